From an optimization exercise on the open Yosys and OpenROAD flow, aimed at small area and few clock cycles; shortcuts taken in it are not production practice. Where RTL was checked, it was by simulation tests only, not by an equivalence proof against the original. Runs are listed by start time; runs that overlapped did not see each other's results, and the first one shown may already differ from the original design. Not every run is shown, and edits may drop behaviour that the tests do not exercise. For runs 7, 10 and 11, only the layout was checked, not whether the RTL still works. Power and IR drop assume default switching activity.

--- run.sh ---
#!/bin/bash
# synth_recipe.tcl (not shown) runs the flow's synth.tcl, then flattens the netlist and writes it again
# the make line also repeats each setting of config.mk as NAME=value (left out here)
make -C /OpenROAD-flow-scripts/flow DESIGN_CONFIG=/design/flow/config.mk WORK_HOME=/design/flow/orfs CLKGATE_MAP_FILE= SYNTH_SCRIPT=/design/flow/synth_recipe.tcl finish
--- config.mk ---
export PLATFORM = sky130hd
export DESIGN_NAME = mec_core
export DESIGN_NICKNAME = mec_core
export VERILOG_FILES = /design/flow/design.v
export SDC_FILE = /design/flow/constraint.sdc
export NUM_CORES = 4
export LEC_CHECK = 0
export CAP_MARGIN = 30
export CORE_MARGIN = 2
export CORE_UTILIZATION = 30
export SLEW_MARGIN = 20
--- constraint.sdc ---
create_clock -name core_clock -period 12.0 [get_ports {CLK}]
set_input_delay 2.4000 -clock core_clock [delete_from_list [all_inputs] [get_ports {CLK}]]
set_output_delay 2.4000 -clock core_clock [all_outputs]
set_load 0.01 [all_outputs]
--- design.v ---
module mec_scan (
    input  wire [63:0] v,
    input  wire [6:0]  w,
    output reg  [6:0]  len
);
    reg        p;
    reg [63:0] below;    
    reg [63:0] diff;     
    reg        found;
    reg [5:0]  pos;      
    reg [6:0]  run;
    integer    i;
    always @* begin
        p     = 1'b0;
        below = 64'd0;
        diff  = 64'd0;
        found = 1'b0;
        pos   = 6'd0;
        run   = 7'd0;
        len   = 7'd0;
        if (w >= 7'd2 && w <= 7'd64) begin
            p     = v[w[5:0] - 6'd1];
            below = ~(64'hFFFF_FFFF_FFFF_FFFF << (w - 7'd1));
            diff  = (v ^ {64{p}}) & below;
            for (i = 0; i < 64; i = i + 1) begin
                if (diff[i]) begin
                    found = 1'b1;
                    pos   = i[5:0];
                end
            end
            if (found) begin
                run = w - 7'd1 - {1'b0, pos};
                len = {run[5:0], 1'b1};
            end
        end
    end
endmodule
module mec_core (
    input  wire        CLK,
    input  wire        RST,
    input  wire        CMD_VALID,
    output wire        CMD_READY,
    input  wire [15:0] CMD,
    input  wire [63:0] A_VAL,
    input  wire [6:0]  A_LEN,
    input  wire [63:0] B_VAL,
    input  wire [6:0]  B_LEN,
    input  wire [31:0] S0,
    input  wire [31:0] S1,
    input  wire [63:0] BIN,
    output reg  [63:0] R_VAL,
    output reg  [6:0]  R_LEN,
    output reg  [63:0] Q_VAL,
    output reg  [6:0]  Q_LEN,
    output reg  [31:0] R_SCL,
    output reg  [63:0] BOUT,
    output wire [31:0] STATUS
);
    localparam [3:0] OP_ENC   = 4'h1, OP_CLEN  = 4'h2, OP_DEC   = 4'h3,
                     OP_LEAD  = 4'h4, OP_EQ    = 4'h5, OP_CAT   = 4'h6,
                     OP_SPLIT = 4'h7, OP_ALIGN = 4'h8, OP_WRITE = 4'h9,
                     OP_READ  = 4'hA;
    localparam [2:0] C_OK = 3'd0, C_MALFORMED = 3'd1, C_NOSPACE = 3'd2,
                     C_CONTRACT = 3'd3, C_REJECTED = 3'd4;
    localparam [3:0] M_NO_MARKER = 4'd1, M_OVERRUN = 4'd2,
                     M_EMPTY_SOURCE = 4'd3, M_ZERO_COUNT = 4'd4;
    localparam [3:0] X_BAD_OPCODE = 4'd1, X_RESERVED_BITS = 4'd2,
                     X_BAD_LENGTH = 4'd3, X_ENC_RANGE = 4'd4,
                     X_BAD_WINDOW = 4'd5, X_NOT_A_CODE = 4'd6,
                     X_EMPTY_CODEWORD = 4'd7, X_CAT_OVERFLOW = 4'd8;
    localparam [63:0] ONES = 64'hFFFF_FFFF_FFFF_FFFF;
    reg        busy;
    reg        fault;
    reg [3:0]  fcause;
    reg [2:0]  code;
    reg [3:0]  cause;
    reg [15:0] l_cmd;
    reg [63:0] l_a_val;
    reg [6:0]  l_a_len;
    reg [63:0] l_b_val;
    reg [6:0]  l_b_len;
    reg [31:0] l_s0;
    reg [31:0] l_s1;
    reg [63:0] l_bin;
    reg        rd_active;
    reg [6:0]  rd_used;
    reg [4:0]  rd_found;
    assign CMD_READY = ~busy;
    assign STATUS    = {16'd0, fcause, 2'b00, busy, fault, cause, 1'b0, code};
    function [63:0] mask;
        input [6:0] n;
        begin
            mask = ~(ONES << n);
        end
    endfunction
    function [31:0] cct;
        input [4:0] k;
        begin
            cct = (32'd2 << k) - 32'd2;
        end
    endfunction
    function [7:0] rev8;
        input [7:0] b;
        integer j;
        begin
            for (j = 0; j < 8; j = j + 1)
                rev8[j] = b[7 - j];
        end
    endfunction
    wire [3:0]  op    = l_cmd[3:0];
    wire        hi    = l_cmd[4];
    wire        a_ok  = (l_a_len <= 7'd64);
    wire        b_ok  = (l_b_len <= 7'd64);
    wire [63:0] a_c   = l_a_val & mask(l_a_len);    
    wire [63:0] b_c   = l_b_val & mask(l_b_len);    
    wire [6:0]  a_win = (op == OP_CLEN) ? l_s0[6:0] : l_a_len;
    wire [6:0]  a_scan;
    mec_scan u_scan_a (.v(a_c), .w(a_win), .len(a_scan));
    reg  [63:0] acc;
    reg  [3:0]  rd_n;
    integer     bi;
    always @* begin
        rd_n = (l_s0 > 32'd8) ? 4'd8 : l_s0[3:0];
        acc  = 64'd0;
        for (bi = 0; bi < 8; bi = bi + 1)
            if (bi < rd_n)
                acc = (acc << 8) | {56'd0, rev8(l_bin[8*bi +: 8])};
    end
    wire [6:0]  rd_total = {rd_n, 3'b000};             
    wire [6:0]  rd_win   = rd_total - rd_used;         
    wire [6:0]  rd_scan;
    mec_scan u_scan_rd (.v(acc), .w(rd_win), .len(rd_scan));
    reg         done;           
    reg [2:0]   n_code;
    reg [3:0]   n_cause;
    reg [63:0]  n_r_val;
    reg [6:0]   n_r_len;
    reg [63:0]  n_q_val;
    reg [6:0]   n_q_len;
    reg [31:0]  n_scl;
    reg [63:0]  n_bout;
    reg [6:0]   n_rd_used;
    reg [4:0]   n_rd_found;
    reg [4:0]   enc_k;
    reg [31:0]  enc_off;
    reg [63:0]  enc_val;
    reg [4:0]   dec_k;
    reg [63:0]  dec_pay;
    reg [6:0]   sp_rest;
    reg [2:0]   al_pad;
    reg [63:0]  al_val;
    reg [6:0]   al_len;
    reg [63:0]  wr_top;
    reg [3:0]   wr_n;
    reg [6:0]   rd_new_used;
    integer     k, li;
    always @* begin
        done       = 1'b1;
        n_code     = C_OK;
        n_cause    = 4'd0;
        n_r_val    = 64'd0;
        n_r_len    = 7'd0;
        n_q_val    = 64'd0;
        n_q_len    = 7'd0;
        n_scl      = 32'd0;
        n_bout     = 64'd0;
        n_rd_used  = rd_used;
        n_rd_found = rd_found;
        enc_k       = 5'd0;
        enc_off     = 32'd0;
        enc_val     = 64'd0;
        dec_k       = 5'd0;
        dec_pay     = 64'd0;
        sp_rest     = 7'd0;
        al_pad      = 3'd0;
        al_val      = 64'd0;
        al_len      = 7'd0;
        wr_top      = 64'd0;
        wr_n        = 4'd0;
        rd_new_used = 7'd0;
        if (fault) begin
            n_code = C_REJECTED;
        end else if (op == 4'h0 || op > OP_READ) begin
            n_code  = C_CONTRACT;
            n_cause = X_BAD_OPCODE;
        end else if (l_cmd[15:5] != 11'd0 || (op != OP_ENC && hi)) begin
            n_code  = C_CONTRACT;
            n_cause = X_RESERVED_BITS;
        end else if (op != OP_ENC && op != OP_READ && !a_ok) begin
            n_code  = C_CONTRACT;
            n_cause = X_BAD_LENGTH;
        end else if ((op == OP_EQ || op == OP_CAT) && !b_ok) begin
            n_code  = C_CONTRACT;
            n_cause = X_BAD_LENGTH;
        end else begin
            case (op)
            OP_ENC: begin
                if (l_s0 >= cct(5'd31)) begin
                    n_code  = C_CONTRACT;
                    n_cause = X_ENC_RANGE;
                end else begin
                    for (k = 31; k >= 1; k = k - 1)
                        if (cct(k[4:0]) > l_s0)
                            enc_k = k[4:0];
                    enc_off = l_s0 - cct(enc_k - 5'd1);
                    enc_val = ((hi ? mask({2'b00, enc_k}) : 64'd0) << (enc_k + 6'd1))
                            | ({63'd0, ~hi} << enc_k)
                            | {32'd0, enc_off};
                    n_r_val = enc_val;
                    n_r_len = {1'b0, enc_k, 1'b1};
                end
            end
            OP_CLEN: begin
                if (l_s0 > 32'd64) begin
                    n_code  = C_CONTRACT;
                    n_cause = X_BAD_WINDOW;
                end else if (a_scan == 7'd0) begin
                    n_code  = C_MALFORMED;
                    n_cause = M_NO_MARKER;
                end else begin
                    n_scl = {25'd0, a_scan};
                end
            end
            OP_DEC: begin
                if (!(l_a_len[0] && l_a_len > 7'd2 && a_scan == l_a_len)) begin
                    n_code  = C_CONTRACT;
                    n_cause = X_NOT_A_CODE;
                end else begin
                    dec_k = l_a_len[5:1];
                    dec_pay = a_c & mask({2'b00, dec_k});
                    n_scl   = cct(dec_k - 5'd1) + dec_pay[31:0];
                end
            end
            OP_LEAD: begin
                if (l_a_len == 7'd0) begin
                    n_code  = C_CONTRACT;
                    n_cause = X_EMPTY_CODEWORD;
                end else begin
                    n_scl = {31'd0, a_c[l_a_len[5:0] - 6'd1]};
                end
            end
            OP_EQ: begin
                n_scl = {31'd0, (l_a_len == l_b_len) && (a_c == b_c)};
            end
            OP_CAT: begin
                if ({1'b0, l_a_len} + {1'b0, l_b_len} > 8'd64) begin
                    n_code  = C_CONTRACT;
                    n_cause = X_CAT_OVERFLOW;
                end else begin
                    n_r_val = (a_c << l_b_len) | b_c;
                    n_r_len = l_a_len + l_b_len;
                end
            end
            OP_SPLIT: begin
                if (a_scan == 7'd0) begin
                    n_code  = C_MALFORMED;
                    n_cause = M_NO_MARKER;
                end else if (a_scan > l_a_len) begin
                    n_code  = C_MALFORMED;
                    n_cause = M_OVERRUN;
                end else begin
                    sp_rest = l_a_len - a_scan;
                    n_r_val = a_c >> sp_rest;
                    n_r_len = a_scan;
                    n_q_val = a_c & mask(sp_rest);
                    n_q_len = sp_rest;
                end
            end
            OP_ALIGN, OP_WRITE: begin
                al_pad = 3'd0 - l_a_len[2:0];
                al_val = a_c << al_pad;
                al_len = l_a_len + {4'd0, al_pad};
                if (op == OP_ALIGN) begin
                    n_r_val = al_val;
                    n_r_len = al_len;
                end else begin
                    wr_n = al_len[6:3];
                    if ({28'd0, wr_n} > l_s0) begin
                        n_code = C_NOSPACE;
                    end else begin
                        wr_top = al_val << (7'd64 - al_len);
                        for (li = 0; li < 8; li = li + 1)
                            if (li < wr_n)
                                n_bout[8*li +: 8] = rev8(wr_top[56 - 8*li +: 8]);
                        n_scl = {28'd0, wr_n};
                    end
                end
            end
            OP_READ: begin
                if (!rd_active) begin
                    if (l_s0 == 32'd0) begin
                        n_code  = C_MALFORMED;
                        n_cause = M_EMPTY_SOURCE;
                    end else if (l_s1 == 32'd0) begin
                        n_code  = C_MALFORMED;
                        n_cause = M_ZERO_COUNT;
                    end else begin
                        done       = 1'b0;
                        n_rd_used  = 7'd0;
                        n_rd_found = 5'd0;
                    end
                end else if (rd_scan == 7'd0) begin
                    n_code  = C_MALFORMED;
                    n_cause = M_NO_MARKER;
                end else if (rd_scan > rd_win) begin
                    n_code  = C_MALFORMED;
                    n_cause = M_OVERRUN;
                end else begin
                    rd_new_used = rd_used + rd_scan;
                    if ({27'd0, rd_found} + 32'd1 == l_s1) begin
                        n_r_val = acc >> (rd_total - rd_new_used);
                        n_r_len = rd_new_used;
                        n_scl   = {25'd0, rd_new_used + 7'd7} >> 3;
                    end else begin
                        done       = 1'b0;
                        n_rd_used  = rd_new_used;
                        n_rd_found = rd_found + 5'd1;
                    end
                end
            end
            default: ;
            endcase
        end
        if (n_code != C_OK) begin
            n_r_val = 64'd0;
            n_r_len = 7'd0;
            n_q_val = 64'd0;
            n_q_len = 7'd0;
            n_scl   = 32'd0;
            n_bout  = 64'd0;
        end
    end
    always @(posedge CLK) begin
        if (!RST && !busy && CMD_VALID) begin
            l_cmd   <= CMD;
            l_a_val <= A_VAL;
            l_a_len <= A_LEN;
            l_b_val <= B_VAL;
            l_b_len <= B_LEN;
            l_s0    <= S0;
            l_s1    <= S1;
            l_bin   <= BIN;
        end
    end
    always @(posedge CLK) begin
        if (busy && !done) begin
            rd_used  <= n_rd_used;
            rd_found <= n_rd_found;
        end
    end
    always @(posedge CLK) begin
        if (RST) begin
            busy      <= 1'b0;
            fault     <= 1'b0;
            fcause    <= 4'd0;
            code      <= C_OK;
            cause     <= 4'd0;
            rd_active <= 1'b0;
            R_VAL     <= 64'd0;
            R_LEN     <= 7'd0;
            Q_VAL     <= 64'd0;
            Q_LEN     <= 7'd0;
            R_SCL     <= 32'd0;
            BOUT      <= 64'd0;
        end else if (!busy) begin
            if (CMD_VALID) begin
                busy      <= 1'b1;
                rd_active <= 1'b0;
            end
        end else if (done) begin
            busy      <= 1'b0;
            rd_active <= 1'b0;
            code      <= n_code;
            cause     <= n_cause;
            R_VAL     <= n_r_val;
            R_LEN     <= n_r_len;
            Q_VAL     <= n_q_val;
            Q_LEN     <= n_q_len;
            R_SCL     <= n_scl;
            BOUT      <= n_bout;
            if (n_code == C_CONTRACT) begin
                fault  <= 1'b1;
                fcause <= n_cause;
            end
        end else begin
            rd_active <= 1'b1;
        end
    end
endmodule
==> results.sh, run 1 <==
export IMPL_grtUsageTotal_pct=40.34
export IMPL_dp_hpwl_um=347200
export IMPL_antenna_found_initial=39
export IMPL_viasPerCell=6.353
export IMPL_critPathMaxStageDelay_ns=0.64
export IMPL_vias=76542
export IMPL_core_um2=199500
export IMPL_synth_area_leader_cell="edfxtp_1"
export IMPL_post_dp_cell_area_um2=74610
export IMPL_avgSynthCellArea_um2=7.163
export IMPL_synth_seq_area_share_pct=23.30
export IMPL_drc=0
export IMPL_finalCritPeriodShare_pct=95.50
export IMPL_area_delta_synth_final_pct=28.24
export IMPL_critPathMaxFanout=7
export IMPL_synth_area_leaders="edfxtp_1 15%, dfxtp_1 8.4%, o21ai_0 7.6%, nand2_1 7.1%, a21oi_1 6.5%"
export IMPL_cp_end_kind="flop"
export IMPL_cts_tree="done"
export IMPL_grt_max_degree=136
export IMPL_skew_ns=0.04990
export IMPL_dieArea_um2=203800
export IMPL_cp_arrival_ns=12.08
export IMPL_place_congestion=1.064
export IMPL_portBuffers=540
export IMPL_fin_crit_ns=11.46
export IMPL_synth_cell_area_um2=60070
export IMPL_cp_start_kind="flop"
export IMPL_clkTransAtPathRegs_ns=0.06
export IMPL_power_density_nw_per_um2=118.5
export IMPL_initial_utilization_pct=30.12
export IMPL_clock_latency_ns=0.73
export IMPL_synth_edf_count=298
export IMPL_layout_drive_gt1_share_pct=14.92
export IMPL_synth_top_area_share_pct=14.90
export IMPL_pin_count=560
export IMPL_synth_cell_types=114
export IMPL_die_h_um=451.5
export IMPL_nets=9816
export IMPL_async_flop_share_pct=0
export IMPL_cts_root_buf="clkbuf_16"
export IMPL_ant_nets=0
export IMPL_wl_per_cell_um=35.90
export IMPL_ys_ff_latch=550
export IMPL_postSynthCellCount=8386
export IMPL_setup_tns_final_ns=0
export IMPL_crit_slowest_cell="nor2_1"
export IMPL_path_class="flop to flop"
export IMPL_drtIter0Drc=12338
export IMPL_hold_viol=0
export IMPL_grt_pass1_vias=69790
export IMPL_status="finished clean"
export IMPL_slew_violations=0
export IMPL_row_count=164
export IMPL_grt_pass1_wl_um=579500
export IMPL_postLayoutCellArea_um2=77030
export IMPL_cp_required_ns=12.62
export IMPL_dr_pass1_iters=7
export IMPL_leakagePower_nw=29.46
export IMPL_clock_fmax_mhz=87.26
export IMPL_yosysWarnings=2
export IMPL_grt_overflow_total=0
export IMPL_fillers=20997
export IMPL_cts_made_buffers=68
export IMPL_holdCritPathClass="flop to flop"
export IMPL_slew_limit_headroom_pct=21.40
export IMPL_drt_total_wl_um=432500
export IMPL_cts_sinks=550
export IMPL_total_power_mw=9.131
export IMPL_setup_violations=0
export IMPL_cts_max_path_buffers=3
export IMPL_ir_drop_mv=0.1268
export IMPL_cp_common_cell="a21oi_1"
export IMPL_max_slew_worst_pin_slew_ns=1.179
export IMPL_cts_htree_levels=3
export IMPL_die_w_um=451.5
export IMPL_rsz0062_at_grt="no"
export IMPL_ys_flop_type="edfxtp_1"
export IMPL_cap_violations=0
[state kept, by name, summed over array words and instances (netlist names)]
register / cells
fcause: 4
cause: 4
fault: 1
rd_found: 5
R_VAL: 64
R_LEN: 7
l_s1: 32
l_a_len: 7
Q_LEN: 7
code: 3
Q_VAL: 64
l_b_len: 7
rd_used: 7
l_cmd: 16
l_s0: 32
BOUT: 64
rd_active: 1
R_SCL: 32
busy: 1
l_b_val: 64
l_a_val: 64
l_bin: 64
[cells in the mapped netlist (81+ instances only)]
| cell type | n |
|---|---|
| a211oi_1 | 112 |
| a21oi_1 | 785 |
| a31oi_1 | 98 |
| buf_1 | 96 |
| clkbuf_1 | 529 |
| dfxtp_1 | 252 |
| edfxtp_1 | 298 |
| ha_1 | 198 |
| inv_1 | 173 |
| mux2i_1 | 367 |
| nand2_1 | 1131 |
| nand3_1 | 200 |
| nor2_1 | 965 |
| nor3_1 | 165 |
| o211ai_1 | 170 |
| o21a_1 | 81 |
| o21ai_0 | 915 |
| o21ai_1 | 87 |
| xnor2_1 | 219 |
[area by class of cell]
cell class	count	area, um^2	share of cell area [%]
clock inverters	37	437.9	0.5685
multi-input cells	6988	43370	56.30
flip-flops and latches	550	13990	18.17
repair buffers	1528	13330	17.30
well taps	2656	3323	4.314
inverters	186	698.2	0.9064
diodes	17	42.54	0.05523
clock buffers	86	1841	2.389
[worst max-delay path: cells and delay by family, from the launching register on]
family	cells	cell delay (ns)
simple gates	7	1.98
flops	1	0.56
buf+inv	6	0.92
compound gates	24	5.36
fa+ha+maj	5	1.79
mux	1	0.51
xor+xnor	1	0.22
[final timing paths]
check,from,end,slack [ns],cells past startpoint
setup / recovery,l_a_len[0]$_DFFE_PP_,R_VAL[27]$_SDFFE_PP0P_,0.54,44
hold / removal,R_VAL[53]$_SDFFE_PP0P_,R_VAL[53]$_SDFFE_PP0P_,0.45,2
setup reg to reg,l_a_len[0]$_DFFE_PP_,R_VAL[27]$_SDFFE_PP0P_,0.54,44
hold reg to reg,R_VAL[53]$_SDFFE_PP0P_,R_VAL[53]$_SDFFE_PP0P_,0.45,2
[stage by stage]
stage | util, % | setup WS, ns | hold WS, ns | instances
after global placement | 37.38 | 0.6994 | 0.4345 | 11890
after global routing | 38.61 | 0.03228 | 0.4606 | 12039
after CTS | 38.55 | 0.6045 | 0.4484 | 12023
after detailed placement | 37.41 | 0.7003 | 0.4382 | 11900
after floorplan | - | 1.141 | 0.4625 | 8404
final | 38.62 | 0.5397 | 0.4497 | 12048
[placed cells by master (no fill, tap or decap), drive strengths merged, types with 55 or more instances in the layout]
cell type,instances
buf,987
nor3,171
edfxtp,298
nand4,64
o21ai,1005
nor4,68
dfxtp,252
nand3,201
ha,198
or3,57
nand2,1131
and2,68
mux2i,368
nor2,968
o21a,81
inv,188
clkdlybuf4s50,539
a21oi,785
xor2,56
a21o,64
a211oi,113
mux2,64
o211ai,172
a31oi,99
a22o,55
xnor2,219
o22ai,72
clkbuf,87
[layer usage]
| layer | vias to the layer above | routed length [um] | track usage (%) |
|---|---|---|---|
| met5 | - | 703 | 1.772 |
| met4 | 29 | 28200 | 22.24 |
| met3 | 989 | 52830 | 13.28 |
| met2 | 5350 | 171300 | 56.12 |
| met1 | 37297 | 179400 | 54.20 |
| li1 | 32877 | - | - |
[logic make-up after synthesis]
kind of cell    Yosys count  synth area share [%]
compound gates         3056                 31.99
simple gates           2961                 21.87
buf+inv                 866                 5.628
flops                   550                 23.30
mux                     471                 8.801
xor+xnor                276                 4.049
fa+ha+maj               205                 4.358
other cells               1              0.006243
[repair_timing]
item,CTS,global route
gates resized for setup,0,6
hold buffers,0,0
setup endpoints to repair,0,149
setup buffers,0,5
[power breakdown]
part           leakage, nW  internal, mW  switching (mW)
Combinational         23.6          1.49            3.38
Clock                 1.10          1.22           0.940
Sequential            4.80          2.04          0.0640
Testbench counts, summed over its fixed seeds: cycles 26,965.
==> run 2: changes to the inputs <==
==> design.v (replaced) <==
module mec_scan (
    input  wire [63:0] v,
    input  wire [5:0]  t,
    input  wire        pz,
    input  wire [6:0]  mask_n,
    input  wire [2:0]  bot,
    output wire        p,
    output wire        found,
    output wire [5:0]  pos
);
    assign p = pz ? 1'b0 : v[t];
    wire [63:0] diff;
    genvar i;
    generate
        for (i = 0; i < 64; i = i + 1) begin : g_d
            assign diff[i] = (v[i] ^ p) & (mask_n > i);
        end
    endgenerate
    wire [31:0] v1; wire [31:0] p1;
    wire [15:0] v2; wire [31:0] p2;
    wire [7:0]  v3; wire [23:0] p3;
    wire [3:0]  v4; wire [15:0] p4;
    wire [1:0]  v5; wire [9:0]  p5;
    generate
        for (i = 0; i < 32; i = i + 1) begin : g_l1
            assign v1[i] = diff[2*i+1] | diff[2*i];
            assign p1[i] = diff[2*i+1];
        end
        for (i = 0; i < 16; i = i + 1) begin : g_l2
            assign v2[i] = v1[2*i+1] | v1[2*i];
            assign p2[2*i+1:2*i] = v1[2*i+1] ? {1'b1, p1[2*i+1]} : {1'b0, p1[2*i]};
        end
        for (i = 0; i < 8; i = i + 1) begin : g_l3
            assign v3[i] = v2[2*i+1] | v2[2*i];
            assign p3[3*i+2:3*i] = v2[2*i+1] ? {1'b1, p2[4*i+3:4*i+2]} : {1'b0, p2[4*i+1:4*i]};
        end
        for (i = 0; i < 4; i = i + 1) begin : g_l4
            assign v4[i] = v3[2*i+1] | v3[2*i];
            assign p4[4*i+3:4*i] = v3[2*i+1] ? {1'b1, p3[6*i+5:6*i+3]} : {1'b0, p3[6*i+2:6*i]};
        end
        for (i = 0; i < 2; i = i + 1) begin : g_l5
            assign v5[i] = v4[2*i+1] | v4[2*i];
            assign p5[5*i+4:5*i] = v4[2*i+1] ? {1'b1, p4[8*i+7:8*i+4]} : {1'b0, p4[8*i+3:8*i]};
        end
    endgenerate
    assign pos   = v5[1] ? {1'b1, p5[9:5]} : {1'b0, p5[4:0]};
    assign found = (v5[1] | v5[0]) & (pos[5:3] >= bot);
endmodule
module mec_core (
    input  wire        CLK,
    input  wire        RST,
    input  wire        CMD_VALID,
    output wire        CMD_READY,
    input  wire [15:0] CMD,
    input  wire [63:0] A_VAL,
    input  wire [6:0]  A_LEN,
    input  wire [63:0] B_VAL,
    input  wire [6:0]  B_LEN,
    input  wire [31:0] S0,
    input  wire [31:0] S1,
    input  wire [63:0] BIN,
    output wire [63:0] R_VAL,
    output wire [6:0]  R_LEN,
    output wire [63:0] Q_VAL,
    output wire [6:0]  Q_LEN,
    output wire [31:0] R_SCL,
    output wire [63:0] BOUT,
    output wire [31:0] STATUS
);
    localparam [3:0] OP_ENC   = 4'h1, OP_CLEN  = 4'h2, OP_DEC   = 4'h3,
                     OP_LEAD  = 4'h4, OP_EQ    = 4'h5, OP_CAT   = 4'h6,
                     OP_SPLIT = 4'h7, OP_ALIGN = 4'h8, OP_WRITE = 4'h9,
                     OP_READ  = 4'hA;
    localparam [2:0] C_OK = 3'd0, C_MALFORMED = 3'd1, C_NOSPACE = 3'd2,
                     C_CONTRACT = 3'd3, C_REJECTED = 3'd4;
    localparam [3:0] M_NO_MARKER = 4'd1, M_OVERRUN = 4'd2,
                     M_EMPTY_SOURCE = 4'd3, M_ZERO_COUNT = 4'd4;
    localparam [3:0] X_BAD_OPCODE = 4'd1, X_RESERVED_BITS = 4'd2,
                     X_BAD_LENGTH = 4'd3, X_ENC_RANGE = 4'd4,
                     X_BAD_WINDOW = 4'd5, X_NOT_A_CODE = 4'd6,
                     X_EMPTY_CODEWORD = 4'd7, X_CAT_OVERFLOW = 4'd8;
    genvar gi;
    reg        busy;
    reg        fault;
    reg [3:0]  fcause;
    reg [2:0]  code;
    reg [3:0]  cause;
    reg [63:0] d;
    reg [6:0]  r_len;
    reg [6:0]  q_len;
    reg [6:0]  w_len;       
    reg        m_scl;       
    reg        m_rd;        
    reg [3:0]  l_op;
    reg [2:0]  l_ecode;     
    reg [3:0]  l_ecause;
    reg [63:0] l_x;
    reg [6:0]  l_a;         
    reg [6:0]  l_b;         
    reg        l_pz;        
    reg        l_eql;       
    reg [6:0]  rd_used;
    reg [4:0]  rd_cnt;
    assign CMD_READY = ~busy;
    assign STATUS    = {16'd0, fcause, 2'b00, busy, fault, cause, 1'b0, code};
    function [63:0] tmask;      
        input [6:0] n;
        integer j;
        begin
            for (j = 0; j < 64; j = j + 1)
                tmask[j] = (n > j);
        end
    endfunction
    function [63:0] brev;
        input [63:0] x;
        integer j;
        begin
            for (j = 0; j < 64; j = j + 1)
                brev[j] = x[63 - j];
        end
    endfunction
    function [3:0] ceil8;
        input [6:0] n;
        begin
            ceil8 = n[6:3] + {3'd0, |n[2:0]};
        end
    endfunction
    wire [3:0] op_in = CMD[3:0];
    wire i_enc   = (op_in == OP_ENC);
    wire i_clen  = (op_in == OP_CLEN);
    wire i_lead  = (op_in == OP_LEAD);
    wire i_eq    = (op_in == OP_EQ);
    wire i_cat   = (op_in == OP_CAT);
    wire i_write = (op_in == OP_WRITE);
    wire i_read  = (op_in == OP_READ);
    wire [32:0] enc_u = {1'b0, S0} + 33'd2;
    reg  [4:0]  enc_k;
    reg  [32:0] enc_hib;        
    integer ek;
    always @* begin
        enc_k = 5'd0;
        for (ek = 1; ek < 32; ek = ek + 1)
            if (enc_u[ek]) enc_k = ek[4:0];
        enc_hib[32] = 1'b1;
        for (ek = 31; ek >= 0; ek = ek - 1)
            enc_hib[ek] = enc_hib[ek + 1] & ~enc_u[ek + 1];
    end
    wire [63:0] enc_code = {{31{CMD[4]}}, enc_u ^ ({33{CMD[4]}} & enc_hib)};
    reg [2:0] e_code;
    reg [3:0] e_cause;
    always @* begin
        e_code  = C_OK;
        e_cause = 4'd0;
        if (fault) begin
            e_code = C_REJECTED;
        end else if (op_in == 4'h0 || op_in > OP_READ) begin
            e_code = C_CONTRACT; e_cause = X_BAD_OPCODE;
        end else if (CMD[15:5] != 11'd0 || (!i_enc && CMD[4])) begin
            e_code = C_CONTRACT; e_cause = X_RESERVED_BITS;
        end else if (!i_enc && !i_read && A_LEN > 7'd64) begin
            e_code = C_CONTRACT; e_cause = X_BAD_LENGTH;
        end else if ((i_eq || i_cat) && B_LEN > 7'd64) begin
            e_code = C_CONTRACT; e_cause = X_BAD_LENGTH;
        end else if (i_enc && enc_u[32]) begin
            e_code = C_CONTRACT; e_cause = X_ENC_RANGE;
        end else if (i_clen && S0 > 32'd64) begin
            e_code = C_CONTRACT; e_cause = X_BAD_WINDOW;
        end else if (i_lead && A_LEN == 7'd0) begin
            e_code = C_CONTRACT; e_cause = X_EMPTY_CODEWORD;
        end else if (i_cat && ({1'b0, A_LEN} + {1'b0, B_LEN} > 8'd64)) begin
            e_code = C_CONTRACT; e_cause = X_CAT_OVERFLOW;
        end else if (i_write && {28'd0, ceil8(A_LEN)} > S0) begin
            e_code = C_NOSPACE;
        end else if (i_read && S0 == 32'd0) begin
            e_code = C_MALFORMED; e_cause = M_EMPTY_SOURCE;
        end else if (i_read && S1 == 32'd0) begin
            e_code = C_MALFORMED; e_cause = M_ZERO_COUNT;
        end
    end
    wire [63:0] cat_top = brev(tmask(B_LEN));    
    wire [63:0] b_rev   = brev(B_VAL);
    reg  [63:0] x_in;
    integer xi;
    always @* begin
        for (xi = 0; xi < 64; xi = xi + 1) begin
            if (i_read)
                x_in[xi] = BIN[63 - xi];
            else if (i_enc)
                x_in[xi] = enc_code[xi];
            else if (i_eq)
                x_in[xi] = A_VAL[xi] ^ B_VAL[xi];
            else if (i_cat && cat_top[xi])
                x_in[xi] = b_rev[xi];
            else
                x_in[xi] = A_VAL[xi];
        end
    end
    wire [3:0] rd_n_in  = (S0 > 32'd8) ? 4'd8 : S0[3:0];
    wire [6:0] clen_t   = (S0[6:0] == 7'd0) ? 7'd0 : S0[6:0] - 7'd1;
    wire [6:0] a_in     = i_enc  ? {1'b0, enc_k, 1'b1} :
                          i_read ? {rd_n_in, 3'b000} : A_LEN;
    wire [6:0] b_in     = i_read ? ((S1 > 32'd31) ? 7'd31 : {2'b00, S1[4:0]}) :
                          i_clen ? clen_t : B_LEN;
    wire       pz_in    = i_eq | (S0[6:0] > A_LEN);
    always @(posedge CLK) begin
        if (!busy) begin
            l_op     <= op_in;
            l_ecode  <= e_code;
            l_ecause <= e_cause;
            l_x      <= x_in;
            l_a      <= a_in;
            l_b      <= b_in;
            l_pz     <= pz_in;
            l_eql    <= (A_LEN == B_LEN);
        end
    end
    wire o_enc   = (l_op == OP_ENC);
    wire o_clen  = (l_op == OP_CLEN);
    wire o_dec   = (l_op == OP_DEC);
    wire o_lead  = (l_op == OP_LEAD);
    wire o_eq    = (l_op == OP_EQ);
    wire o_cat   = (l_op == OP_CAT);
    wire o_split = (l_op == OP_SPLIT);
    wire o_align = (l_op == OP_ALIGN);
    wire o_write = (l_op == OP_WRITE);
    wire o_read  = (l_op == OP_READ);
    wire [6:0] a_m1  = (l_a == 7'd0) ? 7'd0 : l_a - 7'd1;
    wire [5:0] sc_t  = o_read ? ~rd_used[5:0] : o_clen ? l_b[5:0] : a_m1[5:0];
    wire       sc_pz = l_pz & (o_clen | o_eq);
    wire [6:0] sc_mn = sc_pz ? l_a : {1'b0, sc_t};
    wire [2:0] sc_bot = o_read ? (3'd0 - l_a[5:3]) : 3'd0;
    wire       sc_p, sc_f;
    wire [5:0] sc_pos;
    mec_scan u_scan (.v(l_x), .t(sc_t), .pz(sc_pz), .mask_n(sc_mn), .bot(sc_bot),
                     .p(sc_p), .found(sc_f), .pos(sc_pos));
    wire       found = sc_f & ~(o_read & rd_used[6]);
    wire [5:0] run   = sc_t - sc_pos;
    wire [6:0] clen  = found ? {run, 1'b1} : 7'd0;
    wire [6:0] rd_w    = l_a - rd_used;
    wire [6:0] rd_new  = rd_used + clen;
    wire       rd_last = ({2'b00, rd_cnt} + 7'd1 == l_b);
    wire [6:0] sp_rest = l_a - clen;
    reg  [6:0] s7;
    always @* begin
        case (l_op)
        OP_CAT:   s7 = l_b;
        OP_ALIGN: s7 = {4'd0, 3'd0 - l_a[2:0]};
        OP_WRITE: s7 = 7'd64 - l_a;
        OP_SPLIT: s7 = 7'd64 - sp_rest;
        OP_READ:  s7 = rd_new;
        default:  s7 = 7'd0;
        endcase
    end
    wire [63:0] rt0 = s7[0] ? {l_x[62:0], l_x[63]}    : l_x;
    wire [63:0] rt1 = s7[1] ? {rt0[61:0], rt0[63:62]} : rt0;
    wire [63:0] rt2 = s7[2] ? {rt1[59:0], rt1[63:60]} : rt1;
    wire [63:0] rt3 = s7[3] ? {rt2[55:0], rt2[63:56]} : rt2;
    wire [63:0] rt4 = s7[4] ? {rt3[47:0], rt3[63:48]} : rt3;
    wire [63:0] rot = s7[5] ? {rt4[31:0], rt4[63:32]} : rt4;
    wire [63:0] s_m  = tmask(s7);
    wire [63:0] x_rv = brev(l_x);
    wire [63:0] d_rot;
    generate
        for (gi = 0; gi < 64; gi = gi + 1) begin : g_fill
            wire fill = s_m[gi] ? (o_cat | o_align) : o_split;
            assign d_rot[gi] = fill ? (x_rv[gi] & ~o_align) : rot[gi];
        end
    endgenerate
    wire [4:0]  dk      = l_a[5:1];
    wire [31:0] dk_m    = tmask({2'b00, dk})   >> 0;
    wire [31:0] dk_m1   = tmask({1'b0, dk} + 7'd1) >> 0;
    wire [31:0] dec_val = ((l_x[31:0] & dk_m) | (dk_m1 & ~dk_m)) - 32'd2;
    wire eq_res = l_eql & ~found;
    reg [63:0] d_next;
    always @* begin
        d_next = d_rot;
        if (o_dec)
            d_next[31:0] = dec_val;
        else if (o_clen)
            d_next[31:0] = {25'd0, clen};
        else if (o_lead)
            d_next[31:0] = {31'd0, sc_p};
        else if (o_eq)
            d_next[31:0] = {31'd0, eq_res};
    end
    reg        done;
    reg [2:0]  n_code;
    reg [3:0]  n_cause;
    always @* begin
        done    = 1'b1;
        n_code  = l_ecode;
        n_cause = l_ecause;
        if (l_ecode == C_OK) begin
            if (o_clen) begin
                if (!found) begin n_code = C_MALFORMED; n_cause = M_NO_MARKER; end
            end else if (o_dec) begin
                if (!(found && clen == l_a)) begin n_code = C_CONTRACT; n_cause = X_NOT_A_CODE; end
            end else if (o_split) begin
                if (!found) begin n_code = C_MALFORMED; n_cause = M_NO_MARKER; end
                else if (clen > l_a) begin n_code = C_MALFORMED; n_cause = M_OVERRUN; end
            end else if (o_read) begin
                if (!found) begin n_code = C_MALFORMED; n_cause = M_NO_MARKER; end
                else if (clen > rd_w) begin n_code = C_MALFORMED; n_cause = M_OVERRUN; end
                else done = rd_last;
            end
        end
    end
    wire ok = (n_code == C_OK);
    reg [6:0] n_rlen;
    always @* begin
        case (l_op)
        OP_ENC:   n_rlen = l_a;
        OP_CAT:   n_rlen = l_a + l_b;
        OP_SPLIT: n_rlen = clen;
        OP_ALIGN: n_rlen = l_a + s7;
        OP_READ:  n_rlen = rd_new;
        default:  n_rlen = 7'd0;
        endcase
    end
    always @(posedge CLK) begin
        if (!busy) begin
            rd_used <= 7'd0;
            rd_cnt  <= 5'd0;
        end else begin
            rd_used <= rd_new;
            rd_cnt  <= rd_cnt + 5'd1;
        end
    end
    always @(posedge CLK) begin
        if (busy && done)
            d <= d_next;
    end
    always @(posedge CLK) begin
        if (RST) begin
            busy   <= 1'b0;
            fault  <= 1'b0;
            fcause <= 4'd0;
            code   <= C_OK;
            cause  <= 4'd0;
            r_len  <= 7'd0;
            q_len  <= 7'd0;
            w_len  <= 7'd0;
            m_scl  <= 1'b0;
            m_rd   <= 1'b0;
        end else if (!busy) begin
            if (CMD_VALID)
                busy <= 1'b1;
        end else if (done) begin
            busy   <= 1'b0;
            code   <= n_code;
            cause  <= n_cause;
            r_len  <= ok ? n_rlen : 7'd0;
            q_len  <= (ok && o_split) ? sp_rest : 7'd0;
            w_len  <= (ok && o_write) ? l_a : 7'd0;
            m_scl  <= ok && (o_clen || o_dec || o_lead || o_eq);
            m_rd   <= ok && o_read;
            if (n_code == C_CONTRACT) begin
                fault  <= 1'b1;
                fcause <= n_cause;
            end
        end
    end
    wire [63:0] d_rv = brev(d);
    assign R_VAL = d    & tmask(r_len);
    assign Q_VAL = d_rv & tmask(q_len);
    assign BOUT  = d_rv & tmask(w_len);
    assign R_LEN = r_len;
    assign Q_LEN = q_len;
    assign R_SCL = (d[31:0] & {32{m_scl}}) |
                   {28'd0, ceil8(r_len) & {4{m_rd}}} |
                   {28'd0, ceil8(w_len)};
endmodule
==> results.sh, run 2 <==
export IMPL_status="finished clean"
export IMPL_antenna_found_initial=13
export IMPL_drc=0
export IMPL_wl_per_cell_um=31.08
export IMPL_dieArea_um2=106500
export IMPL_postLayoutCellArea_um2=40080
export IMPL_clkTransAtPathRegs_ns=0.07
export IMPL_synth_cell_types=115
export IMPL_fin_crit_ns=11.26
export IMPL_cts_setup_buffers=0
export IMPL_cts_tree="done"
export IMPL_grtUsageTotal_pct=34.91
export IMPL_area_delta_synth_final_pct=28.57
export IMPL_die_h_um=326.4
export IMPL_row_count=118
export IMPL_synth_seq_area_share_pct=18.01
export IMPL_critPathMaxFanout=26
export IMPL_path_class="flop to flop"
export IMPL_finalCritPeriodShare_pct=93.81
export IMPL_drt_total_wl_um=195300
export IMPL_layout_commonest_cell="nand2_1"
export IMPL_die_w_um=326.4
export IMPL_critPathMaxStageDelay_ns=0.62
export IMPL_rrSetupSlack_ns=0.74
export IMPL_clock_latency_ns=0.58
export IMPL_setup_violations=0
export IMPL_dr_pass1_iters=8
export IMPL_clock_fmax_mhz=88.83
export IMPL_cap_violations=0
export IMPL_avgSynthCellArea_um2=7.122
export IMPL_fillers=10944
export IMPL_synth_area_leaders="edfxtp_1 15%, mux2i_1 12%, nand2_1 6.6%, o21ai_0 5.8%, a21oi_1 5.7%"
export IMPL_place_congestion=1.086
export IMPL_slew_limit_headroom_pct=23.20
export IMPL_leakagePower_nw=15.02
export IMPL_cts_max_path_buffers=3
export IMPL_holdCritPathClass="flop to flop"
export IMPL_vias=38777
export IMPL_crit_slowest_cell="a221oi_4"
export IMPL_startpoint="l_a[0]$_SDFFCE_PP1N_"
export IMPL_portBuffers=540
export IMPL_initial_utilization_pct=30.16
export IMPL_cts_root_buf="clkbuf_16"
export IMPL_power_density_nw_per_um2=173.4
export IMPL_rsz0062_at_grt="no"
export IMPL_yosysWarnings=1
export IMPL_cts_htree_levels=1
export IMPL_grt_overflow_total=0
export IMPL_grt_pass1_wl_um=271900
export IMPL_pin_count=560
export IMPL_setup_tns_final_ns=0
export IMPL_hold_viol=0
export IMPL_drtIter0Drc=4978
export IMPL_cp_end_kind="flop"
export IMPL_dp_hpwl_um=156600
export IMPL_cts_made_buffers=26
export IMPL_synth_cell_area_um2=31170
export IMPL_post_dp_cell_area_um2=39080
export IMPL_cp_required_ns=12.42
export IMPL_ys_flop_type="edfxtp_1"
export IMPL_synthTopCellsByCount="545 x nand2_1, 433 x nor2_1, 379 x mux2i_1, 363 x o21ai_0, 355 x a21oi_1"
export IMPL_regArea_um2=5615
export IMPL_ant_nets=0
export IMPL_viasPerCell=6.171
export IMPL_synth_most_common_cell="nand2_1"
export IMPL_multi_input_area_um2=23910
export IMPL_ys_ff_latch=203
export IMPL_cts_hold_buf=0
export IMPL_slew_violations=0
export IMPL_postSynthCellCount=4377
export IMPL_cp_start_kind="flop"
export IMPL_r2r_start="l_a[0]$_SDFFCE_PP1N_"
export IMPL_async_flop_share_pct=0
export IMPL_cp_arrival_ns=11.68
export IMPL_synth_area_leader_cell="edfxtp_1"
export IMPL_cts_resized=0
export IMPL_skew_ns=0.02294
export IMPL_timing_hold_ws_ns=0.4941
export IMPL_grt_pass1_vias=36769
export IMPL_grt_max_degree=89
export IMPL_cp_common_cell="nor2_1"
export IMPL_synth_top_area_share_pct=14.93
export IMPL_nets=5256
export IMPL_layout_drive_gt1_share_pct=8.024
export IMPL_synth_edf_count=155
export IMPL_core_um2=103300
export IMPL_ir_drop_mv=0.1002
export IMPL_largestRegisters="d: 64 flops, l_x: 64 flops"
export IMPL_max_slew_worst_pin_slew_ns=1.152
export IMPL_layout_common_cells="545 x nand2_1, 540 x clkdlybuf4s50_1, 432 x nor2_1, 379 x mux2i_1, 363 x o21ai_0"
export IMPL_cts_sinks=203
export IMPL_hold_path_startpoint="rd_cnt[0]$_SDFF_PN0_"
[run 2: worst paths after layout]
path                           to  depth (start not counted)
max                d[3]$_DFFE_PP_                         43
min          rd_cnt[0]$_SDFF_PN0_                          1
max reg2reg        d[3]$_DFFE_PP_                         43
min reg2reg  rd_cnt[0]$_SDFF_PN0_                          1
[run 2: kinds of logic (layout without fill, tap and decap cells)]
kind of cell,after synthesis,in the layout,synth area share [%]
and+or+nand+nor,1617,1617,24.19
buffers and inverters,451,954,5.928
DFF,203,203,18.01
muxes,410,410,13.38
xor gates and xnor gates,155,155,4.355
AOI/OAI and AO/OA,1448,1448,30.31
adders and majority gates,92,92,3.817
other,1,25,0.01203
[run 2: per-layer routing]
| metal | GRT usage [%] | vias to the layer above | routed length [um] |
|---|---|---|---|
| met4 | 25.84 | 10 | 17190 |
| met1 | 41.59 | 18497 | 73610 |
| met3 | 6.959 | 583 | 18700 |
| met2 | 55.74 | 2577 | 85760 |
| met5 | 0 | - | 72 |
| li1 | - | 17110 | - |
[run 2: final cells by class]
type,instances,area share [%]
flip-flops and latches,203,14.01
inverters,118,1.124
clock buffers,34,1.904
repair buffers,788,18.60
well taps,1380,4.308
diodes,6,0.03746
clock inverters,14,0.3808
multi-input cells,3741,59.64
[run 2: report_power, final]
group,internal (mW),switching (mW)
Sequential,0.946,0.259
Combinational,1.85,3.06
Clock,0.495,0.340
[run 2: critical path: cells and delay by family (launching register included)]
kind / cells / cell delay (ns)
compound gates: 17 / 5.25
simple gates: 13 / 2.04
buf+inv: 5 / 1.10
fa+ha+maj: 3 / 1.02
mux: 2 / 0.68
xor+xnor: 3 / 0.63
flops: 1 / 0.34
[run 2: through the flow]
stage,total power [mW],setup WS (ns),utilization (%),cells
3_3_place_gp,5.937,1.232,37.78,6222
6_report,6.952,0.7425,38.78,6284
4_1_cts,6.792,1.040,38.70,6274
5_1_grt,7.246,0.2289,38.77,6280
2_1_floorplan,3.939,2.108,-,4395
3_5_place_dp,5.937,1.106,37.81,6226
Testbench counts for the RTL of run 2, summed over its fixed seeds: cycles 25,591.
==> run 3: changes to the inputs <==
--- a/config.mk
+++ b/config.mk
@@ -7,2 +7,3 @@
 export LEC_CHECK = 0
+export ABC_AREA = 1
 export CAP_MARGIN = 30
==> results.sh, run 3 <==
export IMPL_fillers=10951
export IMPL_slew_violations=0
export IMPL_yosysWarnings=1
export IMPL_cp_top_family="simple AND/OR/NAND/NOR gates"
export IMPL_die_h_um=318.8
export IMPL_die_w_um=318.8
export IMPL_clock_latency_ns=0.56
export IMPL_layout_common_cells="1362 x nand2_1, 765 x inv_1, 685 x o21ai_0, 540 x clkdlybuf4s50_1, 454 x nor2_1"
export IMPL_nets=6198
export IMPL_setup_violations=0
export IMPL_layout_drive_gt1_share_pct=6.597
export IMPL_largestRegisters="d: 64 flops, l_x: 64 flops"
export IMPL_cts_sinks=203
export IMPL_cp_common_cell="nand3_1"
export IMPL_slew_limit_headroom_pct=16.70
export IMPL_crit_slowest_cell="o21ai_0"
export IMPL_cp_required_ns=12.38
export IMPL_synth_cell_types=80
export IMPL_viasPerCell=5.541
export IMPL_wl_per_cell_um=26.25
export IMPL_skew_ns=0.02072
export IMPL_grtUsageTotal_pct=35.22
export IMPL_cp_start_kind="flop"
export IMPL_highest_layer="met5"
export IMPL_cts_hold_buf=0
export IMPL_row_count=115
export IMPL_grt_overflow_total=0
export IMPL_wl_met2_um=83490
export IMPL_holdCritPathClass="flop to flop"
export IMPL_critPathMaxFanout=48
export IMPL_area_delta_synth_final_pct=29.26
export IMPL_cts_max_path_buffers=3
export IMPL_critPathBufInv=11
export IMPL_leakagePower_nw=16.99
export IMPL_finalCritPeriodShare_pct=92.63
export IMPL_ir_drop_mv=0.09900
export IMPL_fin_crit_ns=11.12
export IMPL_portBuffers=540
export IMPL_synth_area_leader_cell="nand2_1"
export IMPL_cp_arrival_ns=11.50
export IMPL_postSynthCellCount=5247
export IMPL_drt_total_wl_um=187100
export IMPL_clkTransAtPathRegs_ns=0.07
export IMPL_cts_setup_buffers=0
export IMPL_ys_ff_latch=203
export IMPL_synth_compound_area_share_pct=27.12
export IMPL_critPathMaxStageDelay_ns=0.53
export IMPL_dp_hpwl_um=155100
export IMPL_cp_depth=55
export IMPL_synthTopCellsByCount="1367 x nand2_1, 771 x inv_1, 685 x o21ai_0, 459 x nor2_1, 390 x a21oi_1"
export IMPL_initial_utilization_pct=30.26
export IMPL_cts_tree="done"
export IMPL_cts_root_buf="clkbuf_16"
export IMPL_power_density_nw_per_um2=162.0
export IMPL_grt_max_degree=67
export IMPL_dieArea_um2=101600
export IMPL_vias=39494
export IMPL_synth_most_common_cell="nand2_1"
export IMPL_clock_fmax_mhz=89.97
export IMPL_antenna_found_initial=8
export IMPL_synthMuxAreaShare_pct=0
export IMPL_synth_top_area_share_pct=17.26
export IMPL_synth_edf_count=155
export IMPL_ys_flop_type="edfxtp_1"
export IMPL_cap_violations=0
export IMPL_layout_commonest_cell="nand2_1"
export IMPL_async_flop_share_pct=0
export IMPL_cts_resized=0
export IMPL_max_slew_worst_pin_slew_ns=1.234
export IMPL_drtIter0Drc=4697
export IMPL_rsz0062_at_grt="no"
export IMPL_synth_simple_area_share_pct=32.62
export IMPL_grt_pass1_vias=37208
export IMPL_worst_r2r_path_depth=55
export IMPL_synth_xor_area_share_pct=3.446
export IMPL_synth_fa_ha_area_share_pct=3.897
export IMPL_setup_tns_final_ns=0
export IMPL_path_class="flop to flop"
export IMPL_status="finished clean"
export IMPL_core_um2=98280
export IMPL_synth_seq_area_share_pct=18.89
export IMPL_timing_hold_ws_ns=0.4797
export IMPL_dr_wl_met3_um=15810
export IMPL_grt_pass1_wl_um=263500
export IMPL_rrSetupSlack_ns=0.88
export IMPL_cts_htree_levels=1
export IMPL_synth_cell_area_um2=29730
export IMPL_ant_nets=0
export IMPL_avgSynthCellArea_um2=5.667
export IMPL_synth_area_leaders="nand2_1 17%, edfxtp_1 16%, o21ai_0 12%, inv_1 9.7%, a21oi_1 6.6%"
export IMPL_drc=0
export IMPL_wl_met1_um=71910
export IMPL_place_congestion=1.048
export IMPL_hold_depth=2
export IMPL_synth_comb_area_leader="simple AND/OR/NAND/NOR gates"
export IMPL_dr_pass1_iters=6
export IMPL_cp_end_kind="flop"
export IMPL_hold_viol=0
export IMPL_pin_count=560
export IMPL_cts_made_buffers=23
## run 3: through the flow
| step | utilization, % | instance area (um^2) | setup slack (ns) | cells | power, mW |
|---|---|---|---|---|---|
| 3_5_place_dp | 38.31 | 37650 | 1.179 | 7080 | 5.369 |
| 6_report | 39.11 | 38430 | 0.8848 | 7127 | 6.228 |
| 3_3_place_gp | 38.22 | 37560 | 1.056 | 7071 | 5.381 |
| 5_1_grt | 39.10 | 38420 | 0.2432 | 7123 | 6.607 |
| 2_1_floorplan | - | 29800 | 4.237 | 5265 | 3.485 |
| 4_1_cts | 39.08 | 38410 | 1.120 | 7121 | 6.117 |
## run 3: cell families (layout without fill, tap and decap cells)
group / after synthesis / count (layout)
other cells: 1 / 23
flops: 203 / 203
fa+ha+maj: 89 / 89
buf+inv: 1053 / 1624
compound gates: 1454 / 1454
xor+xnor: 117 / 117
simple gates: 2330 / 2330
## run 3: path summary, 6_finish.rpt
check,start,endpoint
setup reg to reg,l_a[0]$_SDFFCE_PP1N_,d[3]$_DFFE_PP_
setup / recovery,l_a[0]$_SDFFCE_PP1N_,d[3]$_DFFE_PP_
hold reg to reg,code[0]$_SDFFE_PP0P_,code[0]$_SDFFE_PP0P_
hold / removal,code[0]$_SDFFE_PP0P_,code[0]$_SDFFE_PP0P_
## run 3: where the power goes
part / total, mW / leakage [nW] / switching (mW) / internal (mW)
combinational: 4.37 / 14.7 / 2.89 / 1.48
clock: 0.733 / 0.372 / 0.318 / 0.414
sequential: 1.13 / 1.93 / 0.192 / 0.937
## run 3: cell type report
| cell class | instances | area [um^2] | area share [%] |
|---|---|---|---|
| well taps | 1287 | 1610 | 4.190 |
| clock buffers | 29 | 661.9 | 1.722 |
| multi-input cells | 4009 | 20070 | 52.22 |
| inverters | 805 | 3027 | 7.875 |
| repair buffers | 778 | 7338 | 19.09 |
| flip-flops and latches | 203 | 5615 | 14.61 |
| diodes | 4 | 10.01 | 0.02604 |
| clock inverters | 12 | 100.1 | 0.2604 |
## run 3: worst register-to-register path, delay by kind of cell, from the launching register on
kind / cells / cell delay (ns)
adders and majority gates: 4 / 1.17
and+or+nand+nor: 31 / 4.86
DFF: 1 / 0.51
AOI/OAI and AO/OA: 9 / 2.59
buffers and inverters: 11 / 1.80
## run 3: metal layers
layer	track usage (%)	vias to the layer above
met2	57.68	2371
met4	24.89	8
met1	42.31	18133
met3	5.226	516
met5	0	-
li1	-	18466
==> run 4: changes to the inputs <==
--- a/design.v
+++ b/design.v
@@ -90,5 +90,5 @@
     reg [6:0]  q_len;
-    reg [6:0]  w_len;       
+    reg        m_wr;        
     reg        m_scl;       
-    reg        m_rd;        
+    reg [3:0]  n_scl;       
     reg [3:0]  l_op;
@@ -97,4 +97,4 @@
     reg [63:0] l_x;
-    reg [6:0]  l_a;         
-    reg [6:0]  l_b;         
+    reg [6:0]  l_len;       
+    reg [6:0]  l_p;         
     reg        l_pz;        
@@ -199,7 +199,22 @@
     wire [6:0] clen_t   = (S0[6:0] == 7'd0) ? 7'd0 : S0[6:0] - 7'd1;
-    wire [6:0] a_in     = i_enc  ? {1'b0, enc_k, 1'b1} :
-                          i_read ? {rd_n_in, 3'b000} : A_LEN;
-    wire [6:0] b_in     = i_read ? ((S1 > 32'd31) ? 7'd31 : {2'b00, S1[4:0]}) :
-                          i_clen ? clen_t : B_LEN;
+    wire [6:0] alen_t   = (A_LEN == 7'd0) ? 7'd0 : A_LEN - 7'd1;
+    wire [2:0] pad_in   = 3'd0 - A_LEN[2:0];
     wire       pz_in    = i_eq | (S0[6:0] > A_LEN);
+    reg  [6:0] len_in;
+    reg  [6:0] p_in;
+    always @* begin
+        len_in = A_LEN;
+        p_in   = alen_t;
+        case (op_in)
+        OP_ENC:   begin len_in = {1'b0, enc_k, 1'b1};        p_in = 7'd0; end
+        OP_CLEN:  begin len_in = pz_in ? A_LEN : clen_t;      p_in = clen_t; end
+        OP_CAT:   begin len_in = A_LEN + B_LEN;               p_in = B_LEN; end
+        OP_SPLIT: begin len_in = 7'd64; end
+        OP_ALIGN: begin len_in = A_LEN + {4'd0, pad_in};      p_in = {4'd0, pad_in}; end
+        OP_WRITE: begin len_in = {3'd0, ceil8(A_LEN)};        p_in = 7'd64 - A_LEN; end
+        OP_READ:  begin len_in = {rd_n_in, 3'b000};
+                        p_in = (S1 > 32'd31) ? 7'd31 : {2'b00, S1[4:0]}; end
+        default: ;
+        endcase
+    end
     always @(posedge CLK) begin
@@ -210,4 +225,4 @@
             l_x      <= x_in;
-            l_a      <= a_in;
-            l_b      <= b_in;
+            l_len    <= len_in;
+            l_p      <= p_in;
             l_pz     <= pz_in;
@@ -226,7 +241,6 @@
     wire o_read  = (l_op == OP_READ);
-    wire [6:0] a_m1  = (l_a == 7'd0) ? 7'd0 : l_a - 7'd1;
-    wire [5:0] sc_t  = o_read ? ~rd_used[5:0] : o_clen ? l_b[5:0] : a_m1[5:0];
+    wire [5:0] sc_t  = o_read ? ~rd_used[5:0] : l_p[5:0];
     wire       sc_pz = l_pz & (o_clen | o_eq);
-    wire [6:0] sc_mn = sc_pz ? l_a : {1'b0, sc_t};
-    wire [2:0] sc_bot = o_read ? (3'd0 - l_a[5:3]) : 3'd0;
+    wire [6:0] sc_mn = (o_clen | o_eq) ? l_len : {1'b0, sc_t};
+    wire [2:0] sc_bot = o_read ? (3'd0 - l_len[5:3]) : 3'd0;
     wire       sc_p, sc_f;
@@ -238,17 +252,6 @@
     wire [6:0] clen  = found ? {run, 1'b1} : 7'd0;
-    wire [6:0] rd_w    = l_a - rd_used;
-    wire [6:0] rd_new  = rd_used + clen;
-    wire       rd_last = ({2'b00, rd_cnt} + 7'd1 == l_b);
-    wire [6:0] sp_rest = l_a - clen;
-    reg  [6:0] s7;
-    always @* begin
-        case (l_op)
-        OP_CAT:   s7 = l_b;
-        OP_ALIGN: s7 = {4'd0, 3'd0 - l_a[2:0]};
-        OP_WRITE: s7 = 7'd64 - l_a;
-        OP_SPLIT: s7 = 7'd64 - sp_rest;
-        OP_READ:  s7 = rd_new;
-        default:  s7 = 7'd0;
-        endcase
-    end
+    wire [6:0] c_end = {1'b1, sc_t} - {sc_pos, 1'b0};
+    wire       c_ovr = c_end > l_len;    
+    wire       rd_last = ({2'b00, rd_cnt} + 7'd1 == l_p);
+    wire [6:0] s7 = (o_split | o_read) ? c_end : l_p;
     wire [63:0] rt0 = s7[0] ? {l_x[62:0], l_x[63]}    : l_x;
@@ -264,7 +267,7 @@
         for (gi = 0; gi < 64; gi = gi + 1) begin : g_fill
-            wire fill = s_m[gi] ? (o_cat | o_align) : o_split;
-            assign d_rot[gi] = fill ? (x_rv[gi] & ~o_align) : rot[gi];
+            wire fill = s_m[gi] ? (o_cat | o_align | o_write) : o_split;
+            assign d_rot[gi] = fill ? (x_rv[gi] & (o_cat | o_split)) : rot[gi];
         end
     endgenerate
-    wire [4:0]  dk      = l_a[5:1];
+    wire [4:0]  dk      = l_p[5:1];
     wire [31:0] dk_m    = tmask({2'b00, dk})   >> 0;
@@ -296,9 +299,9 @@
             end else if (o_dec) begin
-                if (!(found && clen == l_a)) begin n_code = C_CONTRACT; n_cause = X_NOT_A_CODE; end
+                if (!(found && c_end == 7'd64)) begin n_code = C_CONTRACT; n_cause = X_NOT_A_CODE; end
             end else if (o_split) begin
                 if (!found) begin n_code = C_MALFORMED; n_cause = M_NO_MARKER; end
-                else if (clen > l_a) begin n_code = C_MALFORMED; n_cause = M_OVERRUN; end
+                else if (c_ovr) begin n_code = C_MALFORMED; n_cause = M_OVERRUN; end
             end else if (o_read) begin
                 if (!found) begin n_code = C_MALFORMED; n_cause = M_NO_MARKER; end
-                else if (clen > rd_w) begin n_code = C_MALFORMED; n_cause = M_OVERRUN; end
+                else if (c_ovr) begin n_code = C_MALFORMED; n_cause = M_OVERRUN; end
                 else done = rd_last;
@@ -311,7 +314,5 @@
         case (l_op)
-        OP_ENC:   n_rlen = l_a;
-        OP_CAT:   n_rlen = l_a + l_b;
+        OP_ENC, OP_CAT, OP_ALIGN: n_rlen = l_len;
         OP_SPLIT: n_rlen = clen;
-        OP_ALIGN: n_rlen = l_a + s7;
-        OP_READ:  n_rlen = rd_new;
+        OP_READ:  n_rlen = c_end;
         default:  n_rlen = 7'd0;
@@ -324,3 +325,3 @@
         end else begin
-            rd_used <= rd_new;
+            rd_used <= c_end;
             rd_cnt  <= rd_cnt + 5'd1;
@@ -341,5 +342,5 @@
             q_len  <= 7'd0;
-            w_len  <= 7'd0;
+            m_wr   <= 1'b0;
             m_scl  <= 1'b0;
-            m_rd   <= 1'b0;
+            n_scl  <= 4'd0;
         end else if (!busy) begin
@@ -352,6 +353,6 @@
             r_len  <= ok ? n_rlen : 7'd0;
-            q_len  <= (ok && o_split) ? sp_rest : 7'd0;
-            w_len  <= (ok && o_write) ? l_a : 7'd0;
+            q_len  <= (ok && o_split) ? 7'd64 - c_end : 7'd0;
+            m_wr   <= ok && o_write;
             m_scl  <= ok && (o_clen || o_dec || o_lead || o_eq);
-            m_rd   <= ok && o_read;
+            n_scl  <= !ok ? 4'd0 : o_read ? ceil8(c_end) : o_write ? l_len[3:0] : 4'd0;
             if (n_code == C_CONTRACT) begin
@@ -365,8 +366,6 @@
     assign Q_VAL = d_rv & tmask(q_len);
-    assign BOUT  = d_rv & tmask(w_len);
+    assign BOUT  = d_rv & {64{m_wr}};
     assign R_LEN = r_len;
     assign Q_LEN = q_len;
-    assign R_SCL = (d[31:0] & {32{m_scl}}) |
-                   {28'd0, ceil8(r_len) & {4{m_rd}}} |
-                   {28'd0, ceil8(w_len)};
+    assign R_SCL = (d[31:0] & {32{m_scl}}) | {28'd0, n_scl};
 endmodule
==> flow/run.sh (new file) <==
#!/bin/bash
# Standard layout, with the port buffers made of the smallest buffer cell.
set -euo pipefail
export BUFFER_PORTS_ARGS="-buffer_cell sky130_fd_sc_hd__buf_1"
bash standard.sh > standard.log 2>&1
==> standard.sh (new file) <==
#!/bin/bash
# synth_recipe.tcl (not shown) runs the flow's synth.tcl, then flattens the netlist and writes it again
# the make line also repeats each setting of config.mk as NAME=value (left out here)
make -C /OpenROAD-flow-scripts/flow DESIGN_CONFIG=/design/flow/config.mk WORK_HOME=/design/flow/orfs CLKGATE_MAP_FILE= SYNTH_SCRIPT=/design/flow/synth_recipe.tcl "${@:-finish}"
removed: run.sh
==> results.sh, run 4 <==
export IMPL_status="finished clean"
export IMPL_worst_r2r_path_depth=47
export IMPL_clkTransAtPathRegs_ns=0.07
export IMPL_cp_start_kind="flop"
export IMPL_fin_util_pct=34.16
export IMPL_die_w_um=313.2
export IMPL_leakagePower_nw=14.86
export IMPL_cts_tree="done"
export IMPL_crit_slowest_cell="buf_4"
export IMPL_vias=37639
export IMPL_max_slew_worst_pin_slew_ns=1.044
export IMPL_regArea_um2=5557
export IMPL_die_h_um=313.2
export IMPL_cp_common_cell="nand2_1"
export IMPL_fillers=11057
export IMPL_cp_required_ns=12.14
export IMPL_cp_arrival_ns=8.97
export IMPL_setup_tns_final_ns=0
export IMPL_cts_max_path_buffers=2
export IMPL_layout_common_cells="1456 x nand2_1, 723 x inv_1, 604 x o21ai_0, 540 x buf_1, 438 x nor2_1"
export IMPL_p_seq_share_pct=20.6
export IMPL_switching_share_pct=58.41
export IMPL_synth_cell_area_um2=28670
export IMPL_layout_commonest_cell="nand2_1"
export IMPL_pre_cts_slack_ns=3.208
export IMPL_ys_ff_latch=200
export IMPL_critPathMaxStageDelay_ns=0.60
export IMPL_power_density_nw_per_um2=166.8
export IMPL_grt_overflow_total=0
export IMPL_synth_top_area_share_pct=19.07
export IMPL_slew_limit_headroom_pct=29.64
export IMPL_grt_max_degree=102
export IMPL_wl_per_cell_um=24.98
export IMPL_cap_violations=0
export IMPL_dieArea_um2=98070
export IMPL_critPathMaxFanout=66
export IMPL_synthTopCellsByCount="1457 x nand2_1, 725 x inv_1, 605 x o21ai_0, 445 x nor2_1, 369 x nand3_1"
export IMPL_grtUsageTotal_pct=33.26
export IMPL_rrSetupSlack_ns=3.16
export IMPL_multi_input_area_um2=19340
export IMPL_async_flop_share_pct=0
export IMPL_synth_area_leaders="nand2_1 19%, edfxtp_1 16%, o21ai_0 11%, inv_1 9.5%, nand3_1 6.4%"
export IMPL_grt_pass1_vias=34297
export IMPL_clock_latency_ns=0.50
export IMPL_pin_count=560
export IMPL_postSynthCellCount=5097
export IMPL_antenna_found_initial=5
export IMPL_finalCritPeriodShare_pct=73.64
export IMPL_synth_most_common_cell="nand2_1"
export IMPL_drc=0
export IMPL_cts_htree_levels=4
export IMPL_fin_crit_ns=8.837
export IMPL_p_sw_mw=3.157
export IMPL_drtIter0Drc=5268
export IMPL_nets=5850
export IMPL_setup_violations=0
export IMPL_clkPwrFrac_pct=11.0
export IMPL_hold_depth=2
export IMPL_slew_violations=0
export IMPL_synth_area_leader_cell="nand2_1"
export IMPL_place_congestion=1.062
export IMPL_grt_pass1_wl_um=239300
export IMPL_synth_cell_types=71
export IMPL_timing_hold_ws_ns=0.4611
export IMPL_avgSynthCellArea_um2=5.626
export IMPL_holdCritPathClass="flop to flop"
export IMPL_path_class="flop to flop"
export IMPL_p_int_mw=2.247
export IMPL_ys_flop_type="edfxtp_1"
export IMPL_cts_root_buf="clkbuf_16"
export IMPL_r2r_start="l_op[1]$_DFFE_PN_"
export IMPL_cts_resized=0
export IMPL_dr_pass1_iters=9
export IMPL_layout_drive_gt1_share_pct=3.505
export IMPL_row_count=113
export IMPL_postLayoutCellArea_um2=32410
export IMPL_synth_edf_count=155
export IMPL_cts_sinks=200
export IMPL_skew_ns=0.01539
export IMPL_rsz0062_at_grt="no"
export IMPL_comb_power_share_pct=68.4
export IMPL_drt_total_wl_um=169200
export IMPL_ant_nets=0
export IMPL_core_um2=94870
export IMPL_total_power_mw=5.404
export IMPL_viasPerCell=5.558
export IMPL_cp_end_kind="flop"
export IMPL_layout_cells_non_filler=6772
export IMPL_hold_viol=0
export IMPL_portBuffers=540
export IMPL_cts_made_buffers=17
export IMPL_clock_fmax_mhz=113.2
export IMPL_ir_drop_mv=0.1026
export IMPL_synth_seq_area_share_pct=19.37
export IMPL_dp_hpwl_um=138800
export IMPL_fin_ws_ns=3.163
export IMPL_yosysWarnings=1
export IMPL_hold_path_startpoint="m_wr$_SDFFE_PP0P_"
export IMPL_min_to="m_wr$_SDFFE_PP0P_"
export IMPL_cts_hold_buf=0
export IMPL_post_dp_cell_area_um2=31760
export IMPL_timing_rr_end="d[25]$_DFFE_PP_"
export IMPL_dp_cells=6734
export IMPL_largestRegisters="d: 64 flops, l_x: 64 flops"
export IMPL_initial_utilization_pct=30.22
export IMPL_cts_setup_buffers=0
export IMPL_area_delta_synth_final_pct=13.03
## run 4: worst max path at each step
stage	startpoint	endpoint	slack, ns	cells past startpoint
after floorplan	l_op[1]$_DFFE_PN_	n_scl[1]$_SDFFE_PP0P_	5.25	46
final	l_op[1]$_DFFE_PN_	d[25]$_DFFE_PP_	3.16	47
after CTS	l_op[1]$_DFFE_PN_	d[46]$_DFFE_PP_	3.19	46
after detailed placement	l_op[1]$_DFFE_PN_	d[61]$_DFFE_PP_	3.21	45
after global placement	l_op[1]$_DFFE_PN_	d[49]$_DFFE_PP_	3.37	45
after global routing	l_op[1]$_DFFE_PN_	d[54]$_DFFE_PP_	2.55	46
## run 4: metal layers
metal | wire length [um] | up-vias | share of wire [%] | track usage (%)
met5 | 35 | - | 0.021 | 0
met1 | 66190 | 17200 | 39 | 42.29
met2 | 74480 | 2453 | 44 | 52.78
li1 | - | 17557 | - | -
met3 | 16060 | 423 | 9.5 | 5.161
met4 | 12410 | 6 | 7.3 | 20.62
## run 4: critical path, delay by kind of cell (launching register included)
family,cells,cell delay (ns)
DFF,1,0.46
and+or+nand+nor,30,3.26
buffers and inverters,10,2.70
adders and majority gates,2,0.70
AOI/OAI and AO/OA,5,1.27
## run 4: logic make-up (layout without fill, tap and decap cells)
logic type,Yosys count,count (layout),synth area share (%)
flops,200,200,19.37
other cells,1,20,0.01308
compound gates,1271,1271,24.89
fa+ha+maj,68,68,3.046
mux,13,13,0.4582
simple gates,2448,2448,35.48
buf+inv,996,1387,13.68
xor+xnor,100,100,3.055
## run 4: power by group through the flow
stage	Combinational (mW)	Sequential, mW	Clock [mW]
2_1_floorplan	2.40	0.977	0
3_3_place_gp	3.56	1.12	0
3_5_place_dp	3.54	1.12	0
4_1_cts	3.56	1.10	0.605
5_1_grt	4.03	1.11	0.631
6_report	3.70	1.11	0.594
## run 4: final cells by class
| type | instances | share of cell area, % |
|---|---|---|
| Antenna cell | 1 | 0.007721 |
| Clock buffer | 19 | 1.398 |
| Clock inverter | 13 | 0.4131 |
| Inverter | 756 | 8.771 |
| Multi-Input combinational cell | 3919 | 59.68 |
| Sequential cell | 200 | 17.14 |
| Tap cell | 1265 | 4.884 |
| Timing Repair Buffer | 599 | 7.706 |
Testbench counts for the RTL of run 4, summed over its fixed seeds: cycles 25,591.
==> run 5: changes to the inputs <==
==> flow/run.sh (replaced) <==
#!/bin/bash
set -euo pipefail
W=$(pwd)
F="$W/flow"
R="$W/orfs/results/sky130hd/mec_core/base"
export BUFFER_PORTS_ARGS="-buffer_cell sky130_fd_sc_hd__buf_1"

# reference: the standard synthesis
bash standard.sh synth > std_synth.log 2>&1
cp "$R/1_2_yosys.v" std_1_2_yosys.v

# own synthesis: the standard script with the abc step's script replaced
{
  head -n 1 synth_recipe.tcl
  echo 'proc abc {args} {'
  echo '  set i [lsearch -exact $args -script]'
  echo "  if { \$i >= 0 } { lset args [expr { \$i + 1 }] $F/area.abc }"
  echo '  yosys abc {*}$args'
  echo '}'
  tail -n +2 synth_recipe.tcl
} > own_synth.tcl
sed "s#SYNTH_SCRIPT=[^ ]*synth_recipe.tcl#SYNTH_SCRIPT=$W/own_synth.tcl ADDER_MAP_FILE=#" standard.sh > own_standard.sh
rm -f "$R/1_2_yosys.v" "$R/1_2_yosys.sdc" "$R/1_synth.odb" "$R/1_synth.sdc"
bash own_standard.sh synth > own_synth.log 2>&1

flops() { grep -oE '^\s*sky130_fd_sc_hd__(dfxtp|edfxtp|dfrtp|dfstp|dfbbp|sdf[a-z]*|edf[a-z]*|df[a-z]*)_[0-9]+ +[^ ]+' "$1" | sed -E 's/_[0-9]+ +/ /' | sort; }
if ! cmp -s <(flops std_1_2_yosys.v) <(flops "$R/1_2_yosys.v") || [ "$(flops std_1_2_yosys.v | wc -l)" = 0 ]; then
  echo "flip-flops differ from the standard synthesis; using the standard netlist" > own_synth_fallback.log
  rm -f "$R/1_2_yosys.v" "$R/1_2_yosys.sdc" "$R/1_synth.odb" "$R/1_synth.sdc"
  bash standard.sh synth > std_synth2.log 2>&1
fi

bash own_standard.sh > own_flow.log 2>&1
==> flow/area.abc (new file) <==
strash
dch -f
amap
topo
==> results.sh, run 5 <==
export IMPL_path_class="flop to flop"
export IMPL_holdCritPathClass="flop to flop"
export IMPL_power_density_nw_per_um2=168.5
export IMPL_largestRegisters="d: 64 flops, l_x: 64 flops"
export IMPL_switching_share_pct=53.29
export IMPL_postSynthCellCount=3679
export IMPL_grt_pass1_wl_um=213500
export IMPL_wl_per_cell_um=28.05
export IMPL_fin_ws_ns=1.392
export IMPL_p_int_mw=2.310
export IMPL_nets=4624
export IMPL_setup_violations=0
export IMPL_synth_area_leaders="edfxtp_1 19%, nor2_1 13%, o22a_1 9.8%, clkinv_1 7.8%, o21ai_0 7.0%"
export IMPL_antenna_found_initial=2
export IMPL_vias=33269
export IMPL_viasPerCell=6.162
export IMPL_critPathMaxStageDelay_ns=0.68
export IMPL_place_congestion=1.061
export IMPL_p_seq_share_pct=21.2
export IMPL_row_count=103
export IMPL_cts_htree_levels=4
export IMPL_critPathMaxFanout=78
export IMPL_core_um2=79130
export IMPL_dieArea_um2=82360
export IMPL_grtUsageTotal_pct=35.36
export IMPL_slew_limit_headroom_pct=29.18
export IMPL_synth_area_leader_cell="edfxtp_1"
export IMPL_cp_common_cell="nor2_1"
export IMPL_cts_root_buf="clkbuf_16"
export IMPL_ys_flop_type="edfxtp_1"
export IMPL_finalCritPeriodShare_pct=88.40
export IMPL_cp_required_ns=12.21
export IMPL_yosysWarnings=1
export IMPL_ys_ff_latch=200
export IMPL_critPathBufInv=10
export IMPL_area_delta_synth_final_pct=22.21
export IMPL_async_flop_share_pct=0
export IMPL_cp_end_kind="flop"
export IMPL_post_dp_cell_area_um2=28680
export IMPL_cp_start_kind="flop"
export IMPL_postLayoutCellArea_um2=29360
export IMPL_pin_count=560
export IMPL_dr_pass1_iters=6
export IMPL_hold_viol=0
export IMPL_cts_resized=0
export IMPL_max_slew_worst_pin_slew_ns=1.057
export IMPL_clkTransAtPathRegs_ns=0.08
export IMPL_skew_ns=0.01803
export IMPL_cts_tree="done"
export IMPL_regArea_um2=5555
export IMPL_synth_cell_area_um2=24020
export IMPL_cts_sinks=200
export IMPL_synth_edf_count=155
export IMPL_grt_max_degree=102
export IMPL_avgSynthCellArea_um2=6.530
export IMPL_layout_drive_gt1_share_pct=5.520
export IMPL_synth_most_common_cell="nor2_1"
export IMPL_cts_made_buffers=17
export IMPL_synth_cell_types=55
export IMPL_p_sw_mw=2.635
export IMPL_synthTopCellsByCount="836 x nor2_1, 500 x clkinv_1, 335 x o21ai_0, 268 x o22a_1, 254 x a21oi_1"
export IMPL_drtIter0Drc=4442
export IMPL_status="finished clean"
export IMPL_cts_setup_buffers=0
export IMPL_cts_max_path_buffers=2
export IMPL_cp_arrival_ns=10.82
export IMPL_portBuffers=540
export IMPL_rsz0062_at_grt="no"
export IMPL_fin_util_pct=37.10
export IMPL_layout_common_cells="819 x nor2_1, 540 x buf_1, 473 x clkinv_1, 277 x o21ai_0, 268 x o22a_1"
export IMPL_comb_power_share_pct=66.0
export IMPL_drt_total_wl_um=151500
export IMPL_initial_utilization_pct=30.36
export IMPL_fin_crit_ns=10.61
export IMPL_clkPwrFrac_pct=12.7
export IMPL_crit_slowest_cell="inv_2"
export IMPL_grt_overflow_total=0
export IMPL_grt_pass1_vias=30454
export IMPL_cts_hold_buf=0
export IMPL_die_w_um=287.0
export IMPL_clock_latency_ns=0.49
export IMPL_clock_fmax_mhz=94.27
export IMPL_dp_hpwl_um=121200
export IMPL_fillers=8813
export IMPL_cap_violations=0
export IMPL_leakagePower_nw=9.107
export IMPL_drc=0
export IMPL_ant_nets=0
export IMPL_synth_seq_area_share_pct=23.13
export IMPL_pre_cts_slack_ns=1.533
export IMPL_synth_top_area_share_pct=19.37
export IMPL_multi_input_area_um2=17040
export IMPL_cp_top_family="simple AND/OR/NAND/NOR gates"
export IMPL_layout_commonest_cell="nor2_1"
export IMPL_ir_drop_mv=0.1345
export IMPL_timing_hold_ws_ns=0.4655
export IMPL_die_h_um=287.0
export IMPL_slew_violations=0
run 5: logic make-up (layout without fill, tap and decap cells):
kind of cell | after synthesis | in the layout | synth area share, %
AO/OA/AOI/OAI | 1563 | 1563 | 44.31
AND/OR/NAND/NOR | 1393 | 1393 | 24.04
buffers and inverters | 521 | 1172 | 8.469
flip-flops | 200 | 200 | 23.12
other | 1 | 20 | 0.01561
XOR/XNOR | 1 | 1 | 0.03646
run 5: worst paths after layout:
check	from	to	slack, ns	depth (start not counted)
hold / removal	n_scl[0]$_SDFFE_PP0P_	n_scl[0]$_SDFFE_PP0P_	0.47	2
setup / recovery	l_op[2]$_DFFE_PN_	d[32]$_DFFE_PP_	1.39	41
setup reg to reg	l_op[2]$_DFFE_PN_	d[32]$_DFFE_PP_	1.39	41
hold reg to reg	n_scl[0]$_SDFFE_PP0P_	n_scl[0]$_SDFFE_PP0P_	0.47	2
run 5: layer usage:
metal	global-route usage [%]	vias up	part of all wire, %
met5	0	-	0
met4	24.26	0	8.0
met2	56.73	2260	45
met3	6.492	438	9.6
li1	-	15266	-
met1	42.95	15305	38
run 5: stage by stage:
stage / power (mW) / setup TNS [ns] / std cells
3_3_place_gp: 4.206 / 0 / 5360
3_5_place_dp: 4.180 / 0 / 5363
6_report: 4.946 / 0 / 5399
4_1_cts: 4.827 / 0 / 5395
5_1_grt: 5.173 / 0 / 5398
2_1_floorplan: 3.048 / -294.72 / 3697
run 5: cell type report:
type                       count  area share [%]
multi-input combinational   2976           58.03
sequential                   200           18.92
timing repair buffer         640           9.572
inverter                     500           6.815
tap                         1050           4.475
clock buffer                  23           1.888
clock inverter                 9          0.2855
antenna                        1        0.008524
run 5: worst min-delay path, cell delays in order, from the launching register on:
cell	delay (ns)
dfxtp_1	0.30
clkinv_1	0.05
o32ai_1	0.07
run 5: power by group through the flow:
stage	clock, mW	combinational [mW]	sequential, mW
after floorplan	0	2.08	0.965
after global placement	0	3.15	1.05
after detailed placement	0	3.12	1.06
after CTS	0.637	3.15	1.04
after global routing	0.663	3.46	1.05
final	0.628	3.27	1.05
==> run 6: changes to the inputs <==
==> flow/area.abc (replaced) <==
strash
&get -n
&st
&syn3
&synch2
&put
dch -f
amap
&get -n
&st
&syn3
&synch2
&put
dch -f
amap
topo
--- a/config.mk
+++ b/config.mk
@@ -8,5 +8,5 @@
 export ABC_AREA = 1
-export CAP_MARGIN = 30
+export CAP_MARGIN = 0
 export CORE_MARGIN = 2
 export CORE_UTILIZATION = 30
-export SLEW_MARGIN = 20
+export SLEW_MARGIN = 0
==> results.sh, run 6 <==
export IMPL_synth_cell_types=59
export IMPL_synth_seq_area_share_pct=23.64
export IMPL_setup_violations=0
export IMPL_min_to="code[0]$_SDFFE_PP0P_"
export IMPL_cp_top_family="compound AO/OA/AOI/OAI gates"
export IMPL_hold_path_startpoint="code[0]$_SDFFE_PP0P_"
export IMPL_post_dp_cell_area_um2=27830
export IMPL_ys_flop_type="edfxtp_1"
export IMPL_fin_util_pct=36.74
export IMPL_dr_pass1_iters=6
export IMPL_dp_hpwl_um=125500
export IMPL_area_delta_synth_final_pct=21.10
export IMPL_postSynthCellCount=3683
export IMPL_initial_utilization_pct=30.34
export IMPL_timing_rr_end="d[5]$_DFFE_PP_"
export IMPL_ys_ff_latch=200
export IMPL_ant_nets=0
export IMPL_yosysWarnings=1
export IMPL_clock_fmax_mhz=93.60
export IMPL_cts_htree_levels=4
export IMPL_cap_violations=0
export IMPL_skew_ns=0.02260
export IMPL_cp_start_kind="flop"
export IMPL_fillers=8694
export IMPL_layout_drive_gt1_share_pct=4.047
export IMPL_switching_share_pct=55.50
export IMPL_cts_hold_buf=0
export IMPL_postLayoutCellArea_um2=28460
export IMPL_place_congestion=1.120
export IMPL_synth_top_area_share_pct=19.80
export IMPL_layout_cells_non_filler=5392
export IMPL_synth_area_leader_cell="edfxtp_1"
export IMPL_hold_depth=2
export IMPL_synthTopCellsByCount="885 x nor2_1, 452 x clkinv_1, 434 x o22ai_1, 290 x o21ai_0, 252 x a21oi_1"
export IMPL_pre_cts_slack_ns=1.614
export IMPL_grt_pass1_vias=30943
export IMPL_critPathMaxStageDelay_ns=0.65
export IMPL_cp_arrival_ns=10.89
export IMPL_max_slew_worst_pin_slew_ns=1.286
export IMPL_cp_common_cell="clkinv_1"
export IMPL_hold_viol=0
export IMPL_slew_violations=0
export IMPL_grt_overflow_total=0
export IMPL_portBuffers=540
export IMPL_core_um2=77470
export IMPL_cts_made_buffers=17
export IMPL_clkPwrFrac_pct=13.1
export IMPL_grt_max_degree=88
export IMPL_p_sw_mw=2.651
export IMPL_path_class="flop to flop"
export IMPL_crit_slowest_cell="buf_4"
export IMPL_cts_setup_buffers=0
export IMPL_fin_crit_ns=10.68
export IMPL_r2r_start="l_op[0]$_DFFE_PN_"
export IMPL_p_seq_share_pct=22.2
export IMPL_fin_ws_ns=1.316
export IMPL_wl_per_cell_um=28.89
export IMPL_cts_tree="done"
export IMPL_viasPerCell=6.361
export IMPL_drtIter0Drc=4897
export IMPL_synth_edf_count=155
export IMPL_clock_latency_ns=0.51
export IMPL_drc=0
export IMPL_holdCritPathClass="flop to flop"
export IMPL_ir_drop_mv=0.1054
export IMPL_status="finished clean"
export IMPL_critPathBufInv=18
export IMPL_pin_count=560
export IMPL_synth_most_common_cell="nor2_1"
export IMPL_cp_required_ns=12.21
export IMPL_p_int_mw=2.126
export IMPL_comb_power_share_pct=64.7
export IMPL_die_h_um=283.9
export IMPL_cts_sinks=200
export IMPL_avgSynthCellArea_um2=6.382
export IMPL_dp_cells=5357
export IMPL_layout_common_cells="877 x nor2_1, 540 x buf_1, 438 x clkinv_1, 423 x o22ai_1, 274 x o21ai_0"
export IMPL_largestRegisters="d: 64 flops, l_x: 64 flops"
export IMPL_rsz0062_at_grt="no"
export IMPL_nets=4625
export IMPL_vias=34296
export IMPL_rrSetupSlack_ns=1.32
export IMPL_leakagePower_nw=8.946
export IMPL_synth_area_leaders="edfxtp_1 20%, nor2_1 14%, o22ai_1 12%, clkinv_1 7.2%, o21ai_0 6.2%"
export IMPL_clkTransAtPathRegs_ns=0.09
export IMPL_worst_r2r_path_depth=49
export IMPL_layout_commonest_cell="nor2_1"
export IMPL_async_flop_share_pct=0
export IMPL_finalCritPeriodShare_pct=89.03
export IMPL_cts_max_path_buffers=2
export IMPL_critPathMaxFanout=71
export IMPL_cp_end_kind="flop"
export IMPL_grtUsageTotal_pct=36.80
export IMPL_slew_limit_headroom_pct=13.75
export IMPL_dieArea_um2=80600
export IMPL_row_count=102
export IMPL_cts_resized=0
export IMPL_antenna_found_initial=5
export IMPL_cts_root_buf="clkbuf_16"
export IMPL_die_w_um=283.9
export IMPL_drt_total_wl_um=155800
export IMPL_power_density_nw_per_um2=167.8
export IMPL_grt_pass1_wl_um=218100
export IMPL_synth_cell_area_um2=23500
==> run 6: cell types whose count changed after synthesis, moves of 19 or more <==
cell / delta
o21a_1: -23
o221ai_1: -23
a221oi_1: -19
clkinv_1: -48
o22a_1: -217
nor2_1: +49
o22ai_1: +221
nor3_1: +22
o21ai_0: -45
a2111oi_0: +33
a31oi_1: +34
and3_1: +31
==> run 6: area by class of cell <==
cell class | count | area, um^2 | area share (%)
sequential | 200 | 5555 | 19.52
tap | 1040 | 1301 | 4.572
timing repair buffer | 637 | 2818 | 9.899
clock inverter | 14 | 176.4 | 0.6198
clock buffer | 18 | 450.4 | 1.582
antenna | 3 | 7.507 | 0.02637
inverter | 452 | 1743 | 6.123
multi-input combinational | 3028 | 16410 | 57.66
==> run 6: stage by stage <==
step | hold slack [ns] | TNS (ns) | power [mW]
after floorplan | 0.4193 | -19.49 | 2.797
after global placement | 0.4431 | 0 | 4.001
after detailed placement | 0.4504 | 0 | 3.983
after CTS | 0.4743 | 0 | 4.617
after global routing | 0.4945 | 0 | 4.951
final | 0.4682 | 0 | 4.777
==> run 6: cell families (layout without fill, tap and decap cells) <==
group,after synthesis,count (layout),synth area share [%]
other,1,22,0.01595
and+or+nand+nor,1503,1503,26.80
DFF,200,200,23.64
buffers and inverters,473,1121,7.889
AOI/OAI and AO/OA,1506,1506,41.66
==> run 6: tightest hold or removal path: stages, from the launching register on <==
cell     delay [ns]
dfxtp_1        0.34
nand2_1        0.05
o21ai_0        0.05
==> run 6: power groups by stage <==
stage	registers (mW)	logic [mW]	clock network, mW
2_1_floorplan	0.966	1.83	0
3_3_place_gp	1.06	2.94	0
3_5_place_dp	1.06	2.92	0
4_1_cts	1.04	2.94	0.633
5_1_grt	1.06	3.24	0.655
6_report	1.06	3.09	0.626
==> run 6: worst max-delay path by stage <==
stage | cells after the start | endpoint | start | slack (ns)
after floorplan | 43 | q_len[1]$_SDFFE_PP0P_ | l_op[0]$_DFFE_PN_ | -0.79
after global placement | 47 | l_x[2]$_DFFE_PN_ | S0[1] | 1.80
after detailed placement | 47 | l_x[2]$_DFFE_PN_ | S0[1] | 1.61
after CTS | 49 | d[5]$_DFFE_PP_ | l_op[0]$_DFFE_PN_ | 1.63
after global routing | 49 | d[5]$_DFFE_PP_ | l_op[0]$_DFFE_PN_ | 0.57
final | 49 | d[5]$_DFFE_PP_ | l_op[0]$_DFFE_PN_ | 1.32
==> run 6: routing by layer <==
layer / track usage [%] / part of all wire (%) / up-vias
met3: 7.661 / 11 / 538
met1: 44.01 / 37 / 15939
met4: 27.18 / 8.5 / 4
li1: - / - / 15282
met2: 58.29 / 44 / 2533
met5: 0 / 0.016 / -
==> run 7: changes to the inputs <==
--- a/design.v
+++ b/design.v
@@ -3,6 +3,3 @@
     input  wire [5:0]  t,
-    input  wire        pz,
-    input  wire [6:0]  mask_n,
     input  wire [2:0]  bot,
-    output wire        p,
     output wire        found,
@@ -10,3 +7,2 @@
 );
-    assign p = pz ? 1'b0 : v[t];
     wire [63:0] diff;
@@ -14,6 +10,7 @@
     generate
-        for (i = 0; i < 64; i = i + 1) begin : g_d
-            assign diff[i] = (v[i] ^ p) & (mask_n > i);
+        for (i = 0; i < 63; i = i + 1) begin : g_d
+            assign diff[i] = (v[i] ^ v[i+1]) & (t > i);
         end
     endgenerate
+    assign diff[63] = 1'b0;
     wire [31:0] v1; wire [31:0] p1;
@@ -99,6 +96,4 @@
     reg [6:0]  l_p;         
-    reg        l_pz;        
     reg        l_eql;       
     reg [6:0]  rd_used;
-    reg [4:0]  rd_cnt;
     assign CMD_READY = ~busy;
@@ -136,3 +131,2 @@
     wire [32:0] enc_u = {1'b0, S0} + 33'd2;
-    reg  [4:0]  enc_k;
     reg  [32:0] enc_hib;        
@@ -140,5 +134,2 @@
     always @* begin
-        enc_k = 5'd0;
-        for (ek = 1; ek < 32; ek = ek + 1)
-            if (enc_u[ek]) enc_k = ek[4:0];
         enc_hib[32] = 1'b1;
@@ -179,3 +170,4 @@
     end
-    wire [63:0] cat_top = brev(tmask(B_LEN));    
+    wire [6:0]  top_n   = i_cat ? B_LEN : (i_clen | i_eq) ? 7'd64 - A_LEN : 7'd0;
+    wire [63:0] top_m   = brev(tmask(top_n));
     wire [63:0] b_rev   = brev(B_VAL);
@@ -189,6 +181,6 @@
                 x_in[xi] = enc_code[xi];
+            else if (top_m[xi])
+                x_in[xi] = b_rev[xi] & i_cat;
             else if (i_eq)
                 x_in[xi] = A_VAL[xi] ^ B_VAL[xi];
-            else if (i_cat && cat_top[xi])
-                x_in[xi] = b_rev[xi];
             else
@@ -201,3 +193,2 @@
     wire [2:0] pad_in   = 3'd0 - A_LEN[2:0];
-    wire       pz_in    = i_eq | (S0[6:0] > A_LEN);
     reg  [6:0] len_in;
@@ -208,4 +199,6 @@
         case (op_in)
-        OP_ENC:   begin len_in = {1'b0, enc_k, 1'b1};        p_in = 7'd0; end
-        OP_CLEN:  begin len_in = pz_in ? A_LEN : clen_t;      p_in = clen_t; end
+        OP_ENC:   begin p_in = 7'd0; end
+        OP_CLEN:  begin p_in = clen_t; end
+        OP_LEAD:  begin p_in = 7'd64 - A_LEN; end
+        OP_EQ:    begin p_in = 7'd63; end
         OP_CAT:   begin len_in = A_LEN + B_LEN;               p_in = B_LEN; end
@@ -226,6 +219,5 @@
             l_len    <= len_in;
-            l_p      <= p_in;
-            l_pz     <= pz_in;
-            l_eql    <= (A_LEN == B_LEN);
         end
+        l_p      <= busy ? l_p - 7'd1 : p_in;
+        l_eql    <= (A_LEN == B_LEN);
     end
@@ -241,10 +233,7 @@
     wire o_read  = (l_op == OP_READ);
-    wire [5:0] sc_t  = o_read ? ~rd_used[5:0] : l_p[5:0];
-    wire       sc_pz = l_pz & (o_clen | o_eq);
-    wire [6:0] sc_mn = (o_clen | o_eq) ? l_len : {1'b0, sc_t};
+    wire [5:0] sc_t  = o_read ? ~rd_used[5:0] : (l_p[5:0] | {6{o_enc}});
     wire [2:0] sc_bot = o_read ? (3'd0 - l_len[5:3]) : 3'd0;
-    wire       sc_p, sc_f;
+    wire       sc_f;
     wire [5:0] sc_pos;
-    mec_scan u_scan (.v(l_x), .t(sc_t), .pz(sc_pz), .mask_n(sc_mn), .bot(sc_bot),
-                     .p(sc_p), .found(sc_f), .pos(sc_pos));
+    mec_scan u_scan (.v(l_x), .t(sc_t), .bot(sc_bot), .found(sc_f), .pos(sc_pos));
     wire       found = sc_f & ~(o_read & rd_used[6]);
@@ -254,4 +243,4 @@
     wire       c_ovr = c_end > l_len;    
-    wire       rd_last = ({2'b00, rd_cnt} + 7'd1 == l_p);
-    wire [6:0] s7 = (o_split | o_read) ? c_end : l_p;
+    wire       rd_last = (l_p == 7'd1);
+    wire [6:0] s7 = (o_split | o_read) ? c_end : (l_p & {7{~(o_enc | o_eq)}});
     wire [63:0] rt0 = s7[0] ? {l_x[62:0], l_x[63]}    : l_x;
@@ -272,6 +261,18 @@
     wire [4:0]  dk      = l_p[5:1];
-    wire [31:0] dk_m    = tmask({2'b00, dk})   >> 0;
-    wire [31:0] dk_m1   = tmask({1'b0, dk} + 7'd1) >> 0;
-    wire [31:0] dec_val = ((l_x[31:0] & dk_m) | (dk_m1 & ~dk_m)) - 32'd2;
-    wire eq_res = l_eql & ~found;
+    wire [31:0] dk_m    = tmask({2'b00, dk}) >> 0;       
+    reg  [31:0] dec_val;
+    reg         dec_or;                                   
+    integer di;
+    always @* begin
+        dec_val[0] = l_x[0];
+        dec_or     = 1'b0;
+        for (di = 1; di < 32; di = di + 1) begin
+            if (dk_m[di])
+                dec_val[di] = ~(l_x[di] ^ dec_or);
+            else
+                dec_val[di] = dk_m[di - 1] & dec_or;
+            dec_or = dec_or | l_x[di];
+        end
+    end
+    wire eq_res = l_eql & ~found & ~l_x[63];
     reg [63:0] d_next;
@@ -284,3 +285,3 @@
         else if (o_lead)
-            d_next[31:0] = {31'd0, sc_p};
+            d_next[31:0] = {31'd0, rot[63]};
         else if (o_eq)
@@ -314,3 +315,4 @@
         case (l_op)
-        OP_ENC, OP_CAT, OP_ALIGN: n_rlen = l_len;
+        OP_ENC:   n_rlen = {sc_pos, 1'b1};
+        OP_CAT, OP_ALIGN: n_rlen = l_len;
         OP_SPLIT: n_rlen = clen;
@@ -321,9 +323,6 @@
     always @(posedge CLK) begin
-        if (!busy) begin
+        if (!busy)
             rd_used <= 7'd0;
-            rd_cnt  <= 5'd0;
-        end else begin
+        else
             rd_used <= c_end;
-            rd_cnt  <= rd_cnt + 5'd1;
-        end
     end
--- a/config.mk
+++ b/config.mk
@@ -8,5 +8,5 @@
 export ABC_AREA = 1
-export CAP_MARGIN = 0
+export CAP_MARGIN = 10
 export CORE_MARGIN = 2
 export CORE_UTILIZATION = 30
-export SLEW_MARGIN = 0
+export SLEW_MARGIN = 10
==> results.sh, run 7 <==
export IMPL_status="finished clean"
export IMPL_layout_cells_non_filler=5085
export IMPL_p_int_mw=2.057
export IMPL_clkPwrFrac_pct=13.0
export IMPL_grt_overflow_total=0
export IMPL_slew_violations=0
export IMPL_r2r_start="l_op[0]$_DFFE_PN_"
export IMPL_p_sw_mw=2.756
export IMPL_grt_max_degree=75
export IMPL_slew_limit_headroom_pct=14.22
export IMPL_drtIter0Drc=4734
export IMPL_path_class="flop to flop"
export IMPL_antenna_found_initial=6
export IMPL_dr_pass1_iters=8
export IMPL_ant_nets=0
export IMPL_layout_drive_gt1_share_pct=3.452
export IMPL_largestRegisters="d: 64 flops, l_x: 64 flops"
export IMPL_pin_count=560
export IMPL_pre_cts_slack_ns=1.753
export IMPL_critPathCapture="d[0]$_DFFE_PP_"
export IMPL_cts_tree="done"
export IMPL_rrSetupSlack_ns=1.40
export IMPL_postSynthCellCount=3482
export IMPL_cp_common_cell="clkinv_1"
export IMPL_grt_pass1_wl_um=208300
export IMPL_grtUsageTotal_pct=36.83
export IMPL_synthTopCellsByCount="772 x nor2_1, 471 x clkinv_1, 385 x o22ai_1, 283 x o21ai_0, 267 x nand2_1"
export IMPL_worst_r2r_path_depth=41
export IMPL_ir_drop_mv=0.09593
export IMPL_drc=0
export IMPL_synth_most_common_cell="nor2_1"
export IMPL_cts_hold_buf=0
export IMPL_p_seq_share_pct=22.1
export IMPL_async_flop_share_pct=0
export IMPL_portBuffers=540
export IMPL_rsz0062_at_grt="no"
export IMPL_cts_max_path_buffers=2
export IMPL_hold_path_startpoint="n_scl[1]$_SDFFE_PP0P_"
export IMPL_cp_arrival_ns=11.00
export IMPL_critPathMaxStageDelay_ns=0.69
export IMPL_critPathMaxFanout=20
export IMPL_fin_ws_ns=1.400
export IMPL_cp_start_kind="flop"
export IMPL_core_um2=74200
export IMPL_ys_flop_type="edfxtp_1"
export IMPL_synth_cell_types=58
export IMPL_dp_hpwl_um=117500
export IMPL_clkTransAtPathRegs_ns=0.09
export IMPL_drt_total_wl_um=147500
export IMPL_wl_per_cell_um=29.01
export IMPL_synth_cell_area_um2=22390
export IMPL_clock_latency_ns=0.53
export IMPL_viasPerCell=6.415
export IMPL_comb_power_share_pct=64.8
export IMPL_max_slew_worst_pin_slew_ns=1.254
export IMPL_vias=32621
export IMPL_synth_edf_count=146
export IMPL_area_delta_synth_final_pct=20.42
export IMPL_power_density_nw_per_um2=178.5
export IMPL_die_w_um=277.2
export IMPL_fillers=8369
export IMPL_cts_setup_buffers=0
export IMPL_ys_ff_latch=194
export IMPL_synth_area_leaders="edfxtp_1 20%, nor2_1 13%, o22ai_1 11%, clkinv_1 7.9%, o21ai_0 6.3%"
export IMPL_finalCritPeriodShare_pct=88.33
export IMPL_startpoint="l_op[0]$_DFFE_PN_"
export IMPL_switching_share_pct=57.26
export IMPL_synth_top_area_share_pct=19.58
export IMPL_grt_pass1_vias=29352
export IMPL_hold_viol=0
export IMPL_fin_crit_ns=10.60
export IMPL_setup_tns_final_ns=0
export IMPL_layout_common_cells="760 x nor2_1, 540 x buf_1, 459 x clkinv_1, 384 x o22ai_1, 277 x o21ai_0"
export IMPL_yosysWarnings=1
export IMPL_fin_util_pct=36.33
export IMPL_row_count=100
export IMPL_cts_root_buf="clkbuf_16"
export IMPL_initial_utilization_pct=30.17
export IMPL_setup_violations=0
export IMPL_skew_ns=0.01814
export IMPL_layout_commonest_cell="nor2_1"
export IMPL_avgSynthCellArea_um2=6.429
export IMPL_crit_slowest_cell="o221ai_4"
export IMPL_nets=4389
export IMPL_cts_htree_levels=4
export IMPL_synth_seq_area_share_pct=23.88
export IMPL_cts_sinks=194
export IMPL_cap_violations=0
export IMPL_place_congestion=1.134
export IMPL_clock_fmax_mhz=94.34
export IMPL_dp_cells=5050
export IMPL_timing_rr_end="d[0]$_DFFE_PP_"
export IMPL_leakagePower_nw=8.026
export IMPL_synth_area_leader_cell="edfxtp_1"
export IMPL_holdCritPathClass="flop to flop"
export IMPL_cp_end_kind="flop"
export IMPL_dieArea_um2=76820
export IMPL_die_h_um=277.2
export IMPL_cp_required_ns=12.40
export IMPL_cts_resized=0
export IMPL_cts_made_buffers=17
run 7: cell count changes in the layout (fill, tap and decap cells not counted), moves of 16 or more:
| cell | before | now |
|---|---|---|
| nand3_1 | 70 | 51 |
| a2111oi_0 | 37 | 16 |
| a311oi_1 | 20 | 36 |
| nor2_1 | 877 | 760 |
| nand2_1 | 248 | 266 |
| clkinv_1 | 438 | 459 |
| and3_1 | 33 | 2 |
| a21oi_1 | 247 | 219 |
| o22ai_1 | 423 | 384 |
| buf_4 | 92 | 62 |
| o32a_1 | 37 | 12 |
| a211oi_1 | 60 | 94 |
| o21a_1 | 46 | 24 |
run 7: per-layer routing:
| layer | track usage (%) | share of wire [%] | wire [um] |
|---|---|---|---|
| met5 | 0 | 0.033 | 49 |
| met4 | 22.62 | 7.1 | 10540 |
| met3 | 8.108 | 10 | 15140 |
| met2 | 58.21 | 44 | 64920 |
| met1 | 45.68 | 39 | 56860 |
run 7: kinds of logic (layout without fill, tap and decap cells):
logic type                count (synthesis)  in the layout  share of synthesized area (%)
AOI/OAI and AO/OA                      1453           1453                          42.61
xor gates and xnor gates                  2              2                        0.07826
buffers and inverters                   492           1105                          8.602
DFF                                     194            194                          23.88
other                                     1             22                        0.01675
and+or+nand+nor                        1340           1340                          24.82
run 7: worst min path at each step:
| stage | endpoint | cells past startpoint |
|---|---|---|
| floorplan | n_scl[1]$_SDFFE_PP0P_ | 2 |
| global placement | code[0]$_SDFFE_PP0P_ | 2 |
| detailed placement | n_scl[1]$_SDFFE_PP0P_ | 2 |
| CTS | code[0]$_SDFFE_PP0P_ | 2 |
| global route | code[0]$_SDFFE_PP0P_ | 2 |
| finish | n_scl[1]$_SDFFE_PP0P_ | 2 |
run 7: power by group through the flow:
stage	clock network (mW)	registers, mW	logic, mW
CTS	0.634	1.05	2.96
detailed placement	0	1.07	2.95
floorplan	0	0.966	1.84
finish	0.627	1.07	3.12
global placement	0	1.06	2.98
global route	0.656	1.06	3.26
run 7: layout make-up:
type,count,area (um^2),area share (%)
multi-input combinational,2814,15490,57.47
sequential,194,5345,19.83
timing repair buffer,602,2492,9.245
inverter,471,1797,6.665
tap,969,1212,4.497
clock buffer,17,425.4,1.578
clock inverter,15,186.4,0.6915
antenna,3,7.507,0.02785
run 7: worst max-delay path, delay by kind of cell (launching register included):
kind / cells / cell delay (ns)
flops: 1 / 0.57
compound gates: 14 / 3.88
simple gates: 11 / 2.87
buf+inv: 16 / 3.11
run 7: through the flow:
step                instance area (um^2)  total power, mW  hold WS [ns]
global placement                   26340            4.045        0.4467
CTS                                26950            4.648        0.4682
detailed placement                 26340            4.014        0.4556
finish                             26960            4.812        0.4647
global route                       26950            4.978        0.4836
floorplan                          22650            2.809        0.4375
==> run 8: changes to the inputs <==
--- a/design.v
+++ b/design.v
@@ -170,3 +170,3 @@
     end
-    wire [6:0]  top_n   = i_cat ? B_LEN : (i_clen | i_eq) ? 7'd64 - A_LEN : 7'd0;
+    wire [6:0]  top_n   = i_cat ? B_LEN : 7'd64 - A_LEN;
     wire [63:0] top_m   = brev(tmask(top_n));
@@ -240,3 +240,3 @@
     wire [5:0] run   = sc_t - sc_pos;
-    wire [6:0] clen  = found ? {run, 1'b1} : 7'd0;
+    wire [6:0] clen  = {run, 1'b1};
     wire [6:0] c_end = {1'b1, sc_t} - {sc_pos, 1'b0};
@@ -256,4 +256,4 @@
         for (gi = 0; gi < 64; gi = gi + 1) begin : g_fill
-            wire fill = s_m[gi] ? (o_cat | o_align | o_write) : o_split;
-            assign d_rot[gi] = fill ? (x_rv[gi] & (o_cat | o_split)) : rot[gi];
+            wire fill = s_m[gi] ? o_cat : o_split;
+            assign d_rot[gi] = fill ? x_rv[gi] : rot[gi];
         end
--- a/flow/run.sh
+++ b/flow/run.sh
@@ -21,3 +21,3 @@
 } > own_synth.tcl
-sed "s#SYNTH_SCRIPT=[^ ]*synth_recipe.tcl#SYNTH_SCRIPT=$W/own_synth.tcl ADDER_MAP_FILE=#" standard.sh > own_standard.sh
+sed "s#SYNTH_SCRIPT=[^ ]*synth_recipe.tcl#SYNTH_SCRIPT=$W/own_synth.tcl ADDER_MAP_FILE= SYNTH_OPERATIONS_ARGS=-noshare#" standard.sh > own_standard.sh
 rm -f "$R/1_2_yosys.v" "$R/1_2_yosys.sdc" "$R/1_synth.odb" "$R/1_synth.sdc"
==> results.sh, run 8 <==
export IMPL_yosysWarnings=1
export IMPL_r2r_start="l_op[0]$_DFFE_PN_"
export IMPL_fillers=8016
export IMPL_synth_area_leader_cell="edfxtp_1"
export IMPL_dp_hpwl_um=109600
export IMPL_synth_seq_area_share_pct=24.85
export IMPL_synth_compound_area_share_pct=43.45
export IMPL_cts_resized=0
export IMPL_clkPwrFrac_pct=13.1
export IMPL_postLayoutCellArea_um2=25950
export IMPL_cp_common_cell="nor2_1"
export IMPL_fin_crit_ns=9.919
export IMPL_p_sw_mw=2.456
export IMPL_critPathMaxStageDelay_ns=0.85
export IMPL_synthMuxAreaShare_pct=0
export IMPL_synth_cell_area_um2=21510
export IMPL_synth_xor_area_share_pct=0.1629
export IMPL_synth_top_area_share_pct=20.39
export IMPL_avgSynthCellArea_um2=6.553
export IMPL_critPathCapture="fcause[0]$_SDFFE_PP0P_"
export IMPL_max_slew_worst_pin_slew_ns=1.112
export IMPL_synth_cell_types=60
export IMPL_critPathMaxFanout=87
export IMPL_ir_drop_mv=0.1013
export IMPL_ys_flop_type="edfxtp_1"
export IMPL_synth_area_leaders="edfxtp_1 20%, nor2_1 13%, o22ai_1 11%, clkinv_1 7.0%, o21ai_0 6.3%"
export IMPL_grt_overflow_total=0
export IMPL_row_count=98
export IMPL_setup_tns_final_ns=0
export IMPL_slew_violations=0
export IMPL_clkTransAtPathRegs_ns=0.08
export IMPL_crit_slowest_cell="nand3_1"
export IMPL_vias=30609
export IMPL_worst_r2r_path_depth=35
export IMPL_synthTopCellsByCount="744 x nor2_1, 401 x clkinv_1, 393 x o22ai_1, 270 x o21ai_0, 236 x nand2_1"
export IMPL_layout_drive_gt1_share_pct=3.408
export IMPL_startpoint="l_op[0]$_DFFE_PN_"
export IMPL_cp_start_kind="flop"
export IMPL_leakagePower_nw=7.803
export IMPL_clock_latency_ns=0.53
export IMPL_ys_ff_latch=194
export IMPL_hold_viol=0
export IMPL_drtIter0Drc=4264
export IMPL_regArea_um2=5345
export IMPL_place_congestion=1.087
export IMPL_switching_share_pct=55.26
export IMPL_slew_limit_headroom_pct=25.90
export IMPL_timing_hold_ws_ns=0.4629
export IMPL_portBuffers=540
export IMPL_cts_sinks=194
export IMPL_rrSetupSlack_ns=2.08
export IMPL_antenna_found_initial=4
export IMPL_grtUsageTotal_pct=35.99
export IMPL_viasPerCell=6.303
export IMPL_cp_arrival_ns=10.32
export IMPL_skew_ns=0.02601
export IMPL_cap_violations=0
export IMPL_synth_most_common_cell="nor2_1"
export IMPL_cts_hold_buf=0
export IMPL_timing_rr_end="fcause[0]$_SDFFE_PP0P_"
export IMPL_grt_pass1_vias=27704
export IMPL_finalCritPeriodShare_pct=82.66
export IMPL_grt_max_degree=88
export IMPL_total_power_mw=4.445
export IMPL_cts_made_buffers=17
export IMPL_comb_power_share_pct=63.2
export IMPL_layout_common_cells="736 x nor2_1, 540 x buf_1, 388 x clkinv_1, 386 x o22ai_1, 256 x o21ai_0"
export IMPL_drt_total_wl_um=138200
export IMPL_area_delta_synth_final_pct=20.68
export IMPL_dr_pass1_iters=9
export IMPL_hold_path_startpoint="cause[2]$_SDFFE_PP0P_"
export IMPL_holdCritPathClass="flop to flop"
export IMPL_cts_root_buf="clkbuf_16"
export IMPL_grt_pass1_wl_um=194900
export IMPL_cts_setup_buffers=0
export IMPL_setup_violations=0
export IMPL_multi_input_area_um2=14880
export IMPL_p_seq_share_pct=23.7
export IMPL_cp_end_kind="flop"
export IMPL_synth_edf_count=146
export IMPL_core_um2=71240
export IMPL_synth_fa_ha_area_share_pct=0
export IMPL_nets=4179
export IMPL_power_density_nw_per_um2=171.3
export IMPL_cts_max_path_buffers=2
export IMPL_cts_tree="done"
export IMPL_dieArea_um2=73840
export IMPL_post_dp_cell_area_um2=25390
export IMPL_synth_simple_area_share_pct=23.78
export IMPL_rsz0062_at_grt="no"
export IMPL_async_flop_share_pct=0
export IMPL_pin_count=560
export IMPL_die_w_um=271.7
export IMPL_initial_utilization_pct=30.19
export IMPL_cts_htree_levels=4
export IMPL_drc=0
export IMPL_clock_fmax_mhz=100.8
export IMPL_ant_nets=0
export IMPL_p_int_mw=1.989
export IMPL_synth_comb_area_leader="compound AO/OA/AOI/OAI gates"
export IMPL_cp_required_ns=12.40
export IMPL_layout_commonest_cell="nor2_1"
export IMPL_status="finished clean"
export IMPL_largestRegisters="d: 64 flops, l_x: 64 flops"
export IMPL_path_class="flop to flop"
export IMPL_wl_per_cell_um=28.46
export IMPL_postSynthCellCount=3282
export IMPL_die_h_um=271.7
## run 8: changes by cell type in the layout (fill, tap and decap cells not counted), moves of 13 or more
cell	delta
clkinv_1	-71
nor3_1	-31
nand2_1	-30
nand3_1	-27
nor2_1	-24
o21ai_0	-21
a22oi_1	-17
a211oi_1	+15
a31oi_1	-13
## run 8: worst min-delay path by stage
| stage | endpoint | slack, ns | depth (start not counted) |
|---|---|---|---|
| global placement | cause[1]$_SDFFE_PP0P_ | 0.45 | 2 |
| floorplan | n_scl[0]$_SDFFE_PP0P_ | 0.43 | 2 |
| detailed placement | cause[2]$_SDFFE_PP0P_ | 0.45 | 2 |
| finish | cause[2]$_SDFFE_PP0P_ | 0.46 | 2 |
| CTS | cause[2]$_SDFFE_PP0P_ | 0.46 | 2 |
| global route | m_wr$_SDFFE_PP0P_ | 0.49 | 2 |
## run 8: metrics by stage
stage,instances,utilization [%],worst slack (ns)
5_1_grt,4855,36.43,1.053
2_1_floorplan,3300,-,-1.164
3_5_place_dp,4821,35.64,2.338
3_3_place_gp,4821,35.64,2.466
4_1_cts,4853,36.42,2.280
6_report,4856,36.43,2.081
## run 8: cell families (layout without fill, tap and decap cells)
group,Yosys count,after routing
DFF,194,194
buffers and inverters,422,1025
AOI/OAI and AO/OA,1426,1426
xor gates and xnor gates,4,4
other,1,22
and+or+nand+nor,1235,1235
## run 8: final cells by class
| class | instances | share of cell area [%] |
|---|---|---|
| diodes | 3 | 0.02893 |
| clock buffers | 19 | 1.668 |
| clock inverters | 13 | 0.4821 |
| inverters | 401 | 5.891 |
| multi-input cells | 2684 | 57.34 |
| flip-flops and latches | 194 | 20.60 |
| well taps | 950 | 4.580 |
| repair buffers | 592 | 9.411 |
## run 8: power groups by stage
stage	logic (mW)	registers [mW]	clock network (mW)
floorplan	1.71	0.962	0
global placement	2.68	1.05	0
detailed placement	2.66	1.05	0
CTS	2.67	1.04	0.592
global route	2.96	1.05	0.613
finish	2.81	1.05	0.583
## run 8: layer usage
| metal | part of all wire (%) | wire [um] | global-route usage, % |
|---|---|---|---|
| met5 | 0.0094 | 13 | 0 |
| met2 | 44 | 61260 | 57.55 |
| met4 | 6.8 | 9404 | 21.20 |
| met1 | 38 | 52990 | 44.01 |
| met3 | 11 | 14560 | 8.536 |
## run 8: worst max-delay path, delay by kind of cell (launching register included)
| family | cells | cell delay (ns) |
|---|---|---|
| AO/OA/AOI/OAI | 17 | 3.90 |
| buffers and inverters | 8 | 2.76 |
| flip-flops | 1 | 0.36 |
| AND/OR/NAND/NOR | 10 | 2.73 |
Testbench counts for the RTL of run 8, summed over its fixed seeds: cycles 25,591.
==> run 9: changes to the inputs <==
--- a/config.mk
+++ b/config.mk
@@ -9,4 +9,4 @@
 export CAP_MARGIN = 10
-export CORE_MARGIN = 2
-export CORE_UTILIZATION = 30
+export CORE_AREA = 2 2 318 318
+export DIE_AREA = 0 0 320 320
 export SLEW_MARGIN = 10
==> results.sh, run 9 <==
export IMPL_status="finished clean"
export IMPL_fin_crit_ns=10.37
export IMPL_nets=4179
export IMPL_synth_most_common_cell="nor2_1"
export IMPL_synth_cell_area_um2=21510
export IMPL_drt_total_wl_um=147100
export IMPL_finalCritPeriodShare_pct=86.41
export IMPL_synth_cell_types=60
export IMPL_dieArea_um2=102400
export IMPL_antenna_found_initial=13
export IMPL_hold_viol=0
export IMPL_viasPerCell=5.937
export IMPL_ys_ff_latch=194
export IMPL_synth_seq_area_share_pct=24.85
export IMPL_layout_commonest_cell="nor2_1"
export IMPL_postLayoutCellArea_um2=26390
export IMPL_cts_tree="done"
export IMPL_slew_limit_headroom_pct=11.66
export IMPL_layout_drive_gt1_share_pct=3.459
export IMPL_drtIter0Drc=4354
export IMPL_clock_fmax_mhz=96.44
export IMPL_critPathMaxStageDelay_ns=0.87
export IMPL_synth_area_leaders="edfxtp_1 20%, nor2_1 13%, o22ai_1 11%, clkinv_1 7.0%, o21ai_0 6.3%"
export IMPL_fillers=11236
export IMPL_cp_required_ns=12.37
export IMPL_grt_overflow_total=0
export IMPL_cts_max_path_buffers=2
export IMPL_place_congestion=1.040
export IMPL_largestRegisters="d: 64 flops, l_x: 64 flops"
export IMPL_dp_cells=5158
export IMPL_synthTopCellsByCount="744 x nor2_1, 401 x clkinv_1, 393 x o22ai_1, 270 x o21ai_0, 236 x nand2_1"
export IMPL_grt_pass1_vias=27196
export IMPL_layout_cells_non_filler=5197
export IMPL_initial_utilization_pct=21.79
export IMPL_synth_edf_count=146
export IMPL_avgSynthCellArea_um2=6.553
export IMPL_rsz0062_at_grt="no"
export IMPL_fin_util_pct=26.74
export IMPL_crit_slowest_cell="nand3_1"
export IMPL_critPathMaxFanout=87
export IMPL_ys_flop_type="edfxtp_1"
export IMPL_synth_area_leader_cell="edfxtp_1"
export IMPL_cts_resized=0
export IMPL_grtUsageTotal_pct=27.29
export IMPL_post_dp_cell_area_um2=25800
export IMPL_yosysWarnings=1
export IMPL_row_count=115
export IMPL_cp_end_kind="flop"
export IMPL_cts_sinks=194
export IMPL_power_density_nw_per_um2=169.6
export IMPL_holdCritPathClass="flop to flop"
export IMPL_wl_per_cell_um=28.31
export IMPL_core_um2=98710
export IMPL_cp_start_kind="flop"
export IMPL_clock_latency_ns=0.50
export IMPL_pin_count=560
export IMPL_ir_drop_mv=0.1250
export IMPL_portBuffers=540
export IMPL_skew_ns=0.01769
export IMPL_vias=30852
export IMPL_grt_max_degree=88
export IMPL_async_flop_share_pct=0
export IMPL_ant_nets=0
export IMPL_leakagePower_nw=7.805
export IMPL_layout_common_cells="735 x nor2_1, 540 x buf_1, 388 x clkinv_1, 386 x o22ai_1, 256 x o21ai_0"
export IMPL_fin_ws_ns=1.631
export IMPL_cts_hold_buf=0
export IMPL_cts_made_buffers=17
export IMPL_setup_tns_final_ns=0
export IMPL_clkTransAtPathRegs_ns=0.09
export IMPL_cts_setup_buffers=0
export IMPL_synth_top_area_share_pct=20.39
export IMPL_area_delta_synth_final_pct=22.73
export IMPL_total_power_mw=4.475
export IMPL_cts_root_buf="clkbuf_16"
export IMPL_max_slew_worst_pin_slew_ns=1.308
export IMPL_grt_pass1_wl_um=202800
export IMPL_postSynthCellCount=3282
export IMPL_dp_hpwl_um=117400
export IMPL_cp_common_cell="nor2_1"
export IMPL_path_class="flop to flop"
export IMPL_cts_htree_levels=4
export IMPL_drc=0
export IMPL_cp_arrival_ns=10.74
export IMPL_pre_cts_slack_ns=2.096
export IMPL_timing_hold_ws_ns=0.4601
export IMPL_dr_pass1_iters=8
export IMPL_setup_violations=0
export IMPL_die_h_um=320
export IMPL_die_w_um=320
export IMPL_cap_violations=0
export IMPL_slew_violations=0
## run 9: layer usage
metal  vias up  wire length (um)  track usage (%)
met1     14518             59590            35.30
met4         4              7258            12.29
met3       345             14460            5.788
li1      13794                 -                -
met2      2191             65780            43.44
met5         -                30                0
## run 9: cell families after synthesis
kind of cell	after synthesis	synth area share (%)
other	1	0.01744
DFF	194	24.85
AOI/OAI and AO/OA	1426	43.45
and+or+nand+nor	1235	23.78
xor gates and xnor gates	4	0.1629
buffers and inverters	422	7.732
## run 9: final cells by class
class                           instances  area [um^2]  share of cell area (%)
Antenna cell                            7        17.52                 0.06637
Clock buffer                           18        429.2                   1.626
Clock inverter                         14        147.6                  0.5594
Inverter                              401         1529                   5.793
Multi-Input combinational cell       2684        14880                   56.40
Sequential cell                       194         5345                   20.25
Tap cell                             1287         1610                   6.101
Timing Repair Buffer                  592         2430                   9.206
## run 9: worst paths after layout
path | from | to | slack, ns | depth (start not counted)
worst max register to register | l_op[0]$_DFFE_PN_ | d[0]$_DFFE_PP_ | 1.63 | 34
worst min-delay path | cause[1]$_SDFFE_PP0P_ | cause[1]$_SDFFE_PP0P_ | 0.46 | 2
worst min register to register | cause[1]$_SDFFE_PP0P_ | cause[1]$_SDFFE_PP0P_ | 0.46 | 2
worst max-delay path | l_op[0]$_DFFE_PN_ | d[0]$_DFFE_PP_ | 1.63 | 34
## run 9: power by group
| part | switching [mW] | internal (mW) | total [mW] |
|---|---|---|---|
| clock network | 0.315 | 0.277 | 0.593 |
| logic | 1.99 | 0.820 | 2.81 |
| registers | 0.199 | 0.877 | 1.08 |
| total | 2.50 | 1.98 | 4.48 |
## run 9: critical path: cells and delay by family (launching register included)
kind	cells	cell delay, ns
compound gates	13	3.78
simple gates	13	3.71
buf+inv	8	2.34
flops	1	0.37
==> run 10: changes to the inputs <==
--- a/design.v
+++ b/design.v
@@ -363,4 +363,5 @@
     wire [63:0] d_rv = brev(d);
-    assign R_VAL = d    & tmask(r_len);
-    assign Q_VAL = d_rv & tmask(q_len);
+    wire [63:0] r_m  = tmask(r_len);
+    assign R_VAL = d    & r_m;
+    assign Q_VAL = d_rv & ~brev(r_m) & {64{|q_len}};
     assign BOUT  = d_rv & {64{m_wr}};
==> results.sh, run 10 <==
export IMPL_cts_sinks=194
export IMPL_initial_utilization_pct=21.76
export IMPL_drc=0
export IMPL_viasPerCell=5.683
export IMPL_cts_htree_levels=4
export IMPL_drt_total_wl_um=135600
export IMPL_layout_commonest_cell="nor2_1"
export IMPL_synthTopCellsByCount="826 x nor2_1, 442 x o22ai_1, 415 x clkinv_1, 273 x o21ai_0, 252 x a21oi_1"
export IMPL_ir_drop_mv=0.1096
export IMPL_worst_r2r_path_depth=38
export IMPL_place_congestion=1.048
export IMPL_cp_end_kind="flop"
export IMPL_wl_per_cell_um=25.50
export IMPL_synth_cell_types=60
export IMPL_layout_common_cells="822 x nor2_1, 540 x buf_1, 435 x o22ai_1, 412 x clkinv_1, 270 x o21ai_0"
export IMPL_ys_ff_latch=194
export IMPL_grt_overflow_total=0
export IMPL_die_w_um=320
export IMPL_leakagePower_nw=8.110
export IMPL_cts_made_buffers=17
export IMPL_path_class="flop to flop"
export IMPL_setup_tns_final_ns=0
export IMPL_portBuffers=540
export IMPL_cts_setup_buffers=0
export IMPL_synth_most_common_cell="nor2_1"
export IMPL_cts_max_path_buffers=2
export IMPL_cap_violations=0
export IMPL_grt_pass1_wl_um=189900
export IMPL_fillers=11250
export IMPL_slew_violations=0
export IMPL_pre_cts_slack_ns=1.139
export IMPL_largestRegisters="d: 64 flops, l_x: 64 flops"
export IMPL_fin_ws_ns=1.459
export IMPL_cts_resized=0
export IMPL_grt_pass1_vias=26976
export IMPL_synth_cell_area_um2=21480
export IMPL_fin_util_pct=26.96
export IMPL_postSynthCellCount=3361
export IMPL_critPathMaxFanout=16
export IMPL_drtIter0Drc=3853
export IMPL_dp_hpwl_um=109000
export IMPL_hold_viol=0
export IMPL_rsz0062_at_grt="no"
export IMPL_setup_violations=0
export IMPL_layout_drive_gt1_share_pct=3.799
export IMPL_ant_nets=0
export IMPL_clkTransAtPathRegs_ns=0.08
export IMPL_die_h_um=320
export IMPL_ys_flop_type="edfxtp_1"
export IMPL_fin_crit_ns=10.54
export IMPL_skew_ns=0.03048
export IMPL_post_dp_cell_area_um2=26040
export IMPL_cp_arrival_ns=10.77
export IMPL_postLayoutCellArea_um2=26610
export IMPL_synth_top_area_share_pct=20.41
export IMPL_holdCritPathClass="flop to flop"
export IMPL_max_slew_worst_pin_slew_ns=1.355
export IMPL_dp_cells=5282
export IMPL_yosysWarnings=1
export IMPL_synth_edf_count=146
export IMPL_layout_cells_non_filler=5316
export IMPL_async_flop_share_pct=0
export IMPL_pin_count=560
export IMPL_crit_slowest_cell="nor2_1"
export IMPL_synth_area_leaders="edfxtp_1 20%, nor2_1 14%, o22ai_1 13%, clkinv_1 7.3%, o21ai_0 6.4%"
export IMPL_cts_root_buf="clkbuf_16"
export IMPL_cts_tree="done"
export IMPL_timing_hold_ws_ns=0.4574
export IMPL_nets=4303
export IMPL_dieArea_um2=102400
export IMPL_synth_seq_area_share_pct=24.88
export IMPL_dr_pass1_iters=9
export IMPL_cp_required_ns=12.23
export IMPL_regArea_um2=5345
export IMPL_cts_hold_buf=0
export IMPL_rrSetupSlack_ns=1.46
export IMPL_synth_area_leader_cell="edfxtp_1"
export IMPL_finalCritPeriodShare_pct=87.84
export IMPL_antenna_found_initial=10
export IMPL_hold_depth=2
export IMPL_avgSynthCellArea_um2=6.391
export IMPL_row_count=115
export IMPL_total_power_mw=4.456
export IMPL_cp_start_kind="flop"
export IMPL_cp_common_cell="clkinv_1"
export IMPL_clock_fmax_mhz=94.87
export IMPL_area_delta_synth_final_pct=23.88
export IMPL_grt_max_degree=80
export IMPL_status="finished clean"
export IMPL_r2r_start="l_op[0]$_DFFE_PN_"
export IMPL_slew_limit_headroom_pct=7.350
export IMPL_power_density_nw_per_um2=167.5
export IMPL_min_to="cause[2]$_SDFFE_PP0P_"
export IMPL_vias=30213
export IMPL_hold_path_startpoint="cause[2]$_SDFFE_PP0P_"
export IMPL_critPathMaxStageDelay_ns=0.60
export IMPL_grtUsageTotal_pct=25.27
export IMPL_clock_latency_ns=0.49
export IMPL_multi_input_area_um2=14700
export IMPL_core_um2=98710
export IMPL_timing_rr_end="d[2]$_DFFE_PP_"
## run 10: cell count changes in the layout (fill, tap and decap cells not counted), sizes merged, moves of 9 or more
cell    delta
o221a     -11
o221ai    -20
o31ai      -9
or2       +15
o22ai     +49
o32ai     -12
nor2b      +9
a31oi     -21
nor2      +82
nor3      +25
a211oi    -38
clkinv    +13
buf       +45
a21oi     +23
## run 10: kinds of logic (layout without fill, tap and decap cells)
family,Yosys count,in the layout,synth area share [%]
buffers and inverters,436,1084,7.986
other,1,21,0.01746
AND/OR/NAND/NOR,1358,1358,26.39
AO/OA/AOI/OAI,1370,1370,40.64
XOR/XNOR,2,2,0.08156
flip-flops,194,194,24.88
## run 10: worst max path at each step
stage | startpoint | endpoint | slack [ns] | depth (start not counted)
after floorplan | l_op[0]$_DFFE_PN_ | q_len[1]$_SDFFE_PP0P_ | 0.07 | 34
after global placement | S0[1] | l_x[2]$_DFFE_PN_ | 1.18 | 50
after detailed placement | S0[2] | l_x[2]$_DFFE_PN_ | 1.14 | 50
after CTS | S0[2] | l_x[2]$_DFFE_PN_ | 1.67 | 50
after global routing | S0[2] | l_x[2]$_DFFE_PN_ | 0.19 | 50
final | l_op[0]$_DFFE_PN_ | d[2]$_DFFE_PP_ | 1.46 | 38
## run 10: worst max-delay path, delay by kind of cell, from the launching register on
kind	cells	cell delay, ns
and+or+nand+nor	17	4.22
buffers and inverters	11	2.94
AOI/OAI and AO/OA	10	2.56
DFF	1	0.55
## run 10: area by class of cell
| cell class | instances | area share, % |
|---|---|---|
| Clock buffer | 20 | 1.759 |
| Timing Repair Buffer | 637 | 10.64 |
| Antenna cell | 2 | 0.01881 |
| Sequential cell | 194 | 20.09 |
| Tap cell | 1287 | 6.051 |
| Inverter | 415 | 5.859 |
| Multi-Input combinational cell | 2749 | 55.23 |
| Clock inverter | 12 | 0.3620 |
## run 10: per-layer routing
metal,up-vias,track usage [%],part of all wire (%)
li1,13955,-,-
met1,13963,33.21,41
met2,1997,39.64,44
met3,296,5.237,11
met4,2,11.42,4.9
met5,-,0,0.0081
## run 10: power breakdown
group / switching [mW] / total, mW / internal [mW] / leakage [nW]
logic: 1.97 / 2.85 / 0.871 / 5.94
registers: 0.166 / 1.04 / 0.877 / 1.88
clock network: 0.280 / 0.568 / 0.288 / 0.286
==> run 11: changes to the inputs <==
--- a/flow/run.sh
+++ b/flow/run.sh
@@ -1,2 +1,7 @@
 #!/bin/bash
+# Layout flow: the standard ORFS flow, with these changes.
+#  - The port buffers are the smallest buffer cell.
+#  - Floorplanning only removes synthesis buffers; timing is repaired in
+#    the later steps, once the cells are placed.
+# Each tool's output goes to a log file in this folder.
 set -euo pipefail
@@ -21,3 +26,3 @@
 } > own_synth.tcl
-sed "s#SYNTH_SCRIPT=[^ ]*synth_recipe.tcl#SYNTH_SCRIPT=$W/own_synth.tcl ADDER_MAP_FILE= SYNTH_OPERATIONS_ARGS=-noshare#" standard.sh > own_standard.sh
+sed "s#SYNTH_SCRIPT=[^ ]*synth_recipe.tcl#SYNTH_SCRIPT=$W/own_synth.tcl ADDER_MAP_FILE= SYNTH_OPERATIONS_ARGS=-noshare REMOVE_ABC_BUFFERS=1#" standard.sh > own_standard.sh
 rm -f "$R/1_2_yosys.v" "$R/1_2_yosys.sdc" "$R/1_synth.odb" "$R/1_synth.sdc"
==> results.sh, run 11 <==
export IMPL_fin_ws_ns=1.616
export IMPL_synth_top_area_share_pct=20.41
export IMPL_layout_cells_non_filler=5533
export IMPL_synth_edf_count=146
export IMPL_place_congestion=1.031
export IMPL_postLayoutCellArea_um2=28320
export IMPL_cp_start_kind="primary input"
export IMPL_clock_fmax_mhz=96.30
export IMPL_status="finished clean"
export IMPL_core_um2=98710
export IMPL_cap_violations=0
export IMPL_cp_end_kind="flop"
export IMPL_clkTransAtPathRegs_ns=0.09
export IMPL_post_dp_cell_area_um2=27690
export IMPL_grt_pass1_wl_um=199500
export IMPL_power_density_nw_per_um2=179.8
export IMPL_wl_met2_um=61580
export IMPL_grt_pass1_vias=28319
export IMPL_path_class="primary input to flop"
export IMPL_synth_seq_area_share_pct=24.88
export IMPL_fillers=11194
export IMPL_cp_arrival_ns=10.62
export IMPL_setup_violations=0
export IMPL_layout_common_cells="822 x nor2_1, 540 x buf_1, 435 x o22ai_1, 412 x clkinv_1, 298 x buf_4"
export IMPL_cts_sinks=194
export IMPL_total_power_mw=5.092
export IMPL_avgSynthCellArea_um2=6.391
export IMPL_critPathBufInv=9
export IMPL_cts_root_buf="clkbuf_16"
export IMPL_layout_commonest_cell="nor2_1"
export IMPL_pre_cts_slack_ns=1.025
export IMPL_die_h_um=320
export IMPL_grt_max_degree=68
export IMPL_cp_common_cell="nor2_1"
export IMPL_hold_viol=0
export IMPL_initial_utilization_pct=21.76
export IMPL_async_flop_share_pct=0
export IMPL_critPathMaxStageDelay_ns=0.35
export IMPL_yosysWarnings=1
export IMPL_dr_wl_met3_um=13240
export IMPL_dp_cells=5496
export IMPL_layout_drive_gt1_share_pct=8.583
export IMPL_drt_total_wl_um=141600
export IMPL_fin_util_pct=28.70
export IMPL_dieArea_um2=102400
export IMPL_pin_count=560
export IMPL_grtUsageTotal_pct=26.51
export IMPL_cts_htree_levels=4
export IMPL_fin_crit_ns=10.38
export IMPL_cp_top_family="simple AND/OR/NAND/NOR gates"
export IMPL_area_delta_synth_final_pct=31.86
export IMPL_drc=0
export IMPL_cp_depth=50
export IMPL_synth_most_common_cell="nor2_1"
export IMPL_cts_made_buffers=17
export IMPL_setup_tns_final_ns=0
export IMPL_cts_tree="done"
export IMPL_wl_per_cell_um=25.58
export IMPL_highest_layer="met5"
export IMPL_skew_ns=0.01935
export IMPL_hold_depth=2
export IMPL_max_slew_worst_pin_slew_ns=1.160
export IMPL_leakagePower_nw=9.173
export IMPL_rsz0062_at_grt="no"
export IMPL_grt_overflow_total=0
export IMPL_cts_max_path_buffers=2
export IMPL_r2r_start="l_op[0]$_DFFE_PN_"
export IMPL_antenna_found_initial=9
export IMPL_dr_pass1_iters=9
export IMPL_startpoint="S0[1]"
export IMPL_synthTopCellsByCount="826 x nor2_1, 442 x o22ai_1, 415 x clkinv_1, 273 x o21ai_0, 252 x a21oi_1"
export IMPL_synth_cell_area_um2=21480
export IMPL_synth_area_leader_cell="edfxtp_1"
export IMPL_largestRegisters="d: 64 flops, l_x: 64 flops"
export IMPL_synth_cell_types=60
export IMPL_nets=4517
export IMPL_portBuffers=540
export IMPL_vias=31290
export IMPL_ant_nets=0
export IMPL_viasPerCell=5.655
export IMPL_worst_r2r_path_depth=35
export IMPL_drtIter0Drc=4052
export IMPL_row_count=115
export IMPL_finalCritPeriodShare_pct=86.54
export IMPL_die_w_um=320
export IMPL_wl_met1_um=59410
export IMPL_timing_hold_ws_ns=0.4582
export IMPL_ys_ff_latch=194
export IMPL_clock_latency_ns=0.52
export IMPL_holdCritPathClass="flop to flop"
export IMPL_synth_area_leaders="edfxtp_1 20%, nor2_1 14%, o22ai_1 13%, clkinv_1 7.3%, o21ai_0 6.4%"
export IMPL_slew_violations=0
export IMPL_ir_drop_mv=0.1544
export IMPL_crit_slowest_cell="nor3_2"
export IMPL_critPathMaxFanout=8
export IMPL_cts_setup_buffers=0
export IMPL_hold_path_startpoint="n_scl[3]$_SDFFE_PP0P_"
export IMPL_dp_hpwl_um=115500
export IMPL_cp_required_ns=12.24
export IMPL_postSynthCellCount=3361
export IMPL_slew_limit_headroom_pct=21.87
export IMPL_ys_flop_type="edfxtp_1"
==> run 11: cell counts after synthesis <==
Identical to the previous run, type by type.
==> run 11: cell type report <==
class	count	area [um^2]	area share (%)
flip-flops and latches	194	5345	18.87
repair buffers	851	4524	15.97
clock buffers	18	450.4	1.590
well taps	1287	1610	5.685
diodes	5	12.51	0.04417
multi-input cells	2749	14660	51.74
inverters	415	1559	5.504
clock inverters	14	166.4	0.5875
==> run 11: path summary, 6_finish.rpt <==
check / end / slack [ns]
setup / recovery: l_x[2]$_DFFE_PN_ / 1.62
setup reg to reg: d[26]$_DFFE_PP_ / 2.23
hold / removal: n_scl[3]$_SDFFE_PP0P_ / 0.46
hold reg to reg: n_scl[3]$_SDFFE_PP0P_ / 0.46
==> run 11: repair_timing <==
action | 4_1_cts | 5_1_grt
resized for setup | 0 | 1
hold buffers | 0 | 0
setup endpoints to repair | 0 | 1
==> run 11: cells by family after synthesis <==
logic type | count (synthesis) | share of synthesized area (%)
AND/OR/NAND/NOR | 1358 | 26.39
XOR/XNOR | 2 | 0.08156
AO/OA/AOI/OAI | 1370 | 40.64
flip-flops | 194 | 24.88
buffers and inverters | 436 | 7.986
other | 1 | 0.01746
==> run 11: worst reg2reg max path, delay by kind of cell, from the launching register on <==
family | cells | cell delay [ns]
AND/OR/NAND/NOR | 9 | 2.59
buffers and inverters | 11 | 2.72
flip-flops | 1 | 0.55
AO/OA/AOI/OAI | 15 | 3.68
==> run 11: where the power goes <==
group | switching [mW] | leakage (nW) | internal, mW | total [mW]
Clock | 0.319 | 0.299 | 0.292 | 0.610
Combinational | 2.15 | 7.00 | 1.29 | 3.44
Sequential | 0.164 | 1.88 | 0.876 | 1.04
==> run 11: per-layer routing <==
layer  track usage, %  vias to the layer above
met5                0                        -
met4            12.40                        6
met3            4.673                      328
met2            41.42                     2051
met1            35.33                    14498
li1                 -                    14407
==> run 12: changes to the inputs <==
--- a/design.v
+++ b/design.v
@@ -84,3 +84,3 @@
     reg [3:0]  cause;
-    reg [63:0] d;
+    reg [63:0] d_n;         
     reg [6:0]  r_len;
@@ -330,3 +330,3 @@
         if (busy && done)
-            d <= d_next;
+            d_n <= ~d_next;
     end
@@ -362,2 +362,3 @@
     end
+    wire [63:0] d    = ~d_n;
     wire [63:0] d_rv = brev(d);
--- a/flow/run.sh
+++ b/flow/run.sh
@@ -1,7 +1,2 @@
 #!/bin/bash
-# Layout flow: the standard ORFS flow, with these changes.
-#  - The port buffers are the smallest buffer cell.
-#  - Floorplanning only removes synthesis buffers; timing is repaired in
-#    the later steps, once the cells are placed.
-# Each tool's output goes to a log file in this folder.
 set -euo pipefail
@@ -26,3 +21,3 @@
 } > own_synth.tcl
-sed "s#SYNTH_SCRIPT=[^ ]*synth_recipe.tcl#SYNTH_SCRIPT=$W/own_synth.tcl ADDER_MAP_FILE= SYNTH_OPERATIONS_ARGS=-noshare REMOVE_ABC_BUFFERS=1#" standard.sh > own_standard.sh
+sed "s#SYNTH_SCRIPT=[^ ]*synth_recipe.tcl#SYNTH_SCRIPT=$W/own_synth.tcl ADDER_MAP_FILE= SYNTH_OPERATIONS_ARGS=-noshare#" standard.sh > own_standard.sh
 rm -f "$R/1_2_yosys.v" "$R/1_2_yosys.sdc" "$R/1_synth.odb" "$R/1_synth.sdc"
==> results.sh, run 12 <==
export IMPL_layout_common_cells="814 x nor2_1, 540 x buf_1, 414 x o22ai_1, 343 x clkinv_1, 285 x o21ai_0"
export IMPL_drc=0
export IMPL_area_delta_synth_final_pct=28.59
export IMPL_vias=31006
export IMPL_ys_ff_latch=194
export IMPL_grt_pass1_vias=27839
export IMPL_cp_end_kind="flop"
export IMPL_cap_violations=0
export IMPL_wl_per_cell_um=26.71
export IMPL_cts_made_buffers=17
export IMPL_place_congestion=1.009
export IMPL_setup_violations=0
export IMPL_cts_sinks=194
export IMPL_ir_drop_mv=0.1110
export IMPL_rrSetupSlack_ns=2.22
export IMPL_cts_root_buf="clkbuf_16"
export IMPL_cp_top_family="simple AND/OR/NAND/NOR gates"
export IMPL_synthTopCellsByCount="819 x nor2_1, 421 x o22ai_1, 346 x clkinv_1, 287 x o21ai_0, 245 x a21oi_1"
export IMPL_cp_common_cell="nand2_1"
export IMPL_synth_xor_area_share_pct=0
export IMPL_dieArea_um2=102400
export IMPL_hold_viol=0
export IMPL_drt_total_wl_um=143600
export IMPL_synth_fa_ha_area_share_pct=0
export IMPL_grt_overflow_total=0
export IMPL_synth_most_common_cell="nor2_1"
export IMPL_cp_arrival_ns=10.67
export IMPL_viasPerCell=5.766
export IMPL_synth_comb_area_leader="compound AO/OA/AOI/OAI gates"
export IMPL_synth_area_leader_cell="edfxtp_1"
export IMPL_die_w_um=320
export IMPL_cp_required_ns=12.32
export IMPL_layout_cells_non_filler=5377
export IMPL_critPathBufInv=9
export IMPL_drtIter0Drc=4466
export IMPL_cts_max_path_buffers=2
export IMPL_initial_utilization_pct=21.55
export IMPL_finalCritPeriodShare_pct=86.26
export IMPL_power_density_nw_per_um2=180.2
export IMPL_clkTransAtPathRegs_ns=0.09
export IMPL_slew_violations=0
export IMPL_holdCritPathClass="flop to flop"
export IMPL_avgSynthCellArea_um2=6.479
export IMPL_timing_rr_end="d_n[29]$_DFFE_PP_"
export IMPL_dp_hpwl_um=114200
export IMPL_core_um2=98710
export IMPL_die_h_um=320
export IMPL_synthMuxAreaShare_pct=0
export IMPL_layout_commonest_cell="nor2_1"
export IMPL_slew_limit_headroom_pct=22.49
export IMPL_crit_slowest_cell="nor3_1"
export IMPL_portBuffers=540
export IMPL_critPathCapture="l_x[2]$_DFFE_PN_"
export IMPL_fin_crit_ns=10.35
export IMPL_leakagePower_nw=8.495
export IMPL_row_count=115
export IMPL_grtUsageTotal_pct=26.87
export IMPL_largestRegisters="d_n: 64 flops, l_x: 64 flops"
export IMPL_pin_count=560
export IMPL_ant_nets=0
export IMPL_clock_fmax_mhz=96.60
export IMPL_max_slew_worst_pin_slew_ns=1.151
export IMPL_skew_ns=0.01619
export IMPL_grt_max_degree=73
export IMPL_dr_pass1_iters=8
export IMPL_antenna_found_initial=10
export IMPL_critPathMaxFanout=10
export IMPL_status="finished clean"
export IMPL_clock_latency_ns=0.51
export IMPL_synth_simple_area_share_pct=25.87
export IMPL_timing_hold_ws_ns=0.4713
export IMPL_layout_drive_gt1_share_pct=6.929
export IMPL_synth_area_leaders="edfxtp_1 21%, nor2_1 14%, o22ai_1 12%, o21ai_0 6.8%, clkinv_1 6.1%"
export IMPL_startpoint="S0[2]"
export IMPL_critPathMaxStageDelay_ns=0.35
export IMPL_grt_pass1_wl_um=200800
export IMPL_ys_flop_type="edfxtp_1"
export IMPL_synth_cell_area_um2=21280
export IMPL_synth_seq_area_share_pct=25.12
export IMPL_synth_top_area_share_pct=20.61
export IMPL_cp_start_kind="primary input"
export IMPL_postSynthCellCount=3284
export IMPL_dp_cells=5339
export IMPL_nets=4360
export IMPL_cp_depth=45
export IMPL_cts_tree="done"
export IMPL_path_class="primary input to flop"
export IMPL_worst_r2r_path_depth=33
export IMPL_yosysWarnings=1
export IMPL_synth_edf_count=146
export IMPL_setup_tns_final_ns=0
export IMPL_r2r_start="l_op[0]$_DFFE_PN_"
export IMPL_cts_htree_levels=4
export IMPL_synth_cell_types=55
export IMPL_async_flop_share_pct=0
export IMPL_rsz0062_at_grt="no"
export IMPL_synth_compound_area_share_pct=42.14
-- run 12: timing repair --
action,in CTS,in global routing
gates resized for setup,0,1
hold buffers,0,0
setup buffers,0,0
setup endpoints to repair,0,1
-- run 12: final cells by class --
| type | count | area (um^2) |
|---|---|---|
| repair buffers | 771 | 3824 |
| multi-input cells | 2741 | 14680 |
| well taps | 1287 | 1610 |
| fillers | 11177 | 71350 |
| diodes | 6 | 15.01 |
| clock inverters | 14 | 143.9 |
| flip-flops and latches | 194 | 5345 |
| clock buffers | 18 | 439.2 |
| inverters | 346 | 1301 |
-- run 12: how the worst min path moves through the flow --
stage,startpoint,to,slack (ns),cells after the start
floorplan,n_scl[3]$_SDFFE_PP0P_,n_scl[3]$_SDFFE_PP0P_,0.43,2
detailed placement,n_scl[1]$_SDFFE_PP0P_,n_scl[1]$_SDFFE_PP0P_,0.46,2
CTS,n_scl[1]$_SDFFE_PP0P_,n_scl[1]$_SDFFE_PP0P_,0.47,2
global placement,n_scl[1]$_SDFFE_PP0P_,n_scl[1]$_SDFFE_PP0P_,0.46,2
global route,n_scl[1]$_SDFFE_PP0P_,n_scl[1]$_SDFFE_PP0P_,0.49,2
finish,n_scl[1]$_SDFFE_PP0P_,n_scl[1]$_SDFFE_PP0P_,0.47,2
-- run 12: tightest hold or removal path, stage by stage (launching register included) --
cell	delay, ns
dfxtp_1	0.31
clkinv_1	0.05
o22ai_1	0.07
-- run 12: logic make-up after synthesis --
group                  count (synthesis)
buffers and inverters                367
AO/OA/AOI/OAI                       1400
flip-flops                           194
other                                  1
AND/OR/NAND/NOR                     1322
-- run 12: where the power goes --
group | total, mW | switching, mW | internal (mW)
combinational | 3.23 | 2.09 | 1.15
clock | 0.596 | 0.314 | 0.282
sequential | 1.10 | 0.218 | 0.882
total | 4.93 | 2.62 | 2.31
-- run 12: per-layer routing --
layer / vias up / global-route usage (%) / routed length, um
met4: 4 / 13.82 / 8049
met1: 14417 / 34.35 / 58130
li1: 14160 / - / -
met3: 344 / 6.269 / 14640
met5: - / 0.3783 / 27
met2: 2081 / 42.00 / 62760
-- run 12: stage by stage --
| stage | util (%) | setup slack, ns | power, mW | cell area (um^2) |
|---|---|---|---|---|
| 6_report | 27.72 | 1.648 | 4.931 | 27360 |
| 5_1_grt | 27.71 | 0.1203 | 5.163 | 27350 |
| 4_1_cts | 27.70 | 1.502 | 4.836 | 27340 |
| 3_5_place_dp | 27.11 | 0.9663 | 4.216 | 26760 |
| 3_3_place_gp | 27.10 | 0.8512 | 4.221 | 26750 |
| 2_1_floorplan | - | 0.2406 | 2.687 | 21380 |
Testbench counts for the RTL of run 12, summed over its fixed seeds: cycles 25,591.
==> run 13: changes to the inputs <==
==> flow/area.abc (replaced) <==
strash
&get -n
&st
&syn3
&synch2
&put
dch -f
amap
topo
==> results.sh, run 13 <==
export IMPL_fin_util_pct=27.12
export IMPL_die_h_um=320
export IMPL_timing_rr_end="q_len[0]$_SDFFE_PP0P_"
export IMPL_antenna_found_initial=6
export IMPL_grt_overflow_total=0
export IMPL_r2r_start="l_op[0]$_DFFE_PN_"
export IMPL_layout_commonest_cell="nor2_1"
export IMPL_dieArea_um2=102400
export IMPL_worst_r2r_path_depth=41
export IMPL_drtIter0Drc=3747
export IMPL_ant_nets=0
export IMPL_clock_fmax_mhz=93.68
export IMPL_layout_drive_gt1_share_pct=6.182
export IMPL_drt_total_wl_um=143500
export IMPL_use_met2_pct=43.90
export IMPL_avgSynthCellArea_um2=6.507
export IMPL_skew_ns=0.02491
export IMPL_cts_htree_levels=4
export IMPL_synth_cell_area_um2=20910
export IMPL_fillers=11138
export IMPL_vias=30265
export IMPL_status="finished clean"
export IMPL_cp_arrival_ns=11.10
export IMPL_die_w_um=320
export IMPL_pin_count=560
export IMPL_grt_max_degree=76
export IMPL_cp_end_kind="flop"
export IMPL_yosysWarnings=1
export IMPL_cp_common_cell="clkinv_1"
export IMPL_portBuffers=540
export IMPL_max_slew_worst_pin_slew_ns=0.9455
export IMPL_crit_slowest_cell="o22ai_1"
export IMPL_synth_area_leaders="edfxtp_1 21%, nor2_1 15%, o22ai_1 13%, a21oi_1 6.1%, o21ai_0 6.1%"
export IMPL_cts_tree="done"
export IMPL_synthTopCellsByCount="821 x nor2_1, 418 x o22ai_1, 313 x clkinv_1, 256 x a21oi_1, 255 x o21ai_0"
export IMPL_slew_limit_headroom_pct=36.96
export IMPL_hold_path_startpoint="cause[2]$_SDFFE_PP0P_"
export IMPL_setup_violations=0
export IMPL_place_congestion=0.9886
export IMPL_cts_max_path_buffers=2
export IMPL_hold_viol=0
export IMPL_synth_seq_area_share_pct=25.56
export IMPL_synth_most_common_cell="nor2_1"
export IMPL_clkTransAtPathRegs_ns=0.08
export IMPL_holdCritPathClass="flop to flop"
export IMPL_synth_edf_count=146
export IMPL_cts_made_buffers=17
export IMPL_area_delta_synth_final_pct=27.99
export IMPL_async_flop_share_pct=0
export IMPL_timing_hold_ws_ns=0.4609
export IMPL_cp_required_ns=12.43
export IMPL_gr_usage_met1_pct=34.29
export IMPL_cts_resized=0
export IMPL_layout_common_cells="815 x nor2_1, 540 x buf_1, 412 x o22ai_1, 309 x clkinv_1, 256 x a21oi_1"
export IMPL_grt_pass1_wl_um=198600
export IMPL_grt_pass1_vias=27072
export IMPL_cp_top_family="simple AND/OR/NAND/NOR gates"
export IMPL_synth_cell_types=56
export IMPL_slew_violations=0
export IMPL_post_dp_cell_area_um2=26190
export IMPL_core_um2=98710
export IMPL_wl_per_cell_um=27.24
export IMPL_rrSetupSlack_ns=1.33
export IMPL_dr_pass1_iters=9
export IMPL_power_density_nw_per_um2=181.4
export IMPL_finalCritPeriodShare_pct=88.95
export IMPL_cts_root_buf="clkbuf_16"
export IMPL_leakagePower_nw=8.412
export IMPL_fin_crit_ns=10.67
export IMPL_critPathBufInv=10
export IMPL_cts_sinks=194
export IMPL_ys_flop_type="edfxtp_1"
export IMPL_postSynthCellCount=3214
export IMPL_met3_usage_pct=4.673
export IMPL_hold_depth=2
export IMPL_synth_area_leader_cell="edfxtp_1"
export IMPL_critPathMaxStageDelay_ns=0.84
export IMPL_min_to="cause[2]$_SDFFE_PP0P_"
export IMPL_largestRegisters="d_n: 64 flops, l_x: 64 flops"
export IMPL_clock_latency_ns=0.52
export IMPL_path_class="flop to flop"
export IMPL_synth_top_area_share_pct=20.96
export IMPL_cp_start_kind="flop"
export IMPL_viasPerCell=5.744
export IMPL_grtUsageTotal_pct=26.76
export IMPL_dp_hpwl_um=115400
export IMPL_cap_violations=0
export IMPL_cts_setup_buffers=0
export IMPL_drc=0
export IMPL_postLayoutCellArea_um2=26770
export IMPL_ys_ff_latch=194
export IMPL_nets=4255
export IMPL_row_count=115
export IMPL_ir_drop_mv=0.1337
export IMPL_top_usage_layer="met2"
export IMPL_initial_utilization_pct=21.19
export IMPL_startpoint="l_op[0]$_DFFE_PN_"
export IMPL_critPathMaxFanout=15
export IMPL_cts_hold_buf=0
export IMPL_rsz0062_at_grt="no"
run 13: power by group:
| part | leakage, nW | internal, mW | switching [mW] |
|---|---|---|---|
| sequential | 1.86 | 0.888 | 0.241 |
| clock | 0.279 | 0.276 | 0.309 |
| combinational | 6.27 | 1.07 | 2.07 |
run 13: logic make-up (layout without fill, tap and decap cells):
| family | Yosys count | count (layout) | share of synthesized area, % |
|---|---|---|---|
| simple gates | 1336 | 1336 | 26.67 |
| buf+inv | 334 | 1081 | 6.372 |
| compound gates | 1348 | 1348 | 41.34 |
| xor+xnor | 1 | 1 | 0.04189 |
| other cells | 1 | 22 | 0.01793 |
| flops | 194 | 194 | 25.56 |
run 13: routing by layer:
layer | wire, um | up-vias
li1 | - | 13830
met1 | 58240 | 14223
met2 | 65280 | 1917
met3 | 13020 | 291
met4 | 6968 | 4
met5 | 26 | -
run 13: worst max-delay path by stage:
stage / endpoint / slack (ns) / cells after the start
2_1_floorplan: d_n[61]$_DFFE_PP_ / -0.15 / 34
3_3_place_gp: q_len[0]$_SDFFE_PP0P_ / 1.65 / 41
3_5_place_dp: q_len[0]$_SDFFE_PP0P_ / 1.55 / 41
4_1_cts: q_len[0]$_SDFFE_PP0P_ / 1.51 / 41
5_1_grt: q_len[0]$_SDFFE_PP0P_ / 0.20 / 41
6_report: q_len[0]$_SDFFE_PP0P_ / 1.33 / 41
run 13: tightest hold or removal path, stage by stage, from the launching register on:
cell,delay [ns]
dfxtp_1,0.33
nand2_1,0.05
o21ai_0,0.05
run 13: cell type report:
| type | instances | area (um^2) | share of cell area, % |
|---|---|---|---|
| multi-input cells | 2704 | 14450 | 53.97 |
| flip-flops and latches | 194 | 5345 | 19.97 |
| repair buffers | 736 | 3611 | 13.49 |
| well taps | 1287 | 1610 | 6.016 |
| inverters | 313 | 1176 | 4.394 |
| clock buffers | 18 | 429.2 | 1.603 |
| clock inverters | 14 | 141.4 | 0.5282 |
| diodes | 3 | 7.507 | 0.02805 |
run 13: metrics by stage:
step	setup slack, ns	cells	total power [mW]	setup TNS, ns
final	1.326	5269	4.856	0
after global routing	0.2037	5268	5.068	0
after CTS	1.511	5266	4.753	0
after detailed placement	1.551	5234	4.155	0
after global placement	1.650	5234	4.179	0
after floorplan	-0.1490	3232	2.692	-0.3971
==> run 14: changes to the inputs <==
==> flow/area.abc (replaced) <==
strash
&get -n
&st
&syn3
&synch2
&put
dch -f
amap
&get -n
&st
&syn3
&synch2
&put
dch -f
amap
topo
--- a/config.mk
+++ b/config.mk
@@ -9,4 +9,5 @@
 export CAP_MARGIN = 10
-export CORE_AREA = 2 2 318 318
-export DIE_AREA = 0 0 320 320
+export CORE_MARGIN = 2
+export CORE_UTILIZATION = 30
+export GPL_TIMING_DRIVEN = 0
 export SLEW_MARGIN = 10
==> results.sh, run 14 <==
export IMPL_cts_max_path_buffers=2
export IMPL_cp_required_ns=12.28
export IMPL_layout_commonest_cell="nor2_1"
export IMPL_hold_viol=0
export IMPL_synthTopCellsByCount="819 x nor2_1, 421 x o22ai_1, 346 x clkinv_1, 287 x o21ai_0, 245 x a21oi_1"
export IMPL_async_flop_share_pct=0
export IMPL_multi_input_area_um2=14770
export IMPL_switching_share_pct=54.79
export IMPL_synth_cell_types=55
export IMPL_cp_arrival_ns=11.79
export IMPL_avgSynthCellArea_um2=6.479
export IMPL_clkTransAtPathRegs_ns=0.09
export IMPL_cap_violations=0
export IMPL_r2r_start="l_op[0]$_DFFE_PN_"
export IMPL_pin_count=560
export IMPL_clock_latency_ns=0.54
export IMPL_synth_most_common_cell="nor2_1"
export IMPL_layout_drive_gt1_share_pct=3.525
export IMPL_cp_common_cell="nor2_1"
export IMPL_fin_crit_ns=11.51
export IMPL_drtIter0Drc=3945
export IMPL_hold_path_startpoint="code[1]$_SDFFE_PP0P_"
export IMPL_cts_tree="done"
export IMPL_critPathMaxStageDelay_ns=0.68
export IMPL_antenna_found_initial=5
export IMPL_pre_cts_slack_ns=-1.438
export IMPL_vias=30170
export IMPL_crit_slowest_cell="o21ai_1"
export IMPL_synth_area_leader_cell="edfxtp_1"
export IMPL_layout_cells_non_filler=4857
export IMPL_slew_violations=0
export IMPL_max_slew_worst_pin_slew_ns=1.427
export IMPL_drt_total_wl_um=128900
export IMPL_dp_hpwl_um=101900
export IMPL_portBuffers=540
export IMPL_clkPwrFrac_pct=13.5
export IMPL_grt_max_degree=89
export IMPL_nets=4191
export IMPL_timing_rr_end="d_n[61]$_DFFE_PP_"
export IMPL_dieArea_um2=73060
export IMPL_wl_per_cell_um=26.55
export IMPL_p_sw_mw=2.503
export IMPL_cts_sinks=194
export IMPL_dr_pass1_iters=9
export IMPL_p_int_mw=2.065
export IMPL_place_congestion=1.044
export IMPL_grt_pass1_wl_um=183200
export IMPL_drc=0
export IMPL_synth_area_leaders="edfxtp_1 21%, nor2_1 14%, o22ai_1 12%, o21ai_0 6.8%, clkinv_1 6.1%"
export IMPL_cts_made_buffers=17
export IMPL_timing_hold_ws_ns=0.4635
export IMPL_cts_htree_levels=4
export IMPL_comb_power_share_pct=61.8
export IMPL_cp_end_kind="flop"
export IMPL_core_um2=70150
export IMPL_synth_cell_area_um2=21280
export IMPL_rrSetupSlack_ns=0.49
export IMPL_ir_drop_mv=0.1198
export IMPL_min_to="code[1]$_SDFFE_PP0P_"
export IMPL_fin_util_pct=37.38
export IMPL_cts_root_buf="clkbuf_16"
export IMPL_yosysWarnings=1
export IMPL_path_class="flop to flop"
export IMPL_finalCritPeriodShare_pct=95.93
export IMPL_clock_fmax_mhz=86.87
export IMPL_critPathMaxFanout=35
export IMPL_largestRegisters="d_n: 64 flops, l_x: 64 flops"
export IMPL_layout_common_cells="808 x nor2_1, 540 x buf_1, 414 x o22ai_1, 333 x clkinv_1, 282 x o21ai_0"
export IMPL_post_dp_cell_area_um2=25480
export IMPL_die_w_um=270.3
export IMPL_cp_start_kind="flop"
export IMPL_dp_cells=4820
export IMPL_viasPerCell=6.212
export IMPL_grt_pass1_vias=26934
export IMPL_die_h_um=270.3
export IMPL_postLayoutCellArea_um2=26220
export IMPL_p_seq_share_pct=24.7
export IMPL_fin_ws_ns=0.4888
export IMPL_leakagePower_nw=7.903
export IMPL_ys_flop_type="edfxtp_1"
export IMPL_hold_depth=2
export IMPL_fillers=7747
export IMPL_status="finished clean"
export IMPL_initial_utilization_pct=30.33
export IMPL_worst_r2r_path_depth=35
export IMPL_row_count=97
export IMPL_postSynthCellCount=3284
export IMPL_regArea_um2=5346
export IMPL_area_delta_synth_final_pct=23.24
export IMPL_setup_violations=0
export IMPL_skew_ns=0.03842
export IMPL_grt_overflow_total=0
export IMPL_grtUsageTotal_pct=33.67
export IMPL_ys_ff_latch=194
export IMPL_synth_seq_area_share_pct=25.12
export IMPL_holdCritPathClass="flop to flop"
export IMPL_power_density_nw_per_um2=174.2
export IMPL_slew_limit_headroom_pct=4.537
export IMPL_synth_edf_count=146
export IMPL_ant_nets=0
export IMPL_synth_top_area_share_pct=20.61
run 14: changes by cell type after synthesis, moves of 7 or more:
cell	previous run	this run
a211oi_1	64	71
a32oi_1	3	10
or2_0	11	22
a221oi_1	24	9
o32ai_1	20	9
a21oi_1	256	245
a22oi_1	15	27
clkinv_1	313	346
o21ai_0	255	287
o21a_1	6	18
a2111oi_0	15	26
o211ai_1	5	12
nor2b_1	50	37
run 14: cells by family (layout without fill, tap and decap cells):
group,count (synthesis),after routing,synth area share (%)
AOI/OAI and AO/OA,1400,1400,42.14
and+or+nand+nor,1322,1322,25.87
other,1,21,0.01763
buffers and inverters,367,980,6.845
DFF,194,194,25.12
run 14: how the worst max path moves through the flow:
stage / end / start / cells after the start / slack (ns)
6_report: d_n[61]$_DFFE_PP_ / l_op[0]$_DFFE_PN_ / 35 / 0.49
5_1_grt: l_x[2]$_DFFE_PN_ / S0[1] / 46 / -0.006
4_1_cts: d_n[4]$_DFFE_PP_ / l_op[2]$_DFFE_PN_ / 37 / 0.07
3_5_place_dp: d_n[4]$_DFFE_PP_ / l_op[2]$_DFFE_PN_ / 35 / -1.44
3_3_place_gp: d_n[27]$_DFFE_PP_ / l_op[2]$_DFFE_PN_ / 30 / -6.22
2_1_floorplan: fcause[1]$_SDFFE_PP0P_ / l_op[0]$_DFFE_PN_ / 34 / 0.24
run 14: final cells by class:
cell class	instances	area share (%)
Buffer	21	0.6013
Antenna cell	2	0.01909
Multi-Input combinational cell	2741	56.32
Tap cell	940	4.486
Sequential cell	194	20.39
Timing Repair Buffer	581	10.82
Inverter	346	5.049
Clock inverter	13	0.5870
Clock buffer	19	1.728
run 14: power groups by stage:
stage	combinational [mW]	clock, mW	sequential, mW
after global routing	2.99	0.651	1.12
final	2.82	0.617	1.13
after global placement	2.58	0	1.13
after detailed placement	2.68	0	1.12
after floorplan	1.71	0	0.980
after CTS	2.70	0.626	1.11
run 14: worst max-delay path, delay by kind of cell (launching register included):
kind	cells	cell delay [ns]
buffers and inverters	8	2.74
and+or+nand+nor	13	3.28
DFF	1	0.61
AOI/OAI and AO/OA	14	4.58
run 14: metrics by stage:
step	power, mW	setup TNS, ns
2_1_floorplan	2.687	0
3_3_place_gp	3.708	-952.01
3_5_place_dp	3.799	-61.51
4_1_cts	4.432	0
5_1_grt	4.762	-0.006018
6_report	4.567	0
run 14: metal layers:
| metal | vias up | global-route usage [%] | wire (um) |
|---|---|---|---|
| met5 | - | 0 | 0 |
| met4 | 0 | 18.19 | 7994 |
| met3 | 356 | 7.761 | 13600 |
| met2 | 2107 | 53.48 | 56820 |
| met1 | 13900 | 42.25 | 50510 |
| li1 | 13807 | - | - |
run 14: what timing repair did:
action,CTS,global route
endpoints found under the setup margin,122,84
setup buffers,0,2
resized for setup,9,8
hold buffers,0,0
pin swaps,0,1
gates cloned,0,0
==> run 15: changes to the inputs <==
--- a/config.mk
+++ b/config.mk
@@ -9,4 +9,4 @@
 export CAP_MARGIN = 10
-export CORE_MARGIN = 2
-export CORE_UTILIZATION = 30
+export CORE_AREA = 2 2 318 318
+export DIE_AREA = 0 0 320 320
 export GPL_TIMING_DRIVEN = 0
==> results.sh, run 15 <==
export IMPL_cts_htree_levels=4
export IMPL_critPathMaxStageDelay_ns=0.67
export IMPL_antenna_found_initial=9
export IMPL_holdCritPathClass="flop to flop"
export IMPL_hold_path_startpoint="code[1]$_SDFFE_PP0P_"
export IMPL_min_to="code[1]$_SDFFE_PP0P_"
export IMPL_vias=30214
export IMPL_leakagePower_nw=7.903
export IMPL_clock_fmax_mhz=86.95
export IMPL_wl_per_cell_um=27.01
export IMPL_synth_top_area_share_pct=20.61
export IMPL_synth_area_leaders="edfxtp_1 21%, nor2_1 14%, o22ai_1 12%, o21ai_0 6.8%, clkinv_1 6.1%"
export IMPL_die_h_um=320
export IMPL_ys_ff_latch=194
export IMPL_core_um2=98710
export IMPL_layout_cells_non_filler=5208
export IMPL_synth_cell_types=55
export IMPL_max_slew_worst_pin_slew_ns=1.298
export IMPL_grtUsageTotal_pct=26.12
export IMPL_finalCritPeriodShare_pct=95.84
export IMPL_timing_hold_ws_ns=0.4702
export IMPL_total_power_mw=4.622
export IMPL_power_density_nw_per_um2=173.3
export IMPL_synth_edf_count=146
export IMPL_yosysWarnings=1
export IMPL_layout_common_cells="807 x nor2_1, 538 x buf_1, 414 x o22ai_1, 327 x clkinv_1, 281 x o21ai_0"
export IMPL_dieArea_um2=102400
export IMPL_post_dp_cell_area_um2=25890
export IMPL_clock_latency_ns=0.51
export IMPL_rrSetupSlack_ns=0.50
export IMPL_ys_flop_type="edfxtp_1"
export IMPL_dr_pass1_iters=8
export IMPL_synth_seq_area_share_pct=25.12
export IMPL_grt_pass1_vias=26729
export IMPL_cp_top_family="simple AND/OR/NAND/NOR gates"
export IMPL_grt_pass1_wl_um=195500
export IMPL_setup_violations=0
export IMPL_async_flop_share_pct=0
export IMPL_r2r_start="l_op[0]$_DFFE_PN_"
export IMPL_cp_arrival_ns=11.70
export IMPL_postLayoutCellArea_um2=26660
export IMPL_cp_start_kind="flop"
export IMPL_fin_crit_ns=11.50
export IMPL_clkTransAtPathRegs_ns=0.09
export IMPL_pin_count=560
export IMPL_cts_sinks=194
export IMPL_cts_made_buffers=17
export IMPL_cts_max_path_buffers=2
export IMPL_rsz0062_at_grt="no"
export IMPL_dp_cells=5167
export IMPL_synthTopCellsByCount="819 x nor2_1, 421 x o22ai_1, 346 x clkinv_1, 287 x o21ai_0, 245 x a21oi_1"
export IMPL_die_w_um=320
export IMPL_hold_depth=2
export IMPL_skew_ns=0.02666
export IMPL_timing_rr_end="d_n[22]$_DFFE_PP_"
export IMPL_cp_end_kind="flop"
export IMPL_postSynthCellCount=3284
export IMPL_row_count=115
export IMPL_slew_violations=0
export IMPL_initial_utilization_pct=21.55
export IMPL_grt_overflow_total=0
export IMPL_worst_r2r_path_depth=33
export IMPL_synth_most_common_cell="nor2_1"
export IMPL_crit_slowest_cell="edfxtp_1"
export IMPL_ir_drop_mv=0.1096
export IMPL_largestRegisters="d_n: 64 flops, l_x: 64 flops"
export IMPL_cts_root_buf="clkbuf_16"
export IMPL_grt_max_degree=98
export IMPL_viasPerCell=5.801
export IMPL_avgSynthCellArea_um2=6.479
export IMPL_cp_required_ns=12.20
export IMPL_area_delta_synth_final_pct=25.33
export IMPL_synth_cell_area_um2=21280
export IMPL_hold_viol=0
export IMPL_portBuffers=540
export IMPL_ant_nets=0
export IMPL_cap_violations=0
export IMPL_critPathMaxFanout=34
export IMPL_drt_total_wl_um=140700
export IMPL_drtIter0Drc=4202
export IMPL_cts_tree="done"
export IMPL_layout_drive_gt1_share_pct=3.880
export IMPL_synth_area_leader_cell="edfxtp_1"
export IMPL_critPathBufInv=11
export IMPL_nets=4194
export IMPL_layout_commonest_cell="nor2_1"
export IMPL_slew_limit_headroom_pct=13.11
export IMPL_place_congestion=1.019
export IMPL_setup_tns_final_ns=0
export IMPL_cp_common_cell="clkinv_1"
export IMPL_status="finished clean"
export IMPL_drc=0
export IMPL_path_class="flop to flop"
export IMPL_dp_hpwl_um=112000
==> run 15: cell counts after synthesis <==
No cell type changed its count.
==> run 15: final cells by class <==
| class | instances | area (um^2) |
|---|---|---|
| diodes | 3 | 7.507 |
| plain buffers | 21 | 157.7 |
| clock buffers | 18 | 429.2 |
| clock inverters | 14 | 188.9 |
| repair buffers | 583 | 2785 |
| multi-input cells | 2742 | 14810 |
| fillers | 11134 | 72040 |
| flip-flops and latches | 194 | 5346 |
| inverters | 346 | 1334 |
| well taps | 1287 | 1610 |
==> run 15: logic make-up (layout without fill, tap and decap cells) <==
kind of cell	count (synthesis)	after routing	synth area share [%]
DFF	194	194	25.12
buffers and inverters	367	982	6.845
AOI/OAI and AO/OA	1400	1401	42.14
and+or+nand+nor	1322	1322	25.87
other	1	22	0.01763
==> run 15: how the worst max path moves through the flow <==
stage               depth (start not counted)                endpoint  slack, ns              start
CTS                                        36   n_scl[0]$_SDFFE_PP0P_       0.09  l_op[2]$_DFFE_PN_
global route                               35       d_n[14]$_DFFE_PP_       0.02  l_op[0]$_DFFE_PN_
detailed placement                         35        d_n[4]$_DFFE_PP_      -2.44  l_op[2]$_DFFE_PN_
floorplan                                  34  fcause[1]$_SDFFE_PP0P_       0.24  l_op[0]$_DFFE_PN_
finish                                     33       d_n[22]$_DFFE_PP_       0.50  l_op[0]$_DFFE_PN_
global placement                           29       d_n[21]$_DFFE_PP_      -7.32  l_op[2]$_DFFE_PN_
==> run 15: repair_timing <==
action | CTS | global route
pin swaps | 1 | 2
endpoints found under the setup margin | 161 | 80
gates cloned | 1 | 0
hold buffers | 0 | 0
setup buffers | 0 | 5
gates resized for setup | 13 | 16
==> run 15: through the flow <==
stage / setup WS, ns / util, %
finish: 0.4988 / 27.01
global route: 0.02038 / 27.01
CTS: 0.08580 / 26.92
detailed placement: -2.437 / 26.23
global placement: -7.320 / 25.34
floorplan: 0.2406 / -
==> run 15: tightest hold or removal path: stages, from the launching register on <==
cell and delay, ns:
dfxtp_1 0.34, nand2_1 0.05, o21ai_0 0.05
==> run 15: layer usage <==
layer  global-route usage [%]  vias to the layer above  routed length [um]
met2                    42.01                     1937               63470
met1                    34.08                    14204               57910
li1                         -                    13800                   -
met4                    11.92                        8                6772
met5                        0                        -                  55
met3                    4.369                      265               12480
==> run 15: power breakdown <==
group	switching [mW]	internal, mW
Sequential	0.242	0.882
Clock	0.319	0.301
Combinational	1.99	0.888
Total	2.55	2.07
==> run 16: changes to the inputs <==
--- a/config.mk
+++ b/config.mk
@@ -11,3 +11,3 @@
 export DIE_AREA = 0 0 320 320
-export GPL_TIMING_DRIVEN = 0
+export PLACE_DENSITY = 0.75
 export SLEW_MARGIN = 10
==> results.sh, run 16 <==
export IMPL_cap_violations=0
export IMPL_postSynthCellCount=3284
export IMPL_dr_pass1_iters=7
export IMPL_yosysWarnings=1
export IMPL_post_dp_cell_area_um2=26040
export IMPL_max_slew_worst_pin_slew_ns=1.201
export IMPL_ys_ff_latch=194
export IMPL_slew_violations=0
export IMPL_row_count=115
export IMPL_cp_arrival_ns=10.85
export IMPL_grt_pass1_wl_um=195700
export IMPL_synth_top_area_share_pct=20.61
export IMPL_nets=4267
export IMPL_wl_per_cell_um=26.53
export IMPL_slew_limit_headroom_pct=17.87
export IMPL_largestRegisters="d_n: 64 flops, l_x: 64 flops"
export IMPL_cp_start_kind="primary input"
export IMPL_r2r_start="l_op[0]$_DFFE_PN_"
export IMPL_portBuffers=540
export IMPL_cts_setup_buffers=0
export IMPL_pin_count=560
export IMPL_initial_utilization_pct=21.55
export IMPL_finalCritPeriodShare_pct=87.64
export IMPL_place_congestion=1.048
export IMPL_avgSynthCellArea_um2=6.479
export IMPL_gr_usage_met1_pct=33.82
export IMPL_cts_tree="done"
export IMPL_area_delta_synth_final_pct=25.53
export IMPL_ys_flop_type="edfxtp_1"
export IMPL_setup_violations=0
export IMPL_cts_sinks=194
export IMPL_synth_edf_count=146
export IMPL_cp_end_kind="flop"
export IMPL_synth_area_leader_cell="edfxtp_1"
export IMPL_grt_pass1_vias=27391
export IMPL_layout_common_cells="814 x nor2_1, 540 x buf_1, 414 x o22ai_1, 343 x clkinv_1, 286 x o21ai_0"
export IMPL_fin_crit_ns=10.52
export IMPL_viasPerCell=5.846
export IMPL_synth_most_common_cell="nor2_1"
export IMPL_rsz0062_at_grt="no"
export IMPL_grt_max_degree=98
export IMPL_layout_cells_non_filler=5289
export IMPL_skew_ns=0.01795
export IMPL_vias=30918
export IMPL_critPathMaxFanout=8
export IMPL_cts_root_buf="clkbuf_16"
export IMPL_multi_input_area_um2=14690
export IMPL_ir_drop_mv=0.09846
export IMPL_pre_cts_slack_ns=0.9456
export IMPL_use_met2_pct=41.47
export IMPL_antenna_found_initial=15
export IMPL_critPathBufInv=10
export IMPL_clock_latency_ns=0.51
export IMPL_ant_nets=0
export IMPL_synth_seq_area_share_pct=25.12
export IMPL_fin_ws_ns=1.484
export IMPL_synth_area_leaders="edfxtp_1 21%, nor2_1 14%, o22ai_1 12%, o21ai_0 6.8%, clkinv_1 6.1%"
export IMPL_layout_drive_gt1_share_pct=4.811
export IMPL_async_flop_share_pct=0
export IMPL_cp_required_ns=12.33
export IMPL_die_h_um=320
export IMPL_cts_made_buffers=17
export IMPL_power_density_nw_per_um2=175.6
export IMPL_grt_overflow_total=0
export IMPL_hold_viol=0
export IMPL_drc=0
export IMPL_path_class="primary input to flop"
export IMPL_synth_cell_area_um2=21280
export IMPL_grtUsageTotal_pct=26.21
export IMPL_drtIter0Drc=4444
export IMPL_met3_usage_pct=5.439
export IMPL_layout_commonest_cell="nor2_1"
export IMPL_fillers=11200
export IMPL_status="finished clean"
export IMPL_synth_cell_types=55
export IMPL_die_w_um=320
export IMPL_postLayoutCellArea_um2=26710
export IMPL_holdCritPathClass="flop to flop"
export IMPL_cp_common_cell="nand2_1"
export IMPL_dp_hpwl_um=111400
export IMPL_regArea_um2=5345
export IMPL_dieArea_um2=102400
export IMPL_synthTopCellsByCount="819 x nor2_1, 421 x o22ai_1, 346 x clkinv_1, 287 x o21ai_0, 245 x a21oi_1"
export IMPL_hold_path_startpoint="code[1]$_SDFFE_PP0P_"
export IMPL_clock_fmax_mhz=95.09
export IMPL_timing_hold_ws_ns=0.4669
export IMPL_crit_slowest_cell="nor3_1"
export IMPL_core_um2=98710
export IMPL_critPathMaxStageDelay_ns=0.36
export IMPL_clkTransAtPathRegs_ns=0.09
export IMPL_cts_htree_levels=4
export IMPL_setup_tns_final_ns=0
export IMPL_drt_total_wl_um=140300
export IMPL_top_usage_layer="met2"
export IMPL_startpoint="S0[1]"
export IMPL_cts_max_path_buffers=2
export IMPL_dp_cells=5246
export IMPL_leakagePower_nw=8.061
export IMPL_cp_top_family="simple AND/OR/NAND/NOR gates"
run 16: area by class of cell:
cell class	instances	area share [%]
multi-input cells	2741	55.01
diodes	11	0.1031
inverters	346	4.868
clock buffers	17	1.593
flip-flops and latches	194	20.01
repair buffers	678	11.61
well taps	1287	6.029
clock inverters	15	0.7777
run 16: worst min-delay path: cells and delay by family (launching register included):
kind | cells | cell delay [ns]
flip-flops | 1 | 0.34
AO/OA/AOI/OAI | 1 | 0.05
AND/OR/NAND/NOR | 1 | 0.05
run 16: where the power goes:
group	internal (mW)	switching, mW	total (mW)
clock network	0.321	0.309	0.630
logic	0.957	2.01	2.96
registers	0.882	0.215	1.10
total	2.16	2.53	4.69
run 16: through the flow:
step | util, % | total power [mW]
finish | 27.06 | 4.689
detailed placement | 26.38 | 3.935
global placement | 26.38 | 3.943
CTS | 27.02 | 4.593
floorplan | - | 2.687
global route | 27.05 | 4.922
run 16: repair_timing:
item / 4_1_cts / 5_1_grt
hold buffers: 0 / 0
gates resized for setup: 0 / 1
setup endpoints to repair: 0 / 1
run 16: final timing paths:
| check | endpoint | slack (ns) | cells after the start |
|---|---|---|---|
| min | code[1]$_SDFFE_PP0P_ | 0.47 | 2 |
| max | l_x[2]$_DFFE_PN_ | 1.48 | 46 |
| min reg2reg | code[1]$_SDFFE_PP0P_ | 0.47 | 2 |
| max reg2reg | d_n[22]$_DFFE_PP_ | 1.79 | 32 |
run 16: layer usage:
metal	part of all wire, %	up-vias
met1	40	14412
met3	11	325
met2	44	2224
met5	0.019	-
met4	5.2	4
li1	-	13953
run 16: kinds of logic after synthesis:
logic type / count (synthesis) / share of synthesized area [%]
other cells: 1 / 0.01763
simple gates: 1322 / 25.87
flops: 194 / 25.12
buf+inv: 367 / 6.845
compound gates: 1400 / 42.14
==> run 17: changes to the inputs <==
--- a/config.mk
+++ b/config.mk
@@ -11,2 +11,3 @@
 export DIE_AREA = 0 0 320 320
+export GPL_TIMING_DRIVEN = 0
 export PLACE_DENSITY = 0.75
==> results.sh, run 17 <==
export IMPL_status="finished clean"
export IMPL_max_slew_worst_pin_slew_ns=1.275
export IMPL_largestRegisters="d_n: 64 flops, l_x: 64 flops"
export IMPL_grt_overflow_total=0
export IMPL_cts_sinks=194
export IMPL_regArea_um2=5346
export IMPL_grt_pass1_wl_um=193500
export IMPL_drc=0
export IMPL_dieArea_um2=102400
export IMPL_synth_simple_area_share_pct=25.87
export IMPL_grt_pass1_vias=26806
export IMPL_row_count=115
export IMPL_grtUsageTotal_pct=25.95
export IMPL_leakagePower_nw=7.881
export IMPL_synth_comb_area_leader="compound AO/OA/AOI/OAI gates"
export IMPL_path_class="flop to flop"
export IMPL_layout_commonest_cell="nor2_1"
export IMPL_ys_flop_type="edfxtp_1"
export IMPL_multi_input_area_um2=14850
export IMPL_hold_viol=0
export IMPL_synth_area_leader_cell="edfxtp_1"
export IMPL_synth_cell_types=55
export IMPL_place_congestion=1.043
export IMPL_synth_cell_area_um2=21280
export IMPL_portBuffers=540
export IMPL_grt_max_degree=98
export IMPL_layout_drive_gt1_share_pct=3.956
export IMPL_vias=30799
export IMPL_cts_hold_buf=0
export IMPL_synth_seq_area_share_pct=25.12
export IMPL_postSynthCellCount=3284
export IMPL_synth_xor_area_share_pct=0
export IMPL_clock_latency_ns=0.52
export IMPL_dp_hpwl_um=110000
export IMPL_cts_htree_levels=4
export IMPL_fin_crit_ns=11.56
export IMPL_skew_ns=0.03821
export IMPL_drt_total_wl_um=140200
export IMPL_synthTopCellsByCount="819 x nor2_1, 421 x o22ai_1, 346 x clkinv_1, 287 x o21ai_0, 245 x a21oi_1"
export IMPL_cts_root_buf="clkbuf_16"
export IMPL_clkTransAtPathRegs_ns=0.08
export IMPL_synth_top_area_share_pct=20.61
export IMPL_cp_end_kind="flop"
export IMPL_critPathMaxStageDelay_ns=0.75
export IMPL_async_flop_share_pct=0
export IMPL_synth_fa_ha_area_share_pct=0
export IMPL_hold_path_startpoint="code[2]$_SDFFE_PP0P_"
export IMPL_power_density_nw_per_um2=172.9
export IMPL_critPathMaxFanout=17
export IMPL_cts_made_buffers=17
export IMPL_core_um2=98710
export IMPL_holdCritPathClass="flop to flop"
export IMPL_initial_utilization_pct=21.55
export IMPL_synth_edf_count=146
export IMPL_slew_violations=0
export IMPL_ys_ff_latch=194
export IMPL_area_delta_synth_final_pct=25.27
export IMPL_avgSynthCellArea_um2=6.479
export IMPL_nets=4194
export IMPL_slew_limit_headroom_pct=14.13
export IMPL_clock_fmax_mhz=86.53
export IMPL_startpoint="l_op[0]$_DFFE_PN_"
export IMPL_cap_violations=0
export IMPL_pin_count=560
export IMPL_total_power_mw=4.608
export IMPL_cp_arrival_ns=11.91
export IMPL_rsz0062_at_grt="no"
export IMPL_cts_tree="done"
export IMPL_ant_nets=0
export IMPL_ir_drop_mv=0.1134
export IMPL_critPathBufInv=8
export IMPL_cp_top_family="compound AO/OA/AOI/OAI gates"
export IMPL_setup_violations=0
export IMPL_dr_pass1_iters=10
export IMPL_viasPerCell=5.908
export IMPL_layout_common_cells="804 x nor2_1, 538 x buf_1, 414 x o22ai_1, 329 x clkinv_1, 280 x o21ai_0"
export IMPL_cp_required_ns=12.35
export IMPL_synth_compound_area_share_pct=42.14
export IMPL_die_h_um=320
export IMPL_antenna_found_initial=14
export IMPL_synth_most_common_cell="nor2_1"
export IMPL_fillers=11038
export IMPL_r2r_start="l_op[0]$_DFFE_PN_"
export IMPL_crit_slowest_cell="o21ai_1"
export IMPL_die_w_um=320
export IMPL_yosysWarnings=1
export IMPL_drtIter0Drc=4596
export IMPL_wl_per_cell_um=26.90
export IMPL_synthMuxAreaShare_pct=0
export IMPL_cts_max_path_buffers=2
export IMPL_cp_start_kind="flop"
export IMPL_setup_tns_final_ns=0
export IMPL_synth_area_leaders="edfxtp_1 21%, nor2_1 14%, o22ai_1 12%, o21ai_0 6.8%, clkinv_1 6.1%"
export IMPL_finalCritPeriodShare_pct=96.30
export IMPL_cp_common_cell="clkinv_1"
[run 17: cell types whose count changed in the layout (fill, tap and decap cells not counted), moves of 6 or more]
cell,previous run,this run
nor2_2,2,11
o21ai_0,286,280
buf_12,3,19
clkinv_2,1,11
buf_4,135,30
clkinv_1,343,329
nor2_1,814,804
buf_16,0,6
[run 17: path summary, 6_finish.rpt]
path / end / slack [ns] / cells after the start
worst max register to register: d_n[6]$_DFFE_PP_ / 0.44 / 35
worst min-delay path: code[2]$_SDFFE_PP0P_ / 0.48 / 1
worst max-delay path: d_n[6]$_DFFE_PP_ / 0.44 / 35
worst min register to register: code[2]$_SDFFE_PP0P_ / 0.48 / 1
[run 17: power by group]
part	switching (mW)	leakage, nW	internal (mW)
Sequential	0.239	1.86	0.883
Combinational	2.00	5.73	0.883
Clock	0.322	0.286	0.279
[run 17: final cells by class]
cell class                 instances  area share, %
timing repair buffer             582          10.29
antenna                            8        0.07511
sequential                       194          20.06
buffer                            21         0.5915
multi-input combinational       2743          55.73
tap                             1287          6.042
clock inverter                    14         0.5821
clock buffer                      18          1.610
inverter                         346          5.019
[run 17: metrics by stage]
| step | hold slack (ns) | utilization [%] | cells | area [um^2] | setup WS [ns] |
|---|---|---|---|---|---|
| 2_1_floorplan | 0.4314 | - | 3302 | 21380 | 0.2406 |
| 3_3_place_gp | 0.4620 | 25.34 | 5129 | 25020 | -6.637 |
| 3_5_place_dp | 0.4677 | 26.20 | 5167 | 25860 | -2.361 |
| 4_1_cts | 0.4867 | 26.87 | 5200 | 26530 | 0.01373 |
| 5_1_grt | 0.4979 | 26.99 | 5207 | 26640 | 0.006604 |
| 6_report | 0.4837 | 27.00 | 5213 | 26650 | 0.4437 |
[run 17: layer usage]
metal / track usage (%) / up-vias / routed length (um)
met5: 0 / - / 109
met4: 12.78 / 18 / 7941
met3: 6.497 / 420 / 15050
met2: 40.27 / 2211 / 60840
met1: 33.38 / 14318 / 56280
li1: - / 13832 / -
[run 17: worst register-to-register path, delay by kind of cell (launching register included)]
kind	cells	cell delay (ns)
AO/OA/AOI/OAI	13	4.17
AND/OR/NAND/NOR	14	4.01
buffers and inverters	8	2.63
flip-flops	1	0.61
[run 17: cells by family after synthesis]
logic type | count (synthesis)
compound gates | 1400
buf+inv | 367
flops | 194
other cells | 1
simple gates | 1322
[run 17: timing repair]
item | in CTS | in global routing
setup buffers | 0 | 3
resized for setup | 16 | 20
endpoints found under the setup margin | 161 | 93
cloned | 1 | 1
pin swaps | 1 | 2
==> run 18: changes to the inputs <==
--- a/config.mk
+++ b/config.mk
@@ -9,6 +9,4 @@
 export CAP_MARGIN = 10
-export CORE_AREA = 2 2 318 318
-export DIE_AREA = 0 0 320 320
-export GPL_TIMING_DRIVEN = 0
-export PLACE_DENSITY = 0.75
+export CORE_AREA = 2 2 283 283
+export DIE_AREA = 0 0 285 285
 export SLEW_MARGIN = 10
==> results.sh, run 18 <==
export IMPL_pin_count=560
export IMPL_fin_ws_ns=1.480
export IMPL_cts_root_buf="clkbuf_16"
export IMPL_die_h_um=285
export IMPL_dieArea_um2=81230
export IMPL_ys_flop_type="edfxtp_1"
export IMPL_dp_cells=5049
export IMPL_cp_depth=47
export IMPL_gr_usage_met1_pct=40.36
export IMPL_cp_end_kind="flop"
export IMPL_synth_cell_types=55
export IMPL_synth_top_area_share_pct=20.61
export IMPL_wl_per_cell_um=26.54
export IMPL_synth_edf_count=146
export IMPL_synthTopCellsByCount="819 x nor2_1, 421 x o22ai_1, 346 x clkinv_1, 287 x o21ai_0, 245 x a21oi_1"
export IMPL_drtIter0Drc=3866
export IMPL_slew_violations=0
export IMPL_synth_comb_area_leader="compound AO/OA/AOI/OAI gates"
export IMPL_grtUsageTotal_pct=31.71
export IMPL_skew_ns=0.03386
export IMPL_area_delta_synth_final_pct=25.61
export IMPL_cts_hold_buf=0
export IMPL_clkTransAtPathRegs_ns=0.09
export IMPL_synth_cell_area_um2=21280
export IMPL_nets=4307
export IMPL_critPathMaxStageDelay_ns=0.43
export IMPL_p_sw_mw=2.542
export IMPL_path_class="primary input to flop"
export IMPL_leakagePower_nw=8.255
export IMPL_status="finished clean"
export IMPL_grt_pass1_vias=27517
export IMPL_cp_start_kind="primary input"
export IMPL_cp_common_cell="nand2_1"
export IMPL_met3_usage_pct=5.768
export IMPL_core_um2=78610
export IMPL_clkPwrFrac_pct=12.4
export IMPL_p_int_mw=2.227
export IMPL_grt_pass1_wl_um=190300
export IMPL_drc=0
export IMPL_synth_simple_area_share_pct=25.87
export IMPL_crit_slowest_cell="nor3_1"
export IMPL_postSynthCellCount=3284
export IMPL_drt_total_wl_um=134900
export IMPL_rsz0062_at_grt="no"
export IMPL_layout_drive_gt1_share_pct=5.706
export IMPL_avgSynthCellArea_um2=6.479
export IMPL_timing_hold_ws_ns=0.4706
export IMPL_grt_max_degree=78
export IMPL_layout_common_cells="812 x nor2_1, 540 x buf_1, 414 x o22ai_1, 343 x clkinv_1, 286 x o21ai_0"
export IMPL_synth_area_leaders="edfxtp_1 21%, nor2_1 14%, o22ai_1 12%, o21ai_0 6.8%, clkinv_1 6.1%"
export IMPL_layout_cells_non_filler=5083
export IMPL_antenna_found_initial=3
export IMPL_synth_most_common_cell="nor2_1"
export IMPL_synth_compound_area_share_pct=42.14
export IMPL_row_count=103
export IMPL_portBuffers=540
export IMPL_synth_fa_ha_area_share_pct=0
export IMPL_cts_made_buffers=17
export IMPL_top_usage_layer="met2"
export IMPL_total_power_mw=4.769
export IMPL_initial_utilization_pct=27.06
export IMPL_cp_top_family="simple AND/OR/NAND/NOR gates"
export IMPL_comb_power_share_pct=64.8
export IMPL_clock_fmax_mhz=95.06
export IMPL_place_congestion=1.067
export IMPL_cts_setup_buffers=0
export IMPL_critPathMaxFanout=8
export IMPL_postLayoutCellArea_um2=26720
export IMPL_cts_htree_levels=4
export IMPL_cp_arrival_ns=10.83
export IMPL_fin_util_pct=33.99
export IMPL_synthMuxAreaShare_pct=0
export IMPL_hold_viol=0
export IMPL_cts_max_path_buffers=2
export IMPL_yosysWarnings=1
export IMPL_die_w_um=285
export IMPL_power_density_nw_per_um2=178.5
export IMPL_switching_share_pct=53.31
export IMPL_post_dp_cell_area_um2=26130
export IMPL_slew_limit_headroom_pct=24.36
export IMPL_max_slew_worst_pin_slew_ns=1.135
export IMPL_setup_violations=0
export IMPL_async_flop_share_pct=0
export IMPL_clock_latency_ns=0.52
export IMPL_synth_area_leader_cell="edfxtp_1"
export IMPL_pre_cts_slack_ns=1.059
export IMPL_layout_commonest_cell="nor2_1"
export IMPL_viasPerCell=6.041
export IMPL_setup_tns_final_ns=0
export IMPL_holdCritPathClass="flop to flop"
export IMPL_ys_ff_latch=194
export IMPL_grt_overflow_total=0
export IMPL_ant_nets=0
export IMPL_ir_drop_mv=0.1577
export IMPL_cap_violations=0
export IMPL_vias=30707
export IMPL_fin_crit_ns=10.52
export IMPL_largestRegisters="d_n: 64 flops, l_x: 64 flops"
export IMPL_cts_sinks=194
export IMPL_cp_required_ns=12.31
export IMPL_cts_resized=0
export IMPL_hold_depth=2
export IMPL_worst_r2r_path_depth=37
export IMPL_synth_seq_area_share_pct=25.12
export IMPL_use_met2_pct=50.61
export IMPL_critPathBufInv=11
export IMPL_p_seq_share_pct=22.8
export IMPL_cts_tree="done"
export IMPL_dp_hpwl_um=107500
export IMPL_finalCritPeriodShare_pct=87.67
export IMPL_synth_xor_area_share_pct=0
export IMPL_dr_pass1_iters=7
## run 18: worst paths after layout
path,start,to,slack [ns]
worst max register to register,l_op[0]$_DFFE_PN_,n_scl[0]$_SDFFE_PP0P_,2.52
worst max-delay path,S0[1],l_x[2]$_DFFE_PN_,1.48
worst min register to register,m_wr$_SDFFE_PP0P_,m_wr$_SDFFE_PP0P_,0.47
worst min-delay path,m_wr$_SDFFE_PP0P_,m_wr$_SDFFE_PP0P_,0.47
## run 18: power by group through the flow
stage	registers, mW	clock network (mW)	logic (mW)
6_report	1.09	0.591	3.09
5_1_grt	1.09	0.630	3.27
4_1_cts	1.08	0.610	2.98
3_5_place_dp	1.09	0	2.96
3_3_place_gp	1.09	0	2.98
2_1_floorplan	0.980	0	1.71
## run 18: final cells by class
| type | count | area (um^2) |
|---|---|---|
| Antenna cell | 2 | 5.005 |
| Clock buffer | 20 | 457.9 |
| Clock inverter | 12 | 135.1 |
| Fill cell | 8787 | 51890 |
| Inverter | 346 | 1300 |
| Multi-Input combinational cell | 2741 | 14690 |
| Sequential cell | 194 | 5345 |
| Tap cell | 1050 | 1314 |
| Timing Repair Buffer | 718 | 3476 |
## run 18: cells by family (layout without fill, tap and decap cells)
group,Yosys count,in the layout
buffers and inverters,367,1096
AOI/OAI and AO/OA,1400,1400
other,1,21
DFF,194,194
and+or+nand+nor,1322,1322
## run 18: tightest hold or removal path, cell delays in order (launching register included)
cell and delay (ns):
dfxtp_1 0.31, inv_2 0.05, o21ai_0 0.07
## run 18: per-layer routing
metal / vias to the layer above / wire [um]
met1: 14317 / 53410
met2: 2004 / 59680
met4: 4 / 8533
met3: 349 / 13240
li1: 14033 / -
met5: - / 31
==> run 19: changes to the inputs <==
--- a/config.mk
+++ b/config.mk
@@ -10,2 +10,4 @@
 export CORE_AREA = 2 2 283 283
+export CTS_CLUSTER_DIAMETER = 100
+export CTS_CLUSTER_SIZE = 30
 export DIE_AREA = 0 0 285 285
==> results.sh, run 19 <==
export IMPL_status="finished clean"
export IMPL_row_count=103
export IMPL_cp_start_kind="primary input"
export IMPL_cts_setup_buffers=0
export IMPL_antenna_found_initial=3
export IMPL_clock_fmax_mhz=95.06
export IMPL_die_w_um=285
export IMPL_min_to="m_wr$_SDFFE_PP0P_"
export IMPL_layout_common_cells="812 x nor2_1, 540 x buf_1, 414 x o22ai_1, 343 x clkinv_1, 286 x o21ai_0"
export IMPL_drt_total_wl_um=134900
export IMPL_skew_ns=0.03386
export IMPL_cp_arrival_ns=10.83
export IMPL_cts_sinks=194
export IMPL_clkTransAtPathRegs_ns=0.09
export IMPL_largestRegisters="d_n: 64 flops, l_x: 64 flops"
export IMPL_hold_viol=0
export IMPL_setup_violations=0
export IMPL_layout_cells_non_filler=5083
export IMPL_postSynthCellCount=3284
export IMPL_fin_ws_ns=1.480
export IMPL_cap_violations=0
export IMPL_ant_nets=0
export IMPL_grt_max_degree=78
export IMPL_async_flop_share_pct=0
export IMPL_fin_crit_ns=10.52
export IMPL_dp_cells=5049
export IMPL_synth_seq_area_share_pct=25.12
export IMPL_initial_utilization_pct=27.06
export IMPL_regArea_um2=5345
export IMPL_rrSetupSlack_ns=2.52
export IMPL_cts_resized=0
export IMPL_ys_flop_type="edfxtp_1"
export IMPL_synth_area_leader_cell="edfxtp_1"
export IMPL_place_congestion=1.067
export IMPL_synth_most_common_cell="nor2_1"
export IMPL_fillers=8787
export IMPL_dieArea_um2=81230
export IMPL_worst_r2r_path_depth=37
export IMPL_grt_pass1_wl_um=190300
export IMPL_comb_power_share_pct=64.8
export IMPL_area_delta_synth_final_pct=25.61
export IMPL_vias=30707
export IMPL_path_class="primary input to flop"
export IMPL_layout_drive_gt1_share_pct=5.706
export IMPL_total_power_mw=4.769
export IMPL_post_dp_cell_area_um2=26130
export IMPL_wl_per_cell_um=26.54
export IMPL_p_int_mw=2.227
export IMPL_dp_hpwl_um=107500
export IMPL_timing_rr_end="n_scl[0]$_SDFFE_PP0P_"
export IMPL_fin_util_pct=33.99
export IMPL_postLayoutCellArea_um2=26720
export IMPL_drtIter0Drc=3866
export IMPL_die_h_um=285
export IMPL_cts_hold_buf=0
export IMPL_hold_path_startpoint="m_wr$_SDFFE_PP0P_"
export IMPL_slew_violations=0
export IMPL_cts_htree_levels=4
export IMPL_power_density_nw_per_um2=178.5
export IMPL_dr_pass1_iters=7
export IMPL_pre_cts_slack_ns=1.059
export IMPL_critPathMaxStageDelay_ns=0.43
export IMPL_synth_cell_area_um2=21280
export IMPL_core_um2=78610
export IMPL_synthTopCellsByCount="819 x nor2_1, 421 x o22ai_1, 346 x clkinv_1, 287 x o21ai_0, 245 x a21oi_1"
export IMPL_layout_commonest_cell="nor2_1"
export IMPL_clock_latency_ns=0.52
export IMPL_critPathBufInv=11
export IMPL_cts_root_buf="clkbuf_16"
export IMPL_max_slew_worst_pin_slew_ns=1.135
export IMPL_multi_input_area_um2=14690
export IMPL_drc=0
export IMPL_timing_hold_ws_ns=0.4706
export IMPL_cp_top_family="simple AND/OR/NAND/NOR gates"
export IMPL_synth_edf_count=146
export IMPL_hold_depth=2
export IMPL_cts_made_buffers=17
export IMPL_setup_tns_final_ns=0
export IMPL_p_sw_mw=2.542
export IMPL_synth_top_area_share_pct=20.61
export IMPL_leakagePower_nw=8.255
export IMPL_ys_ff_latch=194
export IMPL_switching_share_pct=53.31
export IMPL_synth_cell_types=55
export IMPL_cp_end_kind="flop"
export IMPL_viasPerCell=6.041
export IMPL_ir_drop_mv=0.1577
export IMPL_critPathMaxFanout=8
export IMPL_rsz0062_at_grt="no"
export IMPL_slew_limit_headroom_pct=24.36
export IMPL_holdCritPathClass="flop to flop"
export IMPL_cp_required_ns=12.31
export IMPL_portBuffers=540
export IMPL_grt_overflow_total=0
export IMPL_finalCritPeriodShare_pct=87.67
export IMPL_grt_pass1_vias=27517
export IMPL_synth_area_leaders="edfxtp_1 21%, nor2_1 14%, o22ai_1 12%, o21ai_0 6.8%, clkinv_1 6.1%"
export IMPL_cp_common_cell="nand2_1"
export IMPL_p_seq_share_pct=22.8
export IMPL_avgSynthCellArea_um2=6.479
export IMPL_r2r_start="l_op[0]$_DFFE_PN_"
export IMPL_crit_slowest_cell="nor3_1"
export IMPL_grtUsageTotal_pct=31.71
export IMPL_yosysWarnings=1
export IMPL_clkPwrFrac_pct=12.4
export IMPL_nets=4307
export IMPL_pin_count=560
export IMPL_cts_tree="done"
export IMPL_cts_max_path_buffers=2
run 19: cell counts after synthesis:
No cell type changed its count.
run 19: worst reg2reg max path: cells and delay by family (launching register included):
family,cells,cell delay (ns)
and+or+nand+nor,16,3.95
DFF,1,0.52
AOI/OAI and AO/OA,13,2.98
buffers and inverters,8,1.96
run 19: logic make-up after synthesis:
logic type / Yosys count / synth area share, %
other cells: 1 / 0.01763
buf+inv: 367 / 6.845
compound gates: 1400 / 42.14
flops: 194 / 25.12
simple gates: 1322 / 25.87
run 19: power by group through the flow:
stage	clock [mW]	sequential [mW]	combinational, mW
floorplan	0	0.980	1.71
detailed placement	0	1.09	2.96
finish	0.591	1.09	3.09
CTS	0.610	1.08	2.98
global placement	0	1.09	2.98
global route	0.630	1.09	3.27
run 19: worst max path at each step:
stage / from / endpoint / slack (ns) / cells after the start
after floorplan: l_op[0]$_DFFE_PN_ / fcause[1]$_SDFFE_PP0P_ / 0.24 / 34
after global placement: S0[1] / l_x[1]$_DFFE_PN_ / 1.19 / 48
after detailed placement: S0[1] / l_x[2]$_DFFE_PN_ / 1.06 / 47
after CTS: S0[1] / l_x[2]$_DFFE_PN_ / 1.60 / 47
after global routing: S0[1] / l_x[2]$_DFFE_PN_ / 0.19 / 47
final: S0[1] / l_x[2]$_DFFE_PN_ / 1.48 / 47
run 19: area by class of cell:
type,count,share of cell area (%)
multi-input cells,2741,54.97
flip-flops and latches,194,20.00
clock buffers,20,1.714
diodes,2,0.01873
inverters,346,4.865
repair buffers,718,13.01
clock inverters,12,0.5057
well taps,1050,4.916
run 19: per-layer routing:
layer	up-vias	track usage (%)	routed length, um
li1	14033	-	-
met1	14317	40.36	53410
met2	2004	50.61	59680
met3	349	5.768	13240
met4	4	17.72	8533
met5	-	0	31
==> run 20: changes to the inputs <==
--- a/config.mk
+++ b/config.mk
@@ -9,6 +9,5 @@
 export CAP_MARGIN = 10
-export CORE_AREA = 2 2 283 283
-export CTS_CLUSTER_DIAMETER = 100
-export CTS_CLUSTER_SIZE = 30
-export DIE_AREA = 0 0 285 285
+export CORE_MARGIN = 2
+export CORE_UTILIZATION = 33
+export PLACE_DENSITY = 0.55
 export SLEW_MARGIN = 10
==> results.sh, run 20 <==
export IMPL_clock_fmax_mhz=95.72
export IMPL_ys_ff_latch=194
export IMPL_synth_most_common_cell="nor2_1"
export IMPL_cts_resized=0
export IMPL_cp_required_ns=12.30
export IMPL_layout_common_cells="814 x nor2_1, 540 x buf_1, 414 x o22ai_1, 342 x clkinv_1, 286 x o21ai_0"
export IMPL_hold_depth=2
export IMPL_core_um2=64120
export IMPL_yosysWarnings=1
export IMPL_max_slew_worst_pin_slew_ns=1.316
export IMPL_setup_tns_final_ns=0
export IMPL_clock_latency_ns=0.50
export IMPL_initial_utilization_pct=33.18
export IMPL_cts_max_path_buffers=2
export IMPL_post_dp_cell_area_um2=26000
export IMPL_status="finished clean"
export IMPL_dp_cells=4878
export IMPL_crit_slowest_cell="nor3_1"
export IMPL_cts_hold_buf=0
export IMPL_total_power_mw=4.827
export IMPL_min_to="code[1]$_SDFFE_PP0P_"
export IMPL_grt_pass1_wl_um=186000
export IMPL_vias=30719
export IMPL_path_class="primary input to flop"
export IMPL_synth_area_leader_cell="edfxtp_1"
export IMPL_synth_cell_types=55
export IMPL_postSynthCellCount=3284
export IMPL_clkPwrFrac_pct=12.5
export IMPL_pin_count=560
export IMPL_nets=4331
export IMPL_grtUsageTotal_pct=37.58
export IMPL_r2r_start="l_op[0]$_DFFE_PN_"
export IMPL_critPathMaxStageDelay_ns=0.39
export IMPL_cp_common_cell="nand2_1"
export IMPL_cap_violations=0
export IMPL_cp_start_kind="primary input"
export IMPL_p_sw_mw=2.550
export IMPL_skew_ns=0.02199
export IMPL_timing_rr_end="d_n[9]$_DFFE_PP_"
export IMPL_die_w_um=257.9
export IMPL_synth_cell_area_um2=21280
export IMPL_synth_seq_area_share_pct=25.12
export IMPL_hold_viol=0
export IMPL_cts_made_buffers=17
export IMPL_antenna_found_initial=6
export IMPL_grt_max_degree=94
export IMPL_critPathMaxFanout=10
export IMPL_dieArea_um2=66520
export IMPL_drtIter0Drc=4387
export IMPL_layout_cells_non_filler=4915
export IMPL_cts_root_buf="clkbuf_16"
export IMPL_ir_drop_mv=0.1019
export IMPL_synth_edf_count=146
export IMPL_grt_pass1_vias=27412
export IMPL_p_int_mw=2.277
export IMPL_area_delta_synth_final_pct=25.12
export IMPL_rsz0062_at_grt="no"
export IMPL_dp_hpwl_um=102000
export IMPL_holdCritPathClass="flop to flop"
export IMPL_async_flop_share_pct=0
export IMPL_layout_commonest_cell="nor2_1"
export IMPL_p_seq_share_pct=22.9
export IMPL_worst_r2r_path_depth=32
export IMPL_comb_power_share_pct=64.6
export IMPL_synthTopCellsByCount="819 x nor2_1, 421 x o22ai_1, 346 x clkinv_1, 287 x o21ai_0, 245 x a21oi_1"
export IMPL_slew_limit_headroom_pct=9.977
export IMPL_drc=0
export IMPL_dr_pass1_iters=7
export IMPL_portBuffers=540
export IMPL_fin_ws_ns=1.552
export IMPL_synth_top_area_share_pct=20.61
export IMPL_rrSetupSlack_ns=2.34
export IMPL_viasPerCell=6.250
export IMPL_pre_cts_slack_ns=1.195
export IMPL_place_congestion=1.085
export IMPL_hold_path_startpoint="code[1]$_SDFFE_PP0P_"
export IMPL_cts_htree_levels=4
export IMPL_wl_per_cell_um=26.51
export IMPL_power_density_nw_per_um2=181.3
export IMPL_leakagePower_nw=8.367
export IMPL_finalCritPeriodShare_pct=87.06
export IMPL_postLayoutCellArea_um2=26620
export IMPL_layout_drive_gt1_share_pct=6.264
export IMPL_cp_end_kind="flop"
export IMPL_synth_area_leaders="edfxtp_1 21%, nor2_1 14%, o22ai_1 12%, o21ai_0 6.8%, clkinv_1 6.1%"
export IMPL_ant_nets=0
export IMPL_cts_tree="done"
export IMPL_slew_violations=0
export IMPL_setup_violations=0
export IMPL_row_count=93
export IMPL_grt_overflow_total=0
export IMPL_cts_sinks=194
export IMPL_drt_total_wl_um=130300
export IMPL_avgSynthCellArea_um2=6.479
export IMPL_cp_arrival_ns=10.75
export IMPL_ys_flop_type="edfxtp_1"
export IMPL_fin_crit_ns=10.45
export IMPL_cts_setup_buffers=0
export IMPL_largestRegisters="d_n: 64 flops, l_x: 64 flops"
export IMPL_clkTransAtPathRegs_ns=0.08
export IMPL_die_h_um=257.9
export IMPL_switching_share_pct=52.83
[run 20: worst max-delay path, delay by kind of cell]
kind / cells / cell delay [ns]
compound gates: 6 / 1.39
buf+inv: 9 / 1.41
simple gates: 30 / 5.51
[run 20: how the worst max path moves through the flow]
stage | endpoint | start | cells after the start
after floorplan | fcause[1]$_SDFFE_PP0P_ | l_op[0]$_DFFE_PN_ | 34
final | l_x[2]$_DFFE_PN_ | S0[2] | 45
after global routing | l_x[2]$_DFFE_PN_ | S0[2] | 45
after CTS | l_x[2]$_DFFE_PN_ | S0[2] | 45
after detailed placement | l_x[2]$_DFFE_PN_ | S0[2] | 45
after global placement | l_x[2]$_DFFE_PN_ | S0[2] | 45
[run 20: through the flow]
step	utilization [%]	hold slack, ns
final	41.52	0.4649
after global routing	41.51	0.4816
after CTS	41.50	0.4694
after detailed placement	40.55	0.4502
after global placement	40.55	0.4536
after floorplan	-	0.4314
[run 20: final cells by class]
| type | instances | area [um^2] |
|---|---|---|
| multi-input cells | 2741 | 14680 |
| flip-flops and latches | 194 | 5345 |
| diodes | 5 | 12.51 |
| clock buffers | 20 | 466.7 |
| clock inverters | 12 | 138.9 |
| well taps | 855 | 1070 |
| inverters | 346 | 1301 |
| repair buffers | 742 | 3606 |
| fillers | 7025 | 37500 |
[run 20: per-layer routing]
metal | share of wire, % | global-route usage [%] | vias up | wire length [um]
met4 | 6.6 | 21.19 | 2 | 8605
met5 | 0.010 | 0 | - | 13
met3 | 10 | 7.430 | 366 | 13410
met2 | 44 | 59.58 | 2163 | 57330
li1 | - | - | 14075 | -
met1 | 39 | 47.77 | 14113 | 50910
[run 20: logic make-up (layout without fill, tap and decap cells)]
group | after synthesis | in the layout | share of synthesized area (%)
AND/OR/NAND/NOR | 1322 | 1322 | 25.87
other | 1 | 24 | 0.01763
flip-flops | 194 | 194 | 25.12
buffers and inverters | 367 | 1120 | 6.845
AO/OA/AOI/OAI | 1400 | 1400 | 42.14
[run 20: power by group through the flow]
stage,Sequential (mW),Combinational [mW],Clock [mW]
floorplan,0.980,1.71,0
global placement,1.10,2.98,0
detailed placement,1.10,2.97,0
CTS,1.09,2.99,0.610
global route,1.11,3.29,0.631
finish,1.11,3.12,0.602
==> run 21: changes to the inputs <==
--- a/config.mk
+++ b/config.mk
@@ -10,4 +10,4 @@
 export CORE_MARGIN = 2
-export CORE_UTILIZATION = 33
-export PLACE_DENSITY = 0.55
+export CORE_UTILIZATION = 30
+export PLACE_DENSITY = 0.5
 export SLEW_MARGIN = 10
==> results.sh, run 21 <==
export IMPL_synth_cell_types=55
export IMPL_synth_edf_count=146
export IMPL_cts_root_buf="clkbuf_16"
export IMPL_setup_tns_final_ns=0
export IMPL_fin_crit_ns=10.60
export IMPL_grt_max_degree=98
export IMPL_synth_seq_area_share_pct=25.12
export IMPL_cp_required_ns=12.34
export IMPL_grt_pass1_vias=26904
export IMPL_cts_tree="done"
export IMPL_cts_resized=0
export IMPL_layout_drive_gt1_share_pct=3.652
export IMPL_max_slew_worst_pin_slew_ns=1.250
export IMPL_initial_utilization_pct=30.33
export IMPL_synth_top_area_share_pct=20.61
export IMPL_layout_commonest_cell="nor2_1"
export IMPL_ant_nets=0
export IMPL_dp_hpwl_um=102100
export IMPL_die_h_um=270.3
export IMPL_wl_met1_um=51580
export IMPL_clock_latency_ns=0.51
export IMPL_synth_most_common_cell="nor2_1"
export IMPL_dp_cells=4851
export IMPL_rsz0062_at_grt="no"
export IMPL_drt_total_wl_um=130000
export IMPL_synth_area_leader_cell="edfxtp_1"
export IMPL_ys_flop_type="edfxtp_1"
export IMPL_critPathMaxFanout=10
export IMPL_portBuffers=540
export IMPL_grt_pass1_wl_um=184800
export IMPL_cts_hold_buf=0
export IMPL_cp_start_kind="primary input"
export IMPL_yosysWarnings=1
export IMPL_finalCritPeriodShare_pct=88.33
export IMPL_critPathMaxStageDelay_ns=0.43
export IMPL_leakagePower_nw=7.839
export IMPL_area_delta_synth_final_pct=21.88
export IMPL_place_congestion=1.019
export IMPL_slew_limit_headroom_pct=14.50
export IMPL_vias=30086
export IMPL_grt_overflow_total=0
export IMPL_clkTransAtPathRegs_ns=0.08
export IMPL_highest_layer="met5"
export IMPL_skew_ns=0.02111
export IMPL_synthTopCellsByCount="819 x nor2_1, 421 x o22ai_1, 346 x clkinv_1, 287 x o21ai_0, 245 x a21oi_1"
export IMPL_cp_end_kind="flop"
export IMPL_clock_fmax_mhz=94.34
export IMPL_die_w_um=270.3
export IMPL_holdCritPathClass="flop to flop"
export IMPL_avgSynthCellArea_um2=6.479
export IMPL_crit_slowest_cell="nor3_1"
export IMPL_nets=4219
export IMPL_cts_made_buffers=17
export IMPL_setup_violations=0
export IMPL_cts_sinks=194
export IMPL_layout_common_cells="813 x nor2_1, 540 x buf_1, 414 x o22ai_1, 342 x clkinv_1, 286 x o21ai_0"
export IMPL_layout_cells_non_filler=4887
export IMPL_cp_common_cell="nand2_1"
export IMPL_hold_viol=0
export IMPL_rrSetupSlack_ns=1.68
export IMPL_cts_htree_levels=4
export IMPL_cap_violations=0
export IMPL_ys_ff_latch=194
export IMPL_status="finished clean"
export IMPL_async_flop_share_pct=0
export IMPL_power_density_nw_per_um2=175.6
export IMPL_cts_max_path_buffers=2
export IMPL_largestRegisters="d_n: 64 flops, l_x: 64 flops"
export IMPL_slew_violations=0
export IMPL_pin_count=560
export IMPL_cp_arrival_ns=10.94
export IMPL_dieArea_um2=73060
export IMPL_drc=0
export IMPL_grtUsageTotal_pct=34.12
export IMPL_cts_setup_buffers=0
export IMPL_row_count=97
export IMPL_ir_drop_mv=0.1336
export IMPL_postSynthCellCount=3284
export IMPL_synth_area_leaders="edfxtp_1 21%, nor2_1 14%, o22ai_1 12%, o21ai_0 6.8%, clkinv_1 6.1%"
export IMPL_synth_cell_area_um2=21280
export IMPL_wl_per_cell_um=26.60
export IMPL_antenna_found_initial=4
export IMPL_viasPerCell=6.156
export IMPL_drtIter0Drc=4170
export IMPL_core_um2=70150
export IMPL_dr_pass1_iters=8
export IMPL_dr_wl_met3_um=13210
export IMPL_wl_met2_um=57270
export IMPL_path_class="primary input to flop"
==> run 21: final timing paths <==
path                         start               endpoint  depth (start not counted)
max                          S0[2]       l_x[2]$_DFFE_PN_                         45
min          n_scl[2]$_SDFFE_PP0P_  n_scl[2]$_SDFFE_PP0P_                          2
max reg2reg      l_op[0]$_DFFE_PN_       d_n[0]$_DFFE_PP_                         32
min reg2reg  n_scl[2]$_SDFFE_PP0P_  n_scl[2]$_SDFFE_PP0P_                          2
==> run 21: cell families (layout without fill, tap and decap cells) <==
logic type	Yosys count	in the layout	synth area share (%)
compound gates	1400	1400	42.14
simple gates	1322	1322	25.87
flops	194	194	25.12
other cells	1	23	0.01763
buf+inv	367	1008	6.845
==> run 21: final cells by class <==
cell class / count / area (um^2)
clock inverter: 15 / 181.4
antenna: 4 / 10.01
timing repair buffer: 630 / 2803
fill: 7922 / 44220
clock buffer: 17 / 425.4
inverter: 346 / 1301
tap: 940 / 1176
sequential: 194 / 5345
multi-input combinational: 2741 / 14690
==> run 21: worst max-delay path: cells and delay by family <==
family	cells	cell delay [ns]
buffers and inverters	9	1.43
AO/OA/AOI/OAI	6	1.37
AND/OR/NAND/NOR	30	5.72
==> run 21: stage by stage <==
step | cell area, um^2 | utilization [%] | power [mW] | worst slack, ns | hold WS, ns
floorplan | 21380 | - | 2.687 | 0.2406 | 0.4314
global placement | 25310 | 36.08 | 3.844 | 1.314 | 0.4540
detailed placement | 25310 | 36.08 | 3.824 | 1.109 | 0.4565
CTS | 25920 | 36.95 | 4.442 | 1.608 | 0.4687
global route | 25930 | 36.96 | 4.754 | 0.1001 | 0.4924
finish | 25930 | 36.96 | 4.553 | 1.400 | 0.4649
==> run 21: layer usage <==
layer  global-route usage, %  up-vias
met5                       0        -
met3                   6.517      303
met4                   19.16        2
li1                        -    13863
met1                   43.78    14001
met2                   53.68     1917
==> run 21: power breakdown <==
group | internal [mW] | total (mW) | switching [mW]
Combinational | 0.882 | 2.85 | 1.97
Clock | 0.282 | 0.606 | 0.324
Sequential | 0.882 | 1.09 | 0.211
==> run 22: changes to the inputs <==
--- a/config.mk
+++ b/config.mk
@@ -8,3 +8,3 @@
 export ABC_AREA = 1
-export CAP_MARGIN = 10
+export CAP_MARGIN = 5
 export CORE_MARGIN = 2
@@ -12,2 +12,2 @@
 export PLACE_DENSITY = 0.5
-export SLEW_MARGIN = 10
+export SLEW_MARGIN = 5
==> results.sh, run 22 <==
export IMPL_drtIter0Drc=4170
export IMPL_critPathMaxFanout=10
export IMPL_pin_count=560
export IMPL_cts_made_buffers=17
export IMPL_die_h_um=270.3
export IMPL_slew_limit_headroom_pct=14.50
export IMPL_clkTransAtPathRegs_ns=0.08
export IMPL_synth_most_common_cell="nor2_1"
export IMPL_finalCritPeriodShare_pct=88.33
export IMPL_synth_edf_count=146
export IMPL_avgSynthCellArea_um2=6.479
export IMPL_ir_drop_mv=0.1336
export IMPL_setup_tns_final_ns=0
export IMPL_cts_max_path_buffers=2
export IMPL_ant_nets=0
export IMPL_synth_top_area_share_pct=20.61
export IMPL_die_w_um=270.3
export IMPL_ys_ff_latch=194
export IMPL_nets=4219
export IMPL_dieArea_um2=73060
export IMPL_layout_commonest_cell="nor2_1"
export IMPL_cts_htree_levels=4
export IMPL_cp_arrival_ns=10.94
export IMPL_largestRegisters="d_n: 64 flops, l_x: 64 flops"
export IMPL_cts_sinks=194
export IMPL_leakagePower_nw=7.839
export IMPL_drt_total_wl_um=130000
export IMPL_postSynthCellCount=3284
export IMPL_clock_fmax_mhz=94.34
export IMPL_grt_pass1_vias=26904
export IMPL_fillers=7922
export IMPL_crit_slowest_cell="nor3_1"
export IMPL_layout_common_cells="813 x nor2_1, 540 x buf_1, 414 x o22ai_1, 342 x clkinv_1, 286 x o21ai_0"
export IMPL_synth_cell_area_um2=21280
export IMPL_synthTopCellsByCount="819 x nor2_1, 421 x o22ai_1, 346 x clkinv_1, 287 x o21ai_0, 245 x a21oi_1"
export IMPL_cp_end_kind="flop"
export IMPL_dr_pass1_iters=8
export IMPL_cts_tree="done"
export IMPL_antenna_found_initial=4
export IMPL_cp_common_cell="nand2_1"
export IMPL_initial_utilization_pct=30.33
export IMPL_area_delta_synth_final_pct=21.88
export IMPL_async_flop_share_pct=0
export IMPL_cap_violations=0
export IMPL_drc=0
export IMPL_timing_hold_ws_ns=0.4649
export IMPL_place_congestion=1.019
export IMPL_row_count=97
export IMPL_synth_seq_area_share_pct=25.12
export IMPL_fin_crit_ns=10.60
export IMPL_ys_flop_type="edfxtp_1"
export IMPL_grtUsageTotal_pct=34.12
export IMPL_critPathMaxStageDelay_ns=0.43
export IMPL_cp_start_kind="primary input"
export IMPL_cts_setup_buffers=0
export IMPL_dp_hpwl_um=102100
export IMPL_rsz0062_at_grt="no"
export IMPL_power_density_nw_per_um2=175.6
export IMPL_total_power_mw=4.553
export IMPL_synth_area_leader_cell="edfxtp_1"
export IMPL_max_slew_worst_pin_slew_ns=1.250
export IMPL_wl_per_cell_um=26.60
export IMPL_skew_ns=0.02111
export IMPL_cts_root_buf="clkbuf_16"
export IMPL_grt_overflow_total=0
export IMPL_synth_area_leaders="edfxtp_1 21%, nor2_1 14%, o22ai_1 12%, o21ai_0 6.8%, clkinv_1 6.1%"
export IMPL_cts_hold_buf=0
export IMPL_slew_violations=0
export IMPL_core_um2=70150
export IMPL_status="finished clean"
export IMPL_holdCritPathClass="flop to flop"
export IMPL_setup_violations=0
export IMPL_hold_viol=0
export IMPL_portBuffers=540
export IMPL_path_class="primary input to flop"
export IMPL_vias=30086
export IMPL_grt_max_degree=98
export IMPL_yosysWarnings=1
export IMPL_viasPerCell=6.156
export IMPL_grt_pass1_wl_um=184800
export IMPL_clock_latency_ns=0.51
export IMPL_cp_required_ns=12.34
export IMPL_cts_resized=0
export IMPL_synth_cell_types=55
export IMPL_layout_drive_gt1_share_pct=3.652
run 22: cell counts after synthesis:
Identical to the previous run, type by type.
run 22: path summary, 6_finish.rpt:
check	from	end	slack (ns)	cells after the start
worst max-delay path	S0[2]	l_x[2]$_DFFE_PN_	1.40	45
worst min-delay path	n_scl[2]$_SDFFE_PP0P_	n_scl[2]$_SDFFE_PP0P_	0.46	2
worst max register to register	l_op[0]$_DFFE_PN_	d_n[0]$_DFFE_PP_	1.68	32
worst min register to register	n_scl[2]$_SDFFE_PP0P_	n_scl[2]$_SDFFE_PP0P_	0.46	2
run 22: where the power goes:
| group | switching [mW] | leakage [nW] | internal [mW] |
|---|---|---|---|
| Sequential | 0.211 | 1.86 | 0.882 |
| Clock | 0.324 | 0.293 | 0.282 |
| Combinational | 1.97 | 5.69 | 0.882 |
| Total | 2.51 | 7.84 | 2.05 |
run 22: layer usage:
| metal | wire length [um] | vias to the layer above | global-route usage [%] | share of wire (%) |
|---|---|---|---|---|
| met1 | 51580 | 14001 | 43.78 | 40 |
| met3 | 13210 | 303 | 6.517 | 10 |
| met4 | 7935 | 2 | 19.16 | 6.1 |
| met2 | 57270 | 1917 | 53.68 | 44 |
| met5 | 13 | - | 0 | 0.010 |
| li1 | - | 13863 | - | - |
run 22: layout make-up:
type | count | area (um^2) | share of cell area, %
timing repair buffer | 630 | 2803 | 10.81
tap | 940 | 1176 | 4.536
antenna | 4 | 10.01 | 0.03860
clock buffer | 17 | 425.4 | 1.641
multi-input combinational | 2741 | 14690 | 56.64
sequential | 194 | 5345 | 20.61
inverter | 346 | 1301 | 5.018
clock inverter | 15 | 181.4 | 0.6997
run 22: worst max-delay path: cells and delay by family:
family | cells | cell delay [ns]
buffers and inverters | 9 | 1.43
and+or+nand+nor | 30 | 5.72
AOI/OAI and AO/OA | 6 | 1.37
run 22: logic make-up after synthesis:
| logic type | share of synthesized area, % |
|---|---|
| AO/OA/AOI/OAI | 42.14 |
| AND/OR/NAND/NOR | 25.87 |
| buffers and inverters | 6.845 |
| flip-flops | 25.12 |
| other | 0.01763 |
run 22: per-stage QoR:
step                cell area, um^2  setup slack [ns]  utilization (%)  instances
detailed placement            25310             1.109            36.08       4851
global placement              25310             1.314            36.08       4851
CTS                           25920             1.608            36.95       4883
finish                        25930             1.400            36.96       4887
floorplan                     21380            0.2406                -       3302
global route                  25930            0.1001            36.96       4886
==> run 23: changes to the inputs <==
==> flow/run.sh (replaced) <==
#!/bin/bash
# Layout flow: the standard ORFS flow, with these changes.
#  - The port buffers are the smallest buffer cell.
set -euo pipefail
W=$(pwd)
F="$W/flow"
R="$W/orfs/results/sky130hd/mec_core/base"
export BUFFER_PORTS_ARGS="-buffer_cell sky130_fd_sc_hd__buf_1"

# reference: the standard synthesis
bash standard.sh synth > std_synth.log 2>&1
cp "$R/1_2_yosys.v" std_1_2_yosys.v
cp "$R/1_2_yosys.sdc" std_1_2_yosys.sdc

flops() { grep -oE '^\s*sky130_fd_sc_hd__(dfxtp|edfxtp|dfrtp|dfstp|dfbbp|sdf[a-z]*|edf[a-z]*|df[a-z]*)_[0-9]+ +[^ ]+' "$1" | sed -E 's/_[0-9]+ +/ /' | sort; }
flops std_1_2_yosys.v > std_flops.txt

# own synthesis, once per ABC script, each in a work folder of its own
own() {
  local n=$1
  local OW="$W/orfs_$n"
  {
    head -n 1 synth_recipe.tcl
    echo 'proc abc {args} {'
    echo '  set i [lsearch -exact $args -script]'
    echo "  if { \$i >= 0 } { lset args [expr { \$i + 1 }] $F/area$n.abc }"
    echo '  yosys abc {*}$args'
    echo '}'
    tail -n +2 synth_recipe.tcl
  } > "own_synth_$n.tcl"
  sed -e "s#SYNTH_SCRIPT=[^ ]*synth_recipe.tcl#SYNTH_SCRIPT=$W/own_synth_$n.tcl ADDER_MAP_FILE= SYNTH_OPERATIONS_ARGS=-noshare#" \
      -e "s#WORK_HOME=[^ ]*#WORK_HOME=$OW#" standard.sh > "own_standard_$n.sh"
  bash "own_standard_$n.sh" synth > "own_synth_$n.log" 2>&1 || return 0
}
for n in 1 2 3 4; do own $n & done
wait

best=""; best_area=""
for n in 1 2 3 4; do
  V="$W/orfs_$n/results/sky130hd/mec_core/base/1_2_yosys.v"
  S="$W/orfs_$n/reports/sky130hd/mec_core/base/synth_stat.txt"
  [ -f "$V" ] && [ -f "$S" ] || continue
  cmp -s std_flops.txt <(flops "$V") || continue
  a=$(grep -E "Chip area" "$S" | awk '{print $NF}')
  echo "area$n.abc: $a" >> own_synth_choice.log
  if [ -z "$best" ] || awk -v a="$a" -v b="$best_area" 'BEGIN{exit !(a < b)}'; then best=$n; best_area=$a; fi
done

if [ -n "$best" ] && [ -s std_flops.txt ]; then
  echo "using area$best.abc" >> own_synth_choice.log
  cp "$W/orfs_$best/results/sky130hd/mec_core/base/1_2_yosys.v" "$R/1_2_yosys.v"
else
  echo "flip-flops differ from the standard synthesis; using the standard netlist" >> own_synth_choice.log
  cp std_1_2_yosys.v "$R/1_2_yosys.v"
fi
cp std_1_2_yosys.sdc "$R/1_2_yosys.sdc"
rm -f "$R/1_synth.odb" "$R/1_synth.sdc"
for n in 1 2 3 4; do rm -rf "$W/orfs_$n/results" "$W/orfs_$n/objects"; done

bash standard.sh > flow.log 2>&1
==> flow/area1.abc (new file) <==
strash
&get -n
&st
&syn3
&synch2
&put
dch -f
amap
&get -n
&st
&syn3
&synch2
&put
dch -f
amap
topo
==> flow/area2.abc (new file) <==
strash
&get -n
&st
&syn3
&synch2
&put
dch -f
amap
topo
==> flow/area3.abc (new file) <==
strash
&get -n
&st
&syn3
&synch2
&put
dch -f
amap
&get -n
&st
&syn3
&synch2
&put
dch -f
amap
&get -n
&st
&syn3
&synch2
&put
dch -f
amap
topo
==> flow/area4.abc (new file) <==
strash
balance
rewrite
refactor
balance
rewrite
rewrite -z
balance
refactor -z
rewrite -z
balance
dch -f
amap
topo
--- a/config.mk
+++ b/config.mk
@@ -8,3 +8,3 @@
 export ABC_AREA = 1
-export CAP_MARGIN = 5
+export CAP_MARGIN = 10
 export CORE_MARGIN = 2
@@ -12,2 +12,2 @@
 export PLACE_DENSITY = 0.5
-export SLEW_MARGIN = 5
+export SLEW_MARGIN = 10
removed: flow/area.abc
==> results.sh, run 23 <==
export IMPL_grt_overflow_total=0
export IMPL_finalCritPeriodShare_pct=91.32
export IMPL_clock_latency_ns=0.52
export IMPL_cp_required_ns=12.27
export IMPL_grt_max_degree=76
export IMPL_hold_depth=2
export IMPL_cp_common_cell="clkinv_1"
export IMPL_drc=0
export IMPL_cts_made_buffers=17
export IMPL_cts_max_path_buffers=2
export IMPL_path_class="flop to flop"
export IMPL_antenna_found_initial=1
export IMPL_postSynthCellCount=3214
export IMPL_hold_viol=0
export IMPL_dr_pass1_iters=6
export IMPL_status="finished clean"
export IMPL_postLayoutCellArea_um2=25300
export IMPL_yosysWarnings=1
export IMPL_layout_drive_gt1_share_pct=3.063
export IMPL_layout_cells_non_filler=4784
export IMPL_cp_end_kind="flop"
export IMPL_cts_htree_levels=4
export IMPL_fillers=7701
export IMPL_grt_pass1_wl_um=180900
export IMPL_cts_resized=0
export IMPL_cp_arrival_ns=11.23
export IMPL_largestRegisters="d_n: 64 flops, l_x: 64 flops"
export IMPL_cts_setup_buffers=0
export IMPL_place_congestion=1.033
export IMPL_power_density_nw_per_um2=177.8
export IMPL_avgSynthCellArea_um2=6.507
export IMPL_fin_ws_ns=1.041
export IMPL_ir_drop_mv=0.1476
export IMPL_die_w_um=268.0
export IMPL_layout_common_cells="816 x nor2_1, 540 x buf_1, 412 x o22ai_1, 309 x clkinv_1, 256 x a21oi_1"
export IMPL_clock_fmax_mhz=91.25
export IMPL_slew_violations=0
export IMPL_wl_per_cell_um=27.13
export IMPL_dp_cells=4752
export IMPL_ant_nets=0
export IMPL_synth_cell_area_um2=20910
export IMPL_cts_root_buf="clkbuf_16"
export IMPL_grt_pass1_vias=25897
export IMPL_row_count=96
export IMPL_cp_start_kind="flop"
export IMPL_die_h_um=268.0
export IMPL_regArea_um2=5345
export IMPL_initial_utilization_pct=30.38
export IMPL_pin_count=560
export IMPL_worst_r2r_path_depth=39
export IMPL_cts_sinks=194
export IMPL_slew_limit_headroom_pct=5.554
export IMPL_rsz0062_at_grt="no"
export IMPL_area_delta_synth_final_pct=20.99
export IMPL_n_antenna_cell=0
export IMPL_fin_util_pct=36.76
export IMPL_layout_commonest_cell="nor2_1"
export IMPL_multi_input_area_um2=14450
export IMPL_leakagePower_nw=7.801
export IMPL_total_power_mw=4.498
export IMPL_drt_total_wl_um=129800
export IMPL_critPathMaxFanout=72
export IMPL_viasPerCell=6.160
export IMPL_setup_tns_final_ns=0
export IMPL_setup_violations=0
export IMPL_vias=29468
export IMPL_timing_hold_ws_ns=0.4653
export IMPL_dp_hpwl_um=102500
export IMPL_core_um2=68830
export IMPL_dieArea_um2=71840
export IMPL_cts_tree="done"
export IMPL_cts_hold_buf=0
export IMPL_portBuffers=540
export IMPL_crit_slowest_cell="buf_4"
export IMPL_holdCritPathClass="flop to flop"
export IMPL_skew_ns=0.01916
export IMPL_clkTransAtPathRegs_ns=0.09
export IMPL_critPathMaxStageDelay_ns=0.68
export IMPL_post_dp_cell_area_um2=24730
export IMPL_grtUsageTotal_pct=34.73
export IMPL_fin_crit_ns=10.96
export IMPL_drtIter0Drc=4120
export IMPL_cap_violations=0
export IMPL_nets=4129
export IMPL_max_slew_worst_pin_slew_ns=1.404
export IMPL_pre_cts_slack_ns=1.530
run 23: area by class of cell:
type / count / share of cell area [%]
multi-input combinational: 2704 / 57.11
sequential: 194 / 21.13
timing repair buffer: 610 / 10.24
inverter: 313 / 4.648
tap: 931 / 4.604
clock buffer: 19 / 1.795
clock inverter: 13 / 0.4797
run 23: worst paths after layout:
path | from | slack, ns | endpoint
hold reg to reg | cause[1]$_SDFFE_PP0P_ | 0.47 | cause[1]$_SDFFE_PP0P_
hold / removal | cause[1]$_SDFFE_PP0P_ | 0.47 | cause[1]$_SDFFE_PP0P_
setup / recovery | l_op[0]$_DFFE_PN_ | 1.04 | d_n[1]$_DFFE_PP_
setup reg to reg | l_op[0]$_DFFE_PN_ | 1.04 | d_n[1]$_DFFE_PP_
run 23: report_power, final:
group,total [mW],switching (mW),internal (mW)
logic,2.79,1.96,0.827
registers,1.13,0.238,0.889
clock network,0.583,0.299,0.285
run 23: per-layer routing:
layer	vias up	wire, um	track usage (%)
li1	13550	-	-
met1	13489	51350	44.53
met2	2104	56350	54.15
met3	325	14580	7.816
met4	0	7513	18.75
met5	-	0	0
run 23: critical path: cells and delay by family (launching register included):
kind,cells,cell delay [ns]
compound gates,15,3.81
buf+inv,12,3.40
simple gates,12,2.98
flops,1,0.51

-- port drivers added, routing unchanged --
In the flow no input, the clock included, has a driving cell. The finished layouts below were timed again as built, in two steps.
Step 1: set_driving_cell puts a clkbuf_16 on CLK and a buf_2 on each other input, an assumption about the parent block.
Step 2 adds t to the input delays and takes it off the output delays; t is the mean of the earliest and latest rising clock arrival at the registers after step 1. Input paths then give back, and output paths get back, about the clock's delay inside the block.
Three values: no drivers, after step 1, after step 2; two values: the first two.
run | t, ns | slack for setup (ns) | worst setup path after step 2 | clock arrival spread, ns | worst data-port slew with drivers (ns)
run 1 | 0.792 | 0.540 / 0.540 / 0.540 | register to register | 0.050 / 0.050 | 0.15
run 2 | 0.637 | 0.742 / 0.742 / 0.742 | register to register | 0.023 / 0.023 | 0.10
run 3 | 0.621 | 0.885 / 0.885 / 0.885 | register to register | 0.020 / 0.020 | 0.10
run 4 | 0.563 | 3.163 / 3.163 / 3.163 | register to register | 0.016 / 0.016 | 0.09
run 5 | 0.554 | 1.392 / 1.392 / 1.392 | register to register | 0.018 / 0.018 | 0.09
run 6 | 0.573 | 1.316 / 1.316 / 1.316 | register to register | 0.023 / 0.023 | 0.11
run 7 | 0.592 | 1.400 / 1.400 / 1.400 | register to register | 0.018 / 0.018 | 0.09
run 8 | 0.580 | 2.081 / 2.081 / 2.081 | register to register | 0.026 / 0.026 | 0.13
run 9 | 0.563 | 1.631 / 1.631 / 1.631 | register to register | 0.017 / 0.018 | 0.09
run 10 | 0.544 | 1.459 / 1.459 / 1.184 | input to register | 0.031 / 0.030 | 0.08
run 11 | 0.579 | 1.616 / 1.650 / 1.071 | input to register | 0.019 / 0.019 | 0.12
run 12 | 0.573 | 1.648 / 1.691 / 1.118 | input to register | 0.016 / 0.017 | 0.12
run 13 | 0.570 | 1.326 / 1.326 / 1.326 | register to register | 0.025 / 0.025 | 0.10
run 14 | 0.585 | 0.489 / 0.489 / 0.489 | register to register | 0.041 / 0.040 | 0.13
run 15 | 0.566 | 0.499 / 0.499 / 0.499 | register to register | 0.027 / 0.027 | 0.09
run 16 | 0.569 | 1.484 / 1.522 / 0.953 | input to register | 0.021 / 0.021 | 0.12
run 17 | 0.567 | 0.444 / 0.444 / 0.444 | register to register | 0.038 / 0.038 | 0.11
run 18 | 0.569 | 1.480 / 1.522 / 0.953 | input to register | 0.034 / 0.034 | 0.10
run 19 | 0.569 | 1.480 / 1.522 / 0.953 | input to register | 0.034 / 0.034 | 0.10
run 20 | 0.549 | 1.552 / 1.588 / 1.039 | input to register | 0.022 / 0.022 | 0.12
run 21 | 0.566 | 1.400 / 1.437 / 0.872 | input to register | 0.021 / 0.021 | 0.12
run 22 | 0.566 | 1.400 / 1.437 / 0.872 | input to register | 0.021 / 0.021 | 0.12
run 23 | 0.575 | 1.041 / 1.041 / 1.041 | register to register | 0.019 / 0.019 | 0.09
After both steps setup and hold are still met in every run listed. For run 11, which loses most, drivers alone change the setup slack by +0.034 ns; drivers and shift together by -0.545 ns.
